This design comes from an exercise in tuning for small area on the open sky130 flow, not from production work. The RTL was checked by simulation tests, not by an equivalence proof against the original design. Runs are listed by start time; runs that overlapped did not see each other's results, and the first one shown may already differ from the original design. Not every run is shown, and edits may drop behaviour that the tests do not exercise. No activity file was given, so power comes from the tool's default toggle rates.

==> flow/design.v <==
module jass_table (
    input  wire [5:0]  idx,
    output reg  [31:0] word
);
    always @(*) begin
        case (idx)
            6'd0: word = 32'hE124B63A;
            6'd1: word = 32'hF2ADBBAF;
            6'd2: word = 32'h96573F6C;
            6'd3: word = 32'h8E0F4E18;
            6'd4: word = 32'hEEC01FEF;
            6'd5: word = 32'hFC95B972;
            6'd6: word = 32'h8D219E6F;
            6'd7: word = 32'h00A30B2B;
            6'd8: word = 32'hDD9E740C;
            6'd9: word = 32'hE6CB9168;
            6'd10: word = 32'hDC4CDA99;
            6'd11: word = 32'hF9A8CF9F;
            6'd12: word = 32'hA57AD991;
            6'd13: word = 32'h211591AA;
            6'd14: word = 32'h52CE02A0;
            6'd15: word = 32'hB390F5FE;
            6'd16: word = 32'h538D2A8E;
            6'd17: word = 32'h10F2EFB2;
            6'd18: word = 32'h6EF58860;
            6'd19: word = 32'hF21C39B7;
            6'd20: word = 32'hC4184305;
            6'd21: word = 32'hB90EA0B3;
            6'd22: word = 32'h17544745;
            6'd23: word = 32'h4E226067;
            6'd24: word = 32'h4DD82104;
            6'd25: word = 32'hFA6FBCB4;
            6'd26: word = 32'hB2FF01C6;
            6'd27: word = 32'h845AC858;
            6'd28: word = 32'hA78631E5;
            6'd29: word = 32'h71B917EF;
            6'd30: word = 32'h1F000297;
            6'd31: word = 32'hA6C97BBC;
            6'd32: word = 32'h9A9DF3B0;
            6'd33: word = 32'h38F4A049;
            6'd34: word = 32'h2762BCE0;
            6'd35: word = 32'hDA0184A3;
            6'd36: word = 32'hD8BFFF2A;
            6'd37: word = 32'h3DC9B5AB;
            6'd38: word = 32'h29ED65FF;
            6'd39: word = 32'hFAF53232;
            6'd40: word = 32'hDC21ED1C;
            6'd41: word = 32'hC7CE4096;
            6'd42: word = 32'h21C6C369;
            6'd43: word = 32'h90B972CB;
            6'd44: word = 32'h2E3D05E1;
            6'd45: word = 32'hDB4380D7;
            6'd46: word = 32'hF70817CE;
            6'd47: word = 32'hAE4AF5A1;
            6'd48: word = 32'h279E7ADF;
            6'd49: word = 32'hE1831122;
            6'd50: word = 32'hE971AB2A;
            6'd51: word = 32'h5A2C581F;
            6'd52: word = 32'h0F032283;
            6'd53: word = 32'hC9DB28DB;
            6'd54: word = 32'hA3086987;
            6'd55: word = 32'h358F4DA5;
            6'd56: word = 32'h3AFBA015;
            6'd57: word = 32'hEE19879C;
            6'd58: word = 32'hD509CECD;
            6'd59: word = 32'h09BB0942;
            6'd60: word = 32'h484E8049;
            6'd61: word = 32'h4AFFA321;
            6'd62: word = 32'h133E27D0;
            6'd63: word = 32'h11290E59;
            default: word = 32'h00000000;
        endcase
    end
endmodule
module jass_remstep #(parameter [6:0] M = 7'd61) (
    input  wire [5:0] r,
    input  wire       bit_in,
    output wire [5:0] y
);
    wire [6:0] t = {r, bit_in};
    assign y = (t >= M) ? (t - M) : t[5:0];
endmodule
module jass_prng (
    input  wire        clk,
    input  wire        rst,
    input  wire        cmd_valid,
    output wire        cmd_ready,
    input  wire [7:0]  cmd_op,
    input  wire [31:0] cmd_a,
    input  wire [31:0] cmd_b,
    output wire        rsp_valid,
    input  wire        rsp_ready,
    output wire [31:0] rsp_data,
    output wire        rsp_err
);
    localparam [2:0] K_SEED = 3'd0, K_NINT = 3'd1, K_NREAL = 3'd2, K_STEP = 3'd3,
                     K_FADD = 3'd4, K_FMUL = 3'd5, K_I2F = 3'd6;
    localparam [4:0] S_IDLE  = 5'd0,  S_RESP  = 5'd1,  S_SEED0 = 5'd2,  S_SEEDL = 5'd3,
                     S_STEP  = 5'd4,  S_SADD  = 5'd5,  S_ZERO  = 5'd6,  S_ICMP  = 5'd7,
                     S_MOVA  = 5'd8,  S_IRNG  = 5'd9,  S_IZ    = 5'd10, S_IMUL  = 5'd11,
                     S_ILO   = 5'd12, S_FA0   = 5'd13, S_FA1   = 5'd14, S_FA2   = 5'd15,
                     S_FA3   = 5'd16, S_FA5   = 5'd17, S_NORM  = 5'd18, S_PACK  = 5'd19,
                     S_NEPS  = 5'd20, S_NMOV  = 5'd21, S_NSCAN = 5'd22, S_MUL   = 5'd23,
                     S_ME0   = 5'd24, S_ME1   = 5'd25, S_ME2   = 5'd26, S_I2F0  = 5'd27,
                     S_I2F1  = 5'd28, S_M0    = 5'd29;
    localparam [31:0] EPS = 32'h3456BF95;
    reg [4:0]  st;
    reg [2:0]  op;
    reg [1:0]  ph;           
    reg        err;
    reg [31:0] A, B, R, C;
    reg [23:0] J;            
    reg [9:0]  E;
    reg [4:0]  cnt;
    reg        lt, fle, xge, sgn;
    assign cmd_ready = (st == S_IDLE) & ~rst;
    assign rsp_valid = (st == S_RESP);
    assign rsp_data  = R;
    assign rsp_err   = err;
    wire accept = cmd_valid & cmd_ready;
    wire       is_nr = (op == K_NREAL);
    wire       nx  = is_nr & (ph == 2'd1) & fle;
    wire       ny  = is_nr & ((ph == 2'd0) | ((ph == 2'd1) & ~fle));
    wire       ord = nx;
    wire       sx  = A[31] ^ nx;
    wire       sy  = B[31] ^ ny;
    wire [31:0] xpat = {sx, A[30:0]};
    wire [31:0] ypat = {sy, B[30:0]};
    wire [7:0] ex = A[30:23];
    wire [7:0] ey = B[30:23];
    wire       ex0 = (ex == 8'd0);
    wire       ey0 = (ey == 8'd0);
    wire [32:0] sigA = {8'd0, 1'b1, A[22:0], 1'b0};
    wire [32:0] sigB = {8'd0, 1'b1, B[22:0], 1'b0};
    wire       mulmode = (op == K_FMUL) | (is_nr & (ph == 2'd2));
    wire [4:0]  bidx = (st == S_MUL) ? E[4:0] : cnt;
    wire [31:0] bsrc = (op == K_FMUL) ? {8'd0, 1'b1, B[22:0]} : C;
    wire        sbit = bsrc[bidx];
    reg  [32:0] P, Qv;
    reg         qinv, ci;
    wire [32:0] Q = Qv ^ {33{qinv}};
    wire [32:0] S = P + Q + {32'd0, ci};
    wire        Sz = (S[31:0] == 32'd0);
    reg  [9:0] EX, EY;
    reg        eci;
    wire [9:0] ES = EX + EY + {9'd0, eci};
    wire [5:0]  jh = J[11:6];
    reg  [5:0]  jn;
    always @(*) begin
        case (cnt[1:0])
            2'd0: jn = (jh >= 6'd6) ? jh - 6'd6 : jh - 6'd6 + 6'd53;
            2'd1: jn = (jh >= 6'd3) ? jh - 6'd3 : jh - 6'd3 + 6'd50;
            2'd2: jn = (jh >= 6'd1) ? jh - 6'd1 : jh - 6'd1 + 6'd46;
            default: jn = (jh >= 6'd7) ? jh - 6'd7 : jh - 6'd7 + 6'd54;
        endcase
    end
    wire [31:0] tword;
    jass_table u_table (.idx(jn), .word(tword));
    wire [31:0] mixv = ((cnt[1:0] == 2'd0) ? 32'd0 : {R[30:0], R[31]}) ^ tword;
    wire [5:0] n61, n59, n53, n47;
    jass_remstep #(.M(7'd61)) u_r61 (.r(J[5:0]),   .bit_in(sbit), .y(n61));
    jass_remstep #(.M(7'd59)) u_r59 (.r(J[11:6]),  .bit_in(sbit), .y(n59));
    jass_remstep #(.M(7'd53)) u_r53 (.r(J[17:12]), .bit_in(sbit), .y(n53));
    jass_remstep #(.M(7'd47)) u_r47 (.r(J[23:18]), .bit_in(sbit), .y(n47));
    wire        sel_y  = ex0 & ~(ord & ey0);
    wire        sel_x  = ~sel_y & ey0;
    wire [32:0] sig_s  = xge ? sigB : sigA;
    wire        inv_s  = xge ? sy : sx;
    wire [32:0] sig_b  = xge ? sigA : sigB;
    wire        inv_b  = xge ? sx : sy;
    wire [7:0]  e_big  = xge ? ex : ey;
    wire        Ez     = (E == 10'd0);
    wire        last   = (E[4:0] == cnt);
    wire        zf     = ((op == K_FMUL) & ex0) | ey0 | E[9] | Ez;
    reg [4:0] st_fdone;
    always @(*) begin
        if (is_nr) begin
            case (ph)
                2'd0: st_fdone = S_NEPS;
                2'd3: st_fdone = S_RESP;
                default: st_fdone = S_NMOV;
            endcase
        end else
            st_fdone = S_RESP;
    end
    localparam [2:0] R_HOLD = 3'd0, R_S = 3'd1, R_SHR = 3'd2, R_SHL4 = 3'd3,
                     R_PACK = 3'd4, R_MIX = 3'd5;
    reg [2:0] rsel;
    reg       aload, bload, cload;
    reg       eload;
    always @(*) begin
        P = 33'd0; Qv = 33'd0; qinv = 1'b0; ci = 1'b0;
        EX = 10'd0; EY = 10'd0; eci = 1'b0; eload = 1'b0;
        rsel = R_HOLD; aload = 1'b0; bload = 1'b0; cload = 1'b0;
        case (st)
            S_IDLE: begin
                ci = 1'b1;                               
            end
            S_SEED0: begin
                P = {1'b0, A}; cload = 1'b1;
            end
            S_STEP: begin
                P = {1'b0, B}; Qv = {1'b0, A}; qinv = 1'b1; ci = 1'b1;
                rsel = R_MIX;
            end
            S_SADD: begin
                P = {1'b0, R}; Qv = {1'b0, C}; cload = 1'b1; rsel = R_S;
            end
            S_ZERO: rsel = R_S;
            S_ICMP: begin
                P = {A[31], A}; Qv = {B[31], B}; qinv = 1'b1; ci = 1'b1;
            end
            S_MOVA: begin
                P = {1'b0, A}; rsel = R_S;
            end
            S_IRNG: begin
                if (lt) begin P = {1'b0, B}; Qv = {1'b0, A}; bload = 1'b1; end
                else    begin P = {1'b0, A}; Qv = {1'b0, B}; aload = 1'b1; end
                qinv = 1'b1; ci = 1'b1;
            end
            S_IZ: rsel = R_S;
            S_IMUL: begin
                P = {1'b0, R};
                Qv = sbit ? (lt ? {1'b0, B} : {1'b0, A}) : 33'd0;
                ci = sbit;
                rsel = R_SHR;
            end
            S_ILO: begin
                P = {1'b0, R}; Qv = lt ? {1'b0, A} : {1'b0, B}; rsel = R_S;
            end
            S_FA0: begin
                if (sel_y)      begin P = {1'b0, ypat}; rsel = R_S; end
                else if (sel_x) begin P = {1'b0, xpat}; rsel = R_S; end
                EX = {2'd0, ex}; EY = ~{2'd0, ey}; eci = 1'b1; eload = 1'b1;
            end
            S_FA1: begin
                EY = ~E; eci = 1'b1; eload = E[9];
            end
            S_FA2: begin
                if (E >= 10'd23) begin
                    P = {1'b0, xge ? xpat : ypat}; rsel = R_S;
                end else begin
                    Qv = sig_s; qinv = inv_s; ci = inv_s; rsel = R_S;
                end
            end
            S_FA3: begin
                P = {R[31], R};
                if (Ez) begin
                    Qv = sig_b; qinv = inv_b; ci = inv_b; rsel = R_S;
                    EX = {2'd0, e_big}; eci = 1'b1; eload = 1'b1;
                end else begin
                    rsel = R_SHR;
                    EX = E; EY = 10'h3FF; eload = 1'b1;
                end
            end
            S_FA5: begin
                Qv = {1'b0, R}; qinv = 1'b1; ci = 1'b1;
                if (R[31]) rsel = R_S;
            end
            S_NORM: begin
                if (!R[25]) begin
                    EX = E; eload = 1'b1;
                    if (R[25:22] == 4'd0) begin
                        rsel = R_SHL4; EY = 10'h3FC;
                    end else begin
                        P = {1'b0, R}; Qv = {1'b0, R}; rsel = R_S; EY = 10'h3FF;
                    end
                end
            end
            S_PACK: rsel = R_PACK;
            S_NEPS: begin
                P = {2'b00, R[30:0]}; Qv = {1'b0, EPS}; qinv = 1'b1; ci = 1'b1;
            end
            S_NMOV: begin
                P = {1'b0, R}; bload = 1'b1;
            end
            S_NSCAN: begin
                rsel = R_S; eload = 1'b1;                
            end
            S_M0: begin
                rsel = R_S; eload = 1'b1;                
            end
            S_MUL: begin
                P = {1'b0, R};
                Qv = sbit ? ((op == K_FMUL) ? sigA : sigB) : 33'd0;
                rsel = last ? R_S : R_SHR;
                EX = E; eci = 1'b1; eload = 1'b1;
            end
            S_ME0: begin
                if (op == K_FMUL) EX = {2'd0, ex};
                else begin EX = {5'd0, cnt}; EY = 10'd104; end
                eload = 1'b1;
            end
            S_ME1: begin
                EX = E; EY = {2'd0, ey}; eload = 1'b1;
            end
            S_ME2: begin
                EX = E; EY = 10'h381; eci = R[25]; eload = 1'b1;    
                if (!R[25]) begin P = {1'b0, R}; Qv = {1'b0, R}; rsel = R_S; end
            end
            S_I2F0: begin
                Qv = {1'b0, A}; qinv = A[31]; ci = A[31]; rsel = R_S;
                EY = 10'd152; eload = 1'b1;
            end
            S_I2F1: begin
                if (R[31:26] != 6'd0) begin
                    P = {1'b0, R}; rsel = R_SHR;
                    EX = E; eci = 1'b1; eload = 1'b1;
                end
            end
            default: ;
        endcase
    end
    wire [7:0] opw = cmd_op;
    reg [2:0] kdec;
    reg       illegal;
    always @(*) begin
        illegal = 1'b0;
        case (opw)
            8'h01: kdec = K_SEED;
            8'h02: kdec = K_NINT;
            8'h03: kdec = K_NREAL;
            8'h04: kdec = K_STEP;
            8'h10, 8'h11: kdec = K_FADD;
            8'h12: kdec = K_FMUL;
            8'h13: kdec = K_I2F;
            default: begin kdec = K_STEP; illegal = 1'b1; end
        endcase
    end
    always @(posedge clk) begin
        case (rsel)
            R_S:    R <= S[31:0];
            R_SHR:  R <= S[32:1];
            R_SHL4: R <= {R[27:0], 4'd0};
            R_PACK: R <= zf & mulmode ? 32'd0 : {sgn, E[7:0], R[24:2]};
            R_MIX:  R <= mixv;
            default: ;
        endcase
        if (st == S_IDLE && accept && illegal) R <= S[31:0];
        if (aload) A <= S[31:0];
        if (bload) B <= S[31:0];
        if (eload) E <= ES;
        if (st == S_IDLE && accept) begin
            A <= cmd_a;
            B <= {cmd_b[31] ^ (cmd_op == 8'h11), cmd_b[30:0]};
        end
        if (rst) begin
            st  <= S_IDLE;
            C   <= 32'd0;
            J   <= 24'd0;
        end else begin
            if (cload) C <= S[31:0];
            case (st)
                S_IDLE: if (accept) begin
                    op  <= kdec;
                    ph  <= 2'd0;
                    err <= illegal;
                    cnt <= 5'd0;
                    if (illegal) st <= S_RESP;
                    else case (kdec)
                        K_SEED:  st <= S_SEED0;
                        K_NINT:  st <= S_ICMP;
                        K_NREAL: st <= S_FA0;
                        K_STEP:  st <= S_STEP;
                        K_FADD:  st <= S_FA0;
                        K_FMUL:  st <= S_M0;
                        default: st <= S_I2F0;
                    endcase
                end
                S_RESP: if (rsp_ready) st <= S_IDLE;
                S_SEED0: begin
                    J   <= 24'd0;
                    cnt <= 5'd31;
                    st  <= S_SEEDL;
                end
                S_SEEDL: begin
                    J   <= {n47, n53, n59, n61};
                    cnt <= cnt - 5'd1;
                    if (cnt == 5'd0) st <= S_STEP;      
                    if (cnt == 5'd0) cnt <= 5'd0;
                end
                S_STEP: begin
                    J   <= {J[5:0], J[23:18], J[17:12], jn};
                    cnt <= cnt + 5'd1;
                    fle <= (A[31] ^ B[31]) ? A[31] : (A[31] ? (S[32] | Sz) : ~S[32]);
                    if (cnt[1:0] == 2'd3) st <= S_SADD;
                end
                S_SADD: begin
                    case (op)
                        K_SEED:  st <= S_ZERO;
                        K_NINT:  st <= S_IRNG;
                        K_NREAL: begin ph <= 2'd1; st <= S_FA0; end
                        default: st <= S_RESP;
                    endcase
                end
                S_ZERO: st <= S_RESP;
                S_ICMP: begin
                    lt <= S[32];
                    if (Sz) st <= S_MOVA;
                    else begin cnt <= 5'd0; st <= S_STEP; end
                end
                S_MOVA: st <= S_RESP;
                S_IRNG: st <= S_IZ;
                S_IZ:   begin cnt <= 5'd0; st <= S_IMUL; end
                S_IMUL: begin
                    cnt <= cnt + 5'd1;
                    if (cnt == 5'd31) st <= S_ILO;
                end
                S_ILO: st <= S_RESP;
                S_FA0: begin
                    if (sel_y | sel_x) st <= st_fdone;
                    else st <= S_FA1;
                end
                S_FA1: begin
                    xge <= ~E[9];
                    st  <= S_FA2;
                end
                S_FA2: begin
                    if (E >= 10'd23) st <= st_fdone;
                    else st <= S_FA3;
                end
                S_FA3: if (Ez) st <= S_FA5;
                S_FA5: begin
                    sgn <= R[31];
                    if (Sz) st <= st_fdone;
                    else st <= S_NORM;
                end
                S_NORM: if (R[25]) st <= S_PACK;
                S_PACK: st <= st_fdone;
                S_NEPS: begin
                    if (S[32]) st <= S_MOVA;             
                    else begin cnt <= 5'd0; st <= S_STEP; end
                end
                S_NMOV: begin
                    cnt <= 5'd22;
                    if (ph == 2'd1) begin ph <= 2'd2; st <= S_NSCAN; end
                    else begin ph <= 2'd3; st <= S_FA0; end
                end
                S_NSCAN: begin
                    if (sbit) st <= S_MUL;
                    else if (cnt == 5'd0) st <= st_fdone;    
                    else cnt <= cnt - 5'd1;
                end
                S_M0: begin
                    cnt <= 5'd23;
                    st  <= S_MUL;
                end
                S_MUL: begin
                    sgn <= ((op == K_FMUL) & A[31]) ^ B[31];
                    if (last) st <= S_ME0;
                end
                S_ME0: st <= S_ME1;
                S_ME1: st <= S_ME2;
                S_ME2: st <= S_PACK;
                S_I2F0: begin
                    sgn <= A[31];
                    if (Sz) st <= S_RESP;
                    else st <= S_I2F1;
                end
                S_I2F1: if (R[31:26] == 6'd0) st <= S_NORM;
                default: st <= S_IDLE;
            endcase
        end
    end
endmodule
==> flow/run.sh <==
#!/bin/bash
# synth_recipe.tcl (not shown) runs the flow's synth.tcl, then flattens the netlist and writes it again
# the make line also repeats each setting of config.mk as NAME=value (left out here)
make -C /OpenROAD-flow-scripts/flow DESIGN_CONFIG=/design/flow/config.mk WORK_HOME=/design/flow/orfs CLKGATE_MAP_FILE= SYNTH_SCRIPT=/design/flow/synth_recipe.tcl finish
==> flow/config.mk <==
export PLATFORM = sky130hd
export DESIGN_NAME = jass_prng
export DESIGN_NICKNAME = jass_prng
export VERILOG_FILES = /design/flow/design.v
export SDC_FILE = /design/flow/constraint.sdc
export NUM_CORES = 4
export LEC_CHECK = 0
export CAP_MARGIN = 30
export CORE_MARGIN = 2
export CORE_UTILIZATION = 30
export SLEW_MARGIN = 40
export SYNTH_MEMORY_MAX_BITS = 16384
==> flow/constraint.sdc <==
create_clock -name core_clock -period 22.0 [get_ports {clk}]
set_input_delay 4.4000 -clock core_clock [delete_from_list [all_inputs] [get_ports {clk}]]
set_output_delay 4.4000 -clock core_clock [all_outputs]
set_load 0.01 [all_outputs]
==> results of run 1 <==
## power breakdown
group	internal (uW)	switching, uW
clock network	159	181
logic	869	1780
registers	523	223
## metrics by stage
step,hold WS [ns],area (sq um),setup slack (ns),util [%]
finish,0.473,24000,11.82,33.7
global route,0.493,24000,11.76,33.7
CTS,0.474,23900,11.83,33.6
detailed placement,0.462,23300,11.82,32.7
global placement,0.458,23200,11.79,32.7
floorplan,0.445,21500,12.87,-
## per-layer routing
| metal | routed length (um) | vias to the layer above | track usage, % | part of all wire [%] |
|---|---|---|---|---|
| met3 | 11800 | 291 | 6.56 | 12 |
| met1 | 39000 | 11581 | 34.2 | 40 |
| met4 | 4230 | 6 | 10.7 | 4.4 |
| li1 | - | 10731 | - | - |
| met5 | 93 | - | 0.321 | 0.096 |
| met2 | 41600 | 1668 | 37.1 | 43 |
## kinds of logic (layout without fill, tap and decap cells)
group / after synthesis / count (layout)
fa+ha+maj: 88 / 88
other cells: 0 / 2
buf+inv: 327 / 293
simple gates: 961 / 961
xor+xnor: 121 / 121
compound gates: 1059 / 1059
mux: 94 / 94
flops: 182 / 182
## tightest hold or removal path: stages (launching register included)
cell and delay [ns]:
dfxtp_1 0.33, nand2_1 0.05, a21oi_1 0.05
## cell type report
| cell class | instances | area share, % |
|---|---|---|
| Sequential cell | 182 | 20.3 |
| Timing Repair Buffer | 174 | 6.68 |
| Tap cell | 950 | 4.96 |
| Clock buffer | 17 | 1.78 |
| Multi-Input combinational cell | 2323 | 64.0 |
| Inverter | 87 | 1.37 |
| Clock inverter | 15 | 0.888 |
| Antenna cell | 2 | 0.0209 |
## final timing paths
path / startpoint / end / slack [ns]
max: rst / cmd_ready / 11.82
min: C[22]$_SDFFE_PP0P_ / C[22]$_SDFFE_PP0P_ / 0.47
max reg2reg: st[0]$_SDFFE_PP0P_ / cnt[2]$_DFFE_PP_ / 12.64
min reg2reg: C[22]$_SDFFE_PP0P_ / C[22]$_SDFFE_PP0P_ / 0.47
## sequential cells by signal, indices dropped and copies added, names as in the netlist
register  cells
op            3
E            10
C            32
J            24
xge           1
A            32
cnt           5
err           1
st            5
lt            1
sgn           1
fle           1
R            32
B            32
ph            2
## layout by cell type (no fill, tap or decap), types with 74 or more instances in the layout
master	Yosys	layout
a21oi_1	204	204
clkdlybuf4s50_1	0	109
edfxtp_1	121	121
ha_1	84	84
inv_1	82	81
mux2i_1	87	87
nand2_1	370	369
nor2_1	215	210
nor3_1	89	86
o21ai_0	225	223
xnor2_1	75	74
==> impl_results.md, run 1 <==
* Synth Flop Type: edfxtp_1
* Nets at 2949
* CTS buffer count at 17
* Critical Path RT at 17.60 ns
* Min-Delay Path Depth at 2
* Post-synth cell types at approximately 120
* Fill count at 7650
* Post-CTS sizing at 0
* DRT Pass-1 Iters at 10
* Slew Limit Headroom at 36.0%
* Setup Viol. Count Final at 0
* Critical path depth at 4
* Fin cells at 3750
* Register area at between 0.004 and 0.005 sq mm
* Power Total at 3730 uW
* Via-to-Cell Ratio at about 6.5
* CTS clk-pin slew, worst paths at approximately 0.090 ns
* Grt ovf at 0
* Top-area cell type share of the netlist area at 16.9%
* Main combinational cell family by area after synthesis: compound AO/OA/AOI/OAI gates
* Drt initial violations at 4364
* # rows at 98
* Layout area overhead at 11.6%
* Setup repair after global routing missed its margin: no
* Largest net degree at the start of global routing at 83
* Critical-path cell list: buf_2 -> buf_4 -> nor2_1 -> clkdlybuf4s50_1
* Post-synthesis compound-gate area fraction at 34.9%
* Synth top area cells: edfxtp_1 17%, nand2_1 6.5%, dfxtp_1 5.7%
* Placed cell count at 3714
* Area fraction in and, or, nand and nor cells after synthesis at 20.9%
* Worst vdd ir at 0.0823 mV
* Largest delay share family, worst path: buffers and inverters
* Vias in the first global route at 22143
* CP Launch Type: input pin
* Core Area at 0.0711 sq mm
* Initial antenna violation count at 3
* Slew @ Worst Pin at between 0.9 and 1 ns
* Synthesized area at 0.0215 sq mm
* DR WL/cell at 25.8 um
* Max cap viols at 0
* CP bufs+invs at 3
* Fin. Hold Viols at 0
* Async S/R FF share, synth at 0%
* Post CTS Setup Buffer Count at 0
* Multi-input logic area at 0.0153 sq mm
* Leakage at 0.00859 uW
* Worst Skew at 0.0149 ns
* Die Span X at 272 um
* Total GRT Usage at 25.1%
* Critical setup path kind: in2out
* Clock Path Buffers at 2
* Share of cells above drive strength 1 at 6.93%
* Synth area leader: edfxtp_1
* Synthesized area per cell at 7.58 sq um
* Global-route wire length before repair at 143000 um
* Yosys reg bits at roughly 180
* Cells after Synth at 2832
* Worst hold path type: reg2reg
* Run status: complete, no violations
* I/O pin count at 111
* Synth top cells by count: 370 x nand2_1, 225 x o21ai_0, 215 x nor2_1
* Crit. End Element: primary output
* Final worst-path cycle share at 46.3%
* Critical-path top delay cell: buf_4
* Total Routed Length at about 97000 um
* Adder-cell area share of the yosys netlist at approximately 5.3%
* H-tree depth at 4
* IO Port Bufs at 110
* Post-CTS Hold Buffers at 0
* EDFF count, synth at 121
* CTS sink cnt at 182
* Clock Tree Root: clkbuf_16
* Placer Congestion at 1.02
* Die area at 0.0737 sq mm
* Vias at about 24000
* Post-layout min period at 10.18 ns
* Post-DP HPWL at 69100 um
* CTS tree: done
* Worst Reg-to-Reg Cells at 24
* Max incr delay on CP at 0.64 ns
* Critical Path AT at 5.78 ns
* Chip height at ~270 um
* Setup TNS Final at 0 ns
* XOR/XNOR Fraction of Synth Area at ~5.2%
* Sequential area share after synthesis at 22.6%
* Fmax at ~100 MHz
* CP max FO at 70
* Starting Density at 30.2%
* Slew Limit Fails at 0
* DRC at 0
* DRT antenna net count at 0
* Mux cell area share after synthesis at 4.42%
* Yosys warns at 2
* Worst skew pair latency at around 0.50 ns
* Cell with the most instances after synthesis: nand2_1
* PwrDens at 156 mW/mm^2
==> run 2: changes to the inputs <==
==> flow/design.v (replaced) <==
module jass_table(idx, word);
  input [5:0] idx;
  wire [5:0] idx;
  output [31:0] word;
  wire [31:0] word;
  wire _0000_;
  wire _0001_;
  wire _0002_;
  wire _0003_;
  wire _0004_;
  wire _0005_;
  wire _0006_;
  wire _0007_;
  wire _0008_;
  wire _0009_;
  wire _0010_;
  wire _0011_;
  wire _0012_;
  wire _0013_;
  wire _0014_;
  wire _0015_;
  wire _0016_;
  wire _0017_;
  wire _0018_;
  wire _0019_;
  wire _0020_;
  wire _0021_;
  wire _0022_;
  wire _0023_;
  wire _0024_;
  wire _0025_;
  wire _0026_;
  wire _0027_;
  wire _0028_;
  wire _0029_;
  wire _0030_;
  wire _0031_;
  wire _0032_;
  wire _0033_;
  wire _0034_;
  wire _0035_;
  wire _0036_;
  wire _0037_;
  wire _0038_;
  wire _0039_;
  wire _0040_;
  wire _0041_;
  wire _0042_;
  wire _0043_;
  wire _0044_;
  wire _0045_;
  wire _0046_;
  wire _0047_;
  wire _0048_;
  wire _0049_;
  wire _0050_;
  wire _0051_;
  wire _0052_;
  wire _0053_;
  wire _0054_;
  wire _0055_;
  wire _0056_;
  wire _0057_;
  wire _0058_;
  wire _0059_;
  wire _0060_;
  wire _0061_;
  wire _0062_;
  wire _0063_;
  wire _0064_;
  wire _0065_;
  wire _0066_;
  wire _0067_;
  wire _0068_;
  wire _0069_;
  wire _0070_;
  wire _0071_;
  wire _0072_;
  wire _0073_;
  wire _0074_;
  wire _0075_;
  wire _0076_;
  wire _0077_;
  wire _0078_;
  wire _0079_;
  wire _0080_;
  wire _0081_;
  wire _0082_;
  wire _0083_;
  wire _0084_;
  wire _0085_;
  wire _0086_;
  wire _0087_;
  wire _0088_;
  wire _0089_;
  wire _0090_;
  wire _0091_;
  wire _0092_;
  wire _0093_;
  wire _0094_;
  wire _0095_;
  wire _0096_;
  wire _0097_;
  wire _0098_;
  wire _0099_;
  wire _0100_;
  wire _0101_;
  wire _0102_;
  wire _0103_;
  wire _0104_;
  wire _0105_;
  wire _0106_;
  wire _0107_;
  wire _0108_;
  wire _0109_;
  wire _0110_;
  wire _0111_;
  wire _0112_;
  wire _0113_;
  wire _0114_;
  wire _0115_;
  wire _0116_;
  wire _0117_;
  wire _0118_;
  wire _0119_;
  wire _0120_;
  wire _0121_;
  wire _0122_;
  wire _0123_;
  wire _0124_;
  wire _0125_;
  wire _0126_;
  wire _0127_;
  wire _0128_;
  wire _0129_;
  wire _0130_;
  wire _0131_;
  wire _0132_;
  wire _0133_;
  wire _0134_;
  wire _0135_;
  wire _0136_;
  wire _0137_;
  wire _0138_;
  wire _0139_;
  wire _0140_;
  wire _0141_;
  wire _0142_;
  wire _0143_;
  wire _0144_;
  wire _0145_;
  wire _0146_;
  wire _0147_;
  wire _0148_;
  wire _0149_;
  wire _0150_;
  wire _0151_;
  wire _0152_;
  wire _0153_;
  wire _0154_;
  wire _0155_;
  wire _0156_;
  wire _0157_;
  wire _0158_;
  wire _0159_;
  wire _0160_;
  wire _0161_;
  wire _0162_;
  wire _0163_;
  wire _0164_;
  wire _0165_;
  wire _0166_;
  wire _0167_;
  wire _0168_;
  wire _0169_;
  wire _0170_;
  wire _0171_;
  wire _0172_;
  wire _0173_;
  wire _0174_;
  wire _0175_;
  wire _0176_;
  wire _0177_;
  wire _0178_;
  wire _0179_;
  wire _0180_;
  wire _0181_;
  wire _0182_;
  wire _0183_;
  wire _0184_;
  wire _0185_;
  wire _0186_;
  wire _0187_;
  wire _0188_;
  wire _0189_;
  wire _0190_;
  wire _0191_;
  wire _0192_;
  wire _0193_;
  wire _0194_;
  wire _0195_;
  wire _0196_;
  wire _0197_;
  wire _0198_;
  wire _0199_;
  wire _0200_;
  wire _0201_;
  wire _0202_;
  wire _0203_;
  wire _0204_;
  wire _0205_;
  wire _0206_;
  wire _0207_;
  wire _0208_;
  wire _0209_;
  wire _0210_;
  wire _0211_;
  wire _0212_;
  wire _0213_;
  wire _0214_;
  wire _0215_;
  wire _0216_;
  wire _0217_;
  wire _0218_;
  wire _0219_;
  wire _0220_;
  wire _0221_;
  wire _0222_;
  wire _0223_;
  wire _0224_;
  wire _0225_;
  wire _0226_;
  wire _0227_;
  wire _0228_;
  wire _0229_;
  wire _0230_;
  wire _0231_;
  wire _0232_;
  wire _0233_;
  wire _0234_;
  wire _0235_;
  wire _0236_;
  wire _0237_;
  wire _0238_;
  wire _0239_;
  wire _0240_;
  wire _0241_;
  wire _0242_;
  wire _0243_;
  wire _0244_;
  wire _0245_;
  wire _0246_;
  wire _0247_;
  wire _0248_;
  wire _0249_;
  wire _0250_;
  wire _0251_;
  wire _0252_;
  wire _0253_;
  wire _0254_;
  wire _0255_;
  wire _0256_;
  wire _0257_;
  wire _0258_;
  wire _0259_;
  wire _0260_;
  wire _0261_;
  wire _0262_;
  wire _0263_;
  wire _0264_;
  wire _0265_;
  wire _0266_;
  wire _0267_;
  wire _0268_;
  wire _0269_;
  wire _0270_;
  wire _0271_;
  wire _0272_;
  wire _0273_;
  wire _0274_;
  wire _0275_;
  wire _0276_;
  wire _0277_;
  wire _0278_;
  wire _0279_;
  wire _0280_;
  wire _0281_;
  wire _0282_;
  wire _0283_;
  wire _0284_;
  wire _0285_;
  wire _0286_;
  wire _0287_;
  wire _0288_;
  wire _0289_;
  wire _0290_;
  wire _0291_;
  wire _0292_;
  wire _0293_;
  wire _0294_;
  wire _0295_;
  wire _0296_;
  wire _0297_;
  wire _0298_;
  wire _0299_;
  wire _0300_;
  wire _0301_;
  wire _0302_;
  wire _0303_;
  wire _0304_;
  wire _0305_;
  wire _0306_;
  wire _0307_;
  wire _0308_;
  wire _0309_;
  wire _0310_;
  wire _0311_;
  wire _0312_;
  wire _0313_;
  wire _0314_;
  wire _0315_;
  wire _0316_;
  wire _0317_;
  wire _0318_;
  wire _0319_;
  wire _0320_;
  wire _0321_;
  wire _0322_;
  wire _0323_;
  wire _0324_;
  wire _0325_;
  wire _0326_;
  wire _0327_;
  wire _0328_;
  wire _0329_;
  wire _0330_;
  wire _0331_;
  wire _0332_;
  wire _0333_;
  wire _0334_;
  wire _0335_;
  wire _0336_;
  wire _0337_;
  wire _0338_;
  wire _0339_;
  wire _0340_;
  wire _0341_;
  wire _0342_;
  wire _0343_;
  wire _0344_;
  wire _0345_;
  wire _0346_;
  wire _0347_;
  wire _0348_;
  wire _0349_;
  wire _0350_;
  wire _0351_;
  wire _0352_;
  wire _0353_;
  wire _0354_;
  wire _0355_;
  wire _0356_;
  wire _0357_;
  wire _0358_;
  wire _0359_;
  wire _0360_;
  wire _0361_;
  wire _0362_;
  wire _0363_;
  wire _0364_;
  wire _0365_;
  wire _0366_;
  wire _0367_;
  wire _0368_;
  wire _0369_;
  wire _0370_;
  wire _0371_;
  wire _0372_;
  wire _0373_;
  wire _0374_;
  wire _0375_;
  wire _0376_;
  wire _0377_;
  wire _0378_;
  wire _0379_;
  wire _0380_;
  wire _0381_;
  wire _0382_;
  wire _0383_;
  wire _0384_;
  wire _0385_;
  wire _0386_;
  wire _0387_;
  wire _0388_;
  wire _0389_;
  wire _0390_;
  wire _0391_;
  wire _0392_;
  wire _0393_;
  wire _0394_;
  wire _0395_;
  wire _0396_;
  wire _0397_;
  wire _0398_;
  wire _0399_;
  wire _0400_;
  wire _0401_;
  wire _0402_;
  wire _0403_;
  wire _0404_;
  wire _0405_;
  wire _0406_;
  wire _0407_;
  wire _0408_;
  wire _0409_;
  wire _0410_;
  wire _0411_;
  wire _0412_;
  wire _0413_;
  wire _0414_;
  wire _0415_;
  wire _0416_;
  wire _0417_;
  wire _0418_;
  wire _0419_;
  wire _0420_;
  wire _0421_;
  wire _0422_;
  wire _0423_;
  wire _0424_;
  wire _0425_;
  wire _0426_;
  wire _0427_;
  wire _0428_;
  wire _0429_;
  wire _0430_;
  wire _0431_;
  wire _0432_;
  wire _0433_;
  wire _0434_;
  wire _0435_;
  wire _0436_;
  wire _0437_;
  wire _0438_;
  wire _0439_;
  wire _0440_;
  wire _0441_;
  wire _0442_;
  wire _0443_;
  wire _0444_;
  wire _0445_;
  wire _0446_;
  wire _0447_;
  wire _0448_;
  wire _0449_;
  wire _0450_;
  wire _0451_;
  wire _0452_;
  wire _0453_;
  wire _0454_;
  wire _0455_;
  wire _0456_;
  wire _0457_;
  wire _0458_;
  wire _0459_;
  wire _0460_;
  wire _0461_;
  wire _0462_;
  wire _0463_;
  wire _0464_;
  wire _0465_;
  wire _0466_;
  wire _0467_;
  wire _0468_;
  wire _0469_;
  wire _0470_;
  wire _0471_;
  wire _0472_;
  wire _0473_;
  wire _0474_;
  wire _0475_;
  wire _0476_;
  wire _0477_;
  wire _0478_;
  wire _0479_;
  wire _0480_;
  wire _0481_;
  wire _0482_;
  wire _0483_;
  wire _0484_;
  wire _0485_;
  wire _0486_;
  wire _0487_;
  wire _0488_;
  wire _0489_;
  wire _0490_;
  wire _0491_;
  wire _0492_;
  wire _0493_;
  wire _0494_;
  wire _0495_;
  wire _0496_;
  wire _0497_;
  wire _0498_;
  wire _0499_;
  wire _0500_;
  wire _0501_;
  wire _0502_;
  wire _0503_;
  wire _0504_;
  wire _0505_;
  wire _0506_;
  wire _0507_;
  wire _0508_;
  wire _0509_;
  wire _0510_;
  wire _0511_;
  wire _0512_;
  wire _0513_;
  wire _0514_;
  wire _0515_;
  wire _0516_;
  wire _0517_;
  wire _0518_;
  wire _0519_;
  wire _0520_;
  wire _0521_;
  wire _0522_;
  wire _0523_;
  wire _0524_;
  wire _0525_;
  wire _0526_;
  wire _0527_;
  wire _0528_;
  wire _0529_;
  wire _0530_;
  wire _0531_;
  wire _0532_;
  wire _0533_;
  wire _0534_;
  wire _0535_;
  wire _0536_;
  wire _0537_;
  wire _0538_;
  wire _0539_;
  wire _0540_;
  wire _0541_;
  wire _0542_;
  wire _0543_;
  wire _0544_;
  wire _0545_;
  wire _0546_;
  wire _0547_;
  wire _0548_;
  wire _0549_;
  wire _0550_;
  wire _0551_;
  wire _0552_;
  wire _0553_;
  wire _0554_;
  wire _0555_;
  wire _0556_;
  wire _0557_;
  wire _0558_;
  wire _0559_;
  wire _0560_;
  wire _0561_;
  wire _0562_;
  wire _0563_;
  wire _0564_;
  wire _0565_;
  wire _0566_;
  wire _0567_;
  wire _0568_;
  wire _0569_;
  wire _0570_;
  wire _0571_;
  wire _0572_;
  wire _0573_;
  wire _0574_;
  wire _0575_;
  wire _0576_;
  wire _0577_;
  wire _0578_;
  wire _0579_;
  wire _0580_;
  wire _0581_;
  wire _0582_;
  wire _0583_;
  wire _0584_;
  wire _0585_;
  wire _0586_;
  wire _0587_;
  wire _0588_;
  wire _0589_;
  wire _0590_;
  wire _0591_;
  wire _0592_;
  wire _0593_;
  wire _0594_;
  wire _0595_;
  wire _0596_;
  wire _0597_;
  wire _0598_;
  wire _0599_;
  wire _0600_;
  wire _0601_;
  wire _0602_;
  wire _0603_;
  wire _0604_;
  wire _0605_;
  wire _0606_;
  wire _0607_;
  wire _0608_;
  wire _0609_;
  wire _0610_;
  wire _0611_;
  wire _0612_;
  wire _0613_;
  wire _0614_;
  wire _0615_;
  wire _0616_;
  wire _0617_;
  wire _0618_;
  wire _0619_;
  wire _0620_;
  wire _0621_;
  wire _0622_;
  wire _0623_;
  wire _0624_;
  wire _0625_;
  wire _0626_;
  wire _0627_;
  wire _0628_;
  wire _0629_;
  wire _0630_;
  wire _0631_;
  wire _0632_;
  wire _0633_;
  wire _0634_;
  wire _0635_;
  wire _0636_;
  wire _0637_;
  wire _0638_;
  wire _0639_;
  wire _0640_;
  wire _0641_;
  wire _0642_;
  wire _0643_;
  wire _0644_;
  wire _0645_;
  wire _0646_;
  wire _0647_;
  wire _0648_;
  wire _0649_;
  wire _0650_;
  wire _0651_;
  wire _0652_;
  wire _0653_;
  wire _0654_;
  wire _0655_;
  wire _0656_;
  wire _0657_;
  wire _0658_;
  assign _0280_ = ~idx[1];
  assign _0290_ = ~idx[2];
  assign _0301_ = ~idx[0];
  assign _0311_ = ~idx[3];
  assign _0322_ = ~idx[4];
  assign _0332_ = ~idx[5];
  assign _0342_ = ~(idx[1] | idx[0]);
  assign _0353_ = ~(_0280_ & _0301_);
  assign _0363_ = ~(idx[1] & idx[0]);
  assign _0374_ = ~_0363_;
  assign _0384_ = ~(_0342_ | _0374_);
  assign _0395_ = ~(_0353_ & _0363_);
  assign _0405_ = ~(idx[2] | idx[0]);
  assign _0416_ = ~(_0290_ & _0301_);
  assign _0426_ = ~(idx[3] | _0405_);
  assign _0436_ = ~(_0280_ | idx[3]);
  assign _0447_ = ~(_0290_ | idx[3]);
  assign _0457_ = ~(idx[2] & _0311_);
  assign _0467_ = ~(idx[1] | idx[2]);
  assign _0478_ = ~(_0280_ & _0290_);
  assign _0488_ = ~(idx[3] | _0467_);
  assign _0498_ = ~_0488_;
  assign _0509_ = ~(_0426_ & _0478_);
  assign _0519_ = ~(idx[2] & _0363_);
  assign _0529_ = ~_0519_;
  assign _0540_ = ~(_0342_ | _0519_);
  assign _0550_ = ~(idx[2] & _0384_);
  assign _0561_ = ~(_0395_ & _0426_);
  assign _0571_ = ~(idx[1] | _0290_);
  assign _0581_ = ~(_0280_ & idx[2]);
  assign _0591_ = ~(_0290_ | idx[0]);
  assign _0602_ = ~(idx[2] & _0301_);
  assign _0612_ = ~(idx[0] | _0581_);
  assign _0622_ = ~_0612_;
  assign _0632_ = ~(_0280_ | idx[2]);
  assign _0633_ = ~(idx[1] & _0290_);
  assign _0634_ = ~(idx[3] & _0633_);
  assign _0635_ = ~(idx[3] & _0363_);
  assign _0636_ = ~_0635_;
  assign _0637_ = ~(_0632_ | _0635_);
  assign _0638_ = ~_0637_;
  assign _0639_ = ~(_0622_ & _0637_);
  assign _0640_ = ~(_0561_ & _0639_);
  assign _0641_ = ~(_0322_ & _0640_);
  assign _0642_ = ~(idx[2] | _0353_);
  assign _0643_ = ~(_0301_ & idx[3]);
  assign _0644_ = ~(idx[2] | _0363_);
  assign _0645_ = ~(_0311_ | _0644_);
  assign _0646_ = ~(idx[2] | _0384_);
  assign _0647_ = ~(_0290_ & _0395_);
  assign _0648_ = ~(_0311_ | _0646_);
  assign _0649_ = ~(idx[3] | _0342_);
  assign _0650_ = ~(_0648_ | _0649_);
  assign _0651_ = ~(_0280_ | _0290_);
  assign _0652_ = ~(idx[1] & idx[2]);
  assign _0653_ = ~(idx[4] & _0652_);
  assign _0654_ = ~(_0650_ | _0653_);
  assign _0655_ = ~(idx[5] & _0641_);
  assign _0656_ = ~(_0654_ | _0655_);
  assign _0657_ = ~(idx[1] | idx[3]);
  assign _0658_ = ~(idx[0] | idx[3]);
  assign _0000_ = ~(_0301_ & _0311_);
  assign _0001_ = ~(idx[3] | _0374_);
  assign _0002_ = ~(_0311_ & _0363_);
  assign _0003_ = ~(_0342_ | _0002_);
  assign _0004_ = ~(_0363_ & _0649_);
  assign _0005_ = ~(_0416_ & _0003_);
  assign _0006_ = ~(idx[3] & _0478_);
  assign _0007_ = ~_0006_;
  assign _0008_ = ~(idx[1] | _0301_);
  assign _0009_ = ~(_0280_ & idx[0]);
  assign _0010_ = ~(_0006_ | _0008_);
  assign _0011_ = ~(idx[4] & _0006_);
  assign _0012_ = ~(_0322_ | _0010_);
  assign _0013_ = ~(_0005_ & _0012_);
  assign _0014_ = ~(_0290_ | _0301_);
  assign _0015_ = ~(idx[2] & idx[0]);
  assign _0016_ = ~(_0581_ & _0015_);
  assign _0017_ = ~(idx[3] & _0581_);
  assign _0018_ = ~(_0014_ | _0017_);
  assign _0019_ = ~(_0657_ | _0018_);
  assign _0020_ = ~(idx[4] | _0019_);
  assign _0021_ = ~(_0332_ & _0013_);
  assign _0022_ = ~(_0020_ | _0021_);
  assign word[30] = ~(_0656_ | _0022_);
  assign _0023_ = ~(idx[2] | _0301_);
  assign _0024_ = ~(_0290_ & idx[0]);
  assign _0025_ = ~(idx[2] | _0342_);
  assign _0026_ = ~(idx[2] | _0395_);
  assign _0027_ = ~(_0363_ & _0025_);
  assign _0028_ = ~(_0405_ | _0014_);
  assign _0029_ = ~(_0416_ & _0015_);
  assign _0030_ = ~(_0016_ | _0026_);
  assign _0031_ = ~(idx[3] & _0030_);
  assign _0032_ = ~(idx[1] | _0015_);
  assign _0033_ = ~(_0280_ & _0014_);
  assign _0034_ = ~(_0311_ & _0033_);
  assign _0035_ = ~(_0311_ & _0633_);
  assign _0036_ = ~(idx[3] | _0632_);
  assign _0037_ = ~(_0032_ | _0035_);
  assign _0038_ = ~(_0033_ & _0036_);
  assign _0039_ = ~(_0322_ | _0037_);
  assign _0040_ = ~(_0031_ & _0039_);
  assign _0041_ = ~(_0280_ | idx[0]);
  assign _0042_ = ~(idx[1] & _0301_);
  assign _0043_ = ~(idx[0] | _0652_);
  assign _0044_ = ~(_0301_ & _0651_);
  assign _0045_ = ~(_0311_ | _0405_);
  assign _0046_ = ~(idx[3] & _0416_);
  assign _0047_ = ~(_0043_ | _0046_);
  assign _0048_ = ~(_0657_ | _0047_);
  assign _0049_ = ~(idx[4] | _0048_);
  assign _0050_ = ~(_0658_ | _0036_);
  assign _0051_ = ~_0050_;
  assign _0052_ = ~(_0342_ | _0050_);
  assign _0053_ = ~(_0301_ | _0651_);
  assign _0054_ = ~(idx[3] & _0024_);
  assign _0055_ = ~(_0311_ | _0053_);
  assign _0056_ = ~(_0006_ | _0053_);
  assign _0057_ = ~(_0052_ | _0056_);
  assign _0058_ = ~(idx[4] | _0057_);
  assign _0059_ = ~(_0571_ | _0632_);
  assign _0060_ = ~_0059_;
  assign _0061_ = ~(_0509_ | _0651_);
  assign _0062_ = ~(_0011_ | _0061_);
  assign _0063_ = ~(_0058_ | _0062_);
  assign _0064_ = ~(idx[5] | _0049_);
  assign _0065_ = ~(_0040_ & _0064_);
  assign _0066_ = ~(idx[5] & _0063_);
  assign _0067_ = ~(_0065_ & _0066_);
  assign word[29] = ~_0067_;
  assign _0068_ = ~(_0651_ | _0046_);
  assign _0069_ = ~(_0001_ | _0068_);
  assign _0070_ = ~(_0332_ | _0069_);
  assign _0071_ = ~(idx[0] | _0060_);
  assign _0072_ = ~(_0053_ | _0071_);
  assign _0073_ = ~(idx[3] | _0072_);
  assign _0074_ = ~(idx[3] & _0384_);
  assign _0075_ = ~(_0332_ & _0074_);
  assign _0076_ = ~(_0073_ | _0075_);
  assign _0077_ = ~(_0070_ | _0076_);
  assign _0078_ = ~(_0322_ | _0077_);
  assign _0079_ = ~(_0311_ | _0540_);
  assign _0080_ = ~(_0647_ & _0079_);
  assign _0081_ = ~(idx[3] | _0042_);
  assign _0082_ = ~(_0311_ & _0652_);
  assign _0083_ = ~(_0651_ | _0004_);
  assign _0084_ = ~(_0008_ | _0017_);
  assign _0085_ = ~(_0083_ | _0084_);
  assign _0086_ = ~(idx[5] | _0085_);
  assign _0087_ = ~_0086_;
  assign _0088_ = ~(_0332_ | _0081_);
  assign _0089_ = ~(_0080_ & _0088_);
  assign _0090_ = ~(_0087_ & _0089_);
  assign _0091_ = ~(idx[4] | _0090_);
  assign word[28] = ~(_0078_ | _0091_);
  assign _0092_ = ~(_0581_ & _0036_);
  assign _0093_ = ~(idx[1] & idx[3]);
  assign _0094_ = ~_0093_;
  assign _0095_ = ~(_0280_ | _0023_);
  assign _0096_ = ~(_0023_ | _0093_);
  assign _0097_ = ~(idx[4] & _0092_);
  assign _0098_ = ~(_0096_ | _0097_);
  assign _0099_ = ~(_0041_ | _0054_);
  assign _0100_ = ~(idx[0] | _0633_);
  assign _0101_ = ~(_0426_ | _0657_);
  assign _0102_ = ~(idx[3] | _0100_);
  assign _0103_ = ~(_0099_ | _0102_);
  assign _0104_ = ~(idx[4] | _0103_);
  assign _0105_ = ~(_0098_ | _0104_);
  assign _0106_ = ~(_0332_ | _0105_);
  assign _0107_ = ~(_0015_ & _0102_);
  assign _0108_ = ~(_0006_ | _0043_);
  assign _0109_ = ~(idx[4] & _0107_);
  assign _0110_ = ~(_0108_ | _0109_);
  assign _0111_ = ~(_0290_ & _0009_);
  assign _0112_ = ~(_0311_ | _0111_);
  assign _0113_ = ~(idx[2] & _0374_);
  assign _0114_ = ~_0113_;
  assign _0115_ = ~(_0488_ & _0113_);
  assign _0116_ = ~(_0405_ | _0115_);
  assign _0117_ = ~(_0112_ | _0116_);
  assign _0118_ = ~(idx[4] | _0117_);
  assign _0119_ = ~(_0110_ | _0118_);
  assign _0120_ = ~(idx[5] | _0119_);
  assign _0121_ = ~(_0106_ | _0120_);
  assign word[27] = ~_0121_;
  assign _0122_ = ~(idx[3] | _0642_);
  assign _0123_ = ~(_0602_ & _0649_);
  assign _0124_ = ~_0123_;
  assign _0125_ = ~(idx[0] & _0581_);
  assign _0126_ = ~(_0301_ | _0571_);
  assign _0127_ = ~(_0123_ | _0126_);
  assign _0128_ = ~(_0634_ | _0032_);
  assign _0129_ = ~(_0127_ | _0128_);
  assign _0130_ = ~(_0322_ & _0129_);
  assign _0131_ = ~(_0311_ & _0024_);
  assign _0132_ = ~(_0384_ | _0131_);
  assign _0133_ = ~(_0636_ & _0025_);
  assign _0134_ = ~(idx[4] & _0133_);
  assign _0135_ = ~(_0132_ | _0134_);
  assign _0136_ = ~(_0332_ | _0135_);
  assign _0137_ = ~(_0130_ & _0136_);
  assign _0138_ = ~(_0290_ | _0342_);
  assign _0139_ = ~_0138_;
  assign _0140_ = ~(_0645_ & _0139_);
  assign _0141_ = ~(_0115_ & _0140_);
  assign _0142_ = ~(_0322_ & _0141_);
  assign _0143_ = ~(_0311_ | _0591_);
  assign _0144_ = ~(idx[3] & _0602_);
  assign _0145_ = ~(_0395_ | _0144_);
  assign _0146_ = ~(_0311_ | _0322_);
  assign _0147_ = ~(idx[3] & idx[4]);
  assign _0148_ = ~(idx[4] & _0478_);
  assign _0149_ = ~(_0053_ | _0148_);
  assign _0150_ = ~(_0146_ | _0149_);
  assign _0151_ = ~(_0145_ | _0150_);
  assign _0152_ = ~_0151_;
  assign _0153_ = ~(_0142_ & _0152_);
  assign _0154_ = ~(_0332_ & _0153_);
  assign word[26] = ~(_0137_ & _0154_);
  assign _0155_ = ~(_0652_ & _0027_);
  assign _0156_ = ~(_0602_ & _0027_);
  assign _0157_ = ~(_0144_ | _0155_);
  assign _0158_ = ~(_0280_ & _0426_);
  assign _0159_ = ~(_0332_ & _0158_);
  assign _0160_ = ~(_0157_ | _0159_);
  assign _0161_ = ~(_0540_ | _0006_);
  assign _0162_ = ~(_0644_ | _0123_);
  assign _0163_ = ~(_0161_ | _0162_);
  assign _0164_ = ~(idx[5] & _0163_);
  assign _0165_ = ~(_0122_ & _0139_);
  assign _0166_ = ~(idx[3] & _0059_);
  assign _0167_ = ~(_0405_ | _0166_);
  assign _0168_ = ~_0167_;
  assign _0169_ = ~(_0165_ & _0168_);
  assign _0170_ = ~(_0332_ & _0169_);
  assign _0171_ = ~(_0363_ & _0426_);
  assign _0172_ = ~(_0332_ | _0112_);
  assign _0173_ = ~(_0171_ & _0172_);
  assign _0174_ = ~(_0170_ & _0173_);
  assign _0175_ = ~(idx[4] & _0164_);
  assign _0176_ = ~(_0160_ | _0175_);
  assign _0177_ = ~(idx[4] | _0174_);
  assign word[25] = ~(_0176_ | _0177_);
  assign _0178_ = ~(_0540_ | _0642_);
  assign _0179_ = ~(idx[3] | _0322_);
  assign _0180_ = ~(_0311_ & idx[4]);
  assign _0181_ = ~(_0178_ | _0180_);
  assign _0182_ = ~(_0044_ & _0122_);
  assign _0183_ = ~(_0280_ & _0024_);
  assign _0184_ = ~(_0395_ | _0017_);
  assign _0185_ = ~(_0636_ & _0183_);
  assign _0186_ = ~(idx[4] | _0184_);
  assign _0187_ = ~(_0182_ & _0186_);
  assign _0188_ = ~(_0363_ & _0146_);
  assign _0189_ = ~(_0025_ | _0188_);
  assign _0190_ = ~(idx[5] | _0189_);
  assign _0191_ = ~(_0187_ & _0190_);
  assign _0192_ = ~(_0181_ | _0191_);
  assign _0193_ = ~(idx[4] & _0050_);
  assign _0194_ = ~_0193_;
  assign _0195_ = ~(_0094_ | _0193_);
  assign _0196_ = ~(_0384_ & _0024_);
  assign _0197_ = ~(_0074_ & _0196_);
  assign _0198_ = ~(idx[4] | _0197_);
  assign _0199_ = ~(_0195_ | _0198_);
  assign _0200_ = ~(_0332_ | _0199_);
  assign word[24] = ~(_0192_ | _0200_);
  assign _0201_ = ~(_0280_ | _0014_);
  assign _0202_ = ~(_0042_ & _0111_);
  assign _0203_ = ~(idx[3] | _0202_);
  assign _0204_ = ~(_0017_ | _0100_);
  assign _0205_ = ~(_0203_ | _0204_);
  assign _0206_ = ~(idx[4] | _0205_);
  assign _0207_ = ~(idx[4] & _0509_);
  assign _0208_ = ~(_0017_ | _0029_);
  assign _0209_ = ~(_0207_ | _0208_);
  assign _0210_ = ~(_0206_ | _0209_);
  assign _0211_ = ~_0210_;
  assign _0212_ = ~(idx[5] | _0211_);
  assign _0213_ = ~(_0147_ | _0155_);
  assign _0214_ = ~(_0036_ | _0213_);
  assign _0215_ = ~(_0591_ | _0214_);
  assign _0216_ = ~(idx[3] & _0025_);
  assign _0217_ = ~(_0035_ & _0216_);
  assign _0218_ = ~(_0322_ & _0217_);
  assign _0219_ = ~(idx[5] & _0218_);
  assign _0220_ = ~(_0215_ | _0219_);
  assign word[23] = ~(_0212_ | _0220_);
  assign _0221_ = ~(idx[3] & _0156_);
  assign _0222_ = ~(idx[0] | _0082_);
  assign _0223_ = ~(_0000_ | _0059_);
  assign _0224_ = ~(idx[4] | _0223_);
  assign _0225_ = ~(_0221_ & _0224_);
  assign _0226_ = ~_0225_;
  assign _0227_ = ~(idx[4] & _0144_);
  assign _0228_ = ~(_0571_ | _0144_);
  assign _0229_ = ~(_0581_ & _0003_);
  assign _0230_ = ~(idx[4] & _0229_);
  assign _0231_ = ~(_0228_ | _0230_);
  assign _0232_ = ~(_0226_ | _0231_);
  assign _0233_ = ~(idx[5] | _0232_);
  assign _0234_ = ~(_0353_ & _0645_);
  assign _0235_ = ~(_0591_ | _0234_);
  assign _0236_ = ~(_0052_ | _0235_);
  assign _0237_ = ~(idx[4] | _0236_);
  assign _0238_ = ~(idx[4] & _0127_);
  assign _0239_ = ~(_0147_ | _0183_);
  assign _0240_ = ~(_0332_ | _0239_);
  assign _0241_ = ~(_0238_ & _0240_);
  assign _0242_ = ~(_0237_ | _0241_);
  assign word[22] = ~(_0233_ | _0242_);
  assign _0243_ = ~(_0311_ | _0138_);
  assign _0244_ = ~(_0006_ | _0138_);
  assign _0245_ = ~(_0416_ & _0244_);
  assign _0246_ = ~(_0092_ & _0245_);
  assign _0247_ = ~(_0332_ & _0246_);
  assign _0248_ = ~(_0082_ | _0156_);
  assign _0249_ = ~(idx[5] & _0234_);
  assign _0250_ = ~(_0248_ | _0249_);
  assign _0251_ = ~(idx[4] | _0250_);
  assign _0252_ = ~(_0247_ & _0251_);
  assign _0253_ = ~(_0647_ & _0243_);
  assign _0254_ = ~(_0035_ & _0253_);
  assign _0255_ = ~(idx[5] & _0254_);
  assign _0256_ = ~(_0529_ | _0646_);
  assign _0257_ = ~(_0311_ & _0256_);
  assign _0258_ = ~(idx[5] | _0145_);
  assign _0259_ = ~(_0257_ & _0258_);
  assign _0260_ = ~(_0255_ & _0259_);
  assign _0261_ = ~(idx[4] & _0260_);
  assign _0262_ = ~(_0252_ & _0261_);
  assign word[21] = ~_0262_;
  assign _0263_ = ~(_0099_ | _0127_);
  assign _0264_ = ~(idx[4] | _0263_);
  assign _0265_ = ~(_0033_ & _0111_);
  assign _0266_ = ~_0265_;
  assign _0267_ = ~(_0146_ & _0265_);
  assign _0268_ = ~(_0015_ & _0179_);
  assign _0269_ = ~(_0642_ | _0268_);
  assign _0270_ = ~(idx[5] | _0269_);
  assign _0271_ = ~(_0267_ & _0270_);
  assign _0272_ = ~(_0264_ | _0271_);
  assign _0273_ = ~(_0550_ & _0024_);
  assign _0274_ = ~_0273_;
  assign _0275_ = ~(_0006_ | _0273_);
  assign _0276_ = ~(_0426_ & _0033_);
  assign _0277_ = ~(_0550_ & _0036_);
  assign _0278_ = ~(_0245_ & _0277_);
  assign _0279_ = ~(_0322_ & _0278_);
  assign _0281_ = ~(idx[4] & _0276_);
  assign _0282_ = ~(_0275_ | _0281_);
  assign _0283_ = ~(idx[5] & _0279_);
  assign _0284_ = ~(_0282_ | _0283_);
  assign word[20] = ~(_0272_ | _0284_);
  assign _0285_ = ~(_0643_ & _0024_);
  assign _0286_ = ~(idx[4] | _0285_);
  assign _0287_ = ~(_0488_ | _0658_);
  assign _0288_ = ~_0287_;
  assign _0289_ = ~(_0095_ | _0287_);
  assign _0291_ = ~(_0227_ | _0289_);
  assign _0292_ = ~(_0286_ | _0291_);
  assign _0293_ = ~(idx[5] | _0292_);
  assign _0294_ = ~(_0311_ & _0156_);
  assign _0295_ = ~(_0653_ | _0294_);
  assign _0296_ = ~(_0002_ | _0025_);
  assign _0297_ = ~(idx[4] | _0045_);
  assign _0298_ = ~(idx[4] | _0033_);
  assign _0299_ = ~(_0297_ | _0298_);
  assign _0300_ = ~(_0296_ | _0299_);
  assign _0302_ = ~(_0295_ | _0300_);
  assign _0303_ = ~(_0332_ | _0302_);
  assign word[19] = ~(_0293_ | _0303_);
  assign _0304_ = ~(_0550_ & _0111_);
  assign _0305_ = ~(_0311_ & _0304_);
  assign _0306_ = ~(_0253_ & _0305_);
  assign _0307_ = ~(_0332_ & _0306_);
  assign _0308_ = ~(_0363_ & _0122_);
  assign _0309_ = ~(_0332_ | _0228_);
  assign _0310_ = ~(_0308_ & _0309_);
  assign _0312_ = ~(_0307_ & _0310_);
  assign _0313_ = ~(idx[4] & _0312_);
  assign _0314_ = ~(_0447_ & _0009_);
  assign _0315_ = ~(_0416_ & _0079_);
  assign _0316_ = ~(_0314_ & _0315_);
  assign _0317_ = ~(_0332_ & _0316_);
  assign _0318_ = ~(_0038_ & _0253_);
  assign _0319_ = ~(_0332_ | _0318_);
  assign _0320_ = ~(idx[4] | _0319_);
  assign _0321_ = ~(_0317_ & _0320_);
  assign word[18] = ~(_0313_ & _0321_);
  assign _0323_ = ~(_0223_ | _0235_);
  assign _0324_ = ~(idx[4] | _0323_);
  assign _0325_ = ~(_0147_ | _0256_);
  assign _0326_ = ~(_0180_ | _0201_);
  assign _0327_ = ~(_0325_ | _0326_);
  assign _0328_ = ~(idx[5] & _0327_);
  assign _0329_ = ~(_0324_ | _0328_);
  assign _0330_ = ~(_0014_ | _0287_);
  assign _0331_ = ~(_0612_ | _0025_);
  assign _0333_ = ~(idx[3] & _0331_);
  assign _0334_ = ~(_0322_ | _0330_);
  assign _0335_ = ~(_0333_ & _0334_);
  assign _0336_ = ~(_0591_ | _0006_);
  assign _0337_ = ~(_0633_ & _0001_);
  assign _0338_ = ~(idx[4] | _0336_);
  assign _0339_ = ~(_0337_ & _0338_);
  assign _0340_ = ~(_0335_ & _0339_);
  assign _0341_ = ~(idx[5] | _0340_);
  assign word[17] = ~(_0329_ | _0341_);
  assign _0343_ = ~(idx[3] | _0030_);
  assign _0344_ = ~(_0227_ | _0343_);
  assign _0345_ = ~(idx[3] | _0026_);
  assign _0346_ = ~(_0322_ & _0155_);
  assign _0347_ = ~(_0345_ | _0346_);
  assign _0348_ = ~(_0344_ | _0347_);
  assign _0349_ = ~(_0332_ | _0348_);
  assign _0350_ = ~(_0322_ | _0405_);
  assign _0351_ = ~(idx[4] & _0416_);
  assign _0352_ = ~(_0146_ | _0350_);
  assign _0354_ = ~(_0235_ | _0352_);
  assign _0355_ = ~(_0322_ & _0009_);
  assign _0356_ = ~(_0436_ | _0355_);
  assign _0357_ = ~(_0354_ | _0356_);
  assign _0358_ = ~(idx[5] | _0357_);
  assign word[16] = ~(_0349_ | _0358_);
  assign _0359_ = ~(_0405_ | _0093_);
  assign _0360_ = ~(_0024_ & _0143_);
  assign _0361_ = ~(idx[4] & _0101_);
  assign _0362_ = ~(_0359_ | _0361_);
  assign _0364_ = ~(_0082_ & _0360_);
  assign _0365_ = ~(_0322_ & _0364_);
  assign _0366_ = ~(idx[5] & _0365_);
  assign _0367_ = ~(_0362_ | _0366_);
  assign _0368_ = ~(_0612_ | _0337_);
  assign _0369_ = ~(_0311_ | _0071_);
  assign _0370_ = ~(_0368_ | _0369_);
  assign _0371_ = ~(idx[4] | _0370_);
  assign _0372_ = ~(_0023_ & _0146_);
  assign _0373_ = ~(_0653_ | _0004_);
  assign _0375_ = ~(idx[5] | _0373_);
  assign _0376_ = ~(_0372_ & _0375_);
  assign _0377_ = ~(_0371_ | _0376_);
  assign word[15] = ~(_0367_ | _0377_);
  assign _0378_ = ~(_0581_ & _0345_);
  assign _0379_ = ~(idx[4] & _0378_);
  assign _0380_ = ~(_0633_ | _0643_);
  assign _0381_ = ~(_0379_ | _0380_);
  assign _0382_ = ~(_0290_ | _0635_);
  assign _0383_ = ~(_0124_ | _0382_);
  assign _0385_ = ~(idx[4] | _0383_);
  assign _0386_ = ~(idx[3] | _0266_);
  assign _0387_ = ~(_0322_ | _0386_);
  assign _0388_ = ~(_0635_ & _0387_);
  assign _0389_ = ~(_0395_ | _0046_);
  assign _0390_ = ~(_0051_ | _0389_);
  assign _0391_ = ~(_0322_ & _0390_);
  assign _0392_ = ~(_0388_ & _0391_);
  assign _0393_ = ~(_0381_ | _0385_);
  assign _0394_ = ~(_0332_ | _0393_);
  assign _0396_ = ~(idx[5] | _0392_);
  assign word[14] = ~(_0394_ | _0396_);
  assign _0397_ = ~(_0591_ | _0002_);
  assign _0398_ = ~(_0384_ | _0166_);
  assign _0399_ = ~(_0397_ | _0398_);
  assign _0400_ = ~(idx[4] | _0399_);
  assign _0401_ = ~(_0591_ | _0101_);
  assign _0402_ = ~(idx[4] & _0401_);
  assign _0403_ = ~(_0633_ & _0146_);
  assign _0404_ = ~(_0540_ | _0403_);
  assign _0406_ = ~(idx[5] | _0404_);
  assign _0407_ = ~(_0402_ & _0406_);
  assign _0408_ = ~(_0400_ | _0407_);
  assign _0409_ = ~(idx[3] | _0125_);
  assign _0410_ = ~(idx[3] & _0178_);
  assign _0411_ = ~(idx[4] & _0410_);
  assign _0412_ = ~(_0409_ | _0411_);
  assign _0413_ = ~(_0395_ & _0143_);
  assign _0414_ = ~(_0050_ & _0413_);
  assign _0415_ = ~(_0322_ & _0414_);
  assign _0417_ = ~(idx[5] & _0415_);
  assign _0418_ = ~(_0412_ | _0417_);
  assign word[13] = ~(_0408_ | _0418_);
  assign _0419_ = ~(idx[3] & _0202_);
  assign _0420_ = ~(_0194_ & _0419_);
  assign _0421_ = ~(_0645_ & _0044_);
  assign _0422_ = ~(_0002_ & _0421_);
  assign _0423_ = ~(_0322_ & _0422_);
  assign _0424_ = ~(_0420_ & _0423_);
  assign _0425_ = ~(idx[5] | _0424_);
  assign _0427_ = ~(_0342_ | _0029_);
  assign _0428_ = ~(idx[3] | _0427_);
  assign _0429_ = ~(_0359_ | _0428_);
  assign _0430_ = ~(idx[4] | _0429_);
  assign _0431_ = ~(idx[2] | _0180_);
  assign _0432_ = ~(_0042_ & _0431_);
  assign _0433_ = ~(idx[5] & _0432_);
  assign _0434_ = ~(_0430_ | _0433_);
  assign word[12] = ~(_0425_ | _0434_);
  assign _0435_ = ~(_0657_ & _0028_);
  assign _0437_ = ~(_0638_ & _0435_);
  assign _0438_ = ~(idx[4] & _0437_);
  assign _0439_ = ~(idx[3] & _0642_);
  assign _0440_ = ~(_0224_ & _0439_);
  assign _0441_ = ~(_0438_ & _0440_);
  assign _0442_ = ~(idx[5] & _0441_);
  assign _0443_ = ~(_0122_ | _0244_);
  assign _0444_ = ~(idx[4] | _0443_);
  assign _0445_ = ~(_0125_ | _0147_);
  assign _0446_ = ~(_0431_ | _0444_);
  assign _0448_ = ~(idx[5] | _0445_);
  assign _0449_ = ~(_0446_ & _0448_);
  assign _0450_ = ~(_0442_ & _0449_);
  assign word[11] = ~_0450_;
  assign _0451_ = ~(_0322_ & _0413_);
  assign _0452_ = ~(_0330_ | _0451_);
  assign _0453_ = ~(_0652_ | _0000_);
  assign _0454_ = ~(_0457_ & _0008_);
  assign _0455_ = ~(idx[4] & _0454_);
  assign _0456_ = ~(_0453_ | _0455_);
  assign _0458_ = ~(_0452_ | _0456_);
  assign _0459_ = ~(_0634_ | _0008_);
  assign _0460_ = ~(_0322_ & _0115_);
  assign _0461_ = ~(_0459_ | _0460_);
  assign _0462_ = ~(_0114_ | _0180_);
  assign _0463_ = ~(_0213_ | _0462_);
  assign _0464_ = ~(_0332_ | _0461_);
  assign _0465_ = ~(_0463_ & _0464_);
  assign _0466_ = ~(_0332_ & _0458_);
  assign word[10] = ~(_0465_ & _0466_);
  assign _0468_ = ~(_0222_ | _0249_);
  assign _0469_ = ~(_0498_ | _0591_);
  assign _0470_ = ~(_0243_ | _0469_);
  assign _0471_ = ~(idx[5] | _0470_);
  assign _0472_ = ~(idx[5] & _0132_);
  assign _0473_ = ~(idx[5] | _0034_);
  assign _0474_ = ~(_0014_ | _0093_);
  assign _0475_ = ~(_0473_ | _0474_);
  assign _0476_ = ~(_0472_ & _0475_);
  assign _0477_ = ~(_0468_ | _0471_);
  assign _0479_ = ~(_0322_ | _0477_);
  assign _0480_ = ~(idx[4] | _0476_);
  assign word[9] = ~(_0479_ | _0480_);
  assign _0481_ = ~(_0155_ & _0179_);
  assign _0482_ = ~(_0055_ | _0296_);
  assign _0483_ = ~(idx[4] | _0482_);
  assign _0484_ = ~(_0147_ | _0274_);
  assign _0485_ = ~(_0483_ | _0484_);
  assign _0486_ = ~(_0481_ & _0485_);
  assign _0487_ = ~(idx[5] & _0486_);
  assign _0489_ = ~(_0047_ | _0343_);
  assign _0490_ = ~(_0322_ & _0489_);
  assign _0491_ = ~(idx[3] | _0029_);
  assign _0492_ = ~(_0043_ | _0054_);
  assign _0493_ = ~_0492_;
  assign _0494_ = ~(idx[4] & _0493_);
  assign _0495_ = ~(_0491_ | _0494_);
  assign _0496_ = ~(idx[5] | _0495_);
  assign _0497_ = ~(_0490_ & _0496_);
  assign word[8] = ~(_0487_ & _0497_);
  assign _0499_ = ~(_0297_ & _0305_);
  assign _0500_ = ~(idx[3] | _0025_);
  assign _0501_ = ~(idx[4] & _0185_);
  assign _0502_ = ~(_0500_ | _0501_);
  assign _0503_ = ~(_0648_ | _0150_);
  assign _0504_ = ~(_0006_ & _0435_);
  assign _0505_ = ~(idx[4] | _0504_);
  assign _0506_ = ~(_0503_ | _0505_);
  assign _0507_ = ~(_0332_ & _0506_);
  assign _0508_ = ~(_0332_ | _0502_);
  assign _0510_ = ~(_0499_ & _0508_);
  assign word[7] = ~(_0507_ & _0510_);
  assign _0511_ = ~(_0634_ | _0125_);
  assign _0512_ = ~(_0467_ | _0002_);
  assign _0513_ = ~(_0511_ | _0512_);
  assign _0514_ = ~(idx[4] | _0513_);
  assign _0515_ = ~(idx[4] & _0166_);
  assign _0516_ = ~(idx[3] | _0095_);
  assign _0517_ = ~(_0515_ | _0516_);
  assign _0518_ = ~(_0514_ | _0517_);
  assign _0520_ = ~(idx[5] | _0518_);
  assign _0521_ = ~(_0007_ & _0113_);
  assign _0522_ = ~(_0229_ & _0521_);
  assign _0523_ = ~(idx[4] | _0522_);
  assign _0524_ = ~(_0657_ & _0029_);
  assign _0525_ = ~(_0012_ & _0524_);
  assign _0526_ = ~(idx[5] & _0525_);
  assign _0527_ = ~(_0523_ | _0526_);
  assign _0528_ = ~(_0520_ | _0527_);
  assign word[6] = ~_0528_;
  assign _0530_ = ~(_0652_ & _0000_);
  assign _0531_ = ~(idx[4] | _0658_);
  assign _0532_ = ~(_0355_ | _0530_);
  assign _0533_ = ~(_0046_ | _0201_);
  assign _0534_ = ~(idx[4] & _0123_);
  assign _0535_ = ~(_0533_ | _0534_);
  assign _0536_ = ~(_0532_ | _0535_);
  assign _0537_ = ~(idx[5] | _0536_);
  assign _0538_ = ~(_0072_ | _0288_);
  assign _0539_ = ~(idx[4] | _0538_);
  assign _0541_ = ~(_0179_ & _0256_);
  assign _0542_ = ~(_0033_ | _0147_);
  assign _0543_ = ~(_0332_ | _0542_);
  assign _0544_ = ~(_0541_ & _0543_);
  assign _0545_ = ~(_0539_ | _0544_);
  assign word[5] = ~(_0537_ | _0545_);
  assign _0546_ = ~(_0161_ | _0248_);
  assign _0547_ = ~(idx[4] | _0546_);
  assign _0548_ = ~(_0053_ & _0179_);
  assign _0549_ = ~(_0017_ | _0351_);
  assign _0551_ = ~(_0547_ | _0549_);
  assign _0552_ = ~(_0548_ & _0551_);
  assign _0553_ = ~(_0332_ & _0552_);
  assign _0554_ = ~(_0248_ | _0515_);
  assign _0555_ = ~(_0581_ & _0500_);
  assign _0556_ = ~(idx[1] | _0144_);
  assign _0557_ = ~(idx[4] | _0556_);
  assign _0558_ = ~(_0555_ & _0557_);
  assign _0559_ = ~(_0332_ | _0554_);
  assign _0560_ = ~(_0558_ & _0559_);
  assign word[4] = ~(_0553_ & _0560_);
  assign _0562_ = ~(_0080_ & _0387_);
  assign _0563_ = ~(_0171_ & _0419_);
  assign _0564_ = ~(idx[4] | _0563_);
  assign _0565_ = ~(idx[0] & _0007_);
  assign _0566_ = ~(_0467_ & _0658_);
  assign _0567_ = ~_0566_;
  assign _0568_ = ~(_0322_ | _0567_);
  assign _0569_ = ~(_0565_ & _0568_);
  assign _0570_ = ~(_0034_ & _0144_);
  assign _0572_ = ~(idx[4] | _0570_);
  assign _0573_ = ~(idx[5] | _0572_);
  assign _0574_ = ~(_0569_ & _0573_);
  assign _0575_ = ~(_0332_ | _0564_);
  assign _0576_ = ~(_0562_ & _0575_);
  assign word[3] = ~(_0574_ & _0576_);
  assign _0577_ = ~(_0294_ & _0413_);
  assign _0578_ = ~(idx[4] | _0577_);
  assign _0579_ = ~(_0644_ & _0146_);
  assign _0580_ = ~(_0375_ & _0579_);
  assign _0582_ = ~(_0322_ | _0644_);
  assign _0583_ = ~(_0578_ | _0580_);
  assign _0584_ = ~(idx[2] | _0635_);
  assign _0585_ = ~(_0379_ | _0584_);
  assign _0586_ = ~(idx[4] | _0453_);
  assign _0587_ = ~(_0639_ & _0586_);
  assign _0588_ = ~(idx[5] & _0587_);
  assign _0589_ = ~(_0585_ | _0588_);
  assign _0590_ = ~(_0583_ | _0589_);
  assign word[2] = ~_0590_;
  assign _0592_ = ~(idx[3] & _0273_);
  assign _0593_ = ~(_0509_ & _0592_);
  assign _0594_ = ~(_0002_ & _0582_);
  assign _0595_ = ~(idx[5] & _0594_);
  assign _0596_ = ~(idx[4] | _0593_);
  assign _0597_ = ~(_0595_ | _0596_);
  assign _0598_ = ~(_0384_ & _0007_);
  assign _0599_ = ~(idx[4] & _0598_);
  assign _0600_ = ~(_0401_ | _0599_);
  assign _0601_ = ~(idx[4] | _0036_);
  assign _0603_ = ~(_0565_ & _0601_);
  assign _0604_ = ~(_0332_ & _0603_);
  assign _0605_ = ~(_0600_ | _0604_);
  assign _0606_ = ~(_0597_ | _0605_);
  assign word[1] = ~_0606_;
  assign _0607_ = ~(_0311_ & _0273_);
  assign _0608_ = ~(idx[4] | _0108_);
  assign _0609_ = ~(_0607_ & _0608_);
  assign _0610_ = ~(_0345_ | _0494_);
  assign _0611_ = ~(_0332_ | _0610_);
  assign _0613_ = ~(_0609_ & _0611_);
  assign _0614_ = ~(_0416_ & _0037_);
  assign _0615_ = ~(idx[4] | _0244_);
  assign _0616_ = ~(_0614_ & _0615_);
  assign _0617_ = ~(_0207_ | _0382_);
  assign _0618_ = ~(idx[5] | _0617_);
  assign _0619_ = ~(_0616_ & _0618_);
  assign word[0] = ~(_0613_ & _0619_);
  assign _0620_ = ~(_0061_ | _0411_);
  assign _0621_ = ~(_0082_ & _0531_);
  assign _0623_ = ~(_0079_ | _0621_);
  assign _0624_ = ~(_0620_ | _0623_);
  assign _0625_ = ~(idx[5] | _0624_);
  assign _0626_ = ~(_0643_ | _0059_);
  assign _0627_ = ~(_0003_ | _0626_);
  assign _0628_ = ~(idx[4] | _0627_);
  assign _0629_ = ~(_0003_ | _0134_);
  assign _0630_ = ~(_0628_ | _0629_);
  assign _0631_ = ~(_0332_ | _0630_);
  assign word[31] = ~(_0625_ | _0631_);
endmodule
module jass_remstep #(parameter [6:0] M = 7'd61) (
    input  wire [5:0] r,
    input  wire       bit_in,
    output wire [5:0] y
);
    wire [6:0] t = {r, bit_in};
    assign y = (t >= M) ? (t - M) : t[5:0];
endmodule
module jass_rca #(parameter W = 33) (
    input  wire [W-1:0] a,
    input  wire [W-1:0] b,
    input  wire         ci,
    output wire [W-1:0] s
);
    wire [W:0] c;
    assign c[0] = ci;
    genvar i;
    generate
        for (i = 0; i < W; i = i + 1) begin : g_bit
            assign s[i]   = a[i] ^ b[i] ^ c[i];
            assign c[i+1] = (a[i] & b[i]) | (c[i] & (a[i] ^ b[i]));
        end
    endgenerate
endmodule
module jass_prng (
    input  wire        clk,
    input  wire        rst,
    input  wire        cmd_valid,
    output wire        cmd_ready,
    input  wire [7:0]  cmd_op,
    input  wire [31:0] cmd_a,
    input  wire [31:0] cmd_b,
    output wire        rsp_valid,
    input  wire        rsp_ready,
    output wire [31:0] rsp_data,
    output wire        rsp_err
);
    localparam [2:0] K_SEED = 3'd0, K_NINT = 3'd1, K_NREAL = 3'd2, K_STEP = 3'd3,
                     K_FADD = 3'd4, K_FMUL = 3'd5, K_I2F = 3'd6;
    localparam [4:0] S_IDLE  = 5'd0,  S_RESP  = 5'd1,  S_SEED0 = 5'd2,  S_SEEDL = 5'd3,
                     S_STEP  = 5'd4,  S_SADD  = 5'd5,  S_ZERO  = 5'd6,  S_ICMP  = 5'd7,
                     S_MOVA  = 5'd8,  S_IRNG  = 5'd9,  S_IZ    = 5'd10, S_IMUL  = 5'd11,
                     S_ILO   = 5'd12, S_FA0   = 5'd13, S_FA1   = 5'd14, S_FA2   = 5'd15,
                     S_FA3   = 5'd16, S_FA5   = 5'd17, S_NORM  = 5'd18, S_PACK  = 5'd19,
                     S_NEPS  = 5'd20, S_NMOV  = 5'd21, S_NSCAN = 5'd22, S_MUL   = 5'd23,
                     S_ME0   = 5'd24, S_ME1   = 5'd25, S_ME2   = 5'd26, S_I2F0  = 5'd27,
                     S_I2F1  = 5'd28, S_M0    = 5'd29, S_FA2B  = 5'd30, S_FA4   = 5'd31;
    localparam [31:0] EPS = 32'h3456BF95;
    reg [4:0]  st;
    reg [2:0]  op;
    reg [1:0]  ph;           
    reg        err;
    reg [31:0] A, B, R, C;
    reg [23:0] J;            
    reg [9:0]  E;
    reg [4:0]  cnt;
    reg        lt, fle, xge, sgn, ilo2;
    assign cmd_ready = (st == S_IDLE) & ~rst;
    assign rsp_valid = (st == S_RESP);
    assign rsp_data  = R;
    assign rsp_err   = err;
    wire accept = cmd_valid & cmd_ready;
    wire       is_nr = (op == K_NREAL);
    wire       is_fm = (op == K_FMUL);
    wire       nx  = is_nr & (ph == 2'd1) & fle;
    wire       ny  = is_nr & ((ph == 2'd0) | ((ph == 2'd1) & ~fle));
    wire       ord = nx;
    wire       sx  = A[31] ^ nx;
    wire       sy  = B[31] ^ ny;
    wire [7:0] ex = A[30:23];
    wire [7:0] ey = B[30:23];
    wire       ex0 = (ex == 8'd0);
    wire       ey0 = (ey == 8'd0);
    wire       mulmode = is_fm | (is_nr & (ph == 2'd2));
    wire [4:0]  bidx = (st == S_MUL) ? E[4:0] : cnt;
    wire        cbit = C[bidx];
    wire        Ez   = (E == 10'd0);
    wire        last = (E[4:0] == cnt);
    wire        sbit = (st == S_MUL && is_fm) ? (B[0] | last) : cbit;
    reg  pa, pb, pr, psx, pflip, pm31;
    reg  qa, qb, qc, qr, qe, qsig, qsx, qinv, ci;
    wire [31:0] p_or = ({32{pa}} & A) | ({32{pb}} & B) | ({32{pr}} & R);
    wire [32:0] P = {psx & p_or[31], (p_or[31] & ~pm31) ^ pflip, p_or[30:0]};
    wire [31:0] amask = qsig ? {9'd0, 1'b1, A[22:0]} : A;
    wire [31:0] bmask = qsig ? {9'd0, 1'b1, B[22:0]} : B;
    wire [31:0] q_or = ({32{qa}} & amask) | ({32{qb}} & bmask) | ({32{qc}} & C) |
                       ({32{qr}} & R) | ({32{qe}} & EPS);
    wire [32:0] Q = {qsx & q_or[31], q_or} ^ {33{qinv}};
    wire [32:0] S;
    jass_rca #(.W(33)) u_add (.a(P), .b(Q), .ci(ci), .s(S));
    wire        Sz = (S[31:0] == 32'd0);
    reg  [9:0] EX, EY;
    reg        eci;
    wire [9:0] ES;
    jass_rca #(.W(10)) u_eadd (.a(EX), .b(EY), .ci(eci), .s(ES));
    wire [5:0]  jh = J[11:6];
    reg  [5:0]  jn;
    always @(*) begin
        case (cnt[1:0])
            2'd0: jn = (jh >= 6'd6) ? jh - 6'd6 : jh - 6'd6 + 6'd53;
            2'd1: jn = (jh >= 6'd3) ? jh - 6'd3 : jh - 6'd3 + 6'd50;
            2'd2: jn = (jh >= 6'd1) ? jh - 6'd1 : jh - 6'd1 + 6'd46;
            default: jn = (jh >= 6'd7) ? jh - 6'd7 : jh - 6'd7 + 6'd54;
        endcase
    end
    wire [31:0] tword;
    jass_table u_table (.idx(jn), .word(tword));
    wire [31:0] mixv = ({32{cnt[1:0] != 2'd0}} & {R[30:0], R[31]}) ^ tword;
    wire [5:0] n61, n59, n53, n47;
    jass_remstep #(.M(7'd61)) u_r61 (.r(J[5:0]),   .bit_in(cbit), .y(n61));
    jass_remstep #(.M(7'd59)) u_r59 (.r(J[11:6]),  .bit_in(cbit), .y(n59));
    jass_remstep #(.M(7'd53)) u_r53 (.r(J[17:12]), .bit_in(cbit), .y(n53));
    jass_remstep #(.M(7'd47)) u_r47 (.r(J[23:18]), .bit_in(cbit), .y(n47));
    wire        sel_y  = ex0 & ~(ord & ey0);
    wire        sel_x  = ~sel_y & ey0;
    wire [7:0]  e_big  = xge ? ex : ey;
    wire        zf     = (is_fm & ex0) | ey0 | E[9] | Ez;
    reg [4:0] st_fdone;
    always @(*) begin
        if (is_nr) begin
            case (ph)
                2'd0: st_fdone = S_NEPS;
                2'd3: st_fdone = S_RESP;
                default: st_fdone = S_NMOV;
            endcase
        end else
            st_fdone = S_RESP;
    end
    localparam [2:0] R_HOLD = 3'd0, R_S = 3'd1, R_SHR = 3'd2, R_SHL4 = 3'd3,
                     R_PACK = 3'd4, R_MIX = 3'd5;
    reg [2:0] rsel;
    reg       bload, bshift, cload, eload;
    always @(*) begin
        pa = 1'b0; pb = 1'b0; pr = 1'b0; psx = 1'b0; pflip = 1'b0; pm31 = 1'b0;
        qa = 1'b0; qb = 1'b0; qc = 1'b0; qr = 1'b0; qe = 1'b0; qsig = 1'b0;
        qsx = 1'b0; qinv = 1'b0; ci = 1'b0;
        EX = 10'd0; EY = 10'd0; eci = 1'b0; eload = 1'b0;
        rsel = R_HOLD; bload = 1'b0; bshift = 1'b0; cload = 1'b0;
        case (st)
            S_IDLE: ci = 1'b1;                           
            S_SEED0: begin pa = 1'b1; cload = 1'b1; end
            S_STEP: begin
                pb = 1'b1; qa = 1'b1; qinv = 1'b1; ci = 1'b1;
                rsel = R_MIX;
            end
            S_SADD: begin pr = 1'b1; qc = 1'b1; cload = 1'b1; rsel = R_S; end
            S_ZERO: rsel = R_S;
            S_ICMP: begin
                pa = 1'b1; psx = 1'b1; qb = 1'b1; qsx = 1'b1; qinv = 1'b1; ci = 1'b1;
            end
            S_MOVA: begin pa = 1'b1; rsel = R_S; end
            S_IRNG: begin
                pa = ~lt; pb = lt; qa = lt; qb = ~lt; qinv = 1'b1; ci = 1'b1; bload = 1'b1;
            end
            S_IZ: rsel = R_S;
            S_IMUL: begin
                pr = 1'b1; qb = sbit; ci = sbit; rsel = R_SHR;
            end
            S_ILO: begin
                pr = 1'b1;
                if (ilo2) begin qb = 1'b1; qinv = 1'b1; ci = 1'b1; end
                else qa = 1'b1;
                rsel = R_S;
            end
            S_FA0: begin
                if (sel_y)      begin pb = 1'b1; pflip = ny; rsel = R_S; end
                else if (sel_x) begin pa = 1'b1; pflip = nx; rsel = R_S; end
                EX = {2'd0, ex}; EY = ~{2'd0, ey}; eci = 1'b1; eload = 1'b1;
            end
            S_FA1: begin
                EY = ~E; eci = 1'b1; eload = E[9];
            end
            S_FA2: begin
                rsel = R_S;
                if (E >= 10'd23) begin
                    pa = xge; pb = ~xge; pflip = xge ? nx : ny;
                end else begin
                    qsig = 1'b1; qa = ~xge; qb = xge;
                    qinv = xge ? sy : sx; ci = qinv;
                end
            end
            S_FA2B: begin pr = 1'b1; qr = 1'b1; rsel = R_S; end      
            S_FA3: begin
                pr = 1'b1; psx = 1'b1;
                if (Ez) begin
                    qsig = 1'b1; qa = xge; qb = ~xge;
                    qinv = xge ? sx : sy; ci = qinv; rsel = R_S;
                    EX = {2'd0, e_big}; eci = 1'b1; eload = 1'b1;
                end else begin
                    rsel = R_SHR;
                    EX = E; EY = 10'h3FF; eload = 1'b1;
                end
            end
            S_FA4: begin
                pr = 1'b1; psx = 1'b1;
                qsig = 1'b1; qa = xge; qb = ~xge;
                qinv = xge ? sx : sy; ci = qinv; rsel = R_S;
            end
            S_FA5: begin
                qr = 1'b1; qinv = 1'b1; ci = 1'b1;
                if (R[31]) rsel = R_S;
            end
            S_NORM: begin
                if (!R[25]) begin
                    EX = E; eload = 1'b1;
                    if (R[25:22] == 4'd0) begin
                        rsel = R_SHL4; EY = 10'h3FC;
                    end else begin
                        pr = 1'b1; qr = 1'b1; rsel = R_S; EY = 10'h3FF;
                    end
                end
            end
            S_PACK: rsel = R_PACK;
            S_NEPS: begin
                pr = 1'b1; pm31 = 1'b1; qe = 1'b1; qinv = 1'b1; ci = 1'b1;
            end
            S_NMOV: begin pr = 1'b1; bload = 1'b1; end
            S_NSCAN: begin rsel = R_S; eload = 1'b1; end     
            S_M0:    begin rsel = R_S; eload = 1'b1; end     
            S_MUL: begin
                pr = 1'b1;
                qsig = 1'b1; qa = sbit & is_fm; qb = sbit & ~is_fm;
                rsel = last ? R_S : R_SHR;
                bshift = is_fm;
                EX = E; eci = 1'b1; eload = 1'b1;
            end
            S_ME0: begin
                if (is_fm) EX = {2'd0, ex};
                else begin EX = {5'd0, cnt}; EY = 10'd104; end
                eload = 1'b1;
            end
            S_ME1: begin EX = E; EY = {2'd0, ey}; eload = 1'b1; end
            S_ME2: begin EX = E; EY = 10'h383; eload = 1'b1; end   
            S_I2F0: begin
                qa = 1'b1; qinv = A[31]; ci = A[31]; rsel = R_S;
                EY = 10'd152; eload = 1'b1;
            end
            S_I2F1: begin
                if (R[31:26] != 6'd0) begin
                    pr = 1'b1; rsel = R_SHR;
                    EX = E; eci = 1'b1; eload = 1'b1;
                end
            end
            default: ;
        endcase
    end
    reg [2:0] kdec;
    reg       illegal;
    always @(*) begin
        illegal = 1'b0;
        case (cmd_op)
            8'h01: kdec = K_SEED;
            8'h02: kdec = K_NINT;
            8'h03: kdec = K_NREAL;
            8'h04: kdec = K_STEP;
            8'h10, 8'h11: kdec = K_FADD;
            8'h12: kdec = K_FMUL;
            8'h13: kdec = K_I2F;
            default: begin kdec = K_STEP; illegal = 1'b1; end
        endcase
    end
    always @(posedge clk) begin
        case (rsel)
            R_S:    R <= S[31:0];
            R_SHR:  R <= S[32:1];
            R_SHL4: R <= {R[27:0], 4'd0};
            R_PACK: R <= (zf & mulmode) ? 32'd0 : {sgn, E[7:0], R[24:2]};
            R_MIX:  R <= mixv;
            default: ;
        endcase
        if (st == S_IDLE && accept && illegal) R <= S[31:0];
        if (bload) B <= S[31:0];
        if (bshift) B[22:0] <= {1'b0, B[22:1]};
        if (eload) E <= ES;
        if (st == S_IDLE && accept) begin
            A <= cmd_a;
            B <= {cmd_b[31] ^ (cmd_op == 8'h11), cmd_b[30:0]};
        end
        if (rst) begin
            st  <= S_IDLE;
            C   <= 32'd0;
            J   <= 24'd0;
        end else begin
            if (cload) C <= S[31:0];
            case (st)
                S_IDLE: if (accept) begin
                    op  <= kdec;
                    ph  <= 2'd0;
                    err <= illegal;
                    cnt <= 5'd0;
                    if (illegal) st <= S_RESP;
                    else case (kdec)
                        K_SEED:  st <= S_SEED0;
                        K_NINT:  st <= S_ICMP;
                        K_NREAL: st <= S_FA0;
                        K_STEP:  st <= S_STEP;
                        K_FADD:  st <= S_FA0;
                        K_FMUL:  st <= S_M0;
                        default: st <= S_I2F0;
                    endcase
                end
                S_RESP: if (rsp_ready) st <= S_IDLE;
                S_SEED0: begin
                    J   <= 24'd0;
                    cnt <= 5'd31;
                    st  <= S_SEEDL;
                end
                S_SEEDL: begin
                    J   <= {n47, n53, n59, n61};
                    cnt <= cnt - 5'd1;                   
                    if (cnt == 5'd0) begin cnt <= 5'd0; st <= S_STEP; end
                end
                S_STEP: begin
                    J   <= {J[5:0], J[23:18], J[17:12], jn};
                    cnt <= cnt + 5'd1;
                    fle <= (A[31] ^ B[31]) ? A[31] : (A[31] ? (S[32] | Sz) : ~S[32]);
                    if (cnt[1:0] == 2'd3) st <= S_SADD;
                end
                S_SADD: begin
                    case (op)
                        K_SEED:  st <= S_ZERO;
                        K_NINT:  st <= S_IRNG;
                        K_NREAL: begin ph <= 2'd1; st <= S_FA0; end
                        default: st <= S_RESP;
                    endcase
                end
                S_ZERO: st <= S_RESP;
                S_ICMP: begin
                    lt <= S[32];
                    if (Sz) st <= S_MOVA;
                    else begin cnt <= 5'd0; st <= S_STEP; end
                end
                S_MOVA: st <= S_RESP;
                S_IRNG: st <= S_IZ;
                S_IZ:   begin cnt <= 5'd0; ilo2 <= 1'b0; st <= S_IMUL; end
                S_IMUL: begin
                    cnt <= cnt + 5'd1;
                    if (cnt == 5'd31) st <= S_ILO;
                end
                S_ILO: begin
                    ilo2 <= 1'b1;
                    if (lt | ilo2) st <= S_RESP;
                end
                S_FA0: begin
                    if (sel_y | sel_x) st <= st_fdone;
                    else st <= S_FA1;
                end
                S_FA1: begin
                    xge <= ~E[9];
                    st  <= S_FA2;
                end
                S_FA2: begin
                    if (E >= 10'd23) st <= st_fdone;
                    else st <= S_FA2B;
                end
                S_FA2B: st <= S_FA3;
                S_FA3: if (Ez) st <= S_FA4;
                S_FA4: st <= S_FA5;
                S_FA5: begin
                    sgn <= R[31];
                    if (Sz) st <= st_fdone;
                    else st <= S_NORM;
                end
                S_NORM: if (R[25]) st <= S_PACK;
                S_PACK: st <= st_fdone;
                S_NEPS: begin
                    if (S[32]) st <= S_MOVA;             
                    else begin cnt <= 5'd0; st <= S_STEP; end
                end
                S_NMOV: begin
                    cnt <= 5'd22;
                    if (ph == 2'd1) begin ph <= 2'd2; st <= S_NSCAN; end
                    else begin ph <= 2'd3; st <= S_FA0; end
                end
                S_NSCAN: begin
                    if (cbit) st <= S_MUL;
                    else if (cnt == 5'd0) st <= st_fdone;    
                    else cnt <= cnt - 5'd1;
                end
                S_M0: begin
                    cnt <= 5'd23;
                    st  <= S_MUL;
                end
                S_MUL: begin
                    sgn <= (is_fm & A[31]) ^ B[31];
                    if (last) st <= S_ME0;
                end
                S_ME0: st <= S_ME1;
                S_ME1: st <= S_ME2;
                S_ME2: st <= S_NORM;
                S_I2F0: begin
                    sgn <= A[31];
                    if (Sz) st <= S_RESP;
                    else st <= S_I2F1;
                end
                S_I2F1: if (R[31:26] == 6'd0) st <= S_NORM;
                default: st <= S_IDLE;
            endcase
        end
    end
endmodule
--- a/flow/config.mk
+++ b/flow/config.mk
@@ -7,6 +7,7 @@
 export LEC_CHECK = 0
+export ABC_AREA = 1
 export CAP_MARGIN = 30
 export CORE_MARGIN = 2
-export CORE_UTILIZATION = 30
+export CORE_UTILIZATION = 60
+export PLACE_DENSITY = 0.75
 export SLEW_MARGIN = 40
-export SYNTH_MEMORY_MAX_BITS = 16384
==> impl_results.md, run 2 <==
* Run status: complete, no violations
* Min-Delay Startpoint: J[5]$_SDFFE_PP0P_
* Worst hold path type: reg2reg
* Async S/R FF share, synth at 0% (unchanged)
* Fill count at 2420 (-68%)
* Setup TNS Final at 0 ns (unchanged)
* Synth Flop Type: edfxtp_1
* Layout area overhead at 10.6%
* Die area at 0.0301 sq mm (-59%)
* Core Area at 0.0285 sq mm (-60%)
* Crit-path most repeated cell: fa_1
* I/O pin count at 111 (unchanged)
* Slew @ Worst Pin at 0.892 ns (-0.0652 ns)
* Share of cells above drive strength 1 at 5.63% (-1.3 points)
* Vias in the first global route at 18843 (-15%)
* Global-route wire length before repair at 111000 um (-23%)
* Total Routed Length at 73700 um (-24%)
* N_diodes at 0 (-2)
* Final worst-path cycle share at 82.4% (+36 points)
* Critical Path AT at 18.51 ns (+12.73 ns)
* EDFF count, synth at 122 (+0.83%)
* Fin. Hold Viols at 0 (unchanged)
* Setup repair after global routing missed its margin: no
* Via-to-Cell Ratio at 7.05 (+8.8%)
* Critical Path RT at 22.37 ns (+4.77 ns)
* Top-area cell type share of the netlist area at 21.3% (+4.3 points)
* Largest net degree at the start of global routing at 65 (-22%)
* DR WL/cell at 25.2 um (-2.3%)
* Yosys warns at 1 (-1)
* Slew Limit Fails at 0 (unchanged)
* Cell with the most instances after synthesis: nand2_1
* DRT Pass-1 Iters at 12 (+2)
* Placer Congestion at 1.15 (+13%)
* Nets at 2683 (-9.0%)
* Cells after Synth at 2486 (-12%)
* Synth area leader: edfxtp_1
* Worst R2R End: st[2]$_SDFFE_PP0P_
* Launching point of the worst reg2reg path: st[4]$_SDFFE_PP0P_
* Initial antenna violation count at 0 (-3)
* Multi-input logic area at 0.0106 sq mm (-31%)
* Chip height at 174 um (-36%)
* Worst reg-to-reg setup slack at 3.86 ns (-8.78 ns)
* Worst Skew at 0.0184 ns (+0.00350 ns)
* Register area at 0.00488 sq mm (+0.62%)
* CP Launch Type: flop
* Fmax at 55.1 MHz (-44%)
* DRT antenna net count at 0 (unchanged)
* Critical setup path kind: reg2reg
* DRC at 0 (unchanged)
* Starting Density at 60.5% (+30 points)
* CTS buffer count at 17 (unchanged)
* Synthesized area per cell at 6.93 sq um (-8.5%)
* Most frequent cells in the layout: 505 x nand2_1, 297 x inv_1, 219 x nand3_1
* IO Port Bufs at 110 (unchanged)
* Critical-path top delay cell: dfxtp_1
* Synth top area cells: edfxtp_1 21%, nand2_1 11%, dfxtp_1 7.1%
* Slew Limit Headroom at 40.5% (+4.5 points)
* Max incr delay on CP at 0.83 ns (+0.19 ns)
* Setup Viol. Count Final at 0 (unchanged)
* CTS tree: done
* Clock Tree Root: clkbuf_16
* Commonest non-fill, non-tap cell in the layout: nand2_1
* Die Span X at 174 um (-36%)
* Worst Reg-to-Reg Cells at 64 (+170%)
* Crit. End Element: flop
* Clock Path Buffers at 2 (unchanged)
* Synthesized area at 0.0172 sq mm (-20%)
* Post-CTS Hold Buffers at 0 (unchanged)
* Post-CTS sizing at 0 (unchanged)
* Post CTS Setup Buffer Count at 0 (unchanged)
* Sequential area share after synthesis at 28.3% (+5.7 points)
* Max cap viols at 0 (unchanged)
* CTS clk-pin slew, worst paths at 0.08 ns (about the same)
* Yosys reg bits at 183 (+0.55%)
* Hold slack at 0.512 ns (+0.0388 ns)
* # rows at 62 (-37%)
* Grt ovf at 0 (unchanged)
* H-tree depth at 4 (unchanged)
* Post-synth cell types at 59 (-50%)
* Synth top cells by count: 506 x nand2_1, 301 x inv_1, 219 x nand3_1
* Worst skew pair latency at 0.48 ns (-0.02 ns)
* Post-DP HPWL at 54100 um (-22%)
* CP max FO at 32 (-54%)
* Worst Hold Path EP: J[5]$_SDFFE_PP0P_
* Post-layout min period at 18.14 ns (+7.96 ns)
* Vias at 20601 (-15%)
* Total GRT Usage at 47.6% (+22 points)
* CTS sink cnt at 183 (+0.55%)
* Drt initial violations at 4751 (+8.9%)
* Min-Delay Path Depth at 2 (unchanged)
-- run 2: how the worst max path moves through the flow --
stage / startpoint / endpoint / depth (start not counted)
6_report: st[4]$_SDFFE_PP0P_ / st[2]$_SDFFE_PP0P_ / 64
5_1_grt: st[4]$_SDFFE_PP0P_ / st[2]$_SDFFE_PP0P_ / 64
4_1_cts: st[4]$_SDFFE_PP0P_ / st[2]$_SDFFE_PP0P_ / 64
3_5_place_dp: st[4]$_SDFFE_PP0P_ / st[2]$_SDFFE_PP0P_ / 64
3_3_place_gp: st[4]$_SDFFE_PP0P_ / st[2]$_SDFFE_PP0P_ / 64
2_1_floorplan: st[2]$_SDFFE_PP0P_ / st[2]$_SDFFE_PP0P_ / 65
-- run 2: metal layers --
layer	vias up	share of wire [%]	wire length (um)	GRT usage [%]
met5	-	0.030	22	0
met4	2	5.9	4370	21.3
met3	434	16	12100	16.8
met2	2082	42	30900	71.6
met1	9354	36	26200	61.7
li1	8729	-	-	-
-- run 2: area by class of cell --
| class | count | area share (%) |
|---|---|---|
| Multi-Input combinational cell | 1862 | 55.6 |
| Sequential cell | 183 | 25.6 |
| Timing Repair Buffer | 137 | 6.88 |
| Inverter | 326 | 6.44 |
| Tap cell | 384 | 2.52 |
| Clock buffer | 18 | 2.25 |
| Clock inverter | 14 | 0.689 |
-- run 2: cells by family after synthesis --
logic type | share of synthesized area (%)
xor+xnor | 3.00
compound gates | 22.1
simple gates | 28.6
flops | 28.3
buf+inv | 10.3
fa+ha+maj | 7.59
-- run 2: critical path: cells and delay by family, from the launching register on --
kind                       cells  cell delay, ns
buffers and inverters         12            1.55
DFF                            1            0.83
and+or+nand+nor               14            2.28
adders and majority gates     32           11.92
AOI/OAI and AO/OA              5            1.20
xor gates and xnor gates       1            0.20
-- run 2: per-stage QoR --
stage               util, %  area [sq um]  cells  setup WS, ns
detailed placement     65.0         18500   2892          4.39
CTS                    67.0         19100   2924          4.32
finish                 67.0         19100   2924          3.86
global placement       65.0         18500   2891          4.73
floorplan                 -         17200   2486          6.72
global route           67.0         19100   2924          3.21
Power of run 2 is not shown: the default activity estimate is doubtful for this run.
==> run 3: changes to the inputs <==
--- a/flow/design.v
+++ b/flow/design.v
@@ -1402,3 +1402,3 @@
                      S_ME0   = 5'd24, S_ME1   = 5'd25, S_ME2   = 5'd26, S_I2F0  = 5'd27,
-                     S_I2F1  = 5'd28, S_M0    = 5'd29, S_FA2B  = 5'd30, S_FA4   = 5'd31;
+                     S_M0    = 5'd29, S_FA2B  = 5'd30, S_FA4   = 5'd31;
     localparam [31:0] EPS = 32'h3456BF95;
@@ -1430,4 +1430,3 @@
     wire       mulmode = is_fm | (is_nr & (ph == 2'd2));
-    wire [4:0]  bidx = (st == S_MUL) ? E[4:0] : cnt;
-    wire        cbit = C[bidx];
+    wire        cbit = C[cnt];
     wire        Ez   = (E == 10'd0);
@@ -1543,3 +1542,3 @@
                     qinv = xge ? sx : sy; ci = qinv; rsel = R_S;
-                    EX = {2'd0, e_big}; eci = 1'b1; eload = 1'b1;
+                    EX = {2'd0, e_big}; EY = 10'h3FF; eload = 1'b1;
                 end else begin
@@ -1559,5 +1558,8 @@
             S_NORM: begin
-                if (!R[25]) begin
-                    EX = E; eload = 1'b1;
-                    if (R[25:22] == 4'd0) begin
+                EX = E;
+                if (R[31:24] != 8'd0) begin
+                    pr = 1'b1; rsel = R_SHR; eci = 1'b1; eload = 1'b1;
+                end else if (!R[23]) begin
+                    eload = 1'b1;
+                    if (R[23:20] == 4'd0) begin
                         rsel = R_SHL4; EY = 10'h3FC;
@@ -1568,3 +1570,3 @@
             end
-            S_PACK: rsel = R_PACK;
+            S_PACK: rsel = (zf & mulmode) ? R_S : R_PACK;
             S_NEPS: begin
@@ -1573,4 +1575,4 @@
             S_NMOV: begin pr = 1'b1; bload = 1'b1; end
-            S_NSCAN: begin rsel = R_S; eload = 1'b1; end     
-            S_M0:    begin rsel = R_S; eload = 1'b1; end     
+            S_NSCAN: begin rsel = R_S; EX = {5'd0, cnt}; eload = 1'b1; end   
+            S_M0:    begin rsel = R_S; EY = 10'd23; eload = 1'b1; end         
             S_MUL: begin
@@ -1580,3 +1582,2 @@
                 bshift = is_fm;
-                EX = E; eci = 1'b1; eload = 1'b1;
             end
@@ -1588,12 +1589,6 @@
             S_ME1: begin EX = E; EY = {2'd0, ey}; eload = 1'b1; end
-            S_ME2: begin EX = E; EY = 10'h383; eload = 1'b1; end   
+            S_ME2: begin EX = E; EY = 10'h381; eload = 1'b1; end   
             S_I2F0: begin
                 qa = 1'b1; qinv = A[31]; ci = A[31]; rsel = R_S;
-                EY = 10'd152; eload = 1'b1;
-            end
-            S_I2F1: begin
-                if (R[31:26] != 6'd0) begin
-                    pr = 1'b1; rsel = R_SHR;
-                    EX = E; eci = 1'b1; eload = 1'b1;
-                end
+                EY = 10'd150; eload = 1'b1;
             end
@@ -1622,3 +1617,3 @@
             R_SHL4: R <= {R[27:0], 4'd0};
-            R_PACK: R <= (zf & mulmode) ? 32'd0 : {sgn, E[7:0], R[24:2]};
+            R_PACK: R[31:23] <= {sgn, E[7:0]};
             R_MIX:  R <= mixv;
@@ -1719,3 +1714,3 @@
                 end
-                S_NORM: if (R[25]) st <= S_PACK;
+                S_NORM: if (R[31:23] == 9'd1) st <= S_PACK;
                 S_PACK: st <= st_fdone;
@@ -1731,3 +1726,3 @@
                 S_NSCAN: begin
-                    if (cbit) st <= S_MUL;
+                    if (cbit) begin cnt <= 5'd0; st <= S_MUL; end
                     else if (cnt == 5'd0) st <= st_fdone;    
@@ -1736,3 +1731,3 @@
                 S_M0: begin
-                    cnt <= 5'd23;
+                    cnt <= 5'd0;
                     st  <= S_MUL;
@@ -1742,2 +1737,3 @@
                     if (last) st <= S_ME0;
+                    else cnt <= cnt + 5'd1;
                 end
@@ -1749,5 +1745,4 @@
                     if (Sz) st <= S_RESP;
-                    else st <= S_I2F1;
+                    else st <= S_NORM;
                 end
-                S_I2F1: if (R[31:26] == 6'd0) st <= S_NORM;
                 default: st <= S_IDLE;
--- a/flow/config.mk
+++ b/flow/config.mk
@@ -7,7 +7,5 @@
 export LEC_CHECK = 0
-export ABC_AREA = 1
 export CAP_MARGIN = 30
 export CORE_MARGIN = 2
-export CORE_UTILIZATION = 60
-export PLACE_DENSITY = 0.75
+export CORE_UTILIZATION = 45
 export SLEW_MARGIN = 40
==> impl_results.md, run 3 <==
* Die Span X at 202 um (+17%)
* DRC at 0 (unchanged)
* Post-CTS sizing at 0 (unchanged)
* H-tree depth at 4 (unchanged)
* Busiest grt layer: met2
* Sequential area share after synthesis at 27.6% (-0.73 points)
* Cells after Synth at 2111 (-15%)
* Fill count at 3754 (+55%)
* Final worst-path cycle share at 86.1% (+3.6 points)
* M2 GR Usage at 57.2% (-14 points)
* Critical Path AT at 19.25 ns (+0.74 ns)
* Cell with the most instances after synthesis: nor2_1
* Met1 Use GR at 49.3% (-12 points)
* Starting Density at 45.7% (-15 points)
* Launching point of the worst reg2reg path: cnt[1]$_DFFE_PP_
* Register area at 0.00489 sq mm (about the same)
* Post CTS Setup Buffer Count at 0 (unchanged)
* Placed instance area at 0.0192 sq mm (+3.7%)
* Vias in the first global route at 18147 (-3.7%)
* CTS buffer count at 17 (unchanged)
* CP max FO at 24 (-25%)
* Critical setup path kind: reg2reg
* Global-route wire length before repair at 117000 um (+5.2%)
* Fin cells at 2646 (-9.5%)
* Max incr delay on CP at 0.88 ns (+0.05 ns)
* Setup repair after global routing missed its margin: no
* Clock Tree Root: clkbuf_16
* Largest net degree at the start of global routing at 87 (+34%)
* Setup crit start: cnt[1]$_DFFE_PP_
* Run status: complete, no violations
* Post-CTS Hold Buffers at 0 (unchanged)
* # rows at 72 (+16%)
* Synth Flop Type: edfxtp_1
* DR WL/cell at 29.4 um (+17%)
* Vias at 18961 (-8.0%)
* DRT antenna net count at 0 (unchanged)
* Worst skew pair latency at 0.47 ns (about the same)
* Min-Delay Startpoint: C[23]$_SDFFE_PP0P_
* Worst R2R End: st[1]$_SDFFE_PP0P_
* Post-layout min period at 18.93 ns (+0.794 ns)
* CTS sink cnt at 183 (unchanged)
* Synthesized area per cell at 8.38 sq um (+21%)
* Die area at 0.0409 sq mm (+36%)
* Critical Path RT at 22.32 ns (-0.05 ns)
* Clock Path Buffers at 2 (unchanged)
* Crit. End Element: flop
* CTS tree: done
* Grt ovf at 0 (unchanged)
* Yosys reg bits at 183 (unchanged)
* Worst Reg-to-Reg Cells at 53 (-17%)
* Worst Hold Path EP: C[23]$_SDFFE_PP0P_
* CTS clk-pin slew, worst paths at 0.07 ns (about the same)
* Design area at 0.0198 sq mm (+3.8%)
* Chip height at 202 um (+17%)
* CP Launch Type: flop
* Multi-input logic area at 0.0119 sq mm (+12%)
* Slew @ Worst Pin at 0.867 ns (-0.0254 ns)
* Placed cell count at 2612 (-9.7%)
* Hold slack at 0.527 ns (+0.0148 ns)
* Synthesized area at 0.0177 sq mm (+2.7%)
* Initial antenna violation count at 0 (unchanged)
* Worst reg-to-reg setup slack at 3.07 ns (-0.79 ns)
* Synth area leader: edfxtp_1
* GR Util met3 at 7.93% (-8.8 points)
* Worst hold path type: reg2reg
* IO Port Bufs at 110 (unchanged)
* Worst Skew at 0.0129 ns (-0.00550 ns)
* Synth top cells by count: 202 x nor2_1, 174 x nand2_1, 132 x clkbuf_1
* Yosys warns at 1 (unchanged)
* Max cap viols at 0 (unchanged)
* Drt initial violations at 3068 (-35%)
* Top-area cell type share of the netlist area at 20.7% (-0.55 points)
* Layout area overhead at 11.9%
* Post-DP HPWL at 55300 um (+2.3%)
* Synth top area cells: edfxtp_1 21%, dfxtp_1 6.9%, fa_1 4.6%
* Via-to-Cell Ratio at 7.17 (+1.7%)
* Total GRT Usage at 37.2% (-10 points)
* Post-synth cell types at 100 (+69%)
* Nets at 2270 (-15%)
* Setup TNS Final at 0 ns (unchanged)
* Slew Limit Fails at 0 (unchanged)
* Placer Congestion at 1.05 (-9.2%)
* Core Area at 0.0387 sq mm (+36%)
* Min-Delay Path Depth at 2 (unchanged)
* DRT Pass-1 Iters at 9 (-3)
* Slew Limit Headroom at 42.2% (+1.8 points)
* Commonest non-fill, non-tap cell in the layout: nor2_1
* Critical-path top delay cell: edfxtp_1
* Fin. Hold Viols at 0 (unchanged)
* Async S/R FF share, synth at 0% (unchanged)
* I/O pin count at 111 (unchanged)
* Setup Viol. Count Final at 0 (unchanged)
* Crit-path most repeated cell: fa_1
* EDFF count, synth at 122 (unchanged)
* Total Routed Length at 77800 um (+5.6%)
* Share of cells above drive strength 1 at 8.60% (+3.0 points)
* Fmax at 52.8 MHz (-4.2%)
* Most frequent cells in the layout: 200 x nor2_1, 172 x nand2_1, 123 x a21oi_1
[run 3: cell count changes in the layout (fill, tap and decap cells not counted), moves of 43 or more]
cell,before,now
inv_1,297,63
o21ai_0,162,113
a222oi_1,0,64
a211oi_1,11,66
nand2_1,505,172
nand3_1,219,45
nand4_1,62,19
xnor2_1,6,65
[run 3: worst max-delay path by stage]
stage / to / slack (ns) / cells after the start
after global placement: st[1]$_SDFFE_PP0P_ / 3.49 / 54
after CTS: st[1]$_SDFFE_PP0P_ / 3.00 / 54
after detailed placement: st[1]$_SDFFE_PP0P_ / 3.11 / 54
after global routing: st[1]$_SDFFE_PP0P_ / 2.57 / 54
final: st[1]$_SDFFE_PP0P_ / 3.07 / 53
after floorplan: st[1]$_SDFFE_PP0P_ / 5.32 / 54
[run 3: area by class of cell]
| cell class | instances | area share, % |
|---|---|---|
| clock inverters | 12 | 0.556 |
| repair buffers | 171 | 7.93 |
| well taps | 518 | 3.27 |
| clock buffers | 20 | 2.26 |
| multi-input cells | 1674 | 60.0 |
| flip-flops and latches | 183 | 24.7 |
| diodes | 1 | 0.0126 |
| inverters | 67 | 1.27 |
[run 3: routing by layer]
metal  wire (um)  vias to the layer above  part of all wire [%]
li1            -                     8213                     -
met1       30500                     9156                    39
met2       34600                     1334                    44
met3        8560                      258                    11
met4        4130                        0                   5.3
met5           0                        -                     0
[run 3: cells by family (layout without fill, tap and decap cells)]
group | count (synthesis) | after routing | synth area share (%)
AOI/OAI and AO/OA | 773 | 773 | 32.3
and+or+nand+nor | 681 | 681 | 18.9
buffers and inverters | 254 | 270 | 5.85
DFF | 183 | 183 | 27.6
xor gates and xnor gates | 93 | 93 | 4.68
adders and majority gates | 80 | 80 | 7.40
muxes | 47 | 47 | 3.29
other | 0 | 1 | 0
[run 3: critical path, delay by kind of cell, from the launching register on]
family / cells / cell delay, ns
xor+xnor: 1 / 0.14
compound gates: 6 / 1.30
fa+ha+maj: 32 / 13.18
flops: 1 / 0.88
buf+inv: 6 / 0.78
simple gates: 6 / 1.57
mux: 2 / 0.92
[run 3: through the flow]
stage | worst slack (ns) | util, %
floorplan | 5.32 | -
global placement | 3.49 | 49.5
detailed placement | 3.11 | 49.6
CTS | 3.00 | 51.0
global route | 2.57 | 51.1
finish | 3.07 | 51.1
Power of run 3 is not shown: the default activity estimate is doubtful for this run.
==> run 4: changes to the inputs <==
--- a/flow/design.v
+++ b/flow/design.v
@@ -1356,10 +1356,2 @@
 endmodule
-module jass_remstep #(parameter [6:0] M = 7'd61) (
-    input  wire [5:0] r,
-    input  wire       bit_in,
-    output wire [5:0] y
-);
-    wire [6:0] t = {r, bit_in};
-    assign y = (t >= M) ? (t - M) : t[5:0];
-endmodule
 module jass_rca #(parameter W = 33) (
@@ -1402,3 +1394,3 @@
                      S_ME0   = 5'd24, S_ME1   = 5'd25, S_ME2   = 5'd26, S_I2F0  = 5'd27,
-                     S_M0    = 5'd29, S_FA2B  = 5'd30, S_FA4   = 5'd31;
+                     S_RZ    = 5'd28, S_M0    = 5'd29, S_FA2B  = 5'd30, S_FA4   = 5'd31;
     localparam [31:0] EPS = 32'h3456BF95;
@@ -1418,2 +1410,17 @@
     wire accept = cmd_valid & cmd_ready;
+    reg [2:0] kdec;
+    reg       illegal;
+    always @(*) begin
+        illegal = 1'b0;
+        case (cmd_op)
+            8'h01: kdec = K_SEED;
+            8'h02: kdec = K_NINT;
+            8'h03: kdec = K_NREAL;
+            8'h04: kdec = K_STEP;
+            8'h10, 8'h11: kdec = K_FADD;
+            8'h12: kdec = K_FMUL;
+            8'h13: kdec = K_I2F;
+            default: begin kdec = K_STEP; illegal = 1'b1; end
+        endcase
+    end
     wire       is_nr = (op == K_NREAL);
@@ -1451,19 +1458,27 @@
     wire [5:0]  jh = J[11:6];
-    reg  [5:0]  jn;
+    reg  [9:0]  lane_nc;      
+    reg  [9:0]  lane_m;       
     always @(*) begin
-        case (cnt[1:0])
-            2'd0: jn = (jh >= 6'd6) ? jh - 6'd6 : jh - 6'd6 + 6'd53;
-            2'd1: jn = (jh >= 6'd3) ? jh - 6'd3 : jh - 6'd3 + 6'd50;
-            2'd2: jn = (jh >= 6'd1) ? jh - 6'd1 : jh - 6'd1 + 6'd46;
-            default: jn = (jh >= 6'd7) ? jh - 6'd7 : jh - 6'd7 + 6'd54;
+        case (cnt[2:1])
+            2'd0: begin lane_nc = 10'h3FA; lane_m = 10'd53; end
+            2'd1: begin lane_nc = 10'h3FD; lane_m = 10'd50; end
+            2'd2: begin lane_nc = 10'h3FF; lane_m = 10'd46; end
+            default: begin lane_nc = 10'h3F9; lane_m = 10'd54; end
         endcase
     end
+    wire [5:0]  jn = ES[5:0];
     wire [31:0] tword;
     jass_table u_table (.idx(jn), .word(tword));
-    wire [31:0] mixv = ({32{cnt[1:0] != 2'd0}} & {R[30:0], R[31]}) ^ tword;
-    wire [5:0] n61, n59, n53, n47;
-    jass_remstep #(.M(7'd61)) u_r61 (.r(J[5:0]),   .bit_in(cbit), .y(n61));
-    jass_remstep #(.M(7'd59)) u_r59 (.r(J[11:6]),  .bit_in(cbit), .y(n59));
-    jass_remstep #(.M(7'd53)) u_r53 (.r(J[17:12]), .bit_in(cbit), .y(n53));
-    jass_remstep #(.M(7'd47)) u_r47 (.r(J[23:18]), .bit_in(cbit), .y(n47));
+    wire [31:0] mixv = {R[30:0], R[31]} ^ tword;      
+    wire [6:0] rem_t = {jh, cbit};
+    reg  [9:0] rem_nm;
+    always @(*) begin
+        case (ph)
+            2'd0: rem_nm = -10'd59;
+            2'd1: rem_nm = -10'd53;
+            2'd2: rem_nm = -10'd47;
+            default: rem_nm = -10'd61;
+        endcase
+    end
+    wire [5:0] jhead = ((st == S_SEEDL) & ES[9]) ? rem_t[5:0] : ES[5:0];
     wire        sel_y  = ex0 & ~(ord & ey0);
@@ -1494,7 +1509,14 @@
         case (st)
-            S_IDLE: ci = 1'b1;                           
+            S_IDLE: ci = illegal;                        
+            S_RZ:   rsel = R_S;
             S_SEED0: begin pa = 1'b1; cload = 1'b1; end
+            S_SEEDL: begin EX = {3'd0, rem_t}; EY = rem_nm; end
             S_STEP: begin
                 pb = 1'b1; qa = 1'b1; qinv = 1'b1; ci = 1'b1;
-                rsel = R_MIX;
+                if (!cnt[0]) begin
+                    EX = {4'd0, jh}; EY = lane_nc; eload = 1'b1;
+                end else begin
+                    EX = E; EY = E[9] ? lane_m : 10'd0;
+                    rsel = R_MIX;
+                end
             end
@@ -1597,17 +1619,2 @@
     end
-    reg [2:0] kdec;
-    reg       illegal;
-    always @(*) begin
-        illegal = 1'b0;
-        case (cmd_op)
-            8'h01: kdec = K_SEED;
-            8'h02: kdec = K_NINT;
-            8'h03: kdec = K_NREAL;
-            8'h04: kdec = K_STEP;
-            8'h10, 8'h11: kdec = K_FADD;
-            8'h12: kdec = K_FMUL;
-            8'h13: kdec = K_I2F;
-            default: begin kdec = K_STEP; illegal = 1'b1; end
-        endcase
-    end
     always @(posedge clk) begin
@@ -1621,3 +1628,3 @@
         endcase
-        if (st == S_IDLE && accept && illegal) R <= S[31:0];
+        if (st == S_IDLE && accept) R <= S[31:0];
         if (bload) B <= S[31:0];
@@ -1656,2 +1663,3 @@
                     cnt <= 5'd31;
+                    ph  <= 2'd0;
                     st  <= S_SEEDL;
@@ -1659,11 +1667,14 @@
                 S_SEEDL: begin
-                    J   <= {n47, n53, n59, n61};
-                    cnt <= cnt - 5'd1;                   
-                    if (cnt == 5'd0) begin cnt <= 5'd0; st <= S_STEP; end
+                    J   <= {J[5:0], J[23:18], J[17:12], jhead};
+                    ph  <= ph + 2'd1;
+                    if (ph == 2'd3) begin
+                        cnt <= cnt - 5'd1;               
+                        if (cnt == 5'd0) begin cnt <= 5'd0; st <= S_STEP; end
+                    end
                 end
                 S_STEP: begin
-                    J   <= {J[5:0], J[23:18], J[17:12], jn};
+                    if (cnt[0]) J <= {J[5:0], J[23:18], J[17:12], jhead};
                     cnt <= cnt + 5'd1;
                     fle <= (A[31] ^ B[31]) ? A[31] : (A[31] ? (S[32] | Sz) : ~S[32]);
-                    if (cnt[1:0] == 2'd3) st <= S_SADD;
+                    if (cnt[2:0] == 3'd7) st <= S_SADD;
                 end
@@ -1684,2 +1695,3 @@
                 S_MOVA: st <= S_RESP;
+                S_RZ:   st <= S_STEP;
                 S_IRNG: st <= S_IZ;
@@ -1718,3 +1730,3 @@
                     if (S[32]) st <= S_MOVA;             
-                    else begin cnt <= 5'd0; st <= S_STEP; end
+                    else begin cnt <= 5'd0; st <= S_RZ; end
                 end
==> flow/flow/run.sh (new file) <==
#!/bin/bash
# The standard layout (standard.sh: ORFS synthesis through finish), with two changes:
# - the buffer that buffer_ports puts on every input and output port is the platform's smallest
#   buffer, sky130_fd_sc_hd__buf_1, instead of the default choice;
# - clock tree synthesis builds the tree from sky130_fd_sc_hd__clkbuf_8 (instead of clkbuf_16)
#   and inserts no dummy loads. Every register's clock still comes through the buffered tree.
set -euo pipefail
export BUFFER_PORTS_ARGS="-buffer_cell sky130_fd_sc_hd__buf_1"
export CTS_ARGS="-sink_clustering_enable -repair_clock_nets -buf_list sky130_fd_sc_hd__clkbuf_8 -dont_use_dummy_load"
bash standard.sh finish > standard_flow.log 2>&1
==> flow/standard.sh (new file) <==
#!/bin/bash
# synth_recipe.tcl (not shown) runs the flow's synth.tcl, then flattens the netlist and writes it again
# the make line also repeats each setting of config.mk as NAME=value (left out here)
make -C /OpenROAD-flow-scripts/flow DESIGN_CONFIG=/design/flow/config.mk WORK_HOME=/design/flow/orfs CLKGATE_MAP_FILE= SYNTH_SCRIPT=/design/flow/synth_recipe.tcl "${@:-finish}"
--- a/flow/config.mk
+++ b/flow/config.mk
@@ -7,2 +7,3 @@
 export LEC_CHECK = 0
+export ABC_AREA = 1
 export CAP_MARGIN = 30
removed: flow/run.sh
==> impl_results.md, run 4 <==
* Run status: complete, no violations
* CTS tree: done
* Placer Congestion at 1.04 (-0.85%)
* N_diodes at 0 (-1)
* Slew Limit Fails at 0 (unchanged)
* M2 GR Usage at 58.6% (+1.4 points)
* CTS clk-pin slew, worst paths at 0.08 ns (about the same)
* DR WL/cell at 26.2 um (-11%)
* DRT Pass-1 Iters at 8 (-1)
* Via-to-Cell Ratio at 6.49 (-9.5%)
* Critical Path RT at 22.40 ns (+0.08 ns)
* Fill count at 3541 (-5.7%)
* Worst R2R End: st[4]$_SDFFE_PP0P_
* CP max FO at 5 (-79%)
* Clock Tree Root: clkbuf_8
* Setup repair after global routing missed its margin: no
* Setup crit start: cmd_op[0]
* Sequential area share after synthesis at 31.4% (+3.8 points)
* Synth Flop Type: edfxtp_1
* Top-area cell type share of the netlist area at 23.6% (+2.9 points)
* Global-route wire length before repair at 104000 um (-11%)
* Post-synth cell types at 54 (-46%)
* Post-CTS Hold Buffers at 0 (unchanged)
* Yosys reg bits at 183 (unchanged)
* EDFF count, synth at 122 (unchanged)
* Nets at 2361 (+4.0%)
* Die area at 0.0361 sq mm (-12%)
* GR Util met3 at 7.99% (+0.055 points)
* Synthesized area at 0.0155 sq mm (-12%)
* Worst hold path type: reg2reg
* Worst reg-to-reg setup slack at 5.48 ns (+2.41 ns)
* CTS sink cnt at 183 (unchanged)
* IO Port Bufs at 110 (unchanged)
* Post-CTS sizing at 0 (unchanged)
* Total Routed Length at 69700 um (-10%)
* Core Area at 0.0343 sq mm (-11%)
* Synth top area cells: edfxtp_1 24%, nand2_1 12%, dfxtp_1 7.9%
* Synth top cells by count: 516 x nand2_1, 235 x inv_1, 188 x nor2_1
* Setup Viol. Count Final at 0 (unchanged)
* Layout area overhead at 6.50%
* Grt ovf at 0 (unchanged)
* Die Span X at 190 um (-6.1%)
* Critical setup path kind: in2reg
* DRT antenna net count at 0 (unchanged)
* Setup TNS Final at 0 ns (unchanged)
* Fmax at 56.5 MHz (+6.9%)
* DRC at 0 (unchanged)
* Max incr delay on CP at 0.48 ns (-0.40 ns)
* Min-Delay Startpoint: J[19]$_SDFFE_PP0P_
* Total GRT Usage at 38.5% (+1.3 points)
* Hold slack at 0.467 ns (-0.0600 ns)
* Slew Limit Headroom at 32.6% (-9.6 points)
* Post-DP HPWL at 51900 um (-6.2%)
* Cells after Synth at 2157 (+2.2%)
* Clock Path Buffers at 2 (unchanged)
* CP Launch Type: input pin
* Drt initial violations at 2848 (-7.2%)
* H-tree depth at 4 (unchanged)
* # rows at 68 (-5.6%)
* Vias at 17277 (-8.9%)
* Worst skew pair latency at 0.52 ns (+0.05 ns)
* Chip height at 190 um (-6.1%)
* Post-layout min period at 17.71 ns (-1.22 ns)
* Launching point of the worst reg2reg path: st[2]$_SDFFE_PP0P_
* Worst Skew at 0.0521 ns (+0.0392 ns)
* I/O pin count at 111 (unchanged)
* Slew @ Worst Pin at 1.00 ns (+0.134 ns)
* Cell with the most instances after synthesis: nand2_1
* Crit-path most repeated cell: fa_1
* Starting Density at 45.3% (-0.34 points)
* Min-Delay Path Depth at 2 (unchanged)
* Critical Path AT at 18.11 ns (-1.14 ns)
* Post CTS Setup Buffer Count at 0 (unchanged)
* Largest net degree at the start of global routing at 61 (-30%)
* Fin. Hold Viols at 0 (unchanged)
* Async S/R FF share, synth at 0% (unchanged)
* Busiest grt layer: met2
* Worst Reg-to-Reg Cells at 58 (+9.4%)
* CTS buffer count at 17 (unchanged)
* CP Capture Point: st[4]$_SDFFE_PP0P_
* Synthesized area per cell at 7.21 sq um (-14%)
* Vias in the first global route at 16175 (-11%)
* Final worst-path cycle share at 80.5% (-5.6 points)
* Met1 Use GR at 53.3% (+4.0 points)
* Max cap viols at 0 (unchanged)
* Yosys warns at 1 (unchanged)
* Critical-path top delay cell: fa_1
* Share of cells above drive strength 1 at 4.35% (-4.3 points)
* Synth area leader: edfxtp_1
* Commonest non-fill, non-tap cell in the layout: nand2_1
* Most frequent cells in the layout: 515 x nand2_1, 232 x inv_1, 187 x nor2_1
* Crit. End Element: flop
* Initial antenna violation count at 0 (unchanged)
## run 4: cells by family after synthesis
group,after synthesis,share of synthesized area (%)
compound gates,557,22.6
simple gates,905,24.6
xor+xnor,77,4.34
flops,183,31.4
buf+inv,360,8.99
fa+ha+maj,75,8.02
## run 4: worst min path at each step
| stage | end | slack [ns] |
|---|---|---|
| final | J[19]$_SDFFE_PP0P_ | 0.47 |
| after global routing | J[19]$_SDFFE_PP0P_ | 0.48 |
| after CTS | J[19]$_SDFFE_PP0P_ | 0.47 |
| after detailed placement | J[19]$_SDFFE_PP0P_ | 0.45 |
| after global placement | J[18]$_SDFFE_PP0P_ | 0.45 |
| after floorplan | J[11]$_SDFFE_PP0P_ | 0.44 |
## run 4: through the flow
step	instance area, sq um	utilization [%]	std cells	setup slack, ns
final	16600	48.3	2663	4.29
after detailed placement	16300	47.6	2646	4.12
after global routing	16600	48.3	2663	3.86
after CTS	16600	48.3	2663	4.53
after global placement	16300	47.6	2646	4.20
after floorplan	15500	-	2157	5.47
## run 4: critical path: cells and delay by family
family                     cells  cell delay (ns)
AOI/OAI and AO/OA              2             0.43
xor gates and xnor gates       1             0.07
adders and majority gates     33            11.30
buffers and inverters          6             0.47
and+or+nand+nor               10             1.40
## run 4: cell type report
class	instances	area, sq um	share of cell area [%]
multi-input combinational	1614	9280	56.0
tap	455	569	3.44
sequential	183	4890	29.5
inverter	254	953	5.76
clock buffer	17	234	1.41
timing repair buffer	140	638	3.85
## run 4: layer usage
layer	wire [um]	vias to the layer above	part of all wire, %
met2	30100	1370	43
met3	8210	238	12
met4	3320	0	4.8
met1	28100	8134	40
met5	0	-	0
li1	-	7535	-
Power of run 4 is not shown: default switching activity piles up to over one toggle a cycle in this logic, so the estimate is an artifact.
==> run 5: changes to the inputs <==
--- a/flow/design.v
+++ b/flow/design.v
@@ -1398,4 +1398,4 @@
     reg [2:0]  op;
-    reg [1:0]  ph;           
     reg        err;
+    reg [1:0]  ph;           
     reg [31:0] A, B, R, C;
@@ -1404,3 +1404,4 @@
     reg [4:0]  cnt;
-    reg        lt, fle, xge, sgn, ilo2;
+    reg        fle, xge, sgn;
+    wire       lt = fle, ilo2 = xge;
     assign cmd_ready = (st == S_IDLE) & ~rst;
@@ -1677,3 +1678,3 @@
                     cnt <= cnt + 5'd1;
-                    fle <= (A[31] ^ B[31]) ? A[31] : (A[31] ? (S[32] | Sz) : ~S[32]);
+                    if (is_nr) fle <= (A[31] ^ B[31]) ? A[31] : (A[31] ? (S[32] | Sz) : ~S[32]);
                     if (cnt[2:0] == 3'd7) st <= S_SADD;
@@ -1690,5 +1691,6 @@
                 S_ICMP: begin
-                    lt <= S[32];
+                    fle <= S[32];                        
+                    cnt <= 5'd0;
                     if (Sz) st <= S_MOVA;
-                    else begin cnt <= 5'd0; st <= S_STEP; end
+                    else st <= S_STEP;
                 end
@@ -1697,3 +1699,3 @@
                 S_IRNG: st <= S_IZ;
-                S_IZ:   begin cnt <= 5'd0; ilo2 <= 1'b0; st <= S_IMUL; end
+                S_IZ:   begin cnt <= 5'd0; xge <= 1'b0; st <= S_IMUL; end
                 S_IMUL: begin
@@ -1703,3 +1705,3 @@
                 S_ILO: begin
-                    ilo2 <= 1'b1;
+                    xge <= 1'b1;                         
                     if (lt | ilo2) st <= S_RESP;
==> flow/flow/run.sh (replaced) <==
#!/bin/bash
# The standard layout (standard.sh: ORFS synthesis through finish), with these changes:
# - the buffer that buffer_ports puts on every input and output port is the platform's smallest
#   buffer, sky130_fd_sc_hd__buf_1, instead of the default choice;
# - the buffers Yosys/ABC inserted are removed at floorplan (REMOVE_ABC_BUFFERS), since global
#   placement runs without timing-driven mode (GPL_TIMING_DRIVEN 0 in config.mk);
# - clock tree synthesis builds the tree from sky130_fd_sc_hd__clkbuf_16 (the default buffer)
#   and inserts no dummy loads. Every register's clock still comes through the buffered tree.
set -euo pipefail
export BUFFER_PORTS_ARGS="-buffer_cell sky130_fd_sc_hd__buf_1"
export REMOVE_ABC_BUFFERS=1
export CTS_ARGS="-sink_clustering_enable -repair_clock_nets -buf_list sky130_fd_sc_hd__clkbuf_16 -dont_use_dummy_load"
bash standard.sh finish > standard_flow.log 2>&1
--- a/flow/config.mk
+++ b/flow/config.mk
@@ -11,2 +11,3 @@
 export CORE_UTILIZATION = 45
+export GPL_TIMING_DRIVEN = 0
 export SLEW_MARGIN = 40
==> impl_results.md, run 5 <==
* Run status: complete, no violations
* Fin. Hold Viols at 0 (unchanged)
* Mux cell area share after synthesis at 0% (unchanged)
* Die area at 0.0361 sq mm (about the same)
* Via-to-Cell Ratio at 6.40 (-1.3%)
* Initial antenna violation count at 0 (unchanged)
* Clock Tree Root: clkbuf_16
* Crit-path most repeated cell: fa_1
* CTS tree: done
* Largest net degree at the start of global routing at 63 (+3.3%)
* H-tree depth at 4 (unchanged)
* Critical-path top delay cell: fa_1
* DR WL/cell at 25.9 um (-1.1%)
* XOR/XNOR Fraction of Synth Area at 4.22% (-0.12 points)
* Vias at 16934 (-2.0%)
* Vias in the first global route at 15921 (-1.6%)
* Post CTS Setup Buffer Count at 0 (unchanged)
* Post-DP HPWL at 51300 um (-1.2%)
* Worst Skew at 0.0359 ns (-0.0163 ns)
* Total GRT Usage at 37.9% (-0.64 points)
* Worst hold path type: reg2reg
* Most frequent cells in the layout: 471 x nand2_1, 235 x inv_1, 199 x nor2_1
* Top-area cell type share of the netlist area at 23.2% (-0.40 points)
* Synth top cells by count: 476 x nand2_1, 242 x inv_1, 202 x nor2_1
* Worst skew pair latency at 0.47 ns (-0.05 ns)
* Critical setup path kind: in2reg
* Global-route wire length before repair at 102000 um (-2.2%)
* Async S/R FF share, synth at 0% (unchanged)
* DRT antenna net count at 0 (unchanged)
* Adder-cell area share of the yosys netlist at 8.01% (about the same)
* Cells after Synth at 2150 (-0.32%)
* Main combinational cell family by area after synthesis: simple AND/OR/NAND/NOR gates
* Clock Path Buffers at 2 (unchanged)
* Max cap viols at 0 (unchanged)
* Total Routed Length at 68400 um (-1.8%)
* CP Launch Type: input pin
* Slew Limit Headroom at 37.9% (+5.3 points)
* Core Area at 0.0343 sq mm (unchanged)
* CTS clk-pin slew, worst paths at 0.06 ns (-0.02 ns)
* Yosys reg bits at 181 (-1.1%)
* Synthesized area at 0.0156 sq mm (about the same)
* # rows at 68 (unchanged)
* Synth top area cells: edfxtp_1 23%, nand2_1 11%, dfxtp_1 7.8%
* Max incr delay on CP at 0.58 ns (+0.10 ns)
* Synth Flop Type: edfxtp_1
* Post-CTS Hold Buffers at 0 (unchanged)
* EDFF count, synth at 120 (-1.6%)
* Starting Density at 45.4% (about the same)
* Post-synth cell types at 59 (+9.3%)
* Critical Path AT at 20.18 ns (+2.07 ns)
* Placer Congestion at 1.04 (about the same)
* Crit. End Element: flop
* Yosys warns at 1 (unchanged)
* DRC at 0 (unchanged)
* Sequential area share after synthesis at 31.0% (-0.41 points)
* DRT Pass-1 Iters at 6 (-2)
* CP max FO at 5 (unchanged)
* CTS buffer count at 17 (unchanged)
* I/O pin count at 111 (unchanged)
* Chip height at 190 um (about the same)
* Setup TNS Final at 0 ns (unchanged)
* Area fraction in and, or, nand and nor cells after synthesis at 24.1% (-0.49 points)
* IO Port Bufs at 110 (unchanged)
* Share of cells above drive strength 1 at 5.48% (+1.1 points)
* Grt ovf at 0 (unchanged)
* Post-CTS sizing at 0 (unchanged)
* Post-synthesis compound-gate area fraction at 23.0% (+0.43 points)
* Die Span X at 190 um (about the same)
* Synth area leader: edfxtp_1
* Critical Path RT at 22.31 ns (-0.09 ns)
* Cell with the most instances after synthesis: nand2_1
* Commonest non-fill, non-tap cell in the layout: nand2_1
* Post-layout min period at 19.88 ns (+2.17 ns)
* Final worst-path cycle share at 90.4% (+9.9 points)
* Layout area overhead at 7.91%
* Nets at 2342 (-0.80%)
* Setup Viol. Count Final at 0 (unchanged)
* Setup repair after global routing missed its margin: no
* Slew @ Worst Pin at 0.929 ns (-0.0716 ns)
* N_diodes at 0 (unchanged)
* Slew Limit Fails at 0 (unchanged)
* CTS sink cnt at 181 (-1.1%)
* Synthesized area per cell at 7.24 sq um (+0.41%)
* Fmax at 50.3 MHz (-11%)
* Drt initial violations at 2660 (-6.6%)
* Fill count at 3449 (-2.6%)
-- run 5: changes by cell type after synthesis, moves of 18 or more --
cell,before,now
xor2_1,71,41
nand2_1,516,476
xnor2_1,6,34
a21oi_1,166,148
a221oi_1,12,44
a22o_1,23,2
-- run 5: cell families (layout without fill, tap and decap cells) --
logic type,after synthesis,count (layout)
simple gates,877,877
fa+ha+maj,75,75
buf+inv,374,413
flops,181,181
compound gates,568,568
xor+xnor,75,75
-- run 5: worst paths after layout --
kind                            from                 end  cells past startpoint  slack (ns)
setup / recovery           cmd_op[0]  st[1]$_SDFFE_PP0P_                     52        2.12
setup reg to reg  st[4]$_SDFFE_PP0P_  st[1]$_SDFFE_PP0P_                     55        2.99
hold / removal    J[20]$_SDFFE_PP0P_  J[14]$_SDFFE_PP0P_                      2        0.46
hold reg to reg   J[20]$_SDFFE_PP0P_  J[14]$_SDFFE_PP0P_                      2        0.46
-- run 5: per-stage QoR --
stage | hold WS (ns) | cell area (sq um) | instances | setup WS (ns) | util, %
3_3_place_gp | 0.450 | 16100 | 2606 | 0.910 | 46.8
4_1_cts | 0.462 | 16800 | 2644 | 2.47 | 48.9
6_report | 0.460 | 16800 | 2644 | 2.12 | 49.0
5_1_grt | 0.475 | 16800 | 2644 | 1.77 | 49.0
2_1_floorplan | 0.435 | 15100 | 2041 | 3.86 | -
3_5_place_dp | 0.455 | 16300 | 2627 | 2.01 | 47.7
-- run 5: routing by layer --
layer | vias up | wire length (um) | GRT usage (%)
li1 | 7511 | - | -
met1 | 8064 | 28500 | 53.7
met2 | 1192 | 29100 | 55.4
met3 | 167 | 8370 | 9.63
met4 | 0 | 2400 | 14.3
met5 | - | 0 | 0
-- run 5: final cells by class --
class                      count  area, sq um  share of cell area, %
clock buffer                  17          425                   2.53
inverter                     265         1010                   5.99
multi-input combinational   1595         9340                   55.6
sequential                   181         4820                   28.7
tap                          455          569                   3.39
timing repair buffer         131          623                   3.71
-- run 5: critical path, delay by kind of cell --
kind            cells  cell delay, ns
compound gates      3            0.46
xor+xnor            1            0.07
fa+ha+maj          33           12.73
buf+inv             7            0.63
simple gates        8            1.87
Power of run 5 is left out for the same reason.
==> run 6: changes to the inputs <==
--- a/flow/design.v
+++ b/flow/design.v
@@ -1398,4 +1398,4 @@
     reg [2:0]  op;
-    reg        err;
     reg [1:0]  ph;           
+    reg        err;
     reg [31:0] A, B, R, C;
@@ -1404,4 +1404,3 @@
     reg [4:0]  cnt;
-    reg        fle, xge, sgn;
-    wire       lt = fle, ilo2 = xge;
+    reg        lt, fle, xge, sgn, ilo2;
     assign cmd_ready = (st == S_IDLE) & ~rst;
@@ -1678,3 +1677,3 @@
                     cnt <= cnt + 5'd1;
-                    if (is_nr) fle <= (A[31] ^ B[31]) ? A[31] : (A[31] ? (S[32] | Sz) : ~S[32]);
+                    fle <= (A[31] ^ B[31]) ? A[31] : (A[31] ? (S[32] | Sz) : ~S[32]);
                     if (cnt[2:0] == 3'd7) st <= S_SADD;
@@ -1691,6 +1690,5 @@
                 S_ICMP: begin
-                    fle <= S[32];                        
-                    cnt <= 5'd0;
+                    lt <= S[32];
                     if (Sz) st <= S_MOVA;
-                    else st <= S_STEP;
+                    else begin cnt <= 5'd0; st <= S_STEP; end
                 end
@@ -1699,3 +1697,3 @@
                 S_IRNG: st <= S_IZ;
-                S_IZ:   begin cnt <= 5'd0; xge <= 1'b0; st <= S_IMUL; end
+                S_IZ:   begin cnt <= 5'd0; ilo2 <= 1'b0; st <= S_IMUL; end
                 S_IMUL: begin
@@ -1705,3 +1703,3 @@
                 S_ILO: begin
-                    xge <= 1'b1;                         
+                    ilo2 <= 1'b1;
                     if (lt | ilo2) st <= S_RESP;
==> flow/flow/run.sh (replaced) <==
#!/bin/bash
# The standard layout (standard.sh: ORFS synthesis through finish), with two changes:
# - the buffer that buffer_ports puts on every input and output port is the platform's smallest
#   buffer, sky130_fd_sc_hd__buf_1, instead of the default choice;
# - clock tree synthesis builds the tree from sky130_fd_sc_hd__clkbuf_8 below a clkbuf_16 root
#   and inserts no dummy loads. Every register's clock still comes through the buffered tree.
set -euo pipefail
export BUFFER_PORTS_ARGS="-buffer_cell sky130_fd_sc_hd__buf_1"
export CTS_ARGS="-sink_clustering_enable -repair_clock_nets -root_buf sky130_fd_sc_hd__clkbuf_16 -buf_list sky130_fd_sc_hd__clkbuf_8 -dont_use_dummy_load"
bash standard.sh finish > standard_flow.log 2>&1
--- a/flow/config.mk
+++ b/flow/config.mk
@@ -11,3 +11,2 @@
 export CORE_UTILIZATION = 45
-export GPL_TIMING_DRIVEN = 0
 export SLEW_MARGIN = 40
==> impl_results.md, run 6 <==
* Chip height at 190 um (about the same)
* DR WL/cell at 26.2 um (+1.1%)
* Post-DP HPWL at 51900 um (+1.2%)
* Fmax at 56.2 MHz (+12%)
* Critical setup path kind: in2reg
* IO Port Bufs at 110 (unchanged)
* Fin. Hold Viols at 0 (unchanged)
* # rows at 68 (unchanged)
* Placed cell count at 2646 (+0.72%)
* Core Area at 0.0343 sq mm (unchanged)
* Vias at 17216 (+1.7%)
* Grt ovf at 0 (unchanged)
* Vias in the first global route at 16175 (+1.6%)
* Cell with the most instances after synthesis: nand2_1
* Synth top area cells: edfxtp_1 24%, nand2_1 12%, dfxtp_1 7.9%
* Crit. End Element: flop
* Worst skew pair latency at 0.43 ns (-0.04 ns)
* Async S/R FF share, synth at 0% (unchanged)
* Yosys warns at 1 (unchanged)
* Die area at 0.0361 sq mm (about the same)
* Top-area cell type share of the netlist area at 23.6% (+0.40 points)
* Drt initial violations at 2924 (+9.9%)
* Most frequent cells in the layout: 515 x nand2_1, 232 x inv_1, 187 x nor2_1
* Worst Skew at 0.0553 ns (+0.0194 ns)
* Clock Tree Root: clkbuf_16
* Routed length on met1 at 28300 um (-1.0%)
* Slack of the critical path at 4.19 ns (+2.07 ns)
* Critical Path RT at 22.31 ns (about the same)
* Cells after Synth at 2157 (+0.33%)
* Die Span X at 190 um (about the same)
* Crit-path most repeated cell: fa_1
* CTS clk-pin slew, worst paths at 0.08 ns (+0.02 ns)
* Total GRT Usage at 38.5% (+0.63 points)
* Clock Path Buffers at 2 (unchanged)
* CP Launch Type: input pin
* H-tree depth at 4 (unchanged)
* Highest Signal Layer: met4
* Synth top cells by count: 516 x nand2_1, 235 x inv_1, 188 x nor2_1
* Post-CTS Hold Buffers at 0 (unchanged)
* Synthesized area at 0.0155 sq mm (about the same)
* Global-route wire length before repair at 104000 um (+2.2%)
* Synthesized area per cell at 7.21 sq um (-0.40%)
* Commonest non-fill, non-tap cell in the layout: nand2_1
* Synth area leader: edfxtp_1
* Max cap viols at 0 (unchanged)
* Largest net degree at the start of global routing at 61 (-3.2%)
* Yosys reg bits at 183 (+1.1%)
* Share of cells above drive strength 1 at 4.35% (-1.1 points)
* Sequential area share after synthesis at 31.4% (+0.41 points)
* Final core utilization at 48.3% (-0.65 points)
* CTS buffer count at 17 (unchanged)
* CTS sink cnt at 183 (+1.1%)
* Slew Limit Fails at 0 (unchanged)
* Place WS at 4.12 ns (+2.11 ns)
* Final worst-path cycle share at 80.9% (-9.4 points)
* DRT Pass-1 Iters at 8 (+2)
* DRT antenna net count at 0 (unchanged)
* Placer Congestion at 1.04 (about the same)
* Critical Path AT at 18.11 ns (-2.07 ns)
* Setup repair after global routing missed its margin: no
* CTS tree: done
* Setup Viol. Count Final at 0 (unchanged)
* Max incr delay on CP at 0.49 ns (-0.09 ns)
* Setup TNS Final at 0 ns (unchanged)
* DRC at 0 (unchanged)
* I/O pin count at 111 (unchanged)
* N_diodes at 0 (unchanged)
* Slew Limit Headroom at 34.4% (-3.5 points)
* Slew @ Worst Pin at 0.973 ns (+0.0448 ns)
* Post-layout min period at 17.81 ns (-2.07 ns)
* Via-to-Cell Ratio at 6.46 (+0.94%)
* Run status: complete, no violations
* Synth Flop Type: edfxtp_1
* Fin cells at 2663 (+0.72%)
* Wire length on met2 at 30200 um (+3.7%)
* Initial antenna violation count at 0 (unchanged)
* Total Routed Length at 69700 um (+1.9%)
* Post CTS Setup Buffer Count at 0 (unchanged)
* Starting Density at 45.3% (about the same)
* Critical-path top delay cell: fa_1
* EDFF count, synth at 122 (+1.7%)
* Nets at 2361 (+0.81%)
* Post-synth cell types at 54 (-8.5%)
* CP max FO at 5 (unchanged)
* Layout area overhead at 6.57%
* Post-CTS sizing at 0 (unchanged)
* Worst hold path type: reg2reg
* Met3 wire len at 8070 um (-3.6%)
run 6: cell types whose count changed after synthesis, sizes merged, moves of 11 or more:
| cell | change |
|---|---|
| a21oi | +14 |
| a221oi | -32 |
| a22o | +21 |
| buf | -15 |
| clkbuf | +12 |
| inv | -11 |
| nand2 | +34 |
| nand3 | +14 |
| nor2 | -16 |
| o2111ai | +12 |
| o211ai | -12 |
| o21ai | -19 |
| xnor2 | -28 |
| xor2 | +30 |
run 6: cell families (layout without fill, tap and decap cells):
| kind of cell | after synthesis | in the layout | synth area share, % |
|---|---|---|---|
| AO/OA/AOI/OAI | 557 | 557 | 22.6 |
| XOR/XNOR | 77 | 77 | 4.34 |
| AND/OR/NAND/NOR | 905 | 905 | 24.6 |
| adder cells (fa/ha/maj) | 75 | 75 | 8.02 |
| flip-flops | 183 | 183 | 31.4 |
| buffers and inverters | 360 | 411 | 8.99 |
run 6: per-stage QoR:
step / hold slack [ns] / cell area (sq um)
floorplan: 0.441 / 15500
global placement: 0.450 / 16300
detailed placement: 0.455 / 16300
CTS: 0.468 / 16600
global route: 0.480 / 16600
finish: 0.467 / 16600
run 6: area by class of cell:
| type | instances | area (sq um) |
|---|---|---|
| multi-input cells | 1614 | 9280 |
| well taps | 455 | 569 |
| fillers | 3541 | 17700 |
| flip-flops and latches | 183 | 4890 |
| clock buffers | 17 | 245 |
| inverters | 254 | 953 |
| repair buffers | 140 | 638 |
run 6: final timing paths:
path                                      endpoint  slack, ns  cells after the start          startpoint
worst max register to register  st[4]$_SDFFE_PP0P_       5.46                     58  st[2]$_SDFFE_PP0P_
worst min-delay path            J[19]$_SDFFE_PP0P_       0.47                      2  J[19]$_SDFFE_PP0P_
worst min register to register  J[19]$_SDFFE_PP0P_       0.47                      2  J[19]$_SDFFE_PP0P_
worst max-delay path            st[4]$_SDFFE_PP0P_       4.19                     52           cmd_op[0]
run 6: layer usage:
| layer | up-vias | track usage, % |
|---|---|---|
| met5 | - | 0 |
| met4 | 0 | 15.9 |
| met3 | 235 | 7.93 |
| met2 | 1288 | 58.6 |
| met1 | 8165 | 53.3 |
| li1 | 7528 | - |
run 6: critical path: cells and delay by family:
family / cells / cell delay [ns]
AND/OR/NAND/NOR: 10 / 1.38
adder cells (fa/ha/maj): 33 / 11.33
buffers and inverters: 6 / 0.47
XOR/XNOR: 1 / 0.07
AO/OA/AOI/OAI: 2 / 0.45
Power of run 6 is left out for the same reason.
==> run 7: changes to the inputs <==
--- a/flow/design.v
+++ b/flow/design.v
@@ -1398,4 +1398,4 @@
     reg [2:0]  op;
-    reg [1:0]  ph;           
     reg        err;
+    reg [1:0]  ph;           
     reg [31:0] A, B, R, C;
@@ -1404,3 +1404,4 @@
     reg [4:0]  cnt;
-    reg        lt, fle, xge, sgn, ilo2;
+    reg        fle, xge, sgn;
+    wire       lt = fle, ilo2 = xge;
     assign cmd_ready = (st == S_IDLE) & ~rst;
@@ -1677,3 +1678,3 @@
                     cnt <= cnt + 5'd1;
-                    fle <= (A[31] ^ B[31]) ? A[31] : (A[31] ? (S[32] | Sz) : ~S[32]);
+                    if (is_nr) fle <= (A[31] ^ B[31]) ? A[31] : (A[31] ? (S[32] | Sz) : ~S[32]);
                     if (cnt[2:0] == 3'd7) st <= S_SADD;
@@ -1690,5 +1691,6 @@
                 S_ICMP: begin
-                    lt <= S[32];
+                    fle <= S[32];                        
+                    cnt <= 5'd0;
                     if (Sz) st <= S_MOVA;
-                    else begin cnt <= 5'd0; st <= S_STEP; end
+                    else st <= S_STEP;
                 end
@@ -1697,3 +1699,3 @@
                 S_IRNG: st <= S_IZ;
-                S_IZ:   begin cnt <= 5'd0; ilo2 <= 1'b0; st <= S_IMUL; end
+                S_IZ:   begin cnt <= 5'd0; xge <= 1'b0; st <= S_IMUL; end
                 S_IMUL: begin
@@ -1703,3 +1705,3 @@
                 S_ILO: begin
-                    ilo2 <= 1'b1;
+                    xge <= 1'b1;                         
                     if (lt | ilo2) st <= S_RESP;
--- a/flow/flow/run.sh
+++ b/flow/flow/run.sh
@@ -1,3 +1,3 @@
 #!/bin/bash
-# The standard layout (standard.sh: ORFS synthesis through finish), with two changes:
+# The standard layout (standard.sh: ORFS synthesis through finish), with these changes:
 # - the buffer that buffer_ports puts on every input and output port is the platform's smallest
==> impl_results.md, run 7 <==
* Worst Skew at 0.0526 ns (-0.00270 ns)
* Max incr delay on CP at 0.51 ns (+0.02 ns)
* Post-synth cell types at 59 (+9.3%)
* Yosys reg bits at 181 (-1.1%)
* Post-CTS Hold Buffers at 0 (unchanged)
* Placer Congestion at 1.03 (-0.54%)
* Drt initial violations at 2324 (-21%)
* Vias in the first global route at 15766 (-2.5%)
* Clock Tree Root: clkbuf_16
* Yosys warns at 1 (unchanged)
* Commonest non-fill, non-tap cell in the layout: nand2_1
* Synth top area cells: edfxtp_1 23%, nand2_1 11%, dfxtp_1 7.8%
* CTS clk-pin slew, worst paths at 0.09 ns (about the same)
* Sequential area share after synthesis at 31.0% (-0.41 points)
* DR WL/cell at 25.8 um (-1.3%)
* Setup Viol. Count Final at 0 (unchanged)
* Post-DP HPWL at 50900 um (-2.0%)
* Post CTS Setup Buffer Count at 0 (unchanged)
* Critical Path AT at 19.48 ns (+1.37 ns)
* Critical setup path kind: in2reg
* Nets at 2353 (-0.34%)
* Cell with the most instances after synthesis: nand2_1
* Crit. End Element: flop
* Worst reg-to-reg setup slack at 4.14 ns (-1.32 ns)
* Synthesized area at 0.0156 sq mm (about the same)
* Crit-path most repeated cell: fa_1
* Cells after Synth at 2150 (-0.32%)
* DRT antenna net count at 0 (unchanged)
* Post-CTS sizing at 0 (unchanged)
* Post-layout min period at 19.17 ns (+1.36 ns)
* CP Capture Point: st[4]$_SDFFE_PP0P_
* Total Routed Length at 68600 um (-1.6%)
* Slew @ Worst Pin at 0.866 ns (-0.107 ns)
* EDFF count, synth at 120 (-1.6%)
* H-tree depth at 4 (unchanged)
* Final core utilization at 48.3% (about the same)
* Max cap viols at 0 (unchanged)
* Worst skew pair latency at 0.43 ns (about the same)
* DRC at 0 (unchanged)
* Launching point of the worst reg2reg path: st[4]$_SDFFE_PP0P_
* Die Span X at 190 um (about the same)
* Top-area cell type share of the netlist area at 23.2% (-0.40 points)
* Largest net degree at the start of global routing at 63 (+3.3%)
* Worst hold path type: reg2reg
* Total GRT Usage at 37.8% (-0.73 points)
* Critical Path RT at 22.31 ns (about the same)
* Layout area overhead at 6.44%
* Worst R2R End: st[4]$_SDFFE_PP0P_
* Fin. Hold Viols at 0 (unchanged)
* CTS tree: done
* Synth top cells by count: 476 x nand2_1, 242 x inv_1, 202 x nor2_1
* DRT Pass-1 Iters at 14 (+6)
* Global-route wire length before repair at 101000 um (-2.4%)
* Synthesized area per cell at 7.24 sq um (+0.41%)
* I/O pin count at 111 (unchanged)
* Synth area leader: edfxtp_1
* Share of cells above drive strength 1 at 5.18% (+0.83 points)
* Critical-path top delay cell: fa_1
* Vias at 16974 (-1.4%)
* CTS sink cnt at 181 (-1.1%)
* Setup crit start: cmd_op[0]
* Setup repair after global routing missed its margin: no
* CP max FO at 5 (unchanged)
* Run status: complete, no violations
* Starting Density at 45.4% (about the same)
* Via-to-Cell Ratio at 6.39 (-1.1%)
* CP Launch Type: input pin
* Core Area at 0.0343 sq mm (unchanged)
* Die area at 0.0361 sq mm (about the same)
* Fmax at 52.2 MHz (-7.1%)
* IO Port Bufs at 110 (unchanged)
* Setup TNS Final at 0 ns (unchanged)
* Async S/R FF share, synth at 0% (unchanged)
* Synth Flop Type: edfxtp_1
* Initial antenna violation count at 0 (unchanged)
* N_diodes at 0 (unchanged)
* Grt ovf at 0 (unchanged)
* CTS buffer count at 17 (unchanged)
* Chip height at 190 um (about the same)
* Clock Path Buffers at 2 (unchanged)
* Final worst-path cycle share at 87.1% (+6.2 points)
* # rows at 68 (unchanged)
* Most frequent cells in the layout: 473 x nand2_1, 241 x inv_1, 202 x nor2_1
* Slew Limit Fails at 0 (unchanged)
* Slew Limit Headroom at 40.8% (+6.3 points)
* Worst Reg-to-Reg Cells at 60 (+3.4%)
[run 7: cell count changes in the layout (fill, tap and decap cells not counted), sizes merged, moves of 16 or more]
| cell | change |
|---|---|
| nand2 | -34 |
| nor2 | +16 |
| xor2 | -30 |
| o21ai | +19 |
| a221oi | +32 |
| a22o | -21 |
| xnor2 | +28 |
[run 7: layer usage]
layer	track usage, %	vias to the layer above	wire [um]
met5	0	-	0
met4	15.5	0	3070
met3	11.4	209	8530
met2	55.8	1221	29200
met1	51.5	8031	27800
li1	-	7513	-
[run 7: critical path: cells and delay by family]
| kind | cells | cell delay (ns) |
|---|---|---|
| xor gates and xnor gates | 1 | 0.14 |
| buffers and inverters | 9 | 0.76 |
| adders and majority gates | 33 | 12.43 |
| and+or+nand+nor | 11 | 1.45 |
| AOI/OAI and AO/OA | 2 | 0.30 |
[run 7: worst min-delay path by stage]
stage                             startpoint                  to  slack [ns]  cells after the start
after global routing       J[1]$_SDFFE_PP0P_   J[1]$_SDFFE_PP0P_        0.49                      2
after CTS                 J[13]$_SDFFE_PP0P_   J[7]$_SDFFE_PP0P_        0.47                      2
after floorplan           C[31]$_SDFFE_PP0P_  C[31]$_SDFFE_PP0P_        0.44                      2
after global placement    J[22]$_SDFFE_PP0P_  J[22]$_SDFFE_PP0P_        0.45                      2
after detailed placement  J[21]$_SDFFE_PP0P_  J[21]$_SDFFE_PP0P_        0.46                      2
final                     J[11]$_SDFFE_PP0P_  J[11]$_SDFFE_PP0P_        0.47                      2
[run 7: cells by family (layout without fill, tap and decap cells)]
kind of cell / Yosys count / in the layout / share of synthesized area (%)
XOR/XNOR: 75 / 75 / 4.22
AND/OR/NAND/NOR: 877 / 877 / 24.1
flip-flops: 181 / 181 / 31.0
AO/OA/AOI/OAI: 568 / 568 / 23.0
adder cells (fa/ha/maj): 75 / 75 / 8.01
buffers and inverters: 374 / 424 / 9.59
[run 7: area by class of cell]
type | count | area, sq um
Inverter | 265 | 1000
Clock buffer | 17 | 245
Sequential cell | 181 | 4820
Multi-Input combinational cell | 1595 | 9270
Tap cell | 455 | 569
Timing Repair Buffer | 142 | 657
Fill cell | 3589 | 17700
[run 7: stage by stage]
stage                     worst slack, ns  hold slack (ns)  std cells  instance area, sq um
after detailed placement             2.66            0.456       2637                 16300
after global routing                 2.37            0.485       2655                 16600
after global placement               2.88            0.449       2637                 16300
after floorplan                      4.03            0.439       2150                 15600
after CTS                            3.01            0.465       2654                 16500
final                                2.83            0.467       2655                 16600
Power of run 7 is left out for the same reason.

re-timing with driven ports:
In the flow no input, the clock included, has a driving cell. The finished layouts below were timed again as built, in two steps.
Step 1 assumes that a clkbuf_16 drives the clock port and a buf_2 every other input.
Step 2 moves the port delays by t, midway between the first and last clock arrival at a register: inputs arrive t later, outputs are due t later. That takes back most of the time a late clock gives input paths.
a / b / c = ideal / step 1 / step 2; a / b = the first two.
| run | t, ns | setup WS [ns] | hold WS [ns] | worst setup path at the end | worst data-port slew with drivers (ns) |
|---|---|---|---|---|---|
| run 1 | 0.546 | 11.819 / 11.796 / 11.796 | 0.473 / 0.473 / 0.473 | input to output | 0.05 |
| run 2 | 0.524 | 3.862 / 3.862 / 3.862 | 0.512 / 0.512 / 0.512 | register to register | 0.05 |
| run 3 | 0.514 | 3.068 / 3.068 / 3.068 | 0.527 / 0.527 / 0.527 | register to register | 0.05 |
| run 4 | 0.550 | 4.289 / 4.317 / 3.767 | 0.467 / 0.467 / 0.467 | input to register | 0.05 |
| run 5 | 0.508 | 2.122 / 2.143 / 1.636 | 0.460 / 0.460 / 0.460 | input to register | 0.08 |
| run 6 | 0.463 | 4.194 / 4.226 / 3.763 | 0.467 / 0.467 / 0.467 | input to register | 0.05 |
| run 7 | 0.456 | 2.834 / 2.870 / 2.414 | 0.467 / 0.467 / 0.467 | input to register | 0.04 |
After both steps setup and hold are still met in every run listed. The setup slack of run 4, which loses most, moves by +0.028 ns with the drivers and by -0.522 ns with both steps.
